What follows belongs to an exercise in optimizing a design on an open flow for small area, a short achievable clock period and few clock cycles per item; a production flow would make more cautious choices. Only simulation tests tie the RTL to the original design; equivalence was not proved. The runs stand in the order in which they began. Some may have run side by side, so a run need not build on the results above it, and the first need not be the original design. Some runs may be left out. An edit can pass the tests and still lose a function that they never use.

File: constraint.sdc
create_clock -name core_clock -period 55.0 [get_ports {clk}]
set_input_delay 11.0000 -clock core_clock [delete_from_list [all_inputs] [get_ports {clk}]]
set_output_delay 11.0000 -clock core_clock [all_outputs]
set_load 0.01 [all_outputs]
File: config.mk
export PLATFORM = sky130hd
export DESIGN_NAME = rot_perm_cbc
export DESIGN_NICKNAME = rot_perm_cbc
export VERILOG_FILES = /design/flow/design.v
export SDC_FILE = /design/flow/constraint.sdc
export NUM_CORES = 8
export LEC_CHECK = 0
export CAP_MARGIN = 20
export CORE_MARGIN = 2
export CORE_UTILIZATION = 30
export SLEW_MARGIN = 20
File: run.sh
#!/bin/bash
# synth_recipe.tcl (not shown) runs the flow's synth.tcl, then flattens the netlist and writes it again
# the make line also repeats each setting of config.mk as NAME=value (left out here)
make -C /OpenROAD-flow-scripts/flow DESIGN_CONFIG=/design/flow/config.mk WORK_HOME=/design/flow/orfs CLKGATE_MAP_FILE= SYNTH_SCRIPT=/design/flow/synth_recipe.tcl finish
File: design.v
module rot_perm_cbc (
    input  wire        clk,
    input  wire        rst_n,
    input  wire        sel,
    input  wire        we,
    input  wire [5:0]  addr,
    input  wire [31:0] wdata,
    output reg  [31:0] rdata,
    output wire        irq
);
    localparam integer NP = 94;
    localparam [NP*8-1:0] ALPHA = {
        "~}|{`_^]\\[@?>=<;:/.-,+*)('&%$#\"!",
        "9876543210",
        "ZYXWVUTSRQPONMLKJIHGFEDCBA",
        "zyxwvutsrqponmlkjihgfedcba"
    };
    localparam [3:0] OP_NOP        = 4'd0;
    localparam [3:0] OP_START_ENC  = 4'd1;
    localparam [3:0] OP_START_DEC  = 4'd2;
    localparam [3:0] OP_ENC_BLOCK  = 4'd3;
    localparam [3:0] OP_ENC_FINAL  = 4'd4;
    localparam [3:0] OP_DEC_BLOCK  = 4'd5;
    localparam [3:0] OP_DEC_FINAL  = 4'd6;
    localparam [3:0] OP_RAW_ENC    = 4'd7;
    localparam [3:0] OP_RAW_DEC    = 4'd8;
    localparam [3:0] OP_LOAD_CHAIN = 4'd9;
    localparam [3:0] OP_ABORT      = 4'd10;
    localparam [3:0] E_ILLEGAL   = 4'd1;
    localparam [3:0] E_BUSY      = 4'd2;
    localparam [3:0] E_SEQ       = 4'd3;
    localparam [3:0] E_LOCKED    = 4'd4;
    localparam [3:0] E_LEN       = 4'd5;
    localparam [3:0] E_PAD_RANGE = 4'd6;
    localparam [3:0] E_BAD_PAD   = 4'd7;
    localparam [1:0] ST_IDLE = 2'd0;
    localparam [1:0] ST_ENC  = 2'd1;
    localparam [1:0] ST_DEC  = 2'd2;
    localparam [31:0] MSGLEN_MAX = 32'hFFFFFFF0;
    reg         alpha_sel;
    reg  [31:0] key;
    reg  [1:0]  irqen;
    reg         busy;
    reg  [1:0]  state;
    reg         done;
    reg  [3:0]  err;
    reg  [31:0] msglen;
    reg  [31:0] outlen;
    reg  [7:0]  padcnt;
    reg  [7:0]  padbyte;
    reg         unpad_skipped;
    reg  [127:0] iv;
    reg  [127:0] din;
    reg  [127:0] dout;
    reg  [127:0] chain;
    reg  [135:0] head;        
    reg  [3:0]  pend_op;
    reg  [3:0]  pend_n;
    function automatic [7:0] index_of;    
        input [7:0] b;
        integer i;
        begin
            index_of = 8'h00;
            for (i = 0; i < NP; i = i + 1)
                if (ALPHA[8*i +: 8] == b)
                    index_of = {1'b1, i[6:0]};
        end
    endfunction
    function automatic [7:0] byte_at;
        input [6:0] i;
        integer j;
        begin
            byte_at = 8'h00;
            for (j = 0; j < NP; j = j + 1)
                if (i == j[6:0])
                    byte_at = ALPHA[8*j +: 8];
        end
    endfunction
    wire [6:0] key_mod_np = key % NP;
    function automatic [7:0] rotate;
        input [7:0] b;
        input       asel;
        input [7:0] kfull;
        input [6:0] kp;
        reg   [7:0] fi;
        reg   [7:0] s;
        begin
            if (!asel) begin
                rotate = b + kfull;
            end else begin
                fi = index_of(b);
                if (!fi[7]) begin
                    rotate = b;
                end else begin
                    s = {1'b0, fi[6:0]} + {1'b0, kp};
                    if (s >= NP)
                        s = s - NP;
                    rotate = byte_at(s[6:0]);
                end
            end
        end
    endfunction
    function automatic [7:0] unrotate;
        input [7:0] b;
        input       asel;
        input [7:0] kfull;
        input [6:0] kp;
        reg   [7:0] fi;
        reg   [7:0] s;
        begin
            if (!asel) begin
                unrotate = b - kfull;
            end else begin
                fi = index_of(b);
                if (!fi[7]) begin
                    unrotate = b;
                end else begin
                    s = {1'b0, fi[6:0]} - {1'b0, kp};
                    if (s[7])
                        s = s + NP;
                    unrotate = byte_at(s[6:0]);
                end
            end
        end
    endfunction
    function automatic [127:0] shift_blk;
        input [127:0] b;
        input [3:0]   s;
        integer j;
        reg [3:0] src;
        begin
            for (j = 0; j < 16; j = j + 1) begin
                src = j[3:0] + s;
                shift_blk[8*j +: 8] = b[8*src +: 8];
            end
        end
    endfunction
    function automatic [127:0] unshift_blk;
        input [127:0] b;
        input [3:0]   s;
        integer j;
        reg [3:0] src;
        begin
            for (j = 0; j < 16; j = j + 1) begin
                src = j[3:0] - s;
                unshift_blk[8*j +: 8] = b[8*src +: 8];
            end
        end
    endfunction
    wire [4:0] pad_cnt  = 5'd16 - {1'b0, pend_n};
    wire [4:0] pad_off  = pad_cnt % NP;
    wire [4:0] din_off  = pad_off - msglen[4:0];
    wire [7:0] pad_byte_b = ({27'd0, pad_off} < msglen) ? head[8*pad_off +: 8]
                                                        : din[8*din_off[3:0] +: 8];
    wire [7:0] pad_byte = alpha_sel ? pad_byte_b : {3'd0, pad_cnt};
    reg [127:0] final_blk;
    integer fj;
    always @(*) begin
        for (fj = 0; fj < 16; fj = fj + 1)
            final_blk[8*fj +: 8] = (fj < pend_n) ? din[8*fj +: 8] : pad_byte;
    end
    reg [127:0] enc_in;
    always @(*) begin
        case (pend_op)
            OP_ENC_BLOCK: enc_in = din ^ chain;
            OP_ENC_FINAL: enc_in = final_blk ^ chain;
            default:      enc_in = din;
        endcase
    end
    reg [127:0] enc_sub;
    reg [127:0] dec_sub;
    wire [127:0] dec_unsh = unshift_blk(din, key[3:0]);
    integer li;
    always @(*) begin
        for (li = 0; li < 16; li = li + 1) begin
            enc_sub[8*li +: 8] = rotate(enc_in[8*li +: 8], alpha_sel, key[7:0], key_mod_np);
            dec_sub[8*li +: 8] = unrotate(dec_unsh[8*li +: 8], alpha_sel, key[7:0], key_mod_np);
        end
    end
    wire [127:0] enc_out = shift_blk(enc_sub, key[3:0]);
    wire [127:0] dec_out = dec_sub;               
    wire [127:0] dec_plain = dec_sub ^ chain;     
    wire [31:0] total_len = msglen + 32'd16;
    wire [7:0]  last_byte = dec_plain[127:120];
    wire        bad_pad   = ({24'd0, last_byte} > total_len);
    wire wr = sel & we;
    localparam [5:0] A_CAP = 6'h00, A_CTRL = 6'h01, A_STATUS = 6'h02, A_IRQEN = 6'h03,
                     A_CMD = 6'h04, A_KEY = 6'h05, A_MSGLEN = 6'h06, A_OUTLEN = 6'h07,
                     A_PADINFO = 6'h08;
    wire is_iv  = (addr[5:2] == 4'h3);    
    wire is_din = (addr[5:2] == 4'h4);    
    wire [3:0] cmd_op = wdata[3:0];
    wire [3:0] cmd_n  = wdata[7:4];
    wire [32:0] fin_len = {1'b0, msglen} + {29'd0, cmd_n};
    wire [4:0]  fin_off = (5'd16 - {1'b0, cmd_n}) % NP;
    reg [3:0] cmd_err;
    always @(*) begin
        cmd_err = 4'd0;
        if (busy)
            cmd_err = E_BUSY;
        else if (cmd_op >= 4'd11)
            cmd_err = E_ILLEGAL;
        else if ((cmd_op == OP_START_ENC || cmd_op == OP_START_DEC) && state != ST_IDLE)
            cmd_err = E_SEQ;
        else if ((cmd_op == OP_ENC_BLOCK || cmd_op == OP_ENC_FINAL) && state != ST_ENC)
            cmd_err = E_SEQ;
        else if ((cmd_op == OP_DEC_BLOCK || cmd_op == OP_DEC_FINAL) && state != ST_DEC)
            cmd_err = E_SEQ;
        else if ((cmd_op >= OP_ENC_BLOCK && cmd_op <= OP_DEC_FINAL) && msglen >= MSGLEN_MAX)
            cmd_err = E_LEN;
        else if (cmd_op == OP_ENC_FINAL && alpha_sel && ({28'd0, fin_off} >= fin_len))
            cmd_err = E_PAD_RANGE;
    end
    reg [3:0] bus_err;
    always @(*) begin
        bus_err = 4'd0;
        if (wr) begin
            if (addr == A_CMD) begin
                if (cmd_op != OP_NOP)
                    bus_err = cmd_err;
            end else if (addr == A_CTRL || addr == A_KEY) begin
                if (busy)
                    bus_err = E_BUSY;
                else if (state != ST_IDLE)
                    bus_err = E_LOCKED;
            end else if (is_iv || is_din) begin
                if (busy)
                    bus_err = E_BUSY;
            end
        end
    end
    wire issue   = wr && addr == A_CMD && cmd_op != OP_NOP && cmd_err == 4'd0;
    wire cfg_ok  = !busy && state == ST_IDLE;
    wire cpl_bad_pad = busy && pend_op == OP_DEC_FINAL && !alpha_sel && bad_pad;
    wire errclr  = wr && addr == A_STATUS && wdata[8];
    wire [3:0] err_after_bus = errclr ? 4'd0 :
                               (bus_err != 4'd0 && err == 4'd0) ? bus_err : err;
    wire [3:0] err_next = (cpl_bad_pad && err_after_bus == 4'd0) ? E_BAD_PAD : err_after_bus;
    integer hj;
    always @(posedge clk or negedge rst_n) begin
        if (!rst_n) begin
            alpha_sel     <= 1'b0;
            key           <= 32'd0;
            irqen         <= 2'd0;
            busy          <= 1'b0;
            state         <= ST_IDLE;
            done          <= 1'b0;
            err           <= 4'd0;
            msglen        <= 32'd0;
            outlen        <= 32'd0;
            padcnt        <= 8'd0;
            padbyte       <= 8'd0;
            unpad_skipped <= 1'b0;
            iv            <= 128'd0;
            din           <= 128'd0;
            dout          <= 128'd0;
            chain         <= 128'd0;
            head          <= 136'd0;
            pend_op       <= 4'd0;
            pend_n        <= 4'd0;
        end else begin
            err <= err_next;
            if (wr) begin
                case (addr)
                    A_CTRL:   if (cfg_ok) alpha_sel <= wdata[0];
                    A_KEY:    if (cfg_ok) key <= wdata;
                    A_IRQEN:  irqen <= wdata[1:0];
                    A_STATUS: if (wdata[3]) done <= 1'b0;
                    default: ;
                endcase
                if (is_iv && !busy)
                    iv[32*addr[1:0] +: 32] <= wdata;
                if (is_din && !busy)
                    din[32*addr[1:0] +: 32] <= wdata;
            end
            if (issue) begin
                busy    <= 1'b1;
                pend_op <= cmd_op;
                pend_n  <= cmd_n;
            end
            if (busy) begin
                busy <= 1'b0;
                done <= 1'b1;
                case (pend_op)
                    OP_START_ENC, OP_START_DEC: begin
                        chain         <= iv;
                        msglen        <= 32'd0;
                        outlen        <= 32'd0;
                        padcnt        <= 8'd0;
                        padbyte       <= 8'd0;
                        unpad_skipped <= 1'b0;
                        head          <= 136'd0;
                        state         <= (pend_op == OP_START_ENC) ? ST_ENC : ST_DEC;
                    end
                    OP_ENC_BLOCK: begin
                        for (hj = 0; hj < 16; hj = hj + 1)
                            if (msglen + hj <= 32'd16)
                                head[8*(msglen[4:0] + hj) +: 8] <= din[8*hj +: 8];
                        dout   <= enc_out;
                        chain  <= enc_out;
                        msglen <= msglen + 32'd16;
                    end
                    OP_ENC_FINAL: begin
                        dout          <= enc_out;
                        chain         <= enc_out;
                        msglen        <= msglen + 32'd16;
                        outlen        <= msglen + 32'd16;
                        padcnt        <= {3'd0, pad_cnt};
                        padbyte       <= pad_byte;
                        unpad_skipped <= 1'b0;
                        state         <= ST_IDLE;
                    end
                    OP_DEC_BLOCK: begin
                        dout   <= dec_plain;
                        chain  <= din;
                        msglen <= msglen + 32'd16;
                    end
                    OP_DEC_FINAL: begin
                        dout   <= dec_plain;
                        chain  <= din;
                        msglen <= total_len;
                        state  <= ST_IDLE;
                        if (!alpha_sel) begin
                            padcnt        <= last_byte;
                            padbyte       <= last_byte;
                            unpad_skipped <= 1'b0;
                            outlen        <= bad_pad ? 32'd0 : total_len - {24'd0, last_byte};
                        end else begin
                            padcnt        <= 8'd0;
                            padbyte       <= 8'd0;
                            unpad_skipped <= 1'b1;
                            outlen        <= total_len;
                        end
                    end
                    OP_RAW_ENC:    dout  <= enc_out;
                    OP_RAW_DEC:    dout  <= dec_out;
                    OP_LOAD_CHAIN: chain <= iv;
                    OP_ABORT:      state <= ST_IDLE;
                    default: ;
                endcase
            end
        end
    end
    always @(*) begin
        rdata = 32'd0;
        if (sel && !we && rst_n) begin
            case (addr)
                A_CAP:     rdata = {16'd0, NP[7:0], 8'h10};
                A_CTRL:    rdata = {31'd0, alpha_sel};
                A_STATUS:  rdata = {24'd0, err, done, state, busy};
                A_IRQEN:   rdata = {30'd0, irqen};
                A_KEY:     rdata = key;
                A_MSGLEN:  rdata = msglen;
                A_OUTLEN:  rdata = outlen;
                A_PADINFO: rdata = {15'd0, unpad_skipped, padbyte, padcnt};
                6'h0C, 6'h0D, 6'h0E, 6'h0F: rdata = iv[32*addr[1:0] +: 32];
                6'h10, 6'h11, 6'h12, 6'h13: rdata = din[32*addr[1:0] +: 32];
                6'h14, 6'h15, 6'h16, 6'h17: rdata = dout[32*addr[1:0] +: 32];
                6'h18, 6'h19, 6'h1A, 6'h1B: rdata = chain[32*addr[1:0] +: 32];
                default:   rdata = 32'd0;
            endcase
        end
    end
    assign irq = (irqen[0] & done) | (irqen[1] & (err != 4'd0));
endmodule
==> key figures, run 1 <==
Cells and area
  • Fillers: 58600
  • Most common cell after layout, fill and taps aside: nand2_1
  • Area of the multi-input gates: 0.135 sq mm
  • Final #Nets: 24200
  • Share of layout cells above drive strength 1: 8.75%
  • Seq. cell area: a little under 0.02 sq mm
  • Commonest non-fill, non-tap cells in the layout: nand2_1, nor2_1, o21ai_0
  • Final std cell area, no fill: 0.176 sq mm
  • Area growth syn-to-layout: 7.97%

Placed design
  • Post-DP Area: 0.172 sq mm
  • DP HPWL: 621000 microns
  • Port-buffer cells: 74
  • GP Congestion: 1.06

Hold path
  • Hold Path Class: flop to flop
  • Hold endpoint: outlen[9]$_DFFE_PN0P_
  • Hold Path Origin: outlen[9]$_DFFE_PN0P_
  • Hold Path Stages: 2

Logic synthesis
  • Register area share after synthesis: 11.9%
  • Synthesis-stage register bit count: 776
  • Synth async-reset ratio: 100%
  • Post-synth cell types: ~150
  • Post-Syn Nets: roughly 25000
  • Syn. warnings: 1
  • Post-synth EDFFs: 0
  • Synth Flop Type: dfrtp_1
  • Netlist Area Pre-Place: 0.163 sq mm
  • Avg Cell Area, Syn: 6.62 sq um
  • Post-Synthesis Cells: 24600

Setup path
  • CP arrival: 46.27 ns
  • Worst Setup End Kind: flop
  • Worst r2r src: key[1]$_DFFE_PN0P_
  • Max FO, Critical Path: 28
  • Critical R2R Capture: outlen[25]$_DFFE_PN0P_
  • Crit path kind: flop to flop
  • WP data required: 55.60 ns
  • Flop2flop setup slack: between 9 and 10 ns
  • Crit-path max cell delay: 0.95 ns
  • Slowest stage cell, crit path: o31ai_1
  • Worst Reg-to-Reg Cells: 119
  • Startpoint Class: flop

STA
  • Min Tclk post-route: 45.68 ns
  • # setup viols final: 0
  • Final period util: 83.0%
  • WHS: 0.483 ns
  • Setup TNS Final: 0 ns
  • Slew Limit Fails: 0
  • Setup Skew: 0.0845 ns
  • Unrepaired setup endpoints after global routing: no
  • Actual slew at the worst max-slew pin: 1.43 ns
  • Max-slew headroom: 4.10%
  • Max Fclk: around 22 MHz
  • Hold Fails Final Rpt: 0

CTS
  • CTS Root Buffer Type: clkbuf_16
  • Cts hold-fix bufs: 0
  • CTS max path bufs: 3
  • Post-CTS sizing: 0
  • CTS Sinks: 776
  • CTS buffer count: 90
  • Clock latency on the worst-skew pair: 0.81 ns
  • Clk pin slew, worst setup/hold paths: 0.07 ns
  • Htree depth: 3
  • Postcts setup bufs: 0
  • CTS tree: done

Global route
  • GRT Resource Usage Total: 29.2%
  • Remaining Overflow, GRT: 0
  • Initial antenna violation count: 68
  • Vias in the first global route: 182000
  • First-pass GRT wire length: approximately 1200000 microns
  • Largest net degree at the start of global routing: roughly 170

Route
  • DRC viols: 0
  • Via count: 207000
  • Post-route ant nets: 0
  • Post-Route WL: around 860000 microns
  • First drt pass iteration count: 14
  • WL/cell: 27.7 microns
  • Number of DRC markers in iteration 0: 35500
  • Vias/cell: 6.69

Die
  • Full die area: 0.549 sq mm
  • Core Rows: 270
  • Die Ht: ~740 microns
  • Initial Utilization: a little under a third
  • Num ports: 75
  • Chip width: 741 microns
  • Core region area: 0.541 sq mm

Run
  • Number of max-cap violations: 0

Status
  • Status: no timing/DRC/antenna violations
==> Yosys cell counts (all sizes together), types with 492 or more instances <==
master  instances  area (sq um)
dfrtp         776         19400
ha            514          6430
clkbuf       1767          6640
nand3         791          3960
nand2        3288         12300
o21ai        2396         12000
nor3          797          4050
nor2         2844         10700
a31oi         509          3200
xnor2         746          6570
o22ai         492          3090
mux2i         631          6320
a21oi        2226         11200
==> metrics by stage <==
stage | std cells | utilization [%] | worst slack [ns]
after floorplan | 24600 | - | 11.43
after global placement | 30700 | 31.9 | 10.30
after detailed placement | 30700 | 31.9 | 10.32
after CTS | 30800 | 32.5 | 10.19
after global routing | 30900 | 32.5 | 6.35
final | 30900 | 32.5 | 9.32
==> critical path: cells and delay by family (launching register included) <==
kind            cells  cell delay, ns
fa+ha+maj           3            1.13
simple gates       43           16.85
mux                 1            0.60
compound gates     59           20.73
xor+xnor            9            3.91
buf+inv             4            1.48
flops               1            0.73
==> cell families after synthesis <==
logic type,share of synthesized area [%]
and+or+nand+nor,25.6
AOI/OAI and AO/OA,36.4
buffers and inverters,6.05
muxes,9.39
xor gates and xnor gates,5.88
DFF,11.9
adders and majority gates,4.79
other,0.00461
==> sequential cells by signal, indices dropped and copies added (netlist names), 28 cells and up <==
name and flops:
msglen 28, head 136, key 32, chain 128
iv 128, din 128, dout 128, outlen 32
==> how the worst max path moves through the flow <==
stage	from	cells after the start	end
final	key[1]$_DFFE_PN0P_	119	outlen[25]$_DFFE_PN0P_
after global placement	key[1]$_DFFE_PN0P_	119	outlen[25]$_DFFE_PN0P_
after CTS	key[1]$_DFFE_PN0P_	119	outlen[25]$_DFFE_PN0P_
after floorplan	key[0]$_DFFE_PN0P_	138	outlen[31]$_DFFE_PN0P_
after detailed placement	key[1]$_DFFE_PN0P_	119	outlen[25]$_DFFE_PN0P_
after global routing	key[1]$_DFFE_PN0P_	120	outlen[27]$_DFFE_PN0P_
==> metal layers <==
layer	GRT usage, %	vias to the layer above	part of all wire, %
met4	19.0	50	7.9
met3	10.4	3071	14
met1	37.2	98000	38
li1	-	90300	-
met5	1.25	-	0.25
met2	41.3	15400	40
==> cell type report <==
cell class | count | area share, %
Multi-Input combinational cell | 21200 | 76.6
Sequential cell | 776 | 11.1
Timing Repair Buffer | 933 | 4.17
Tap cell | 7208 | 5.13
Clock inverter | 34 | 0.295
Clock buffer | 132 | 1.54
Antenna cell | 61 | 0.0868
Inverter | 515 | 1.11
Testbench counts, summed over its fixed seeds: cycles 19,358, blocks 1,358.
Power of run 1 is left out: the tool's default activity adds up to more than one toggle a clock period on the data nets, which glitch-free logic cannot reach.
==> run 2: changes to the inputs <==
==> design.v (replaced) <==
module rot_perm_cbc (
    input  wire        clk,
    input  wire        rst_n,
    input  wire        sel,
    input  wire        we,
    input  wire [5:0]  addr,
    input  wire [31:0] wdata,
    output reg  [31:0] rdata,
    output wire        irq
);
    localparam [3:0] OP_NOP        = 4'd0;
    localparam [3:0] OP_START_ENC  = 4'd1;
    localparam [3:0] OP_START_DEC  = 4'd2;
    localparam [3:0] OP_ENC_BLOCK  = 4'd3;
    localparam [3:0] OP_ENC_FINAL  = 4'd4;
    localparam [3:0] OP_DEC_BLOCK  = 4'd5;
    localparam [3:0] OP_DEC_FINAL  = 4'd6;
    localparam [3:0] OP_RAW_ENC    = 4'd7;
    localparam [3:0] OP_RAW_DEC    = 4'd8;
    localparam [3:0] OP_LOAD_CHAIN = 4'd9;
    localparam [3:0] OP_ABORT      = 4'd10;
    localparam [3:0] E_ILLEGAL   = 4'd1;
    localparam [3:0] E_BUSY      = 4'd2;
    localparam [3:0] E_SEQ       = 4'd3;
    localparam [3:0] E_LOCKED    = 4'd4;
    localparam [3:0] E_LEN       = 4'd5;
    localparam [3:0] E_PAD_RANGE = 4'd6;
    localparam [3:0] E_BAD_PAD   = 4'd7;
    localparam [1:0] ST_IDLE = 2'd0;
    localparam [1:0] ST_ENC  = 2'd1;
    localparam [1:0] ST_DEC  = 2'd2;
    localparam [1:0] PI_NONE  = 2'd0;    
    localparam [1:0] PI_ENC   = 2'd1;    
    localparam [1:0] PI_UNPAD = 2'd2;    
    localparam [1:0] PI_SKIP  = 2'd3;    
    reg         alpha_sel;
    reg  [31:0] key;
    reg  [1:0]  irqen;
    reg         busy;
    reg  [1:0]  state;
    reg         done;
    reg  [3:0]  err;
    reg  [27:0] msglen;       
    reg  [1:0]  pi_mode;
    reg  [7:0]  pbyte;
    reg  [4:0]  pcnt;
    reg  [127:0] iv;
    reg  [127:0] din;
    reg  [127:0] dout;
    reg  [127:0] chain;
    reg  [127:0] head;        
    reg  [3:0]  pend_op;
    reg  [3:0]  pend_n;
    wire wr = sel & we;
    localparam [5:0] A_CAP = 6'h00, A_CTRL = 6'h01, A_STATUS = 6'h02, A_IRQEN = 6'h03,
                     A_CMD = 6'h04, A_KEY = 6'h05, A_MSGLEN = 6'h06, A_OUTLEN = 6'h07,
                     A_PADINFO = 6'h08;
    wire is_iv  = (addr[5:2] == 4'h3);
    wire is_din = (addr[5:2] == 4'h4);
    wire [3:0] cmd_op = wdata[3:0];
    wire [3:0] cmd_n  = wdata[7:4];
    wire ml_zero = (msglen == 28'd0);
    wire ml_16   = (msglen == 28'd1);
    wire ml_max  = (msglen == 28'hFFFFFFF);
    wire pad_range = alpha_sel && ((ml_zero && cmd_n <= 4'd8) || (ml_16 && cmd_n == 4'd0));
    reg [3:0] cmd_err;
    always @(*) begin
        cmd_err = 4'd0;
        if (busy)
            cmd_err = E_BUSY;
        else if (cmd_op >= 4'd11)
            cmd_err = E_ILLEGAL;
        else if ((cmd_op == OP_START_ENC || cmd_op == OP_START_DEC) && state != ST_IDLE)
            cmd_err = E_SEQ;
        else if ((cmd_op == OP_ENC_BLOCK || cmd_op == OP_ENC_FINAL) && state != ST_ENC)
            cmd_err = E_SEQ;
        else if ((cmd_op == OP_DEC_BLOCK || cmd_op == OP_DEC_FINAL) && state != ST_DEC)
            cmd_err = E_SEQ;
        else if ((cmd_op >= OP_ENC_BLOCK && cmd_op <= OP_DEC_FINAL) && ml_max)
            cmd_err = E_LEN;
        else if (cmd_op == OP_ENC_FINAL && pad_range)
            cmd_err = E_PAD_RANGE;
    end
    reg [3:0] bus_err;
    always @(*) begin
        bus_err = 4'd0;
        if (wr) begin
            if (addr == A_CMD) begin
                if (cmd_op != OP_NOP)
                    bus_err = cmd_err;
            end else if (addr == A_CTRL || addr == A_KEY) begin
                if (busy)
                    bus_err = E_BUSY;
                else if (state != ST_IDLE)
                    bus_err = E_LOCKED;
            end else if (is_iv || is_din) begin
                if (busy)
                    bus_err = E_BUSY;
            end
        end
    end
    wire issue  = wr && addr == A_CMD && cmd_op != OP_NOP && cmd_err == 4'd0;
    wire cfg_ok = !busy && state == ST_IDLE;
    wire [3:0] cur_op = busy ? pend_op : cmd_op;
    wire [3:0] cur_n  = busy ? pend_n  : cmd_n;
    wire op_dp    = (cur_op >= OP_ENC_BLOCK) && (cur_op <= OP_RAW_DEC);
    wire op_dec   = (cur_op == OP_DEC_BLOCK) || (cur_op == OP_DEC_FINAL) || (cur_op == OP_RAW_DEC);
    wire op_xin   = (cur_op == OP_ENC_BLOCK) || (cur_op == OP_ENC_FINAL);
    wire op_final = (cur_op == OP_ENC_FINAL);
    wire op_xout  = (cur_op == OP_DEC_BLOCK) || (cur_op == OP_DEC_FINAL);
    wire [6:0] kp;
    kmod94 u_kmod (.key(key), .kp(kp));
    wire [6:0] kp_enc = (kp >= 7'd69) ? (kp - 7'd69) : (kp + 7'd25);     
    wire [6:0] kp_dec = (kp <= 7'd25) ? (7'd25 - kp) : (7'd119 - kp);    
    wire [7:0] k_enc  = alpha_sel ? {1'b0, kp_enc} : key[7:0];
    wire [7:0] k_dec  = alpha_sel ? {1'b0, kp_dec} : (8'd0 - key[7:0]);
    wire [7:0] lane_k = op_dec ? k_dec : k_enc;
    wire [3:0] amt  = op_dec ? (4'd0 - key[3:0]) : key[3:0];
    wire       half = amt[3] ^ busy;         
    wire [4:0] pad_cnt = 5'd16 - {1'b0, cur_n};
    reg  [7:0] pb_head, pb_din;
    integer pj;
    always @(*) begin
        pb_head = 8'd0;
        pb_din  = 8'd0;
        for (pj = 1; pj <= 16; pj = pj + 1)
            if (pad_cnt == pj) pb_head = head[8*(pj-1) +: 8];
        for (pj = 1; pj < 16; pj = pj + 1)
            if (pad_cnt == pj) pb_din = din[8*pj +: 8];
    end
    wire [7:0] pad_byte = !alpha_sel ? {3'd0, pad_cnt} : (ml_zero ? pb_din : pb_head);
    wire [63:0] din_h   = half ? din[127:64]   : din[63:0];
    wire [63:0] chain_h = half ? chain[127:64] : chain[63:0];
    reg  [63:0] lx;
    integer li;
    always @(*) begin
        for (li = 0; li < 8; li = li + 1)
            lx[8*li +: 8] = ((op_final && ({half, li[2:0]} >= cur_n)) ? pad_byte : din_h[8*li +: 8])
                            ^ (op_xin ? chain_h[8*li +: 8] : 8'd0);
    end
    wire [63:0] ly;
    genvar gl;
    generate
        for (gl = 0; gl < 8; gl = gl + 1) begin : g_lane
            lane u_lane (.x(lx[8*gl +: 8]), .asel(alpha_sel), .k(lane_k), .y(ly[8*gl +: 8]));
        end
    endgenerate
    wire [127:0] z = {ly, dout[63:0]};
    reg  [127:0] res;
    integer sj;
    reg [3:0] src;
    always @(*) begin
        for (sj = 0; sj < 16; sj = sj + 1) begin
            src = sj[3:0] + {1'b0, amt[2:0]};
            res[8*sj +: 8] = z[8*src +: 8];
        end
    end
    wire [127:0] dout_new = res ^ (op_xout ? chain : 128'd0);
    wire [27:0] ml_inc    = msglen + 28'd1;      
    wire [7:0]  last_byte = dout_new[127:120];
    wire        bad_pad   = (ml_inc[27:4] == 24'd0) && (last_byte > {ml_inc[3:0], 4'd0});
    wire cpl_bad_pad = busy && pend_op == OP_DEC_FINAL && !alpha_sel && bad_pad;
    wire errclr  = wr && addr == A_STATUS && wdata[8];
    wire [3:0] err_after_bus = errclr ? 4'd0 :
                               (bus_err != 4'd0 && err == 4'd0) ? bus_err : err;
    wire [3:0] err_next = (cpl_bad_pad && err_after_bus == 4'd0) ? E_BAD_PAD : err_after_bus;
    always @(posedge clk or negedge rst_n) begin
        if (!rst_n) begin
            alpha_sel <= 1'b0;
            key       <= 32'd0;
            irqen     <= 2'd0;
            busy      <= 1'b0;
            state     <= ST_IDLE;
            done      <= 1'b0;
            err       <= 4'd0;
            msglen    <= 28'd0;
            pi_mode   <= PI_NONE;
            iv        <= 128'd0;
            din       <= 128'd0;
            dout      <= 128'd0;
            chain     <= 128'd0;
        end else begin
            err <= err_next;
            if (wr) begin
                case (addr)
                    A_CTRL:   if (cfg_ok) alpha_sel <= wdata[0];
                    A_KEY:    if (cfg_ok) key <= wdata;
                    A_IRQEN:  irqen <= wdata[1:0];
                    A_STATUS: if (wdata[3]) done <= 1'b0;
                    default: ;
                endcase
                if (is_iv && !busy)
                    iv[32*addr[1:0] +: 32] <= wdata;
                if (is_din && !busy)
                    din[32*addr[1:0] +: 32] <= wdata;
            end
            if (issue) begin
                busy <= 1'b1;
                if (op_dp)
                    dout[63:0] <= ly;        
            end
            if (busy) begin
                busy <= 1'b0;
                done <= 1'b1;
                case (pend_op)
                    OP_START_ENC, OP_START_DEC: begin
                        chain   <= iv;
                        msglen  <= 28'd0;
                        pi_mode <= PI_NONE;
                        state   <= (pend_op == OP_START_ENC) ? ST_ENC : ST_DEC;
                    end
                    OP_ENC_BLOCK: begin
                        dout   <= dout_new;
                        chain  <= dout_new;
                        msglen <= ml_inc;
                    end
                    OP_ENC_FINAL: begin
                        dout    <= dout_new;
                        chain   <= dout_new;
                        msglen  <= ml_inc;
                        pi_mode <= PI_ENC;
                        state   <= ST_IDLE;
                    end
                    OP_DEC_BLOCK: begin
                        dout   <= dout_new;
                        chain  <= din;
                        msglen <= ml_inc;
                    end
                    OP_DEC_FINAL: begin
                        dout    <= dout_new;
                        chain   <= din;
                        msglen  <= ml_inc;
                        state   <= ST_IDLE;
                        pi_mode <= alpha_sel ? PI_SKIP : PI_UNPAD;
                    end
                    OP_RAW_ENC, OP_RAW_DEC: dout <= dout_new;
                    OP_LOAD_CHAIN: chain <= iv;
                    OP_ABORT:      state <= ST_IDLE;
                    default: ;
                endcase
            end
        end
    end
    always @(posedge clk) begin
        if (issue) begin
            pend_op <= cmd_op;
            pend_n  <= cmd_n;
        end
        if (busy && pend_op == OP_ENC_BLOCK) begin
            if (ml_zero)
                head[119:0] <= din[127:8];
            if (ml_16)
                head[127:120] <= din[7:0];
        end
        if (busy && pend_op == OP_ENC_FINAL) begin
            pbyte <= pad_byte;
            pcnt  <= pad_cnt;
        end
        if (busy && pend_op == OP_DEC_FINAL && !alpha_sel)
            pbyte <= last_byte;
    end
    wire [31:0] msglen_b = {msglen, 4'd0};
    wire [32:0] unpad    = {1'b0, msglen_b} - {25'd0, pbyte};
    wire [31:0] outlen   = (pi_mode == PI_UNPAD) ? (unpad[32] ? 32'd0 : unpad[31:0]) :
                           pi_mode[0] ? msglen_b : 32'd0;
    wire [7:0]  pi_cnt   = (pi_mode == PI_ENC) ? {3'd0, pcnt} : (pi_mode == PI_UNPAD) ? pbyte : 8'd0;
    wire [7:0]  pi_byte  = (pi_mode == PI_ENC || pi_mode == PI_UNPAD) ? pbyte : 8'd0;
    wire [31:0] padinfo  = {15'd0, pi_mode == PI_SKIP, pi_byte, pi_cnt};
    always @(*) begin
        case (addr)
            A_CAP:     rdata = 32'h00005E10;
            A_CTRL:    rdata = {31'd0, alpha_sel};
            A_STATUS:  rdata = {24'd0, err, done, state, busy};
            A_IRQEN:   rdata = {30'd0, irqen};
            A_KEY:     rdata = key;
            A_MSGLEN:  rdata = msglen_b;
            A_OUTLEN:  rdata = outlen;
            A_PADINFO: rdata = padinfo;
            6'h0C, 6'h0D, 6'h0E, 6'h0F: rdata = iv[32*addr[1:0] +: 32];
            6'h10, 6'h11, 6'h12, 6'h13: rdata = din[32*addr[1:0] +: 32];
            6'h14, 6'h15, 6'h16, 6'h17: rdata = dout[32*addr[1:0] +: 32];
            6'h18, 6'h19, 6'h1A, 6'h1B: rdata = chain[32*addr[1:0] +: 32];
            default:   rdata = 32'd0;
        endcase
    end
    assign irq = (irqen[0] & done) | (irqen[1] & (err != 4'd0));
endmodule
module lane (
    input  wire [7:0] x,
    input  wire       asel,
    input  wire [7:0] k,
    output wire [7:0] y
);
    wire [7:0] a;
    wire       v;
    lane_map u_map (.b(x), .asel(asel), .a(a), .v(v));
    wire [7:0] kk = (v | ~asel) ? k : 8'd0;
    wire [7:0] s;
    wire [8:0] c;
    assign c[0] = 1'b0;
    genvar i;
    generate
        for (i = 0; i < 8; i = i + 1) begin : g_add
            assign s[i]   = a[i] ^ kk[i] ^ c[i];
            assign c[i+1] = (a[i] & kk[i]) | (a[i] & c[i]) | (kk[i] & c[i]);
        end
    endgenerate
    lane_g u_g (.s(s), .v(v), .o(y));
endmodule
module lane_map(b, asel, a, v);
  input [7:0] b;
  wire [7:0] b;
  input asel;
  wire asel;
  output [7:0] a;
  wire [7:0] a;
  output v;
  wire v;
  wire _000_;
  wire _001_;
  wire _002_;
  wire _003_;
  wire _004_;
  wire _005_;
  wire _006_;
  wire _007_;
  wire _008_;
  wire _009_;
  wire _010_;
  wire _011_;
  wire _012_;
  wire _013_;
  wire _014_;
  wire _015_;
  wire _016_;
  wire _017_;
  wire _018_;
  wire _019_;
  wire _020_;
  wire _021_;
  wire _022_;
  wire _023_;
  wire _024_;
  wire _025_;
  wire _026_;
  wire _027_;
  wire _028_;
  wire _029_;
  wire _030_;
  wire _031_;
  wire _032_;
  wire _033_;
  wire _034_;
  wire _035_;
  wire _036_;
  wire _037_;
  wire _038_;
  wire _039_;
  wire _040_;
  wire _041_;
  wire _042_;
  wire _043_;
  wire _044_;
  wire _045_;
  wire _046_;
  wire _047_;
  wire _048_;
  wire _049_;
  wire _050_;
  wire _051_;
  wire _052_;
  wire _053_;
  wire _054_;
  wire _055_;
  wire _056_;
  wire _057_;
  wire _058_;
  wire _059_;
  wire _060_;
  wire _061_;
  wire _062_;
  wire _063_;
  wire _064_;
  wire _065_;
  wire _066_;
  wire _067_;
  wire _068_;
  wire _069_;
  wire _070_;
  wire _071_;
  wire _072_;
  wire _073_;
  wire _074_;
  wire _075_;
  wire _076_;
  wire _077_;
  wire _078_;
  wire _079_;
  wire _080_;
  wire _081_;
  wire _082_;
  wire _083_;
  wire _084_;
  wire _085_;
  wire _086_;
  wire _087_;
  wire _088_;
  wire _089_;
  wire _090_;
  wire _091_;
  wire _092_;
  wire _093_;
  wire _094_;
  wire _095_;
  wire _096_;
  wire _097_;
  wire _098_;
  wire _099_;
  wire _100_;
  wire _101_;
  wire _102_;
  wire _103_;
  wire _104_;
  wire _105_;
  wire _106_;
  wire _107_;
  wire _108_;
  wire _109_;
  wire _110_;
  wire _111_;
  wire _112_;
  wire _113_;
  wire _114_;
  wire _115_;
  wire _116_;
  wire _117_;
  wire _118_;
  wire _119_;
  wire _120_;
  wire _121_;
  wire _122_;
  wire _123_;
  wire _124_;
  wire _125_;
  wire _126_;
  wire _127_;
  wire _128_;
  wire _129_;
  wire _130_;
  wire _131_;
  wire _132_;
  wire _133_;
  wire _134_;
  wire _135_;
  wire _136_;
  wire _137_;
  wire _138_;
  wire _139_;
  wire _140_;
  wire _141_;
  wire _142_;
  wire _143_;
  wire _144_;
  wire _145_;
  wire _146_;
  wire _147_;
  wire _148_;
  wire _149_;
  wire _150_;
  wire _151_;
  wire _152_;
  wire \_43_.A ;
  wire \_43_.B ;
  wire \_44_.A ;
  wire \_45_.A ;
  wire \_45_.B ;
  wire \_46_.A ;
  wire \_48_.C ;
  wire \_50_.B ;
  wire \_51_.A ;
  wire \_52_.B1 ;
  wire \_54_.A1 ;
  wire \_54_.A2 ;
  wire \_54_.B1 ;
  wire \_54_.C1 ;
  wire \_55_.A ;
  wire \_57_.A ;
  wire \_57_.B ;
  wire \_60_.A1 ;
  wire \_60_.A2 ;
  wire \_60_.B1 ;
  wire \_62_.A ;
  wire \_64_.A ;
  wire \_65_.B ;
  wire \_66_.B ;
  wire \_66_.C ;
  wire \_67_.A2 ;
  wire \_67_.B1 ;
  wire \_68_.B1 ;
  wire \_68_.Y ;
  wire \_70_.B ;
  wire \_70_.X ;
  wire \_72_.B ;
  wire \_76_.A ;
  wire \_76_.B ;
  wire \_77_.A ;
  wire \_77_.B ;
  wire \_78_.B1 ;
  wire \_78_.B2 ;
  wire \_78_.X ;
  wire \_79_.X ;
  wire \_81_.A ;
  wire \_82_.A1 ;
  wire \_82_.Y ;
  wire \_84_.A1 ;
  wire \_84_.X ;
  wire \_87_.A ;
  wire \_88_.B1 ;
  assign \_45_.A  = ~b[4];
  assign \_43_.A  = ~b[3];
  assign \_43_.B  = _000_ & _001_;
  assign _000_ = ~b[2];
  assign _001_ = ~b[1];
  assign \_44_.A  = _002_ & _003_;
  assign _002_ = ~\_43_.A ;
  assign _003_ = ~\_43_.B ;
  assign \_45_.B  = ~\_44_.A ;
  assign \_46_.A  = _004_ & _005_;
  assign _004_ = ~\_45_.A ;
  assign _005_ = ~\_45_.B ;
  assign \_54_.A1  = ~\_46_.A ;
  assign \_48_.C  = ~b[0];
  assign _010_ = _006_ | _007_;
  assign _011_ = _010_ | _008_;
  assign \_54_.A2  = _011_ | _009_;
  assign _006_ = ~\_43_.B ;
  assign _007_ = ~\_43_.A ;
  assign _008_ = ~\_48_.C ;
  assign _009_ = ~\_45_.A ;
  assign \_50_.B  = ~asel;
  assign \_51_.A  = _012_ & _013_;
  assign _012_ = ~b[7];
  assign _013_ = ~\_50_.B ;
  assign \_52_.B1  = _014_ | _015_;
  assign _014_ = ~\_51_.A ;
  assign _015_ = ~b[5];
  assign _024_ = _016_ & _017_;
  assign _025_ = _018_ & _019_;
  assign _026_ = _020_ & _021_;
  assign _027_ = _022_ & _023_;
  assign _028_ = _024_ | _025_;
  assign _029_ = _028_ | _026_;
  assign \_54_.B1  = _029_ | _027_;
  assign _016_ = ~b[2];
  assign _017_ = ~\_52_.B1 ;
  assign _018_ = ~b[0];
  assign _019_ = ~\_52_.B1 ;
  assign _020_ = ~b[1];
  assign _021_ = ~\_52_.B1 ;
  assign _022_ = ~b[6];
  assign _023_ = ~\_52_.B1 ;
  assign \_54_.C1  = _030_ | _031_;
  assign _030_ = ~\_51_.A ;
  assign _031_ = ~b[6];
  assign _038_ = _032_ & _033_;
  assign _039_ = _038_ & _034_;
  assign _040_ = _035_ & _036_;
  assign _041_ = _040_ & _037_;
  assign \_55_.A  = _039_ | _041_;
  assign _032_ = ~\_54_.A1 ;
  assign _033_ = ~\_54_.B1 ;
  assign _034_ = ~\_54_.C1 ;
  assign _035_ = ~\_54_.A2 ;
  assign _036_ = ~\_54_.B1 ;
  assign _037_ = ~\_54_.C1 ;
  assign \_57_.A  = _042_ | _043_;
  assign _042_ = ~\_55_.A ;
  assign _043_ = ~\_54_.A1 ;
  assign \_57_.B  = _044_ | _045_;
  assign _044_ = ~\_54_.B1 ;
  assign _045_ = ~\_46_.A ;
  assign \_60_.A1  = _046_ | _047_;
  assign _046_ = ~\_57_.A ;
  assign _047_ = ~\_57_.B ;
  assign \_60_.A2  = ~b[1];
  assign \_60_.B1  = ~b[2];
  assign _052_ = _048_ & _049_;
  assign _053_ = _050_ & _051_;
  assign \_67_.B1  = _052_ | _053_;
  assign _048_ = ~\_60_.A1 ;
  assign _049_ = ~\_60_.B1 ;
  assign _050_ = ~\_60_.A2 ;
  assign _051_ = ~\_60_.B1 ;
  assign \_62_.A  = ~b[6];
  assign \_66_.B  = _054_ & _055_;
  assign _054_ = ~\_62_.A ;
  assign _055_ = ~\_54_.A1 ;
  assign _060_ = _056_ & _057_;
  assign _061_ = _060_ & _058_;
  assign \_64_.A  = _061_ & _059_;
  assign _056_ = ~\_45_.A ;
  assign _057_ = ~b[6];
  assign _058_ = ~\_44_.A ;
  assign _059_ = ~\_52_.B1 ;
  assign \_65_.B  = _062_ | _063_;
  assign _062_ = ~\_64_.A ;
  assign _063_ = ~\_48_.C ;
  assign \_66_.C  = _064_ & _065_;
  assign _064_ = ~b[1];
  assign _065_ = ~\_65_.B ;
  assign _069_ = _066_ & _067_;
  assign \_67_.A2  = _069_ & _068_;
  assign _066_ = ~\_52_.B1 ;
  assign _067_ = ~\_66_.B ;
  assign _068_ = ~\_66_.C ;
  assign _074_ = _070_ & _071_;
  assign _075_ = _072_ & _073_;
  assign \_68_.B1  = _074_ | _075_;
  assign _070_ = ~\_54_.A2 ;
  assign _071_ = ~\_67_.B1 ;
  assign _072_ = ~\_67_.A2 ;
  assign _073_ = ~\_67_.B1 ;
  assign _080_ = _076_ & _077_;
  assign _081_ = _078_ & _079_;
  assign \_68_.Y  = _080_ | _081_;
  assign _076_ = ~\_67_.B1 ;
  assign _077_ = ~\_68_.B1 ;
  assign _078_ = ~\_67_.A2 ;
  assign _079_ = ~\_68_.B1 ;
  assign _085_ = _082_ | _083_;
  assign \_70_.B  = _085_ | _084_;
  assign _082_ = ~\_57_.A ;
  assign _083_ = ~\_57_.B ;
  assign _084_ = ~\_65_.B ;
  assign _088_ = b[1] & _086_;
  assign _089_ = _087_ & \_70_.B ;
  assign \_70_.X  = _088_ | _089_;
  assign _086_ = ~\_70_.B ;
  assign _087_ = ~b[1];
  assign \_72_.B  = _090_ | _091_;
  assign _090_ = ~\_67_.B1 ;
  assign _091_ = ~\_67_.A2 ;
  assign \_76_.B  = _092_ & _093_;
  assign _092_ = ~\_43_.A ;
  assign _093_ = ~\_72_.B ;
  assign \_78_.B1  = _094_ & _095_;
  assign _094_ = ~\_64_.A ;
  assign _095_ = ~\_66_.B ;
  assign \_77_.A  = _096_ & _097_;
  assign _096_ = ~\_64_.A ;
  assign _097_ = ~\_60_.A1 ;
  assign _102_ = _098_ & _099_;
  assign _103_ = _100_ & _101_;
  assign \_76_.A  = _102_ | _103_;
  assign _098_ = ~\_67_.B1 ;
  assign _099_ = ~b[3];
  assign _100_ = ~\_67_.A2 ;
  assign _101_ = ~b[3];
  assign \_77_.B  = _104_ & _105_;
  assign _104_ = ~\_76_.A ;
  assign _105_ = ~\_76_.B ;
  assign _108_ = _106_ & _107_;
  assign _109_ = \_77_.A  & \_77_.B ;
  assign \_78_.B2  = _108_ | _109_;
  assign _106_ = ~\_77_.A ;
  assign _107_ = ~\_77_.B ;
  assign _110_ = b[4] & \_78_.B1 ;
  assign _111_ = b[4] & \_78_.B2 ;
  assign _112_ = \_55_.A  & \_78_.B1 ;
  assign _113_ = \_76_.B  & \_78_.B1 ;
  assign _114_ = \_55_.A  & \_78_.B2 ;
  assign _115_ = \_76_.B  & \_78_.B2 ;
  assign _116_ = _110_ | _111_;
  assign _117_ = _116_ | _112_;
  assign _118_ = _117_ | _113_;
  assign _119_ = _118_ | _114_;
  assign \_78_.X  = _119_ | _115_;
  assign _122_ = b[0] & _120_;
  assign _123_ = _121_ & \_64_.A ;
  assign \_79_.X  = _122_ | _123_;
  assign _120_ = ~\_64_.A ;
  assign _121_ = ~b[0];
  assign _127_ = _124_ | _125_;
  assign \_81_.A  = _127_ | _126_;
  assign _124_ = ~\_46_.A ;
  assign _125_ = ~\_60_.B1 ;
  assign _126_ = ~\_48_.C ;
  assign \_82_.A1  = _128_ | _129_;
  assign _128_ = ~\_81_.A ;
  assign _129_ = ~b[5];
  assign _134_ = _130_ & _131_;
  assign _135_ = _132_ & _133_;
  assign \_82_.Y  = _134_ | _135_;
  assign _130_ = ~\_82_.A1 ;
  assign _131_ = ~\_62_.A ;
  assign _132_ = ~\_51_.A ;
  assign _133_ = ~\_62_.A ;
  assign \_84_.A1  = _136_ | _137_;
  assign _136_ = ~\_76_.A ;
  assign _137_ = ~\_64_.A ;
  assign _138_ = \_84_.A1  & b[5];
  assign _139_ = _138_ & \_54_.C1 ;
  assign _140_ = \_55_.A  & \_81_.A ;
  assign \_84_.X  = _139_ | _140_;
  assign _144_ = _141_ | _142_;
  assign \_87_.A  = _144_ | _143_;
  assign _141_ = ~\_54_.A2 ;
  assign _142_ = ~b[5];
  assign _143_ = ~\_51_.A ;
  assign _148_ = _145_ | _146_;
  assign \_88_.B1  = _148_ | _147_;
  assign _145_ = ~\_87_.A ;
  assign _146_ = ~b[6];
  assign _147_ = ~\_51_.A ;
  assign _152_ = _149_ & _150_;
  assign v = _152_ | _151_;
  assign _149_ = ~\_87_.A ;
  assign _150_ = ~\_55_.A ;
  assign _151_ = ~\_88_.B1 ;
  assign a = { b[7], \_82_.Y , \_84_.X , \_78_.X , \_78_.B2 , \_68_.Y , \_70_.X , \_79_.X  };
endmodule
module lane_g(s, v, o);
  input [7:0] s;
  wire [7:0] s;
  input v;
  wire v;
  output [7:0] o;
  wire [7:0] o;
  wire _000_;
  wire _001_;
  wire _002_;
  wire _003_;
  wire _004_;
  wire _005_;
  wire _006_;
  wire _007_;
  wire _008_;
  wire _009_;
  wire _010_;
  wire _011_;
  wire _012_;
  wire _013_;
  wire _014_;
  wire _015_;
  wire _016_;
  wire _017_;
  wire _018_;
  wire _019_;
  wire _020_;
  wire _021_;
  wire _022_;
  wire _023_;
  wire _024_;
  wire _025_;
  wire _026_;
  wire _027_;
  wire _028_;
  wire _029_;
  wire _030_;
  wire _031_;
  wire _032_;
  wire _033_;
  wire _034_;
  wire _035_;
  wire _036_;
  wire _037_;
  wire _038_;
  wire _039_;
  wire _040_;
  wire _041_;
  wire _042_;
  wire _043_;
  wire _044_;
  wire _045_;
  wire _046_;
  wire _047_;
  wire _048_;
  wire _049_;
  wire _050_;
  wire _051_;
  wire _052_;
  wire _053_;
  wire _054_;
  wire _055_;
  wire _056_;
  wire _057_;
  wire _058_;
  wire _059_;
  wire _060_;
  wire _061_;
  wire _062_;
  wire _063_;
  wire _064_;
  wire _065_;
  wire _066_;
  wire _067_;
  wire _068_;
  wire _069_;
  wire _070_;
  wire _071_;
  wire _072_;
  wire _073_;
  wire _074_;
  wire _075_;
  wire _076_;
  wire _077_;
  wire _078_;
  wire _079_;
  wire _080_;
  wire _081_;
  wire _082_;
  wire _083_;
  wire _084_;
  wire _085_;
  wire _086_;
  wire _087_;
  wire _088_;
  wire _089_;
  wire _090_;
  wire _091_;
  wire _092_;
  wire _093_;
  wire _094_;
  wire _095_;
  wire _096_;
  wire _097_;
  wire _098_;
  wire _099_;
  wire _100_;
  wire _101_;
  wire _102_;
  wire _103_;
  wire _104_;
  wire _105_;
  wire _106_;
  wire _107_;
  wire _108_;
  wire _109_;
  wire _110_;
  wire _111_;
  wire _112_;
  wire _113_;
  wire _114_;
  wire _115_;
  wire _116_;
  wire _117_;
  wire _118_;
  wire _119_;
  wire _120_;
  wire _121_;
  wire _122_;
  wire _123_;
  wire _124_;
  wire _125_;
  wire _126_;
  wire _127_;
  wire _128_;
  wire _129_;
  wire _130_;
  wire _131_;
  wire _132_;
  wire _133_;
  wire _134_;
  wire _135_;
  wire _136_;
  wire _137_;
  wire _138_;
  wire _139_;
  wire _140_;
  wire _141_;
  wire _142_;
  wire _143_;
  wire _144_;
  wire _145_;
  wire _146_;
  wire _147_;
  wire _148_;
  wire _149_;
  wire _150_;
  wire _151_;
  wire _152_;
  wire _153_;
  wire _154_;
  wire _155_;
  wire _156_;
  wire _157_;
  wire _158_;
  wire _159_;
  wire _160_;
  wire _161_;
  wire _162_;
  wire _163_;
  wire _164_;
  wire _165_;
  wire _166_;
  wire _167_;
  wire _168_;
  wire _169_;
  wire _170_;
  wire _171_;
  wire _172_;
  wire _173_;
  wire _174_;
  wire _175_;
  wire _176_;
  wire _177_;
  wire _178_;
  wire _179_;
  wire _180_;
  wire _181_;
  wire _182_;
  wire _183_;
  wire _184_;
  wire _185_;
  wire _186_;
  wire _187_;
  wire _188_;
  wire _189_;
  wire _190_;
  wire _191_;
  wire _192_;
  wire _193_;
  wire _194_;
  wire _195_;
  wire _196_;
  wire _197_;
  wire _198_;
  wire _199_;
  wire _200_;
  wire _201_;
  wire _202_;
  wire _203_;
  wire _204_;
  wire _205_;
  wire _206_;
  wire _207_;
  wire _208_;
  wire _209_;
  wire _210_;
  wire _211_;
  wire _212_;
  wire _213_;
  wire _214_;
  wire _215_;
  wire _216_;
  wire _217_;
  wire _218_;
  wire _219_;
  wire _220_;
  wire _221_;
  wire _222_;
  wire _223_;
  wire _224_;
  wire _225_;
  wire _226_;
  wire _227_;
  wire _228_;
  wire _229_;
  wire _230_;
  wire _231_;
  wire _232_;
  wire _233_;
  wire _234_;
  wire _235_;
  wire _236_;
  wire _237_;
  wire _238_;
  wire _239_;
  wire _240_;
  wire _241_;
  wire _242_;
  wire _243_;
  wire _244_;
  wire _245_;
  wire _246_;
  wire _247_;
  wire _248_;
  wire _249_;
  wire _250_;
  wire _251_;
  wire _252_;
  wire _253_;
  wire _254_;
  wire _255_;
  wire _256_;
  wire _257_;
  wire _258_;
  wire _259_;
  wire _260_;
  wire _261_;
  wire _262_;
  wire _263_;
  wire _264_;
  wire _265_;
  wire _266_;
  wire _267_;
  wire _268_;
  wire _269_;
  wire _270_;
  wire _271_;
  wire \_081_.A ;
  wire \_081_.B ;
  wire \_082_.B1 ;
  wire \_084_.B1 ;
  wire \_086_.A ;
  wire \_086_.B ;
  wire \_087_.A1 ;
  wire \_087_.A3 ;
  wire \_087_.B1 ;
  wire \_091_.A ;
  wire \_091_.B ;
  wire \_093_.B ;
  wire \_094_.A1 ;
  wire \_094_.A2 ;
  wire \_096_.A ;
  wire \_096_.B ;
  wire \_098_.A ;
  wire \_099_.A2 ;
  wire \_099_.B2 ;
  wire \_100_.A ;
  wire \_100_.B ;
  wire \_100_.C_N ;
  wire \_103_.A1 ;
  wire \_104_.B ;
  wire \_104_.C_N ;
  wire \_105_.A ;
  wire \_105_.B ;
  wire \_105_.C ;
  wire \_106_.A ;
  wire \_108_.A ;
  wire \_110_.A ;
  wire \_112_.A ;
  wire \_112_.B ;
  wire \_114_.A1 ;
  wire \_116_.B ;
  wire \_117_.A ;
  wire \_117_.B ;
  wire \_119_.A2 ;
  wire \_119_.A3 ;
  wire \_119_.B1 ;
  wire \_121_.A ;
  wire \_122_.A2 ;
  wire \_122_.B1 ;
  wire \_123_.A ;
  wire \_124_.A1 ;
  wire \_124_.A2 ;
  wire \_126_.A ;
  wire \_126_.B ;
  wire \_128_.B1 ;
  wire \_129_.A ;
  wire \_129_.B ;
  wire \_131_.A1 ;
  wire \_131_.B1 ;
  wire \_132_.A ;
  wire \_132_.B ;
  wire \_134_.A ;
  wire \_135_.A ;
  wire \_135_.B ;
  wire \_136_.B ;
  wire \_137_.B1 ;
  wire \_139_.A ;
  wire \_142_.A1 ;
  wire \_142_.A2 ;
  wire \_143_.A1 ;
  wire \_143_.A3 ;
  wire \_143_.B1 ;
  wire \_143_.Y ;
  wire \_145_.A2 ;
  wire \_146_.B1 ;
  wire \_147_.B ;
  wire \_147_.X ;
  wire \_149_.B ;
  wire \_149_.X ;
  wire \_151_.B ;
  wire \_151_.X ;
  wire \_153_.B ;
  wire \_154_.B ;
  wire \_154_.X ;
  wire \_157_.A ;
  wire \_157_.B ;
  wire \_158_.B ;
  wire \_158_.X ;
  wire \_160_.B1 ;
  wire \_160_.Y ;
  wire \_161_.Y ;
  assign \_098_.A  = ~s[2];
  assign \_087_.A3  = ~s[4];
  assign \_081_.A  = ~s[3];
  assign \_081_.B  = _000_ & _001_;
  assign _000_ = ~s[2];
  assign _001_ = ~s[1];
  assign \_082_.B1  = _002_ & _003_;
  assign _002_ = ~\_081_.A ;
  assign _003_ = ~\_081_.B ;
  assign _007_ = _004_ & _005_;
  assign \_087_.A1  = _007_ | _006_;
  assign _004_ = ~s[2];
  assign _005_ = ~s[0];
  assign _006_ = ~\_082_.B1 ;
  assign \_084_.B1  = ~s[7];
  assign _012_ = _008_ & _009_;
  assign _013_ = _010_ & _011_;
  assign \_086_.A  = _012_ | _013_;
  assign _008_ = ~s[4];
  assign _009_ = ~\_084_.B1 ;
  assign _010_ = ~s[3];
  assign _011_ = ~\_084_.B1 ;
  assign \_086_.B  = ~s[6];
  assign \_087_.B1  = _014_ | _015_;
  assign _014_ = ~\_086_.A ;
  assign _015_ = ~\_086_.B ;
  assign _022_ = _016_ & _017_;
  assign _023_ = _018_ & _019_;
  assign _024_ = _020_ & _021_;
  assign _025_ = _022_ | _023_;
  assign \_105_.A  = _025_ | _024_;
  assign _016_ = ~\_087_.A1 ;
  assign _017_ = ~\_087_.B1 ;
  assign _018_ = ~s[5];
  assign _019_ = ~\_087_.B1 ;
  assign _020_ = ~\_087_.A3 ;
  assign _021_ = ~\_087_.B1 ;
  assign \_100_.A  = _026_ & _027_;
  assign _026_ = ~s[7];
  assign _027_ = ~s[5];
  assign \_091_.A  = _028_ | _029_;
  assign _028_ = ~s[4];
  assign _029_ = ~s[3];
  assign \_091_.B  = ~s[5];
  assign \_094_.A1  = _030_ & _031_;
  assign _030_ = ~\_091_.A ;
  assign _031_ = ~\_091_.B ;
  assign \_093_.B  = _032_ | _033_;
  assign _032_ = ~s[2];
  assign _033_ = ~s[1];
  assign \_094_.A2  = _034_ | _035_;
  assign _034_ = ~\_084_.B1 ;
  assign _035_ = ~\_093_.B ;
  assign _040_ = _036_ & _037_;
  assign _041_ = _038_ & _039_;
  assign \_096_.A  = _040_ | _041_;
  assign _036_ = ~\_094_.A1 ;
  assign _037_ = ~s[6];
  assign _038_ = ~\_094_.A2 ;
  assign _039_ = ~s[6];
  assign _046_ = _042_ & _043_;
  assign _047_ = _046_ | _044_;
  assign \_096_.B  = _047_ | _045_;
  assign _042_ = ~\_087_.A3 ;
  assign _043_ = ~\_081_.B ;
  assign _044_ = ~\_091_.B ;
  assign _045_ = ~\_086_.A ;
  assign \_100_.B  = _048_ | _049_;
  assign _048_ = ~\_096_.A ;
  assign _049_ = ~\_096_.B ;
  assign _053_ = _050_ & _051_;
  assign \_099_.A2  = _053_ | _052_;
  assign _050_ = ~s[2];
  assign _051_ = ~s[3];
  assign _052_ = ~s[4];
  assign \_099_.B2  = _054_ & _055_;
  assign _054_ = ~\_098_.A ;
  assign _055_ = ~\_081_.A ;
  assign _060_ = _056_ & _057_;
  assign _061_ = _058_ & _059_;
  assign \_100_.C_N  = _060_ | _061_;
  assign _056_ = ~s[5];
  assign _057_ = ~\_099_.B2 ;
  assign _058_ = ~s[7];
  assign _059_ = ~\_099_.A2 ;
  assign _064_ = _062_ & _063_;
  assign \_105_.B  = _064_ & \_100_.C_N ;
  assign _062_ = ~\_100_.A ;
  assign _063_ = ~\_100_.B ;
  assign _071_ = _065_ & _066_;
  assign _072_ = _071_ & _067_;
  assign _073_ = _068_ & _069_;
  assign _074_ = _073_ & _070_;
  assign \_104_.B  = _072_ | _074_;
  assign _065_ = ~\_099_.A2 ;
  assign _066_ = ~s[7];
  assign _067_ = ~\_094_.A1 ;
  assign _068_ = ~\_091_.B ;
  assign _069_ = ~s[7];
  assign _070_ = ~\_094_.A1 ;
  assign _078_ = _075_ & _076_;
  assign \_103_.A1  = _078_ | _077_;
  assign _075_ = ~s[0];
  assign _076_ = ~s[1];
  assign _077_ = ~\_099_.B2 ;
  assign _083_ = _079_ & _080_;
  assign _084_ = _081_ & _082_;
  assign \_104_.C_N  = _083_ | _084_;
  assign _079_ = ~\_103_.A1 ;
  assign _080_ = ~\_086_.B ;
  assign _081_ = ~\_087_.A3 ;
  assign _082_ = ~\_086_.B ;
  assign _087_ = _085_ & _086_;
  assign \_105_.C  = _087_ & \_104_.C_N ;
  assign _085_ = ~s[7];
  assign _086_ = ~\_104_.B ;
  assign _091_ = _088_ & _089_;
  assign \_106_.A  = _091_ & _090_;
  assign _088_ = ~\_105_.A ;
  assign _089_ = ~\_105_.B ;
  assign _090_ = ~\_105_.C ;
  assign \_132_.A  = ~\_106_.A ;
  assign \_108_.A  = ~s[0];
  assign \_124_.A1  = _092_ & _093_;
  assign _092_ = ~\_108_.A ;
  assign _093_ = ~\_105_.B ;
  assign \_110_.A  = _094_ & _095_;
  assign _094_ = ~\_087_.A3 ;
  assign _095_ = ~\_081_.B ;
  assign _100_ = _096_ | _097_;
  assign _101_ = _100_ | _098_;
  assign \_112_.A  = _101_ | _099_;
  assign _096_ = ~\_110_.A ;
  assign _097_ = ~\_086_.A ;
  assign _098_ = ~\_086_.B ;
  assign _099_ = ~s[5];
  assign _105_ = _102_ & _103_;
  assign \_112_.B  = _105_ | _104_;
  assign _102_ = ~\_091_.A ;
  assign _103_ = ~\_081_.B ;
  assign _104_ = ~\_100_.A ;
  assign \_119_.A2  = _106_ | _107_;
  assign _106_ = ~\_112_.A ;
  assign _107_ = ~\_112_.B ;
  assign \_114_.A1  = _108_ | _109_;
  assign _108_ = ~\_099_.A2 ;
  assign _109_ = ~\_091_.B ;
  assign _114_ = _110_ & _111_;
  assign _115_ = _112_ & _113_;
  assign \_117_.A  = _114_ | _115_;
  assign _110_ = ~\_114_.A1 ;
  assign _111_ = ~s[7];
  assign _112_ = ~s[6];
  assign _113_ = ~s[7];
  assign _120_ = _116_ | _117_;
  assign _121_ = _120_ | _118_;
  assign \_116_.B  = _121_ | _119_;
  assign _116_ = ~\_110_.A ;
  assign _117_ = ~s[3];
  assign _118_ = ~\_093_.B ;
  assign _119_ = ~\_100_.A ;
  assign \_117_.B  = _122_ | _123_;
  assign _122_ = ~\_112_.A ;
  assign _123_ = ~\_116_.B ;
  assign \_119_.A3  = _124_ & _125_;
  assign _124_ = ~\_117_.A ;
  assign _125_ = ~\_117_.B ;
  assign \_119_.B1  = _126_ | _127_;
  assign _126_ = ~\_100_.B ;
  assign _127_ = ~\_116_.B ;
  assign _132_ = _128_ & _129_;
  assign _133_ = _132_ & _130_;
  assign \_122_.A2  = _133_ | _131_;
  assign _128_ = ~\_100_.B ;
  assign _129_ = ~\_119_.A2 ;
  assign _130_ = ~\_119_.A3 ;
  assign _131_ = ~\_119_.B1 ;
  assign _137_ = _134_ | _135_;
  assign \_121_.A  = _137_ | _136_;
  assign _134_ = ~\_119_.A3 ;
  assign _135_ = ~\_096_.B ;
  assign _136_ = ~\_096_.A ;
  assign \_122_.B1  = _138_ & _139_;
  assign _138_ = ~\_121_.A ;
  assign _139_ = ~\_106_.A ;
  assign _144_ = _140_ & _141_;
  assign _145_ = _142_ & _143_;
  assign \_123_.A  = _144_ | _145_;
  assign _140_ = ~\_106_.A ;
  assign _141_ = ~\_122_.B1 ;
  assign _142_ = ~\_122_.A2 ;
  assign _143_ = ~\_122_.B1 ;
  assign \_124_.A2  = ~\_123_.A ;
  assign _149_ = _146_ & _147_;
  assign \_126_.A  = _149_ | _148_;
  assign _146_ = ~\_124_.A1 ;
  assign _147_ = ~\_124_.A2 ;
  assign _148_ = ~s[1];
  assign \_126_.B  = _150_ | _151_;
  assign _150_ = ~\_124_.A2 ;
  assign _151_ = ~\_124_.A1 ;
  assign \_129_.A  = _152_ | _153_;
  assign _152_ = ~\_126_.A ;
  assign _153_ = ~\_126_.B ;
  assign \_128_.B1  = _154_ | _155_;
  assign _154_ = ~\_104_.C_N ;
  assign _155_ = ~\_119_.A2 ;
  assign _159_ = _156_ & _157_;
  assign \_129_.B  = _159_ | _158_;
  assign _156_ = ~\_100_.B ;
  assign _157_ = ~\_119_.A2 ;
  assign _158_ = ~\_128_.B1 ;
  assign \_131_.A1  = _160_ | _161_;
  assign _160_ = ~\_129_.A ;
  assign _161_ = ~\_129_.B ;
  assign \_131_.B1  = _162_ & _163_;
  assign _162_ = ~\_129_.B ;
  assign _163_ = ~\_129_.A ;
  assign _168_ = _164_ & _165_;
  assign _169_ = _166_ & _167_;
  assign \_132_.B  = _168_ | _169_;
  assign _164_ = ~\_131_.A1 ;
  assign _165_ = ~\_131_.B1 ;
  assign _166_ = ~\_098_.A ;
  assign _167_ = ~\_131_.B1 ;
  assign \_135_.A  = \_132_.A  | \_132_.B ;
  assign \_134_.A  = _170_ | _171_;
  assign _170_ = ~\_132_.B ;
  assign _171_ = ~\_132_.A ;
  assign \_135_.B  = _172_ | _173_;
  assign _172_ = ~\_134_.A ;
  assign _173_ = ~\_081_.A ;
  assign \_136_.B  = _174_ | _175_;
  assign _174_ = ~\_135_.A ;
  assign _175_ = ~\_135_.B ;
  assign \_137_.B1  = _176_ & _177_;
  assign _176_ = ~\_087_.A3 ;
  assign _177_ = ~\_136_.B ;
  assign _181_ = _178_ & _179_;
  assign \_143_.A1  = _181_ | _180_;
  assign _178_ = ~s[5];
  assign _179_ = ~\_098_.A ;
  assign _180_ = ~\_137_.B1 ;
  assign \_139_.A  = ~v;
  assign \_142_.A2  = _182_ & _183_;
  assign _182_ = ~\_139_.A ;
  assign _183_ = ~\_105_.B ;
  assign _187_ = _184_ & _185_;
  assign \_143_.A3  = _187_ | _186_;
  assign _184_ = ~\_086_.B ;
  assign _185_ = ~\_104_.B ;
  assign _186_ = ~\_121_.A ;
  assign \_142_.A1  = _188_ | _189_;
  assign _188_ = ~\_135_.A ;
  assign _189_ = ~\_094_.A1 ;
  assign _194_ = _190_ & _191_;
  assign _195_ = _192_ & _193_;
  assign \_143_.B1  = _194_ | _195_;
  assign _190_ = ~\_142_.A1 ;
  assign _191_ = ~s[6];
  assign _192_ = ~\_142_.A2 ;
  assign _193_ = ~s[6];
  assign _202_ = _196_ & _197_;
  assign _203_ = _198_ & _199_;
  assign _204_ = _200_ & _201_;
  assign _205_ = _202_ | _203_;
  assign \_143_.Y  = _205_ | _204_;
  assign _196_ = ~\_143_.A1 ;
  assign _197_ = ~\_143_.B1 ;
  assign _198_ = ~\_142_.A2 ;
  assign _199_ = ~\_143_.B1 ;
  assign _200_ = ~\_143_.A3 ;
  assign _201_ = ~\_143_.B1 ;
  assign \_145_.A2  = ~\_119_.A3 ;
  assign _210_ = _206_ & _207_;
  assign _211_ = _208_ & _209_;
  assign \_146_.B1  = _210_ | _211_;
  assign _206_ = ~\_137_.B1 ;
  assign _207_ = ~\_139_.A ;
  assign _208_ = ~\_145_.A2 ;
  assign _209_ = ~\_139_.A ;
  assign _215_ = _212_ & _213_;
  assign \_147_.B  = _215_ | _214_;
  assign _212_ = ~\_145_.A2 ;
  assign _213_ = ~\_137_.B1 ;
  assign _214_ = ~\_146_.B1 ;
  assign _218_ = \_091_.B  & _216_;
  assign _219_ = _217_ & \_147_.B ;
  assign \_147_.X  = _218_ | _219_;
  assign _216_ = ~\_147_.B ;
  assign _217_ = ~\_091_.B ;
  assign _223_ = _220_ | _221_;
  assign \_149_.B  = _223_ | _222_;
  assign _220_ = ~\_135_.A ;
  assign _221_ = ~\_135_.B ;
  assign _222_ = ~\_142_.A2 ;
  assign _226_ = \_087_.A3  & _224_;
  assign _227_ = _225_ & \_149_.B ;
  assign \_149_.X  = _226_ | _227_;
  assign _224_ = ~\_149_.B ;
  assign _225_ = ~\_087_.A3 ;
  assign _231_ = _228_ | _229_;
  assign \_151_.B  = _231_ | _230_;
  assign _228_ = ~\_135_.A ;
  assign _229_ = ~v;
  assign _230_ = ~\_134_.A ;
  assign _234_ = \_081_.A  & _232_;
  assign _235_ = _233_ & \_151_.B ;
  assign \_151_.X  = _234_ | _235_;
  assign _232_ = ~\_151_.B ;
  assign _233_ = ~\_081_.A ;
  assign \_153_.B  = _236_ | _237_;
  assign _236_ = ~\_131_.A1 ;
  assign _237_ = ~v;
  assign \_154_.B  = _238_ & _239_;
  assign _238_ = ~\_131_.B1 ;
  assign _239_ = ~\_153_.B ;
  assign _242_ = s[2] & _240_;
  assign _243_ = _241_ & \_154_.B ;
  assign \_154_.X  = _242_ | _243_;
  assign _240_ = ~\_154_.B ;
  assign _241_ = ~s[2];
  assign \_157_.A  = _244_ & _245_;
  assign _244_ = ~\_124_.A1 ;
  assign _245_ = ~\_124_.A2 ;
  assign \_157_.B  = _246_ | _247_;
  assign _246_ = ~\_126_.B ;
  assign _247_ = ~v;
  assign \_158_.B  = _248_ & _249_;
  assign _248_ = ~\_157_.A ;
  assign _249_ = ~\_157_.B ;
  assign _252_ = s[1] & _250_;
  assign _253_ = _251_ & \_158_.B ;
  assign \_158_.X  = _252_ | _253_;
  assign _250_ = ~\_158_.B ;
  assign _251_ = ~s[1];
  assign \_160_.B1  = _254_ & _255_;
  assign _254_ = ~s[0];
  assign _255_ = ~\_142_.A2 ;
  assign _260_ = _256_ & _257_;
  assign _261_ = _258_ & _259_;
  assign \_160_.Y  = _260_ | _261_;
  assign _256_ = ~v;
  assign _257_ = ~\_160_.B1 ;
  assign _258_ = ~\_124_.A1 ;
  assign _259_ = ~\_160_.B1 ;
  assign _268_ = _262_ & _263_;
  assign _269_ = _264_ & _265_;
  assign _270_ = _266_ & _267_;
  assign _271_ = _268_ | _269_;
  assign \_161_.Y  = _271_ | _270_;
  assign _262_ = ~\_142_.A1 ;
  assign _263_ = ~\_084_.B1 ;
  assign _264_ = ~\_086_.B ;
  assign _265_ = ~\_084_.B1 ;
  assign _266_ = ~v;
  assign _267_ = ~\_084_.B1 ;
  assign o = { \_161_.Y , \_143_.Y , \_147_.X , \_149_.X , \_151_.X , \_154_.X , \_158_.X , \_160_.Y  };
endmodule
module kmod94 (input wire [31:0] key, output wire [6:0] kp);
    wire h1, h2;
    assign {h2, h1} = key[1] + key[7] + key[9];
    wire h3, h4;
    assign {h4, h3} = key[11] + key[12] + key[13];
    wire h5, h6;
    assign {h6, h5} = key[16] + key[19] + key[20];
    wire h7, h8;
    assign {h8, h7} = key[24] + key[30] + h1;
    wire h9, h10;
    assign {h10, h9} = h3 + h5 + h7;
    wire h11, h12;
    assign {h12, h11} = key[2] + key[8] + key[10];
    wire h13, h14;
    assign {h14, h13} = key[12] + key[13] + key[14];
    wire h15, h16;
    assign {h16, h15} = key[17] + key[20] + key[21];
    wire h17, h18;
    assign {h18, h17} = key[25] + key[31] + h2;
    wire h19, h20;
    assign {h20, h19} = h4 + h6 + h8;
    wire h21, h22;
    assign {h22, h21} = h10 + h11 + h13;
    wire h23, h24;
    assign {h24, h23} = h15 + h17 + h19;
    wire h25, h26;
    assign {h26, h25} = key[3] + key[9] + key[11];
    wire h27, h28;
    assign {h28, h27} = key[13] + key[14] + key[15];
    wire h29, h30;
    assign {h30, h29} = key[18] + key[21] + key[22];
    wire h31, h32;
    assign {h32, h31} = key[26] + h12 + h14;
    wire h33, h34;
    assign {h34, h33} = h16 + h18 + h20;
    wire h35, h36;
    assign {h36, h35} = h22 + h24 + h25;
    wire h37, h38;
    assign {h38, h37} = h27 + h29 + h31;
    wire h39, h40;
    assign {h40, h39} = h33 + h35 + h37;
    wire h41, h42;
    assign {h42, h41} = key[4] + key[10] + key[12];
    wire h43, h44;
    assign {h44, h43} = key[14] + key[15] + key[16];
    wire h45, h46;
    assign {h46, h45} = key[19] + key[22] + key[23];
    wire h47, h48;
    assign {h48, h47} = key[27] + h26 + h28;
    wire h49, h50;
    assign {h50, h49} = h30 + h32 + h34;
    wire h51, h52;
    assign {h52, h51} = h36 + h38 + h40;
    wire h53, h54;
    assign {h54, h53} = h41 + h43 + h45;
    wire h55, h56;
    assign {h56, h55} = h47 + h49 + h51;
    wire h57, h58;
    assign {h58, h57} = key[5] + key[7] + key[9];
    wire h59, h60;
    assign {h60, h59} = key[12] + key[15] + key[17];
    wire h61, h62;
    assign {h62, h61} = key[19] + key[23] + key[28];
    wire h63, h64;
    assign {h64, h63} = key[30] + h42 + h44;
    wire h65, h66;
    assign {h66, h65} = h46 + h48 + h50;
    wire h67, h68;
    assign {h68, h67} = h52 + h54 + h56;
    wire h69, h70;
    assign {h70, h69} = h57 + h59 + h61;
    wire h71, h72;
    assign {h72, h71} = h63 + h65 + h67;
    wire h73, h74;
    assign {h74, h73} = key[6] + key[8] + key[10];
    wire h75, h76;
    assign {h76, h75} = key[11] + key[18] + key[29];
    wire h77, h78;
    assign {h78, h77} = key[31] + h58 + h60;
    wire h79, h80;
    assign {h80, h79} = h62 + h64 + h66;
    wire h81, h82;
    assign {h82, h81} = h68 + h70 + h72;
    wire h83, h84;
    assign {h84, h83} = h73 + h75 + h77;
    wire h85, h86;
    assign {h86, h85} = h79 + h81 + h83;
    wire h87, h88;
    assign {h88, h87} = h9 + h74 + h76;
    wire h89, h90;
    assign {h90, h89} = h78 + h80 + h82;
    wire h91, h92;
    assign {h92, h91} = h84 + h86 + h87;
    wire h93, h94;
    assign {h94, h93} = h21 + h23 + h88;
    wire h95, h96;
    assign {h96, h95} = h90 + h92 + h93;
    wire h97, h98;
    assign {h98, h97} = h39 + h94 + h96;
    wire h99, h100;
    assign {h100, h99} = h53 + h55 + h98;
    wire h101, h102;
    assign {h102, h101} = h69 + h71 + h74;
    wire h103, h104;
    assign {h104, h103} = h76 + h78 + h80;
    wire h105, h106;
    assign {h106, h105} = h82 + h84 + h86;
    wire h107, h108;
    assign {h108, h107} = h100 + h101 + h103;
    wire h109, h110;
    assign {h110, h109} = h85 + h102 + h104;
    wire h111, h112;
    assign {h112, h111} = h106 + h108 + h109;
    wire h113, h114;
    assign {h114, h113} = h89 + h91 + h110;
    wire h115, h116;
    assign {h116, h115} = h105 + h107 + h110;
    wire [6:0] ra = {h111,h112,h99,h97,h95,h112,key[0]};
    wire [6:0] rb = {h116,h115,1'b0,1'b0,h114,h113,1'b0};
    wire [7:0] s1 = {1'b0, ra} + {1'b0, rb};                  
    wire [7:0] s2 = {1'b0, s1[6:0]} + (s1[7] ? 8'd34 : 8'd0);   
    assign kp = (s2 >= 8'd94) ? (s2 - 8'd94) : s2[6:0];
endmodule
--- a/config.mk
+++ b/config.mk
@@ -5,7 +5,8 @@
 export SDC_FILE = /design/flow/constraint.sdc
 export NUM_CORES = 8
 export LEC_CHECK = 0
+export ABC_AREA = 1
 export CAP_MARGIN = 20
 export CORE_MARGIN = 2
-export CORE_UTILIZATION = 30
+export CORE_UTILIZATION = 40
 export SLEW_MARGIN = 20
==> key figures, run 2 <==
Status
  • Status: no timing/DRC/antenna violations

CTS
  • Htree depth: 3
  • Cts hold-fix bufs: 0
  • CTS max path bufs: 3
  • Clk pin slew, worst setup/hold paths: 0.06 ns
  • Post-CTS sizing: 0
  • CTS Root Buffer Type: clkbuf_16
  • CTS Sinks: 734
  • CTS buffer count: 95
  • Postcts setup bufs: 0
  • CTS tree: done
  • Clock latency on the worst-skew pair: 0.79 ns

STA
  • # setup viols final: 0
  • Max Fclk: around 35 MHz
  • Setup TNS Final: 0 ns
  • Unrepaired setup endpoints after global routing: no
  • Slew Limit Fails: 0
  • Min Tclk post-route: 28.55 ns
  • Max-slew headroom: 8.64%
  • Final period util: 51.9%
  • Setup Skew: 0.0893 ns
  • Actual slew at the worst max-slew pin: roughly 1.4 ns
  • Hold Fails Final Rpt: 0
  • WHS: between 0.4 and 0.5 ns

Route
  • First drt pass iteration count: 7
  • DRC viols: 0
  • WL/cell: 36.4 microns
  • Number of DRC markers in iteration 0: 11800
  • Via count: 72800
  • Post-Route WL: 408000 microns
  • Vias/cell: 6.50
  • Post-route ant nets: 0

Global route
  • Remaining Overflow, GRT: 0
  • Largest net degree at the start of global routing: 135
  • Vias in the first global route: about 66000
  • Most Crowded Layer GR: met2
  • GRT met2 Usage: 70.0%
  • GRT Resource Usage Total: 50.3%
  • Initial antenna violation count: 44
  • First-pass GRT wire length: about 550000 microns
  • Met3 Usage GRT: between 10% and 20%
  • Met1 Use GR: around three fifths

Logic synthesis
  • Post-Synthesis Cells: 9191
  • Netlist Area Pre-Place: 0.0619 sq mm
  • Synth area leader: dfrtp_1
  • Post-Syn Nets: 9404
  • Compound-Gate Fraction of Synth Area: 19.9%
  • Leading post-synthesis cells by cell area: dfrtp_1, nand2_1, inv_1
  • Synth top area share: 23.6%
  • Register area share after synthesis: between 30% and 40%
  • Synth async-reset ratio: 79.7%
  • Area share of fa/ha/maj cells after synthesis: 4.75%
  • Xor-xnor portion of the synthesized cell area: 2.68%
  • Post-synthesis mux area share: 0.652%
  • Post-synth EDFFs: around 150
  • Post-synth cell types: 82
  • Top-count cell post-synth: nand2_1
  • Synthesis-stage register bit count: 734
  • Commonest cells in the netlist: nand2_1, inv_1, nand3_1
  • Main combinational cell family by area after synthesis: simple AND/OR/NAND/NOR gates
  • Syn. warnings: 1
  • Synth Flop Type: dfrtp_1
  • Avg Cell Area, Syn: 6.74 sq um
  • Simple-gate area share of the yosys netlist: 29.9%

Setup path
  • Slowest stage cell, crit path: clkinv_2
  • Crit path kind: primary input to output port
  • Critical path startpoint: addr[0]
  • CP arrival: 17.55 ns
  • Worst Setup End Kind: output port
  • Max FO, Critical Path: between 40 and 50
  • Worst r2r src: key[1]$_DFFE_PN0P_
  • Crit-path max cell delay: about 0.84 ns
  • WP data required: 44.00 ns
  • CP Cell Sequence: buf_4 -> inv_2 -> ha_1 -> inv_1 -> nand4_1 -> nand2_1 -> nor2_4 -> buf_4 -> clkinv_2 -> buf_4 -> o22ai_1 -> a21oi_1 -> a32o_1 -> a21oi_1 -> o21ai_0 -> o2111ai_1 -> clkdlybuf4s50_1
  • Critical Path Most Common Cell: buf_4
  • Startpoint Class: primary input

Die
  • Core region area: 0.154 sq mm
  • Chip width: between 300 and 400 microns
  • Full die area: 0.158 sq mm
  • Initial Utilization: 40.3%
  • Num ports: 75
  • Core Rows: 144
  • Die Ht: 398 microns

Cells and area
  • Commonest non-fill, non-tap cells in the layout: nand2_1, inv_1, nand3_1
  • Seq. cell area: 0.0191 sq mm
  • Final std cell area, no fill: 0.0682 sq mm
  • Area of the multi-input gates: 0.0363 sq mm
  • Most common cell after layout, fill and taps aside: nand2_1
  • Fillers: approximately 16000
  • Final #Nets: 9263
  • Area growth syn-to-layout: 10.0%
  • Share of layout cells above drive strength 1: 7.02%

Placed design
  • DP HPWL: 308000 microns
  • Post-DP Area: around 0.065 sq mm
  • GP Congestion: around 1.1
  • Port-buffer cells: 74

Run
  • Number of max-cap violations: 0

Hold path
  • Hold Path Class: flop to flop
  • Hold Path Origin: din[30]$_DFFE_PN0P_
## run 2: changes by cell type in the layout (fill, tap and decap cells not counted), moves of 323 or more
cell / change
o21ai_0: -1716
a21oi_1: -1830
buf_4: -680
xnor2_1: -698
a22o_1: -323
ha_1: -448
inv_1: +756
nand2_1: -1009
nor2_1: -2095
mux2i_1: -604
a31oi_1: -462
nor3_1: -672
## run 2: cell type report
type | count | area share (%)
Tap cell | 2044 | 3.75
Inverter | 1234 | 6.84
Clock inverter | 46 | 0.931
Sequential cell | 734 | 28.1
Multi-Input combinational cell | 6733 | 53.2
Timing Repair Buffer | 252 | 3.17
Clock buffer | 134 | 3.97
Antenna cell | 24 | 0.0881
## run 2: through the flow
| step | setup WS (ns) | util, % | cells |
|---|---|---|---|
| 6_report | 26.45 | 44.3 | 11200 |
| 2_1_floorplan | 29.97 | - | 9191 |
| 4_1_cts | 26.79 | 44.2 | 11200 |
| 5_1_grt | 26.52 | 44.3 | 11200 |
| 3_5_place_dp | 26.80 | 42.0 | 11000 |
| 3_3_place_gp | 26.87 | 42.0 | 11000 |
## run 2: path summary, 6_finish.rpt
path / endpoint / slack, ns / cells after the start
min in group asynchronous: msglen[14]$_DFFE_PN0P_ / 10.24 / 1
worst min-delay path: head[22]$_DFFE_PP_ / 0.44 / 0
worst max register to register: err[1]$_DFF_PN0_ / 32.28 / 93
max in group asynchronous: chain[109]$_DFFE_PN0P_ / 42.15 / 3
worst min register to register: head[22]$_DFFE_PP_ / 0.44 / 0
worst max-delay path: rdata[18] / 26.45 / 17
## run 2: critical path: cells and delay by family
family,cells,cell delay (ns)
buf+inv,7,3.52
simple gates,3,0.65
fa+ha+maj,1,0.43
compound gates,6,1.83
## run 2: cells by family (layout without fill, tap and decap cells)
kind of cell | after synthesis | in the layout
compound gates | 2046 | 2046
xor+xnor | 186 | 186
fa+ha+maj | 171 | 171
buf+inv | 1724 | 1666
flops | 734 | 734
mux | 38 | 38
other cells | 0 | 24
simple gates | 4292 | 4292
## run 2: routing by layer
metal / up-vias / wire [microns] / share of wire, %
li1: 30500 / - / -
met1: 35000 / 147000 / 36
met2: 5726 / 162000 / 40
met3: 1462 / 54500 / 13
met4: 34 / 43200 / 11
met5: - / 444 / 0.11
Testbench counts for the RTL of run 2, summed over its fixed seeds: cycles 19,358, blocks 1,358.
Power of run 2 is left out for the same reason.
==> run 3: changes to the inputs <==
==> flow/run.sh (new file) <==
#!/bin/bash
# Own layout flow: the standard flow (standard.sh), with one step added
# between synthesis and floorplan. The combinational cells of the standard
# synthesis netlist are re-mapped by ABC with an area-oriented script; every
# sequential cell keeps the instance name and cell type the standard
# synthesis gave it. Each tool's full output goes to a log file of its own in
# this folder.
set -euo pipefail
W=$(pwd)
P=${FLOW_PLATFORM}
R=$W/orfs/results/$P/rot_perm_cbc/base
LIB=$FLOW_HOME/platforms/$P/lib/sky130_fd_sc_hd__tt_025C_1v80.lib
YOSYS=$(command -v yosys || echo "$FLOW_HOME/../tools/install/yosys/bin/yosys")

# 1. the standard synthesis
bash standard.sh synth > "$W/log_1_synth.txt" 2>&1
cp "$R/1_2_yosys.v" "$W/standard_1_2_yosys.v"

# 2. re-map the combinational logic (sequential cells stay black boxes)
SEQ=$(awk '/^[ \t]*cell[ \t]*\(/ {n=$0; gsub(/.*\(["]?|["]?\).*/,"",n)}
           /^[ \t]*(ff|latch|ff_bank|latch_bank|statetable)[ \t]*\(/ {print n}' "$LIB" | sort -u | tr '\n' ' ')
DU=""
for c in $(sed -n '/DONT_USE_CELLS += /,/^#/p' "$FLOW_HOME/platforms/$P/config.mk" | grep -o "sky130_fd_sc_hd__[a-z0-9_]*"); do
    DU="$DU -dont_use $c"
done
NETLIST="$R/1_2_yosys.v" TOP="$FLOW_TOP" LIB="$LIB" SEQCELLS="$SEQ" DONTUSE="$DU" \
    ABCSCRIPT="$W/flow/area.abc" "$YOSYS" -c "$W/flow/remap.tcl" > "$W/log_2_remap.txt" 2>&1
rm -f "$R/1_synth.odb" "$R/1_synth.sdc"

# 3. the rest of the standard flow, from the re-mapped netlist
bash standard.sh finish > "$W/log_3_layout.txt" 2>&1
==> flow/area.abc (new file) <==
strash
&get -n
&dch -f
&nf -R 1000
&put
strash
&get -n
&dch -f
&nf -R 1000
&put
strash
&get -n
&dch -f
&nf -R 1000
&put
topo
==> flow/remap.tcl (new file) <==
# Re-map the combinational logic of the standard synthesis netlist for area.
# Registers (and every other sequential cell) stay exactly as the standard
# synthesis made them: same instances, names and cell types.
# env: NETLIST (in/out), TOP, LIB, SEQCELLS, DONTUSE, ABCSCRIPT
yosys read_liberty -ignore_miss_func $::env(LIB)
yosys blackbox {*}$::env(SEQCELLS)
yosys read_verilog $::env(NETLIST)
yosys hierarchy -check -top $::env(TOP)
yosys flatten
yosys techmap
yosys opt -fast -purge
yosys read_liberty -overwrite -setattr liberty_cell -lib $::env(LIB)
yosys tee -o $::env(NETLIST).pre.stat stat
yosys abc -script $::env(ABCSCRIPT) -liberty $::env(LIB) {*}$::env(DONTUSE)
yosys setundef -zero
yosys splitnets
yosys opt_clean -purge
yosys hilomap -singleton -hicell sky130_fd_sc_hd__conb_1 HI -locell sky130_fd_sc_hd__conb_1 LO
yosys insbuf -buf sky130_fd_sc_hd__buf_4 A X
yosys check -assert -mapped
yosys tee -o $::env(NETLIST).stat stat -liberty $::env(LIB)
yosys write_verilog -noattr -nohex -nodec $::env(NETLIST)
==> standard.sh (new file) <==
#!/bin/bash
# synth_recipe.tcl (not shown) runs the flow's synth.tcl, then flattens the netlist and writes it again
# the make line also repeats each setting of config.mk as NAME=value (left out here)
make -C /OpenROAD-flow-scripts/flow DESIGN_CONFIG=/design/flow/config.mk WORK_HOME=/design/flow/orfs CLKGATE_MAP_FILE= SYNTH_SCRIPT=/design/flow/synth_recipe.tcl "${@:-finish}"
removed: run.sh
==> key figures, run 3 <==
STA
  • Max Fclk: 36.5 MHz
  • # setup viols final: 0
  • Actual slew at the worst max-slew pin: 1.32 ns
  • Unrepaired setup endpoints after global routing: no
  • Final period util: 49.8%
  • Setup Skew: 0.0458 ns
  • Slew Limit Fails: 0
  • Min Tclk post-route: 27.38 ns
  • Max-slew headroom: 11.2%
  • Setup TNS Final: 0 ns
  • Hold Fails Final Rpt: 0

Logic synthesis
  • Avg Cell Area, Syn: approximately 8 sq um
  • Syn. warnings: 1
  • Post-Synthesis Cells: 6655
  • Netlist Area Pre-Place: 0.0523 sq mm
  • Post-Syn Nets: between 6000 and 7000

Route
  • Vias/cell: 6.79
  • First drt pass iteration count: 13
  • Post-route ant nets: 0
  • WL/cell: 32.8 microns
  • Number of DRC markers in iteration 0: 11200
  • Via count: 59700
  • DRC viols: 0
  • Post-Route WL: 288000 microns

Setup path
  • Worst Setup End Kind: flop
  • Crit-path max cell delay: around 0.87 ns
  • WP data required: ~56 ns
  • Slowest stage cell, crit path: clkdlybuf4s50_1
  • Flop2flop setup slack: 34.56 ns
  • Max FO, Critical Path: 16
  • Crit path kind: primary input to flop
  • CP arrival: roughly 28 ns
  • Startpoint Class: primary input

CTS
  • CTS Root Buffer Type: clkbuf_16
  • CTS tree: done
  • CTS Sinks: 734
  • Htree depth: 3
  • CTS max path bufs: 3
  • Post-CTS sizing: 0
  • Postcts setup bufs: 0
  • CTS buffer count: 86
  • Clock latency on the worst-skew pair: roughly 0.74 ns
  • Cts hold-fix bufs: 0
  • Clk pin slew, worst setup/hold paths: 0.07 ns

Global route
  • Initial antenna violation count: 23
  • First-pass GRT wire length: between 400000 and 500000 microns
  • Remaining Overflow, GRT: 0
  • Vias in the first global route: 54700
  • Largest net degree at the start of global routing: 164
  • GRT Resource Usage Total: 42.2%

Cells and area
  • Area growth syn-to-layout: 14.4%
  • Final #Nets: about 7000
  • Most common cell after layout, fill and taps aside: nand2_1
  • Area of the multi-input gates: 0.0329 sq mm
  • Fillers: 13000
  • Commonest non-fill, non-tap cells in the layout: nand2_1, nor2_1, o21ai_0
  • Seq. cell area: between 0.015 and 0.02 sq mm
  • Share of layout cells above drive strength 1: approximately 5.5%

Run
  • Number of max-cap violations: 0

Hold path
  • Hold Path Class: flop to flop

Placed design
  • Port-buffer cells: 74
  • GP Congestion: between 1 and 1.5
  • DP HPWL: 203000 microns

Die
  • Chip width: 366 microns
  • Num ports: 75
  • Full die area: 0.134 sq mm
  • Initial Utilization: roughly two fifths
  • Core Rows: approximately 130
  • Die Ht: 366 microns
  • Core region area: 0.130 sq mm

Status
  • Status: no timing/DRC/antenna violations
==> run 3: layout make-up <==
type	instances	share of cell area (%)
multi-input combinational	5785	55.0
tap	1742	3.64
clock buffer	108	3.96
clock inverter	53	1.06
antenna	5	0.0209
sequential	734	31.9
timing repair buffer	263	3.74
inverter	104	0.652
==> run 3: per-stage QoR <==
step	util, %	worst slack (ns)	instance area (sq um)	cells	hold slack, ns
finish	46.2	27.62	59900	8794	0.468
global route	46.2	26.70	59800	8789	0.491
CTS	46.1	28.43	59800	8788	0.469
detailed placement	43.8	27.75	56800	8627	0.455
global placement	43.8	27.90	56800	8627	0.449
floorplan	-	22.51	52300	6655	0.438
==> run 3: critical path, delay by kind of cell <==
family | cells | cell delay (ns)
adders and majority gates | 8 | 2.17
and+or+nand+nor | 19 | 4.30
xor gates and xnor gates | 4 | 2.54
AOI/OAI and AO/OA | 21 | 4.97
buffers and inverters | 9 | 2.48
muxes | 2 | 0.51
==> run 3: worst paths after layout <==
path | start | to | depth (start not counted)
max in group asynchronous | rst_n | dout[2]$_DFF_PN0_ | 4
hold / removal | dout[95]$_DFFE_PN0P_ | dout[95]$_DFFE_PN0P_ | 2
min in group asynchronous | rst_n | key[13]$_DFFE_PN0P_ | 1
hold reg to reg | dout[95]$_DFFE_PN0P_ | dout[95]$_DFFE_PN0P_ | 2
setup reg to reg | key[12]$_DFFE_PN0P_ | err[0]$_DFF_PN0_ | 88
setup / recovery | wdata[4] | err[0]$_DFF_PN0_ | 63
==> run 3: per-layer routing <==
| metal | vias up | wire (microns) | GRT usage (%) |
|---|---|---|---|
| li1 | 25200 | - | - |
| met1 | 28500 | 104000 | 52.9 |
| met3 | 1195 | 42800 | 16.0 |
| met5 | - | 140 | 0 |
| met2 | 4827 | 113000 | 57.8 |
| met4 | 20 | 28200 | 33.5 |
Power of run 3 is left out for the same reason.
==> run 4: changes to the inputs <==
--- a/design.v
+++ b/design.v
@@ -51,6 +51,7 @@
     reg  [127:0] head;        
     reg  [3:0]  pend_op;
     reg  [3:0]  pend_n;
+    reg         chk_pad;      
     wire wr = sel & we;
     localparam [5:0] A_CAP = 6'h00, A_CTRL = 6'h01, A_STATUS = 6'h02, A_IRQEN = 6'h03,
                      A_CMD = 6'h04, A_KEY = 6'h05, A_MSGLEN = 6'h06, A_OUTLEN = 6'h07,
@@ -110,32 +111,40 @@
     wire op_xout  = (cur_op == OP_DEC_BLOCK) || (cur_op == OP_DEC_FINAL);
     wire [6:0] kp;
     kmod94 u_kmod (.key(key), .kp(kp));
-    wire [6:0] kp_enc = (kp >= 7'd69) ? (kp - 7'd69) : (kp + 7'd25);     
-    wire [6:0] kp_dec = (kp <= 7'd25) ? (7'd25 - kp) : (7'd119 - kp);    
+    wire [6:0] kp_enc = kp;                                               
+    wire [7:0] kp_d8  = (kp <= 7'd50) ? (8'd50 - {1'b0, kp}) : (8'd144 - {1'b0, kp});
+    wire [6:0] kp_dec = kp_d8[6:0];                                       
     wire [7:0] k_enc  = alpha_sel ? {1'b0, kp_enc} : key[7:0];
     wire [7:0] k_dec  = alpha_sel ? {1'b0, kp_dec} : (8'd0 - key[7:0]);
     wire [7:0] lane_k = op_dec ? k_dec : k_enc;
     wire [3:0] amt  = op_dec ? (4'd0 - key[3:0]) : key[3:0];
-    wire       half = amt[3] ^ busy;         
-    wire [4:0] pad_cnt = 5'd16 - {1'b0, cur_n};
-    reg  [7:0] pb_head, pb_din;
-    integer pj;
+    wire       half = busy;                  
+    reg  [7:0] pb_lo, pb_hi, pb_din;
+    integer pa;
     always @(*) begin
-        pb_head = 8'd0;
-        pb_din  = 8'd0;
-        for (pj = 1; pj <= 16; pj = pj + 1)
-            if (pad_cnt == pj) pb_head = head[8*(pj-1) +: 8];
-        for (pj = 1; pj < 16; pj = pj + 1)
-            if (pad_cnt == pj) pb_din = din[8*pj +: 8];
+        pb_lo  = 8'd0;
+        pb_hi  = 8'd0;
+        pb_din = 8'd0;
+        for (pa = 0; pa < 8; pa = pa + 1) begin
+            if (cmd_n[2:0] == pa) pb_lo = head[8*(15-pa) +: 8];      
+            if (cmd_n[2:0] == pa) pb_hi = head[8*(7-pa) +: 8];       
+        end
+        for (pa = 1; pa < 8; pa = pa + 1)
+            if (cmd_n[2:0] == pa) pb_din = din[8*(8-pa) +: 8];       
     end
-    wire [7:0] pad_byte = !alpha_sel ? {3'd0, pad_cnt} : (ml_zero ? pb_din : pb_head);
+    wire [4:0] pad_cnt_c  = 5'd16 - {1'b0, cmd_n};
+    wire [7:0] pad_byte_a = !alpha_sel ? {3'd0, pad_cnt_c} : pb_lo;
+    wire [7:0] pad_byte_c = !alpha_sel ? {3'd0, pad_cnt_c} :
+                            !cmd_n[3]  ? pb_lo : (ml_zero ? pb_din : pb_hi);
+    wire [7:0] lane_pad   = busy ? pbyte : pad_byte_a;
+    wire [4:0] pad_cnt    = 5'd16 - {1'b0, pend_n};
     wire [63:0] din_h   = half ? din[127:64]   : din[63:0];
     wire [63:0] chain_h = half ? chain[127:64] : chain[63:0];
     reg  [63:0] lx;
     integer li;
     always @(*) begin
         for (li = 0; li < 8; li = li + 1)
-            lx[8*li +: 8] = ((op_final && ({half, li[2:0]} >= cur_n)) ? pad_byte : din_h[8*li +: 8])
+            lx[8*li +: 8] = ((op_final && ({half, li[2:0]} >= cur_n)) ? lane_pad : din_h[8*li +: 8])
                             ^ (op_xin ? chain_h[8*li +: 8] : 8'd0);
     end
     wire [63:0] ly;
@@ -145,31 +154,41 @@
             lane u_lane (.x(lx[8*gl +: 8]), .asel(alpha_sel), .k(lane_k), .y(ly[8*gl +: 8]));
         end
     endgenerate
-    wire [127:0] z = {ly, dout[63:0]};
+    reg  [63:0] lr;
+    integer ri;
+    reg [2:0] rsrc;
+    always @(*) begin
+        for (ri = 0; ri < 8; ri = ri + 1) begin
+            rsrc = ri[2:0] + amt[2:0];
+            lr[8*ri +: 8] = ly[8*rsrc +: 8];
+        end
+    end
     reg  [127:0] res;
     integer sj;
-    reg [3:0] src;
+    reg        from_v;
     always @(*) begin
-        for (sj = 0; sj < 16; sj = sj + 1) begin
-            src = sj[3:0] + {1'b0, amt[2:0]};
-            res[8*sj +: 8] = z[8*src +: 8];
+        for (sj = 0; sj < 8; sj = sj + 1) begin
+            from_v = ({1'b0, sj[2:0]} + {1'b0, amt[2:0]} >= 4'd8) ^ amt[3];
+            res[8*sj +: 8]     = from_v ? lr[8*sj +: 8] : dout[8*sj +: 8];
+            res[64+8*sj +: 8]  = from_v ? dout[8*sj +: 8] : lr[8*sj +: 8];
         end
     end
     wire [127:0] dout_new = res ^ (op_xout ? chain : 128'd0);
     wire [27:0] ml_inc    = msglen + 28'd1;      
     wire [7:0]  last_byte = dout_new[127:120];
-    wire        bad_pad   = (ml_inc[27:4] == 24'd0) && (last_byte > {ml_inc[3:0], 4'd0});
-    wire cpl_bad_pad = busy && pend_op == OP_DEC_FINAL && !alpha_sel && bad_pad;
+    wire [31:0] msglen_b = {msglen, 4'd0};
+    wire [32:0] unpad    = {1'b0, msglen_b} - {25'd0, pbyte};
+    wire [3:0]  err_cur  = (chk_pad && err == 4'd0 && unpad[32]) ? E_BAD_PAD : err;
     wire errclr  = wr && addr == A_STATUS && wdata[8];
-    wire [3:0] err_after_bus = errclr ? 4'd0 :
-                               (bus_err != 4'd0 && err == 4'd0) ? bus_err : err;
-    wire [3:0] err_next = (cpl_bad_pad && err_after_bus == 4'd0) ? E_BAD_PAD : err_after_bus;
+    wire [3:0] err_next = errclr ? 4'd0 :
+                          (bus_err != 4'd0 && err_cur == 4'd0) ? bus_err : err_cur;
     always @(posedge clk or negedge rst_n) begin
         if (!rst_n) begin
             alpha_sel <= 1'b0;
             key       <= 32'd0;
             irqen     <= 2'd0;
             busy      <= 1'b0;
+            chk_pad   <= 1'b0;
             state     <= ST_IDLE;
             done      <= 1'b0;
             err       <= 4'd0;
@@ -180,7 +199,8 @@
             dout      <= 128'd0;
             chain     <= 128'd0;
         end else begin
-            err <= err_next;
+            err     <= err_next;
+            chk_pad <= busy && pend_op == OP_DEC_FINAL && !alpha_sel;
             if (wr) begin
                 case (addr)
                     A_CTRL:   if (cfg_ok) alpha_sel <= wdata[0];
@@ -197,7 +217,7 @@
             if (issue) begin
                 busy <= 1'b1;
                 if (op_dp)
-                    dout[63:0] <= ly;        
+                    dout[63:0] <= lr;        
             end
             if (busy) begin
                 busy <= 1'b0;
@@ -242,48 +262,52 @@
         end
     end
     always @(posedge clk) begin
-        if (issue) begin
-            pend_op <= cmd_op;
-            pend_n  <= cmd_n;
-        end
+        pend_op <= cmd_op;
+        pend_n  <= cmd_n;
         if (busy && pend_op == OP_ENC_BLOCK) begin
             if (ml_zero)
                 head[119:0] <= din[127:8];
             if (ml_16)
                 head[127:120] <= din[7:0];
         end
-        if (busy && pend_op == OP_ENC_FINAL) begin
-            pbyte <= pad_byte;
+        if (issue && cmd_op == OP_ENC_FINAL)
+            pbyte <= pad_byte_c;
+        if (busy && pend_op == OP_ENC_FINAL)
             pcnt  <= pad_cnt;
-        end
         if (busy && pend_op == OP_DEC_FINAL && !alpha_sel)
             pbyte <= last_byte;
     end
-    wire [31:0] msglen_b = {msglen, 4'd0};
-    wire [32:0] unpad    = {1'b0, msglen_b} - {25'd0, pbyte};
     wire [31:0] outlen   = (pi_mode == PI_UNPAD) ? (unpad[32] ? 32'd0 : unpad[31:0]) :
                            pi_mode[0] ? msglen_b : 32'd0;
     wire [7:0]  pi_cnt   = (pi_mode == PI_ENC) ? {3'd0, pcnt} : (pi_mode == PI_UNPAD) ? pbyte : 8'd0;
     wire [7:0]  pi_byte  = (pi_mode == PI_ENC || pi_mode == PI_UNPAD) ? pbyte : 8'd0;
     wire [31:0] padinfo  = {15'd0, pi_mode == PI_SKIP, pi_byte, pi_cnt};
+    wire [3:0] a_w = {addr[1:0] == 2'd3, addr[1:0] == 2'd2, addr[1:0] == 2'd1, addr[1:0] == 2'd0};
+    wire g_0  = addr[5:2] == 4'h0;
+    wire g_1  = addr[5:2] == 4'h1;
+    wire g_2  = addr[5:2] == 4'h2;
+    wire g_iv = addr[5:2] == 4'h3;
+    wire g_di = addr[5:2] == 4'h4;
+    wire g_do = addr[5:2] == 4'h5;
+    wire g_ch = addr[5:2] == 4'h6;
+    function automatic [31:0] sel_word;
+        input [127:0] b;
+        input         g;
+        input [3:0]   w;
+        begin
+            sel_word = ({32{g & w[0]}} & b[31:0])  | ({32{g & w[1]}} & b[63:32]) |
+                       ({32{g & w[2]}} & b[95:64]) | ({32{g & w[3]}} & b[127:96]);
+        end
+    endfunction
     always @(*) begin
-        case (addr)
-            A_CAP:     rdata = 32'h00005E10;
-            A_CTRL:    rdata = {31'd0, alpha_sel};
-            A_STATUS:  rdata = {24'd0, err, done, state, busy};
-            A_IRQEN:   rdata = {30'd0, irqen};
-            A_KEY:     rdata = key;
-            A_MSGLEN:  rdata = msglen_b;
-            A_OUTLEN:  rdata = outlen;
-            A_PADINFO: rdata = padinfo;
-            6'h0C, 6'h0D, 6'h0E, 6'h0F: rdata = iv[32*addr[1:0] +: 32];
-            6'h10, 6'h11, 6'h12, 6'h13: rdata = din[32*addr[1:0] +: 32];
-            6'h14, 6'h15, 6'h16, 6'h17: rdata = dout[32*addr[1:0] +: 32];
-            6'h18, 6'h19, 6'h1A, 6'h1B: rdata = chain[32*addr[1:0] +: 32];
-            default:   rdata = 32'd0;
-        endcase
+        rdata = sel_word(iv, g_iv, a_w) | sel_word(din, g_di, a_w) |
+                sel_word(dout, g_do, a_w) | sel_word(chain, g_ch, a_w) |
+                sel_word({{30'd0, irqen}, {24'd0, err_cur, done, state, busy},
+                          {31'd0, alpha_sel}, 32'h00005E10}, g_0, a_w) |
+                sel_word({outlen, msglen_b, key, 32'd0}, g_1, a_w) |
+                ({32{g_2 & a_w[0]}} & padinfo);
     end
-    assign irq = (irqen[0] & done) | (irqen[1] & (err != 4'd0));
+    assign irq = (irqen[0] & done) | (irqen[1] & (err_cur != 4'd0));
 endmodule
 module lane (
     input  wire [7:0] x,
@@ -1443,124 +1467,128 @@
   assign o = { \_161_.Y , \_143_.Y , \_147_.X , \_149_.X , \_151_.X , \_154_.X , \_158_.X , \_160_.Y  };
 endmodule
 module kmod94 (input wire [31:0] key, output wire [6:0] kp);
-    wire h1, h2;
-    assign {h2, h1} = key[1] + key[7] + key[9];
-    wire h3, h4;
-    assign {h4, h3} = key[11] + key[12] + key[13];
-    wire h5, h6;
-    assign {h6, h5} = key[16] + key[19] + key[20];
-    wire h7, h8;
-    assign {h8, h7} = key[24] + key[30] + h1;
-    wire h9, h10;
-    assign {h10, h9} = h3 + h5 + h7;
-    wire h11, h12;
-    assign {h12, h11} = key[2] + key[8] + key[10];
-    wire h13, h14;
-    assign {h14, h13} = key[12] + key[13] + key[14];
+    wire h1 = ~key[10];
+    wire h2 = ~key[10];
+    wire h3 = ~key[11];
+    wire h4 = ~key[11];
+    wire h5 = ~key[12];
+    wire h6 = ~key[12];
+    wire h7 = ~key[13];
+    wire h8 = ~key[14];
+    wire h9 = ~key[15];
+    wire h10 = ~key[19];
+    wire h11 = ~key[20];
+    wire h12 = ~key[21];
+    wire h13 = ~key[22];
+    wire h14 = ~key[23];
     wire h15, h16;
-    assign {h16, h15} = key[17] + key[20] + key[21];
+    assign {h16, h15} = key[1] + key[7] + key[9];
     wire h17, h18;
-    assign {h18, h17} = key[25] + key[31] + h2;
+    assign {h18, h17} = h1 + h7 + key[16];
     wire h19, h20;
-    assign {h20, h19} = h4 + h6 + h8;
+    assign {h20, h19} = h11 + key[24] + key[30];
     wire h21, h22;
-    assign {h22, h21} = h10 + h11 + h13;
+    assign {h22, h21} = 1'b1 + h15 + h17;
     wire h23, h24;
-    assign {h24, h23} = h15 + h17 + h19;
+    assign {h24, h23} = key[2] + key[8] + h3;
     wire h25, h26;
-    assign {h26, h25} = key[3] + key[9] + key[11];
+    assign {h26, h25} = h8 + key[17] + key[19];
     wire h27, h28;
-    assign {h28, h27} = key[13] + key[14] + key[15];
+    assign {h28, h27} = h12 + key[25] + key[31];
     wire h29, h30;
-    assign {h30, h29} = key[18] + key[21] + key[22];
+    assign {h30, h29} = h16 + h18 + h20;
     wire h31, h32;
-    assign {h32, h31} = key[26] + h12 + h14;
+    assign {h32, h31} = h22 + h23 + h25;
     wire h33, h34;
-    assign {h34, h33} = h16 + h18 + h20;
+    assign {h34, h33} = h27 + h29 + h31;
     wire h35, h36;
-    assign {h36, h35} = h22 + h24 + h25;
+    assign {h36, h35} = key[3] + key[9] + h2;
     wire h37, h38;
-    assign {h38, h37} = h27 + h29 + h31;
+    assign {h38, h37} = h5 + h9 + key[18];
     wire h39, h40;
-    assign {h40, h39} = h33 + h35 + h37;
+    assign {h40, h39} = key[20] + h13 + key[26];
     wire h41, h42;
-    assign {h42, h41} = key[4] + key[10] + key[12];
+    assign {h42, h41} = h24 + h26 + h28;
     wire h43, h44;
-    assign {h44, h43} = key[14] + key[15] + key[16];
+    assign {h44, h43} = h30 + h32 + h34;
     wire h45, h46;
-    assign {h46, h45} = key[19] + key[22] + key[23];
+    assign {h46, h45} = h35 + h37 + h39;
     wire h47, h48;
-    assign {h48, h47} = key[27] + h26 + h28;
+    assign {h48, h47} = h41 + h43 + h45;
     wire h49, h50;
-    assign {h50, h49} = h30 + h32 + h34;
+    assign {h50, h49} = key[4] + h4 + key[13];
     wire h51, h52;
-    assign {h52, h51} = h36 + h38 + h40;
+    assign {h52, h51} = key[16] + key[19] + key[21];
     wire h53, h54;
-    assign {h54, h53} = h41 + h43 + h45;
+    assign {h54, h53} = h14 + key[27] + h36;
     wire h55, h56;
-    assign {h56, h55} = h47 + h49 + h51;
+    assign {h56, h55} = h38 + h40 + h42;
     wire h57, h58;
-    assign {h58, h57} = key[5] + key[7] + key[9];
+    assign {h58, h57} = h44 + h46 + h48;
     wire h59, h60;
-    assign {h60, h59} = key[12] + key[15] + key[17];
+    assign {h60, h59} = h49 + h51 + h53;
     wire h61, h62;
-    assign {h62, h61} = key[19] + key[23] + key[28];
+    assign {h62, h61} = h55 + h57 + h59;
     wire h63, h64;
-    assign {h64, h63} = key[30] + h42 + h44;
+    assign {h64, h63} = key[5] + key[7] + key[9];
     wire h65, h66;
-    assign {h66, h65} = h46 + h48 + h50;
+    assign {h66, h65} = h6 + key[14] + key[17];
     wire h67, h68;
-    assign {h68, h67} = h52 + h54 + h56;
+    assign {h68, h67} = key[22] + key[28] + key[30];
     wire h69, h70;
-    assign {h70, h69} = h57 + h59 + h61;
+    assign {h70, h69} = 1'b1 + h50 + h52;
     wire h71, h72;
-    assign {h72, h71} = h63 + h65 + h67;
+    assign {h72, h71} = h54 + h56 + h58;
     wire h73, h74;
-    assign {h74, h73} = key[6] + key[8] + key[10];
+    assign {h74, h73} = h60 + h62 + h63;
     wire h75, h76;
-    assign {h76, h75} = key[11] + key[18] + key[29];
+    assign {h76, h75} = h65 + h67 + h69;
     wire h77, h78;
-    assign {h78, h77} = key[31] + h58 + h60;
+    assign {h78, h77} = h71 + h73 + h75;
     wire h79, h80;
-    assign {h80, h79} = h62 + h64 + h66;
+    assign {h80, h79} = key[6] + key[8] + key[15];
     wire h81, h82;
-    assign {h82, h81} = h68 + h70 + h72;
+    assign {h82, h81} = key[18] + h10 + key[23];
     wire h83, h84;
-    assign {h84, h83} = h73 + h75 + h77;
+    assign {h84, h83} = key[29] + key[31] + h64;
     wire h85, h86;
-    assign {h86, h85} = h79 + h81 + h83;
+    assign {h86, h85} = h66 + h68 + h70;
     wire h87, h88;
-    assign {h88, h87} = h9 + h74 + h76;
+    assign {h88, h87} = h72 + h74 + h76;
     wire h89, h90;
-    assign {h90, h89} = h78 + h80 + h82;
+    assign {h90, h89} = h78 + h79 + h81;
     wire h91, h92;
-    assign {h92, h91} = h84 + h86 + h87;
+    assign {h92, h91} = h83 + h85 + h87;
     wire h93, h94;
-    assign {h94, h93} = h21 + h23 + h88;
+    assign {h94, h93} = h19 + h21 + h80;
     wire h95, h96;
-    assign {h96, h95} = h90 + h92 + h93;
+    assign {h96, h95} = h82 + h84 + h86;
     wire h97, h98;
-    assign {h98, h97} = h39 + h94 + h96;
+    assign {h98, h97} = h88 + h90 + h92;
     wire h99, h100;
-    assign {h100, h99} = h53 + h55 + h98;
+    assign {h100, h99} = h93 + h95 + h97;
     wire h101, h102;
-    assign {h102, h101} = h69 + h71 + h74;
+    assign {h102, h101} = h33 + h94 + h96;
     wire h103, h104;
-    assign {h104, h103} = h76 + h78 + h80;
+    assign {h104, h103} = h98 + h100 + h101;
     wire h105, h106;
-    assign {h106, h105} = h82 + h84 + h86;
+    assign {h106, h105} = h47 + h102 + h104;
     wire h107, h108;
-    assign {h108, h107} = h100 + h101 + h103;
+    assign {h108, h107} = h77 + h80 + h82;
     wire h109, h110;
-    assign {h110, h109} = h85 + h102 + h104;
+    assign {h110, h109} = h84 + h86 + h88;
     wire h111, h112;
-    assign {h112, h111} = h106 + h108 + h109;
+    assign {h112, h111} = h90 + h92 + h107;
     wire h113, h114;
-    assign {h114, h113} = h89 + h91 + h110;
+    assign {h114, h113} = h89 + h91 + h108;
     wire h115, h116;
-    assign {h116, h115} = h105 + h107 + h110;
-    wire [6:0] ra = {h111,h112,h99,h97,h95,h112,key[0]};
-    wire [6:0] rb = {h116,h115,1'b0,1'b0,h114,h113,1'b0};
+    assign {h116, h115} = h110 + h112 + h113;
+    wire h117, h118;
+    assign {h118, h117} = h99 + h114 + h116;
+    wire h119, h120;
+    assign {h120, h119} = h109 + h111 + h114;
+    wire [6:0] ra = {h115,h116,h61,h105,h103,h117,key[0]};
+    wire [6:0] rb = {h120,h119,h106,1'b0,h118,1'b0,1'b1};
     wire [7:0] s1 = {1'b0, ra} + {1'b0, rb};                  
     wire [7:0] s2 = {1'b0, s1[6:0]} + (s1[7] ? 8'd34 : 8'd0);   
     assign kp = (s2 >= 8'd94) ? (s2 - 8'd94) : s2[6:0];
--- a/flow/run.sh
+++ b/flow/run.sh
@@ -1,10 +1,13 @@
 #!/bin/bash
-# Own layout flow: the standard flow (standard.sh), with one step added
-# between synthesis and floorplan. The combinational cells of the standard
-# synthesis netlist are re-mapped by ABC with an area-oriented script; every
-# sequential cell keeps the instance name and cell type the standard
-# synthesis gave it. Each tool's full output goes to a log file of its own in
-# this folder.
+# Own layout flow: the standard flow (standard.sh), with these changes:
+#  - between synthesis and floorplan, the combinational cells of the standard
+#    synthesis netlist are re-mapped by ABC with an area-oriented script; every
+#    sequential cell keeps the instance name and cell type the standard
+#    synthesis gave it;
+#  - the ports are buffered with sky130_fd_sc_hd__buf_2;
+#  - the resizer's setup repair aims for 30.5 ns of setup slack (same clock
+#    and constraints; it only repairs harder).
+# Each tool's full output goes to a log file of its own in this folder.
 set -euo pipefail
 W=$(pwd)
 P=${FLOW_PLATFORM}
@@ -28,4 +31,5 @@
 rm -f "$R/1_synth.odb" "$R/1_synth.sdc"
 
 # 3. the rest of the standard flow, from the re-mapped netlist
-bash standard.sh finish > "$W/log_3_layout.txt" 2>&1
+bash standard.sh "BUFFER_PORTS_ARGS=-buffer_cell sky130_fd_sc_hd__buf_2" SETUP_SLACK_MARGIN=30.5 \
+    finish > "$W/log_3_layout.txt" 2>&1
--- a/flow/area.abc
+++ b/flow/area.abc
@@ -1,3 +1,13 @@
+strash
+&get -n
+&dch -f
+&nf -R 1000
+&put
+strash
+&get -n
+&dch -f
+&nf -R 1000
+&put
 strash
 &get -n
 &dch -f
--- a/config.mk
+++ b/config.mk
@@ -8,5 +8,7 @@
 export ABC_AREA = 1
 export CAP_MARGIN = 20
 export CORE_MARGIN = 2
-export CORE_UTILIZATION = 40
+export CORE_UTILIZATION = 60
+export CTS_CLUSTER_DIAMETER = 80
+export CTS_CLUSTER_SIZE = 20
 export SLEW_MARGIN = 20
==> key figures, run 4 <==
Die
  • Full die area: 0.0856 sq mm
  • Core region area: roughly 0.082 sq mm
  • Chip width: roughly 290 microns
  • Die Ht: 293 microns
  • Initial Utilization: 60.7%
  • Core Rows: around 110
  • Num ports: 75

STA
  • Max-slew headroom: ~15%
  • Final period util: 44.7%
  • Min Tclk post-route: 24.56 ns
  • Max Fclk: 40.7 MHz
  • Setup TNS Final: 0 ns
  • Slew Limit Fails: 0
  • Actual slew at the worst max-slew pin: 1.24 ns
  • Hold Fails Final Rpt: 0
  • Setup Skew: just under 0.03 ns
  • # setup viols final: 0
  • Unrepaired setup endpoints after global routing: yes

CTS
  • Cts hold-fix bufs: 0
  • Clock latency on the worst-skew pair: between 0.6 and 0.7 ns
  • Clk pin slew, worst setup/hold paths: 0.09 ns
  • CTS buffer count: 44
  • CTS Root Buffer Type: clkbuf_16
  • CTS max path bufs: 3
  • CTS tree: done
  • CTS Sinks: 735
  • Htree depth: 2

Global route
  • Remaining Overflow, GRT: 0
  • First-pass GRT wire length: 326000 microns
  • Vias in the first global route: 47000
  • Largest net degree at the start of global routing: about 110
  • Initial antenna violation count: 5
  • GRT Resource Usage Total: between 50% and 60%

Hold path
  • Hold Path Stages: 2
  • Hold Path Class: flop to flop
  • Hold Path Origin: dout[71]$_DFFE_PN0P_
  • Hold endpoint: dout[71]$_DFFE_PN0P_

Logic synthesis
  • Netlist Area Pre-Place: 0.0500 sq mm
  • Post-Synthesis Cells: 5683
  • Syn. warnings: 1
  • Avg Cell Area, Syn: a little under 9 sq um
  • Post-Syn Nets: 5725

Setup path
  • Max FO, Critical Path: 32
  • Worst Setup End Kind: output port
  • Crit-path max cell delay: between 0.6 and 0.7 ns
  • Top Family by Delay on Critical Path: buffers and inverters
  • Worst Reg-to-Reg Cells: between 80 and 90
  • Crit path kind: primary input to output port
  • Slowest stage cell, crit path: buf_4
  • Startpoint Class: primary input
  • Buf/Inv on CP: 4
  • Worst r2r src: key[16]$_DFFE_PN0P_
  • WP data required: 44.00 ns
  • Critical R2R Capture: pbyte[3]$_DFFE_PP_
  • CP arrival: about 14 ns
  • Flop2flop setup slack: 35.65 ns
  • CP Cell Sequence: buf_2 -> nor2b_1 -> nand2_2 -> buf_4 -> nor2_4 -> buf_4 -> a222oi_1 -> nand4_1 -> a211oi_1 -> o21ai_0 -> buf_2

Placed design
  • DP HPWL: 157000 microns
  • Port-buffer cells: 74
  • GP Congestion: between 1 and 1.5

Cells and area
  • Commonest non-fill, non-tap cells in the layout: nand2_1, nor2_1, dfrtp_1
  • Most common cell after layout, fill and taps aside: nand2_1
  • Post-Route Utilization: 66.6%
  • Area of the multi-input gates: 0.0312 sq mm
  • Final #Nets: 5962
  • Area growth syn-to-layout: 9.57%
  • Seq. cell area: 0.0191 sq mm
  • Fillers: 7001
  • Share of layout cells above drive strength 1: 6.68%

Route
  • Post-route ant nets: 0
  • Via count: 51200
  • WL/cell: between 30 and 40 microns
  • Number of DRC markers in iteration 0: 9006
  • DRC viols: 0
  • First drt pass iteration count: 13
  • Vias/cell: 7.30
  • Post-Route WL: 229000 microns

Status
  • Status: no timing/DRC/antenna violations

Run
  • Number of max-cap violations: 0
run 4: timing repair:
item / CTS / global route
setup endpoints to repair: 29 / 100
resized for setup: 23 / 47
pin swaps: 7 / 7
gates cloned: 0 / 0
setup buffers: 13 / 3
hold endpoints to repair: 0 / 0
run 4: layer usage:
| metal | vias to the layer above | GRT usage (%) | wire length, microns |
|---|---|---|---|
| met2 | 4312 | 71.1 | 87900 |
| met5 | - | 3.80 | 1110 |
| met4 | 16 | 43.5 | 25100 |
| met3 | 1295 | 24.2 | 38300 |
| met1 | 24000 | 62.6 | 76200 |
| li1 | 21600 | - | - |
run 4: worst max path at each step:
stage | slack [ns] | cells after the start | endpoint | from
floorplan | 30.37 | 9 | rdata[6] | addr[4]
global placement | 30.01 | 11 | rdata[5] | addr[0]
detailed placement | 29.98 | 11 | rdata[5] | addr[0]
CTS | 30.50 | 12 | rdata[5] | addr[4]
global route | 30.38 | 52 | chain[126]$_DFFE_PN0P_ | wdata[5]
finish | 30.44 | 11 | rdata[9] | addr[4]
run 4: worst reg2reg max path: cells and delay by family, from the launching register on:
family                   cells  cell delay, ns
buffers and inverters        4            0.68
AND/OR/NAND/NOR             41            6.77
XOR/XNOR                    14            3.99
AO/OA/AOI/OAI               15            2.67
adder cells (fa/ha/maj)      7            2.62
multiplexers                 4            1.65
flip-flops                   1            0.84
run 4: layout make-up:
cell class,instances,share of cell area [%]
Multi-Input combinational cell,4834,56.9
Sequential cell,735,34.8
Timing Repair Buffer,223,2.86
Tap cell,1070,2.45
Clock buffer,64,2.22
Inverter,82,0.562
Clock inverter,8,0.123
Antenna cell,8,0.0366
run 4: metrics by stage:
stage / cells / hold WS [ns] / worst slack (ns) / area, sq um
finish: 7024 / 0.474 / 30.44 / 54700
CTS: 7011 / 0.476 / 30.50 / 54400
floorplan: 5683 / 0.438 / 30.37 / 50000
global placement: 6925 / 0.450 / 30.01 / 52900
detailed placement: 6926 / 0.457 / 29.98 / 52900
global route: 7016 / 0.486 / 30.38 / 54700
Testbench counts for the RTL of run 4, summed over its fixed seeds: cycles 19,358, blocks 1,358.
Power of run 4 is left out for the same reason.
==> run 5: changes to the inputs <==
--- a/design.v
+++ b/design.v
@@ -52,6 +52,7 @@
     reg  [3:0]  pend_op;
     reg  [3:0]  pend_n;
     reg         chk_pad;      
+    reg         chain_pend;   
     wire wr = sel & we;
     localparam [5:0] A_CAP = 6'h00, A_CTRL = 6'h01, A_STATUS = 6'h02, A_IRQEN = 6'h03,
                      A_CMD = 6'h04, A_KEY = 6'h05, A_MSGLEN = 6'h06, A_OUTLEN = 6'h07,
@@ -139,7 +140,7 @@
     wire [7:0] lane_pad   = busy ? pbyte : pad_byte_a;
     wire [4:0] pad_cnt    = 5'd16 - {1'b0, pend_n};
     wire [63:0] din_h   = half ? din[127:64]   : din[63:0];
-    wire [63:0] chain_h = half ? chain[127:64] : chain[63:0];
+    wire [63:0] chain_h = half ? chain[127:64] : (chain_pend ? dout[63:0] : chain[63:0]);
     reg  [63:0] lx;
     integer li;
     always @(*) begin
@@ -163,25 +164,23 @@
             lr[8*ri +: 8] = ly[8*rsrc +: 8];
         end
     end
-    reg  [127:0] res;
+    wire [63:0] dx_lo = lr ^ (op_xout ? chain[63:0]   : 64'd0);
+    wire [63:0] dx_hi = lr ^ (op_xout ? chain[127:64] : 64'd0);
+    reg  [7:0]  to_lo;           
     integer sj;
-    reg        from_v;
     always @(*) begin
-        for (sj = 0; sj < 8; sj = sj + 1) begin
-            from_v = ({1'b0, sj[2:0]} + {1'b0, amt[2:0]} >= 4'd8) ^ amt[3];
-            res[8*sj +: 8]     = from_v ? lr[8*sj +: 8] : dout[8*sj +: 8];
-            res[64+8*sj +: 8]  = from_v ? dout[8*sj +: 8] : lr[8*sj +: 8];
-        end
+        for (sj = 0; sj < 8; sj = sj + 1)
+            to_lo[sj] = ~(({1'b0, sj[2:0]} + {1'b0, amt[2:0]} >= 4'd8) ^ amt[3] ^ busy);
     end
-    wire [127:0] dout_new = res ^ (op_xout ? chain : 128'd0);
     wire [27:0] ml_inc    = msglen + 28'd1;      
-    wire [7:0]  last_byte = dout_new[127:120];
+    wire [7:0]  last_byte = to_lo[7] ? dout[127:120] : dx_hi[63:56];
     wire [31:0] msglen_b = {msglen, 4'd0};
     wire [32:0] unpad    = {1'b0, msglen_b} - {25'd0, pbyte};
     wire [3:0]  err_cur  = (chk_pad && err == 4'd0 && unpad[32]) ? E_BAD_PAD : err;
     wire errclr  = wr && addr == A_STATUS && wdata[8];
     wire [3:0] err_next = errclr ? 4'd0 :
                           (bus_err != 4'd0 && err_cur == 4'd0) ? bus_err : err_cur;
+    integer dj;
     always @(posedge clk or negedge rst_n) begin
         if (!rst_n) begin
             alpha_sel <= 1'b0;
@@ -189,6 +188,7 @@
             irqen     <= 2'd0;
             busy      <= 1'b0;
             chk_pad   <= 1'b0;
+            chain_pend <= 1'b0;
             state     <= ST_IDLE;
             done      <= 1'b0;
             err       <= 4'd0;
@@ -214,11 +214,19 @@
                 if (is_din && !busy)
                     din[32*addr[1:0] +: 32] <= wdata;
             end
-            if (issue) begin
+            if (issue)
                 busy <= 1'b1;
-                if (op_dp)
-                    dout[63:0] <= lr;        
+            if ((issue || busy) && op_dp) begin
+                for (dj = 0; dj < 8; dj = dj + 1) begin
+                    if (to_lo[dj])
+                        dout[8*dj +: 8] <= dx_lo[8*dj +: 8];
+                    else
+                        dout[64+8*dj +: 8] <= dx_hi[8*dj +: 8];
+                end
             end
+            chain_pend <= 1'b0;
+            if (chain_pend)
+                chain <= dout;
             if (busy) begin
                 busy <= 1'b0;
                 done <= 1'b1;
@@ -230,30 +238,25 @@
                         state   <= (pend_op == OP_START_ENC) ? ST_ENC : ST_DEC;
                     end
                     OP_ENC_BLOCK: begin
-                        dout   <= dout_new;
-                        chain  <= dout_new;
-                        msglen <= ml_inc;
+                        chain_pend <= 1'b1;
+                        msglen     <= ml_inc;
                     end
                     OP_ENC_FINAL: begin
-                        dout    <= dout_new;
-                        chain   <= dout_new;
+                        chain_pend <= 1'b1;
                         msglen  <= ml_inc;
                         pi_mode <= PI_ENC;
                         state   <= ST_IDLE;
                     end
                     OP_DEC_BLOCK: begin
-                        dout   <= dout_new;
                         chain  <= din;
                         msglen <= ml_inc;
                     end
                     OP_DEC_FINAL: begin
-                        dout    <= dout_new;
                         chain   <= din;
                         msglen  <= ml_inc;
                         state   <= ST_IDLE;
                         pi_mode <= alpha_sel ? PI_SKIP : PI_UNPAD;
                     end
-                    OP_RAW_ENC, OP_RAW_DEC: dout <= dout_new;
                     OP_LOAD_CHAIN: chain <= iv;
                     OP_ABORT:      state <= ST_IDLE;
                     default: ;
@@ -288,8 +291,8 @@
     wire g_2  = addr[5:2] == 4'h2;
     wire g_iv = addr[5:2] == 4'h3;
     wire g_di = addr[5:2] == 4'h4;
-    wire g_do = addr[5:2] == 4'h5;
-    wire g_ch = addr[5:2] == 4'h6;
+    wire g_do = (addr[5:2] == 4'h5) | ((addr[5:2] == 4'h6) & chain_pend);
+    wire g_ch = (addr[5:2] == 4'h6) & ~chain_pend;
     function automatic [31:0] sel_word;
         input [127:0] b;
         input         g;
==> key figures, run 5 <==
Status
  • Status: no timing/DRC/antenna violations

Logic synthesis
  • Syn. warnings: 1
  • Post-Syn Nets: between 5000 and 6000
  • Post-Synthesis Cells: 5334
  • Netlist Area Pre-Place: ~0.049 sq mm
  • Avg Cell Area, Syn: 9.09 sq um

STA
  • Setup TNS Final: 0 ns
  • Min Tclk post-route: 24.67 ns
  • # setup viols final: 0
  • Actual slew at the worst max-slew pin: 1.30 ns
  • Hold Fails Final Rpt: 0
  • Slew Limit Fails: 0
  • Unrepaired setup endpoints after global routing: yes
  • Max-slew headroom: 13.4%
  • Setup Skew: 0.0808 ns
  • Max Fclk: 40.5 MHz
  • Final period util: about 45%

Global route
  • GRT Resource Usage Total: slightly above 50%
  • Initial antenna violation count: 15
  • Largest net degree at the start of global routing: 135
  • First-pass GRT wire length: 303000 microns
  • Remaining Overflow, GRT: 0
  • Vias in the first global route: ~44000

Route
  • DRC viols: 0
  • WL/cell: approximately 32 microns
  • Number of DRC markers in iteration 0: 9216
  • Vias/cell: 7.25
  • First drt pass iteration count: 13
  • Via count: 48100
  • Post-Route WL: 214000 microns
  • Post-route ant nets: 0

Setup path
  • Max FO, Critical Path: 32
  • CP Cell Sequence: buf_2 -> nand2b_1 -> or3_4 -> nor2_4 -> buf_4 -> a22oi_1 -> nand4_1 -> a221oi_1 -> nand4_1 -> a21oi_2 -> o21ai_1 -> buf_2
  • Worst Setup End Kind: output port
  • Slowest stage cell, crit path: buf_4
  • WP data required: 44.00 ns
  • Critical path startpoint: addr[5]
  • Crit-path max cell delay: ~0.61 ns
  • Startpoint Class: primary input
  • Crit path kind: primary input to output port
  • Worst r2r src: key[2]$_DFFE_PN0P_
  • CP arrival: 13.67 ns

Cells and area
  • Final #Nets: ~5600
  • Fillers: 6722
  • Commonest non-fill, non-tap cells in the layout: nand2_1, nor2_1, dfrtp_1
  • Seq. cell area: 0.0191 sq mm
  • Most common cell after layout, fill and taps aside: nand2_1
  • Area growth syn-to-layout: 8.79%
  • Area of the multi-input gates: 0.0293 sq mm
  • Share of layout cells above drive strength 1: 5.85%

Placed design
  • Port-buffer cells: 74
  • DP HPWL: 150000 microns
  • GP Congestion: about 1

Die
  • Num ports: 75
  • Full die area: between 0.08 and 0.09 sq mm
  • Initial Utilization: approximately 60%
  • Chip width: 288 microns
  • Die Ht: 288 microns
  • Core Rows: around 100
  • Core region area: 0.0803 sq mm

Hold path
  • Hold Path Origin: iv[76]$_DFFE_PN0P_
  • Hold Path Class: flop to flop

CTS
  • CTS Root Buffer Type: clkbuf_16
  • Clock latency on the worst-skew pair: 0.68 ns
  • Cts hold-fix bufs: 0
  • CTS max path bufs: 3
  • Htree depth: 2
  • CTS Sinks: 736
  • CTS buffer count: 43
  • Clk pin slew, worst setup/hold paths: 0.09 ns
  • CTS tree: done

Run
  • Number of max-cap violations: 0
==> run 5: worst paths after layout <==
path | endpoint | slack (ns) | cells after the start
worst max register to register | pbyte[4]$_DFFE_PP_ | 35.72 | 80
worst min-delay path | chain[76]$_DFF_PN0_ | 0.51 | 2
max in group asynchronous | key[21]$_DFFE_PN0P_ | 42.04 | 3
min in group asynchronous | err[3]$_DFF_PN0_ | 10.41 | 1
worst max-delay path | rdata[29] | 30.33 | 12
worst min register to register | chain[76]$_DFF_PN0_ | 0.51 | 2
==> run 5: final cells by class <==
type                       instances  area share [%]
multi-input combinational       4475            55.4
sequential                       736            36.2
timing repair buffer             197            2.64
tap                             1060            2.51
clock buffer                      67            2.23
inverter                          91           0.647
clock inverter                     8           0.301
antenna                            8          0.0379
==> run 5: what timing repair did <==
| item | in CTS | in global routing |
|---|---|---|
| pin swaps | 2 | 5 |
| resized for setup | 22 | 28 |
| setup buffers | 2 | 3 |
| endpoints found under the setup margin | 27 | 23 |
==> run 5: worst max-delay path, delay by kind of cell <==
family / cells / cell delay, ns
AOI/OAI and AO/OA: 4 / 0.59
buffers and inverters: 3 / 0.94
and+or+nand+nor: 5 / 1.08
==> run 5: per-stage QoR <==
stage | hold WS, ns | instances | util [%] | setup WS, ns | instance area [sq um]
after floorplan | 0.466 | 5334 | - | 30.51 | 48500
after global placement | 0.477 | 6553 | 63.8 | 29.26 | 51200
after detailed placement | 0.500 | 6553 | 63.8 | 29.29 | 51200
after CTS | 0.520 | 6630 | 65.5 | 30.42 | 52600
after global routing | 0.549 | 6636 | 65.7 | 30.44 | 52700
final | 0.513 | 6642 | 65.7 | 30.33 | 52800
==> run 5: per-layer routing <==
metal	GRT usage (%)	vias up	routed length [microns]
li1	-	20300	-
met1	63.3	22800	74500
met2	70.1	3942	85100
met3	19.8	1110	33600
met4	36.4	10	20200
met5	0.852	-	154
Testbench counts for the RTL of run 5, summed over its fixed seeds: cycles 19,358, blocks 1,358.
Power of run 5 is not shown: the default activity estimate is doubtful for this run.
==> run 6: changes to the inputs <==
--- a/flow/area.abc
+++ b/flow/area.abc
@@ -1,3 +1,38 @@
+strash
+&get -n
+&dch -f
+&nf -R 1000
+&put
+strash
+&get -n
+&dch -f
+&nf -R 1000
+&put
+strash
+&get -n
+&dch -f
+&nf -R 1000
+&put
+strash
+&get -n
+&dch -f
+&nf -R 1000
+&put
+strash
+&get -n
+&dch -f
+&nf -R 1000
+&put
+strash
+&get -n
+&dch -f
+&nf -R 1000
+&put
+strash
+&get -n
+&dch -f
+&nf -R 1000
+&put
 strash
 &get -n
 &dch -f
==> key figures, run 6 <==
Status
  • Status: no timing/DRC/antenna violations

Setup path
  • CP arrival: approximately 14 ns
  • WP data required: ~44 ns
  • Crit path kind: primary input to output port
  • Startpoint Class: primary input
  • Worst r2r src: key[10]$_DFFE_PN0P_
  • Worst Setup End Kind: output port
  • Max FO, Critical Path: 15
  • Critical path startpoint: addr[2]

CTS
  • CTS buffer count: 43
  • CTS Root Buffer Type: clkbuf_16
  • CTS max path bufs: 3
  • Htree depth: 2
  • CTS Sinks: 736
  • Clock latency on the worst-skew pair: 0.66 ns
  • CTS tree: done
  • Cts hold-fix bufs: 0
  • Clk pin slew, worst setup/hold paths: ~0.090 ns

STA
  • Min Tclk post-route: 24.62 ns
  • Setup Skew: approximately 0.035 ns
  • Slew Limit Fails: 0
  • Unrepaired setup endpoints after global routing: yes
  • Final period util: 44.8%
  • Actual slew at the worst max-slew pin: 1.20 ns
  • Max Fclk: 40.6 MHz
  • # setup viols final: 0
  • Max-slew headroom: between 15 and 20%
  • Hold Fails Final Rpt: 0
  • Setup TNS Final: 0 ns

Route
  • Vias/cell: 7.31
  • Via count: 48600
  • WL/cell: 32.4 microns
  • Post-route ant nets: 0
  • Post-Route WL: 215000 microns
  • DRC viols: 0
  • First drt pass iteration count: 12
  • Number of DRC markers in iteration 0: 9092

Global route
  • GRT Resource Usage Total: between 50 and 60%
  • Initial antenna violation count: 8
  • First-pass GRT wire length: 306000 microns
  • Vias in the first global route: 43700
  • Remaining Overflow, GRT: 0
  • Largest net degree at the start of global routing: 99

Placed design
  • DP HPWL: between 100000 and 150000 microns
  • GP Congestion: 1.05
  • Port-buffer cells: 74

Die
  • Chip width: 288 microns
  • Core Rows: about 100
  • Num ports: 75
  • Core region area: 0.0802 sq mm
  • Die Ht: 288 microns
  • Initial Utilization: 60.2%
  • Full die area: ~0.083 sq mm

Logic synthesis
  • Netlist Area Pre-Place: 0.0483 sq mm
  • Syn. warnings: 1
  • Post-Syn Nets: ~5400
  • Post-Synthesis Cells: 5349
  • Avg Cell Area, Syn: approximately 9.0 sq um

Cells and area
  • Final #Nets: ~5600
  • Share of layout cells above drive strength 1: under 10%
  • Most common cell after layout, fill and taps aside: nor2_1
  • Area growth syn-to-layout: 8.81%
  • Commonest non-fill, non-tap cells in the layout: nor2_1, nand2_1, dfrtp_1

Hold path
  • Hold Path Origin: iv[123]$_DFFE_PN0P_
  • Hold Path Class: flop to flop

Run
  • Number of max-cap violations: 0
[run 6: routing by layer]
metal	GRT usage [%]	vias to the layer above	wire length, microns
met3	19.3	1015	35200
met4	34.8	4	20000
li1	-	20300	-
met5	0	-	76
met2	70.3	4158	84000
met1	66.5	23100	76100
[run 6: worst paths after layout]
check                      cells after the start                  end  slack (ns)
setup reg to reg                              88   pbyte[6]$_DFFE_PP_       36.67
max in group asynchronous                      4  din[20]$_DFFE_PN0P_       41.82
hold / removal                                 1  iv[123]$_DFFE_PN0P_        0.52
hold reg to reg                                1  iv[123]$_DFFE_PN0P_        0.52
setup / recovery                               8            rdata[29]       30.38
min in group asynchronous                      1   iv[65]$_DFFE_PN0P_       10.34
[run 6: area by class of cell]
type	instances	area [sq um]
multi-input cells	4483	29100
fillers	6809	27600
flip-flops and latches	736	19100
repair buffers	188	1360
well taps	1060	1330
clock buffers	65	1190
inverters	98	368
clock inverters	6	76.3
diodes	6	15.0
[run 6: critical path, cell delays in order]
cell and delay, ns:
buf_2 0.12, nor2b_1 0.31, nand2_1 0.30, nor3_2 0.25
buf_4 0.45, nand2_4 0.36, o21ai_0 0.58, buf_2 0.24
[run 6: timing repair]
action                                  CTS  global route
endpoints found under the setup margin   31            30
pin swaps                                 3             4
gates resized for setup                  24            30
setup buffers                             6             5
[run 6: metrics by stage]
stage	instance area, sq um	std cells	setup WS, ns	utilization [%]	hold WS [ns]
finish	52500	6642	30.38	65.6	0.523
floorplan	48300	5349	30.52	-	0.461
global placement	50900	6551	29.38	63.5	0.496
detailed placement	50900	6552	29.31	63.5	0.503
CTS	52300	6629	30.45	65.2	0.522
global route	52500	6636	30.46	65.5	0.545
Power of run 6 is left out: the tool's default activity adds up to more than one toggle a clock period on the data nets, which glitch-free logic cannot reach.
==> run 7: changes to the inputs <==
--- a/design.v
+++ b/design.v
@@ -280,8 +280,6 @@
         if (busy && pend_op == OP_DEC_FINAL && !alpha_sel)
             pbyte <= last_byte;
     end
-    wire [31:0] outlen   = (pi_mode == PI_UNPAD) ? (unpad[32] ? 32'd0 : unpad[31:0]) :
-                           pi_mode[0] ? msglen_b : 32'd0;
     wire [7:0]  pi_cnt   = (pi_mode == PI_ENC) ? {3'd0, pcnt} : (pi_mode == PI_UNPAD) ? pbyte : 8'd0;
     wire [7:0]  pi_byte  = (pi_mode == PI_ENC || pi_mode == PI_UNPAD) ? pbyte : 8'd0;
     wire [31:0] padinfo  = {15'd0, pi_mode == PI_SKIP, pi_byte, pi_cnt};
@@ -307,7 +305,9 @@
                 sel_word(dout, g_do, a_w) | sel_word(chain, g_ch, a_w) |
                 sel_word({{30'd0, irqen}, {24'd0, err_cur, done, state, busy},
                           {31'd0, alpha_sel}, 32'h00005E10}, g_0, a_w) |
-                sel_word({outlen, msglen_b, key, 32'd0}, g_1, a_w) |
+                ({32{g_1 & a_w[1]}} & key) |
+                ({32{g_1 & (a_w[2] | (a_w[3] & pi_mode[0]))}} & msglen_b) |    
+                ({32{g_1 & a_w[3] & (pi_mode == PI_UNPAD) & ~unpad[32]}} & unpad[31:0]) |
                 ({32{g_2 & a_w[0]}} & padinfo);
     end
     assign irq = (irqen[0] & done) | (irqen[1] & (err_cur != 4'd0));
--- a/flow/run.sh
+++ b/flow/run.sh
@@ -1,8 +1,9 @@
 #!/bin/bash
 # Own layout flow: the standard flow (standard.sh), with these changes:
 #  - between synthesis and floorplan, the combinational cells of the standard
-#    synthesis netlist are re-mapped by ABC with an area-oriented script; every
-#    sequential cell keeps the instance name and cell type the standard
+#    synthesis netlist, all but its full adders, are re-mapped by ABC with
+#    area-oriented scripts (several are tried; the smallest result is kept);
+#    every sequential cell keeps the instance name and cell type the standard
 #    synthesis gave it;
 #  - the ports are buffered with sky130_fd_sc_hd__buf_2;
 #  - the resizer's setup repair aims for 30.5 ns of setup slack (same clock
@@ -19,15 +20,29 @@
 bash standard.sh synth > "$W/log_1_synth.txt" 2>&1
 cp "$R/1_2_yosys.v" "$W/standard_1_2_yosys.v"
 
-# 2. re-map the combinational logic (sequential cells stay black boxes)
+# 2. re-map the combinational logic (sequential cells and full adders stay
+#    black boxes)
 SEQ=$(awk '/^[ \t]*cell[ \t]*\(/ {n=$0; gsub(/.*\(["]?|["]?\).*/,"",n)}
            /^[ \t]*(ff|latch|ff_bank|latch_bank|statetable)[ \t]*\(/ {print n}' "$LIB" | sort -u | tr '\n' ' ')
+SEQ="$SEQ sky130_fd_sc_hd__fa_1 sky130_fd_sc_hd__fa_2 sky130_fd_sc_hd__fa_4"
 DU=""
 for c in $(sed -n '/DONT_USE_CELLS += /,/^#/p' "$FLOW_HOME/platforms/$P/config.mk" | grep -o "sky130_fd_sc_hd__[a-z0-9_]*"); do
     DU="$DU -dont_use $c"
 done
-NETLIST="$R/1_2_yosys.v" TOP="$FLOW_TOP" LIB="$LIB" SEQCELLS="$SEQ" DONTUSE="$DU" \
-    ABCSCRIPT="$W/flow/area.abc" "$YOSYS" -c "$W/flow/remap.tcl" > "$W/log_2_remap.txt" 2>&1
+best=""; best_area=""
+for s in area_a area_b area_c area_d area_e area_f area_g area_h; do
+    cp "$W/standard_1_2_yosys.v" "$W/remap_$s.v"
+    NETLIST="$W/remap_$s.v" TOP="$FLOW_TOP" LIB="$LIB" SEQCELLS="$SEQ" DONTUSE="$DU" \
+        ABCSCRIPT="$W/flow/$s.abc" "$YOSYS" -c "$W/flow/remap.tcl" > "$W/log_2_remap_$s.txt" 2>&1 || continue
+    a=$(awk '/Chip area/ {print $NF}' "$W/remap_$s.v.stat")
+    echo "remap $s: $a" >> "$W/log_2_remap_choice.txt"
+    if [[ -z "$best" ]] || awk -v a="$a" -v b="$best_area" 'BEGIN {exit !(a < b)}'; then
+        best=$s; best_area=$a
+    fi
+done
+echo "kept $best ($best_area)" >> "$W/log_2_remap_choice.txt"
+cp "$W/remap_$best.v" "$R/1_2_yosys.v"
+for f in "$W"/remap_area_*.v; do [[ "$f" == "$W/remap_$best.v" ]] || rm -f "$f"; done
 rm -f "$R/1_synth.odb" "$R/1_synth.sdc"
 
 # 3. the rest of the standard flow, from the re-mapped netlist
==> flow/area_a.abc (new file) <==
strash
&get -n
&dch -f
&nf -R 1000
&put
strash
&get -n
&dch -f
&nf -R 1000
&put
strash
&get -n
&dch -f
&nf -R 1000
&put
strash
&get -n
&dch -f
&nf -R 1000
&put
strash
&get -n
&dch -f
&nf -R 1000
&put
strash
&get -n
&dch -f
&nf -R 1000
&put
strash
&get -n
&dch -f
&nf -R 1000
&put
strash
&get -n
&dch -f
&nf -R 1000
&put
strash
&get -n
&dch -f
&nf -R 1000
&put
strash
&get -n
&dch -f
&nf -R 1000
&put
strash
&get -n
&dch -f
&nf -R 1000
&put
strash
&get -n
&dch -f
&nf -R 1000
&put
topo
==> flow/area_b.abc (new file) <==
strash
&get -n
&dch -f
&nf -R 1000
&put
strash
&get -n
&dch -f
&nf -R 1000
&put
strash
&get -n
&dch -f
&nf -R 1000
&put
strash
&get -n
&dch -f
&nf -R 1000
&put
strash
&get -n
&dch -f
&nf -R 1000
&put
strash
&get -n
&dch -f
&nf -R 1000
&put
strash
&get -n
&dch -f
&nf -R 1000
&put
strash
&get -n
&dch -f
&nf -R 1000
&put
topo
==> flow/area_c.abc (new file) <==
strash
&get -n
&dch -f
&nf -R 1000
&put
strash
&get -n
&dch -f
&nf -R 1000
&put
strash
&get -n
&dch -f
&nf -R 1000
&put
strash
&get -n
&dch -f
&nf -R 1000
&put
strash
&get -n
&dch -f
&nf -R 1000
&put
strash
&get -n
&dch -f
&nf -R 1000
&put
strash
&get -n
&dch -f
&nf -R 1000
&put
strash
&get -n
&dch -f
&nf -R 1000
&put
strash
&get -n
&dch -f
&nf -R 1000
&put
strash
&get -n
&dch -f
&nf -R 1000
&put
strash
&get -n
&dch -f
&nf -R 1000
&put
strash
&get -n
&dch -f
&nf -R 1000
&put
strash
&get -n
&dch -f
&nf -R 1000
&put
strash
&get -n
&dch -f
&nf -R 1000
&put
strash
&get -n
&dch -f
&nf -R 1000
&put
strash
&get -n
&dch -f
&nf -R 1000
&put
strash
&get -n
&dch -f
&nf -R 1000
&put
strash
&get -n
&dch -f
&nf -R 1000
&put
strash
&get -n
&dch -f
&nf -R 1000
&put
strash
&get -n
&dch -f
&nf -R 1000
&put
topo
==> flow/area_d.abc (new file) <==
strash
&get -n
&dch -f
&nf -R 1000
&put
strash
&get -n
&dch -f
&nf -R 1000
&put
strash
&get -n
&dch -f
&nf -R 1000
&put
strash
&get -n
&dch -f
&nf -R 1000
&put
strash
&get -n
&dch -f
&nf -R 1000
&put
topo
==> flow/area_e.abc (new file) <==
strash
dc2
strash
&get -n
&dch -f
&nf -R 1000
&put
strash
&get -n
&dch -f
&nf -R 1000
&put
strash
&get -n
&dch -f
&nf -R 1000
&put
strash
&get -n
&dch -f
&nf -R 1000
&put
strash
&get -n
&dch -f
&nf -R 1000
&put
topo
==> flow/area_f.abc (new file) <==
strash
dch -f
amap
strash
&get -n
&dch -f
&nf -R 1000
&put
strash
&get -n
&dch -f
&nf -R 1000
&put
strash
&get -n
&dch -f
&nf -R 1000
&put
topo
==> flow/area_g.abc (new file) <==
strash
&get -n
&dch -f
&nf -R 1000
&put
strash
&get -n
&dch -f
&nf -R 1000
&put
strash
&get -n
&dch -f
&nf -R 1000
&put
strash
&get -n
&dch -f
&nf -R 1000
&put
strash
&get -n
&dch -f
&nf -R 1000
&put
strash
&get -n
&dch -f
&nf -R 1000
&put
strash
&get -n
&dch -f
&nf -R 1000
&put
strash
&get -n
&dch -f
&nf -R 1000
&put
strash
&get -n
&dch -f
&nf -R 1000
&put
strash
&get -n
&dch -f
&nf -R 1000
&put
topo
==> flow/area_h.abc (new file) <==
strash
&get -n
&dch -f
&nf -R 1000
&put
strash
&get -n
&dch -f
&nf -R 1000
&put
strash
&get -n
&dch -f
&nf -R 1000
&put
strash
&get -n
&dch -f
&nf -R 1000
&put
strash
&get -n
&dch -f
&nf -R 1000
&put
strash
&get -n
&dch -f
&nf -R 1000
&put
strash
&get -n
&dch -f
&nf -R 1000
&put
strash
&get -n
&dch -f
&nf -R 1000
&put
strash
&get -n
&dch -f
&nf -R 1000
&put
strash
&get -n
&dch -f
&nf -R 1000
&put
strash
&get -n
&dch -f
&nf -R 1000
&put
strash
&get -n
&dch -f
&nf -R 1000
&put
strash
&get -n
&dch -f
&nf -R 1000
&put
strash
&get -n
&dch -f
&nf -R 1000
&put
strash
&get -n
&dch -f
&nf -R 1000
&put
strash
&get -n
&dch -f
&nf -R 1000
&put
topo
--- a/flow/remap.tcl
+++ b/flow/remap.tcl
@@ -1,6 +1,7 @@
 # Re-map the combinational logic of the standard synthesis netlist for area.
-# Registers (and every other sequential cell) stay exactly as the standard
-# synthesis made them: same instances, names and cell types.
+# The cells named in SEQCELLS (every sequential cell; the flow also adds the
+# full adders) stay exactly as the standard synthesis made them: same
+# instances, names and cell types.
 # env: NETLIST (in/out), TOP, LIB, SEQCELLS, DONTUSE, ABCSCRIPT
 yosys read_liberty -ignore_miss_func $::env(LIB)
 yosys blackbox {*}$::env(SEQCELLS)
removed: flow/area.abc
==> key figures, run 7 <==
CTS
  • Clock latency on the worst-skew pair: 0.67 ns
  • CTS max path bufs: 3
  • Cts hold-fix bufs: 0
  • CTS Root Buffer Type: clkbuf_16
  • Clk pin slew, worst setup/hold paths: around 0.08 ns
  • CTS buffer count: 46
  • CTS tree: done
  • CTS Sinks: 736
  • Htree depth: 2

STA
  • Slew Limit Fails: 0
  • Min Tclk post-route: between 20 and 25 ns
  • # setup viols final: 0
  • Setup Skew: 0.0820 ns
  • Unrepaired setup endpoints after global routing: yes
  • Final period util: 44.8%
  • Actual slew at the worst max-slew pin: 1.32 ns
  • Hold Fails Final Rpt: 0
  • WHS: approximately 0.52 ns
  • Setup TNS Final: 0 ns
  • Max-slew headroom: 10.8%
  • Max Fclk: 40.6 MHz

Route
  • Vias/cell: roughly 7.3
  • Post-Route WL: roughly 210000 microns
  • Number of DRC markers in iteration 0: 8443
  • Post-route ant nets: 0
  • First drt pass iteration count: 12
  • WL/cell: 33.4 microns
  • Via count: around 46000
  • DRC viols: 0

Cells and area
  • Most common cell after layout, fill and taps aside: nand2_1
  • Share of layout cells above drive strength 1: 7.00%
  • Area growth syn-to-layout: 9.73%
  • Final #Nets: 5384
  • Area of the multi-input gates: 0.0283 sq mm
  • Commonest non-fill, non-tap cells in the layout: nand2_1, dfrtp_1, nor2_1
  • Fillers: 6634
  • Seq. cell area: 0.0191 sq mm

Logic synthesis
  • Syn. warnings: 1
  • Post-Syn Nets: 5152
  • Netlist Area Pre-Place: approximately 0.047 sq mm
  • Post-Synthesis Cells: 5011
  • Avg Cell Area, Syn: approximately 9.5 sq um

Global route
  • Largest net degree at the start of global routing: roughly 170
  • Initial antenna violation count: 6
  • Vias in the first global route: between 40000 and 50000
  • GRT Resource Usage Total: ~51%
  • Remaining Overflow, GRT: 0
  • First-pass GRT wire length: between 300000 and 400000 microns

Status
  • Status: no timing/DRC/antenna violations

Placed design
  • DP HPWL: 148000 microns
  • Port-buffer cells: 74
  • GP Congestion: 1.05

Setup path
  • Worst Setup End Kind: output port
  • CP arrival: 13.65 ns
  • Startpoint Class: primary input
  • Crit path kind: primary input to output port
  • CP Cell Sequence: buf_2 -> nand2b_1 -> or3_4 -> nor2_4 -> buf_4 -> a222oi_1 -> nand4_1 -> a221o_1 -> a211oi_1 -> o21ai_0 -> buf_2
  • Max FO, Critical Path: 32
  • Slowest stage cell, crit path: buf_4
  • Flop2flop setup slack: roughly 34 ns
  • Critical Path Most Common Cell: buf_2
  • Crit-path max cell delay: between 0.6 and 0.7 ns
  • Worst Reg-to-Reg Cells: between 70 and 80
  • WP data required: 44.00 ns
  • Worst r2r src: key[1]$_DFFE_PN0P_
  • Critical R2R Capture: pbyte[4]$_DFFE_PP_

Die
  • Num ports: 75
  • Core region area: 0.0786 sq mm
  • Die Ht: between 200 and 300 microns
  • Chip width: about 290 microns
  • Core Rows: 103
  • Full die area: 0.0814 sq mm
  • Initial Utilization: 60.4%

Hold path
  • Hold Path Stages: 2
  • Hold Path Class: flop to flop
  • Hold Path Origin: dout[115]$_DFFE_PN0P_
  • Hold endpoint: dout[115]$_DFFE_PN0P_

Run
  • Number of max-cap violations: 0
-- run 7: what timing repair did --
action	in CTS	in global routing
cloned	0	1
setup buffers	9	14
resized for setup	20	56
pin swaps	6	10
endpoints found under the setup margin	32	75
-- run 7: final cells by class --
class / instances / area share (%)
repair buffers: 216 / 2.99
multi-input cells: 4136 / 54.3
flip-flops and latches: 736 / 36.7
clock buffers: 66 / 2.39
clock inverters: 11 / 0.353
diodes: 4 / 0.0192
inverters: 107 / 0.793
well taps: 1050 / 2.52
-- run 7: worst max path at each step --
stage	from	to	slack [ns]	cells past startpoint
after global placement	addr[0]	rdata[14]	29.81	15
after CTS	addr[0]	rdata[14]	30.36	15
final	addr[5]	rdata[15]	30.35	11
after detailed placement	addr[0]	rdata[14]	29.66	15
after floorplan	addr[5]	rdata[14]	30.52	11
after global routing	addr[3]	rdata[14]	30.40	15
-- run 7: critical path: cells and delay by family --
kind | cells | cell delay, ns
AOI/OAI and AO/OA | 4 | 0.74
and+or+nand+nor | 4 | 0.87
buffers and inverters | 3 | 1.02
-- run 7: metal layers --
metal	GRT usage, %	wire (microns)	up-vias
met5	0	14	-
met4	34.8	19500	2
met1	65.0	72800	22000
li1	-	-	19100
met2	69.8	82700	4035
met3	21.8	36000	997
-- run 7: stage by stage --
| step | utilization, % | instances | instance area [sq um] | setup slack (ns) |
|---|---|---|---|---|
| CTS | 65.8 | 6306 | 51700 | 30.36 |
| detailed placement | 63.8 | 6220 | 50100 | 29.66 |
| global placement | 63.8 | 6220 | 50100 | 29.81 |
| floorplan | - | 5011 | 47500 | 30.52 |
| finish | 66.3 | 6326 | 52100 | 30.35 |
| global route | 66.3 | 6324 | 52100 | 30.40 |
Testbench counts for the RTL of run 7, summed over its fixed seeds: cycles 19,358, blocks 1,358.
Power of run 7 is left out for the same reason.
==> run 8: changes to the inputs <==
--- a/design.v
+++ b/design.v
@@ -44,11 +44,17 @@
     reg  [1:0]  pi_mode;
     reg  [7:0]  pbyte;
     reg  [4:0]  pcnt;
-    reg  [127:0] iv;
-    reg  [127:0] din;
-    reg  [127:0] dout;
-    reg  [127:0] chain;
+    reg  [127:0] iv;          
+    reg  [3:0]   iv_ok;
+    reg  [127:0] din;         
+    reg  [3:0]   din_ok;
+    reg  [127:0] dout;        
+    reg          dout_ok;
+    reg  [127:0] chain;       
+    reg          chain_ok;
     reg  [127:0] head;        
+    reg  [3:0]   head_ok;     
+    reg          head16_ok;   
     reg  [3:0]  pend_op;
     reg  [3:0]  pend_n;
     reg         chk_pad;      
@@ -133,20 +139,27 @@
         for (pa = 1; pa < 8; pa = pa + 1)
             if (cmd_n[2:0] == pa) pb_din = din[8*(8-pa) +: 8];       
     end
+    wire pb_lo_ok  = (cmd_n[2:0] == 3'd0) ? head16_ok : (cmd_n[2:0] <= 3'd4) ? head_ok[3] : head_ok[2];
+    wire pb_hi_ok  = (cmd_n[2:0] == 3'd0) ? head_ok[2] : (cmd_n[2:0] <= 3'd4) ? head_ok[1] : head_ok[0];
+    wire pb_din_ok = (cmd_n[2:0] <= 3'd4) ? din_ok[1] : din_ok[0];
+    wire [7:0] pb_lo_v  = pb_lo  & {8{pb_lo_ok}};
+    wire [7:0] pb_hi_v  = pb_hi  & {8{pb_hi_ok}};
+    wire [7:0] pb_din_v = pb_din & {8{pb_din_ok}};
     wire [4:0] pad_cnt_c  = 5'd16 - {1'b0, cmd_n};
-    wire [7:0] pad_byte_a = !alpha_sel ? {3'd0, pad_cnt_c} : pb_lo;
+    wire [7:0] pad_byte_a = !alpha_sel ? {3'd0, pad_cnt_c} : pb_lo_v;
     wire [7:0] pad_byte_c = !alpha_sel ? {3'd0, pad_cnt_c} :
-                            !cmd_n[3]  ? pb_lo : (ml_zero ? pb_din : pb_hi);
+                            !cmd_n[3]  ? pb_lo_v : (ml_zero ? pb_din_v : pb_hi_v);
     wire [7:0] lane_pad   = busy ? pbyte : pad_byte_a;
     wire [4:0] pad_cnt    = 5'd16 - {1'b0, pend_n};
-    wire [63:0] din_h   = half ? din[127:64]   : din[63:0];
+    wire [63:0] din_h   = ({{32{half & din_ok[3]}},  {32{half & din_ok[2]}}}  & din[127:64]) |
+                          ({{32{~half & din_ok[1]}}, {32{~half & din_ok[0]}}} & din[63:0]);
     wire [63:0] chain_h = half ? chain[127:64] : (chain_pend ? dout[63:0] : chain[63:0]);
     reg  [63:0] lx;
     integer li;
     always @(*) begin
         for (li = 0; li < 8; li = li + 1)
             lx[8*li +: 8] = ((op_final && ({half, li[2:0]} >= cur_n)) ? lane_pad : din_h[8*li +: 8])
-                            ^ (op_xin ? chain_h[8*li +: 8] : 8'd0);
+                            ^ (op_xin & (chain_ok | (chain_pend & ~busy)) ? chain_h[8*li +: 8] : 8'd0);
     end
     wire [63:0] ly;
     genvar gl;
@@ -164,8 +177,8 @@
             lr[8*ri +: 8] = ly[8*rsrc +: 8];
         end
     end
-    wire [63:0] dx_lo = lr ^ (op_xout ? chain[63:0]   : 64'd0);
-    wire [63:0] dx_hi = lr ^ (op_xout ? chain[127:64] : 64'd0);
+    wire [63:0] dx_lo = lr ^ (op_xout & chain_ok ? chain[63:0]   : 64'd0);
+    wire [63:0] dx_hi = lr ^ (op_xout & chain_ok ? chain[127:64] : 64'd0);
     reg  [7:0]  to_lo;           
     integer sj;
     always @(*) begin
@@ -180,6 +193,9 @@
     wire errclr  = wr && addr == A_STATUS && wdata[8];
     wire [3:0] err_next = errclr ? 4'd0 :
                           (bus_err != 4'd0 && err_cur == 4'd0) ? bus_err : err_cur;
+    wire ch_iv  = busy && (pend_op == OP_START_ENC || pend_op == OP_START_DEC || pend_op == OP_LOAD_CHAIN);
+    wire ch_din = busy && (pend_op == OP_DEC_BLOCK || pend_op == OP_DEC_FINAL);
+    wire ch_ld  = ch_iv | ch_din | chain_pend;
     integer dj;
     always @(posedge clk or negedge rst_n) begin
         if (!rst_n) begin
@@ -194,10 +210,10 @@
             err       <= 4'd0;
             msglen    <= 28'd0;
             pi_mode   <= PI_NONE;
-            iv        <= 128'd0;
-            din       <= 128'd0;
-            dout      <= 128'd0;
-            chain     <= 128'd0;
+            iv_ok     <= 4'd0;
+            din_ok    <= 4'd0;
+            dout_ok   <= 1'b0;
+            chain_ok  <= 1'b0;
         end else begin
             err     <= err_next;
             chk_pad <= busy && pend_op == OP_DEC_FINAL && !alpha_sel;
@@ -210,29 +226,22 @@
                     default: ;
                 endcase
                 if (is_iv && !busy)
-                    iv[32*addr[1:0] +: 32] <= wdata;
+                    iv_ok[addr[1:0]] <= 1'b1;
                 if (is_din && !busy)
-                    din[32*addr[1:0] +: 32] <= wdata;
+                    din_ok[addr[1:0]] <= 1'b1;
             end
             if (issue)
                 busy <= 1'b1;
-            if ((issue || busy) && op_dp) begin
-                for (dj = 0; dj < 8; dj = dj + 1) begin
-                    if (to_lo[dj])
-                        dout[8*dj +: 8] <= dx_lo[8*dj +: 8];
-                    else
-                        dout[64+8*dj +: 8] <= dx_hi[8*dj +: 8];
-                end
-            end
+            if (busy && op_dp)
+                dout_ok <= 1'b1;
             chain_pend <= 1'b0;
-            if (chain_pend)
-                chain <= dout;
+            if (ch_ld)
+                chain_ok <= 1'b1;
             if (busy) begin
                 busy <= 1'b0;
                 done <= 1'b1;
                 case (pend_op)
                     OP_START_ENC, OP_START_DEC: begin
-                        chain   <= iv;
                         msglen  <= 28'd0;
                         pi_mode <= PI_NONE;
                         state   <= (pend_op == OP_START_ENC) ? ST_ENC : ST_DEC;
@@ -248,16 +257,14 @@
                         state   <= ST_IDLE;
                     end
                     OP_DEC_BLOCK: begin
-                        chain  <= din;
                         msglen <= ml_inc;
                     end
                     OP_DEC_FINAL: begin
-                        chain   <= din;
                         msglen  <= ml_inc;
                         state   <= ST_IDLE;
                         pi_mode <= alpha_sel ? PI_SKIP : PI_UNPAD;
                     end
-                    OP_LOAD_CHAIN: chain <= iv;
+                    OP_LOAD_CHAIN: ;
                     OP_ABORT:      state <= ST_IDLE;
                     default: ;
                 endcase
@@ -265,13 +272,37 @@
         end
     end
     always @(posedge clk) begin
+        if (wr && is_din && !busy && addr[1:0] == 2'd0) din[31:0]   <= wdata;
+        if (wr && is_din && !busy && addr[1:0] == 2'd1) din[63:32]  <= wdata;
+        if (wr && is_din && !busy && addr[1:0] == 2'd2) din[95:64]  <= wdata;
+        if (wr && is_din && !busy && addr[1:0] == 2'd3) din[127:96] <= wdata;
+        if (wr && is_iv && !busy && addr[1:0] == 2'd0) iv[31:0]   <= wdata;
+        if (wr && is_iv && !busy && addr[1:0] == 2'd1) iv[63:32]  <= wdata;
+        if (wr && is_iv && !busy && addr[1:0] == 2'd2) iv[95:64]  <= wdata;
+        if (wr && is_iv && !busy && addr[1:0] == 2'd3) iv[127:96] <= wdata;
+        if (ch_ld)
+            chain <= (iv & {{32{ch_iv & iv_ok[3]}}, {32{ch_iv & iv_ok[2]}},
+                            {32{ch_iv & iv_ok[1]}}, {32{ch_iv & iv_ok[0]}}}) | (din & {{32{ch_din & din_ok[3]}}, {32{ch_din & din_ok[2]}},
+                             {32{ch_din & din_ok[1]}}, {32{ch_din & din_ok[0]}}}) | (dout & {128{chain_pend}});
+        if ((issue || busy) && op_dp) begin
+            for (dj = 0; dj < 8; dj = dj + 1) begin
+                if (to_lo[dj])
+                    dout[8*dj +: 8] <= dx_lo[8*dj +: 8];
+                else
+                    dout[64+8*dj +: 8] <= dx_hi[8*dj +: 8];
+            end
+        end
         pend_op <= cmd_op;
         pend_n  <= cmd_n;
         if (busy && pend_op == OP_ENC_BLOCK) begin
             if (ml_zero)
                 head[119:0] <= din[127:8];
+            if (ml_zero)
+                head_ok <= din_ok;
             if (ml_16)
                 head[127:120] <= din[7:0];
+            if (ml_16)
+                head16_ok <= din_ok[0];
         end
         if (issue && cmd_op == OP_ENC_FINAL)
             pbyte <= pad_byte_c;
@@ -289,8 +320,8 @@
     wire g_2  = addr[5:2] == 4'h2;
     wire g_iv = addr[5:2] == 4'h3;
     wire g_di = addr[5:2] == 4'h4;
-    wire g_do = (addr[5:2] == 4'h5) | ((addr[5:2] == 4'h6) & chain_pend);
-    wire g_ch = (addr[5:2] == 4'h6) & ~chain_pend;
+    wire g_do = ((addr[5:2] == 4'h5) | ((addr[5:2] == 4'h6) & chain_pend)) & dout_ok;
+    wire g_ch = (addr[5:2] == 4'h6) & ~chain_pend & chain_ok;
     function automatic [31:0] sel_word;
         input [127:0] b;
         input         g;
@@ -301,7 +332,7 @@
         end
     endfunction
     always @(*) begin
-        rdata = sel_word(iv, g_iv, a_w) | sel_word(din, g_di, a_w) |
+        rdata = sel_word(iv, g_iv, a_w & iv_ok) | sel_word(din, g_di, a_w & din_ok) |
                 sel_word(dout, g_do, a_w) | sel_word(chain, g_ch, a_w) |
                 sel_word({{30'd0, irqen}, {24'd0, err_cur, done, state, busy},
                           {31'd0, alpha_sel}, 32'h00005E10}, g_0, a_w) |
@@ -996,478 +1027,402 @@
   wire _240_;
   wire _241_;
   wire _242_;
-  wire _243_;
-  wire _244_;
-  wire _245_;
-  wire _246_;
-  wire _247_;
-  wire _248_;
-  wire _249_;
-  wire _250_;
-  wire _251_;
-  wire _252_;
-  wire _253_;
-  wire _254_;
-  wire _255_;
-  wire _256_;
-  wire _257_;
-  wire _258_;
-  wire _259_;
-  wire _260_;
-  wire _261_;
-  wire _262_;
-  wire _263_;
-  wire _264_;
-  wire _265_;
-  wire _266_;
-  wire _267_;
-  wire _268_;
-  wire _269_;
-  wire _270_;
-  wire _271_;
+  wire \_072_.A1 ;
+  wire \_072_.A2 ;
+  wire \_072_.B1 ;
+  wire \_073_.A ;
+  wire \_075_.A ;
+  wire \_076_.B ;
+  wire \_078_.B1 ;
+  wire \_079_.A1 ;
+  wire \_079_.A2 ;
+  wire \_079_.C1 ;
   wire \_081_.A ;
   wire \_081_.B ;
-  wire \_082_.B1 ;
-  wire \_084_.B1 ;
-  wire \_086_.A ;
-  wire \_086_.B ;
-  wire \_087_.A1 ;
-  wire \_087_.A3 ;
+  wire \_084_.A ;
+  wire \_085_.B1 ;
+  wire \_086_.A1 ;
+  wire \_086_.C1 ;
+  wire \_087_.A2 ;
   wire \_087_.B1 ;
-  wire \_091_.A ;
-  wire \_091_.B ;
-  wire \_093_.B ;
+  wire \_087_.B2 ;
+  wire \_089_.A2 ;
+  wire \_093_.A ;
   wire \_094_.A1 ;
   wire \_094_.A2 ;
+  wire \_094_.B1 ;
+  wire \_095_.C ;
   wire \_096_.A ;
-  wire \_096_.B ;
-  wire \_098_.A ;
-  wire \_099_.A2 ;
-  wire \_099_.B2 ;
+  wire \_099_.B ;
   wire \_100_.A ;
-  wire \_100_.B ;
-  wire \_100_.C_N ;
-  wire \_103_.A1 ;
-  wire \_104_.B ;
-  wire \_104_.C_N ;
+  wire \_100_.D ;
+  wire \_101_.A ;
+  wire \_103_.A ;
   wire \_105_.A ;
-  wire \_105_.B ;
   wire \_105_.C ;
-  wire \_106_.A ;
-  wire \_108_.A ;
-  wire \_110_.A ;
-  wire \_112_.A ;
+  wire \_107_.A ;
+  wire \_107_.B ;
+  wire \_107_.C ;
+  wire \_107_.D ;
+  wire \_108_.A3 ;
+  wire \_108_.B1 ;
+  wire \_110_.A1 ;
+  wire \_111_.B ;
   wire \_112_.B ;
-  wire \_114_.A1 ;
+  wire \_114_.A ;
+  wire \_115_.A1 ;
+  wire \_115_.B1 ;
+  wire \_116_.A ;
   wire \_116_.B ;
-  wire \_117_.A ;
-  wire \_117_.B ;
-  wire \_119_.A2 ;
-  wire \_119_.A3 ;
-  wire \_119_.B1 ;
-  wire \_121_.A ;
-  wire \_122_.A2 ;
-  wire \_122_.B1 ;
-  wire \_123_.A ;
-  wire \_124_.A1 ;
-  wire \_124_.A2 ;
-  wire \_126_.A ;
-  wire \_126_.B ;
-  wire \_128_.B1 ;
+  wire \_117_.B1 ;
+  wire \_118_.B ;
+  wire \_120_.A ;
+  wire \_120_.B ;
+  wire \_121_.A2 ;
+  wire \_123_.B ;
+  wire \_123_.C ;
+  wire \_124_.B ;
+  wire \_125_.B1 ;
+  wire \_127_.A ;
+  wire \_127_.B ;
+  wire \_128_.B ;
   wire \_129_.A ;
   wire \_129_.B ;
-  wire \_131_.A1 ;
-  wire \_131_.B1 ;
-  wire \_132_.A ;
-  wire \_132_.B ;
-  wire \_134_.A ;
-  wire \_135_.A ;
-  wire \_135_.B ;
-  wire \_136_.B ;
-  wire \_137_.B1 ;
+  wire \_132_.A1 ;
+  wire \_133_.A1 ;
+  wire \_134_.A3 ;
+  wire \_134_.B1 ;
+  wire \_135_.A1 ;
+  wire \_135_.B1 ;
+  wire \_135_.Y ;
+  wire \_137_.A1 ;
+  wire \_137_.Y ;
   wire \_139_.A ;
-  wire \_142_.A1 ;
-  wire \_142_.A2 ;
-  wire \_143_.A1 ;
-  wire \_143_.A3 ;
-  wire \_143_.B1 ;
-  wire \_143_.Y ;
-  wire \_145_.A2 ;
-  wire \_146_.B1 ;
-  wire \_147_.B ;
-  wire \_147_.X ;
-  wire \_149_.B ;
-  wire \_149_.X ;
-  wire \_151_.B ;
-  wire \_151_.X ;
-  wire \_153_.B ;
-  wire \_154_.B ;
-  wire \_154_.X ;
-  wire \_157_.A ;
-  wire \_157_.B ;
-  wire \_158_.B ;
-  wire \_158_.X ;
-  wire \_160_.B1 ;
-  wire \_160_.Y ;
-  wire \_161_.Y ;
-  assign \_098_.A  = ~s[2];
-  assign \_087_.A3  = ~s[4];
-  assign \_081_.A  = ~s[3];
-  assign \_081_.B  = _000_ & _001_;
-  assign _000_ = ~s[2];
-  assign _001_ = ~s[1];
-  assign \_082_.B1  = _002_ & _003_;
-  assign _002_ = ~\_081_.A ;
-  assign _003_ = ~\_081_.B ;
-  assign _007_ = _004_ & _005_;
-  assign \_087_.A1  = _007_ | _006_;
-  assign _004_ = ~s[2];
-  assign _005_ = ~s[0];
-  assign _006_ = ~\_082_.B1 ;
-  assign \_084_.B1  = ~s[7];
-  assign _012_ = _008_ & _009_;
-  assign _013_ = _010_ & _011_;
-  assign \_086_.A  = _012_ | _013_;
-  assign _008_ = ~s[4];
-  assign _009_ = ~\_084_.B1 ;
-  assign _010_ = ~s[3];
-  assign _011_ = ~\_084_.B1 ;
-  assign \_086_.B  = ~s[6];
-  assign \_087_.B1  = _014_ | _015_;
-  assign _014_ = ~\_086_.A ;
-  assign _015_ = ~\_086_.B ;
-  assign _022_ = _016_ & _017_;
-  assign _023_ = _018_ & _019_;
-  assign _024_ = _020_ & _021_;
-  assign _025_ = _022_ | _023_;
-  assign \_105_.A  = _025_ | _024_;
-  assign _016_ = ~\_087_.A1 ;
-  assign _017_ = ~\_087_.B1 ;
-  assign _018_ = ~s[5];
-  assign _019_ = ~\_087_.B1 ;
-  assign _020_ = ~\_087_.A3 ;
-  assign _021_ = ~\_087_.B1 ;
-  assign \_100_.A  = _026_ & _027_;
-  assign _026_ = ~s[7];
-  assign _027_ = ~s[5];
-  assign \_091_.A  = _028_ | _029_;
-  assign _028_ = ~s[4];
-  assign _029_ = ~s[3];
-  assign \_091_.B  = ~s[5];
-  assign \_094_.A1  = _030_ & _031_;
-  assign _030_ = ~\_091_.A ;
-  assign _031_ = ~\_091_.B ;
-  assign \_093_.B  = _032_ | _033_;
-  assign _032_ = ~s[2];
-  assign _033_ = ~s[1];
-  assign \_094_.A2  = _034_ | _035_;
-  assign _034_ = ~\_084_.B1 ;
-  assign _035_ = ~\_093_.B ;
-  assign _040_ = _036_ & _037_;
-  assign _041_ = _038_ & _039_;
-  assign \_096_.A  = _040_ | _041_;
-  assign _036_ = ~\_094_.A1 ;
-  assign _037_ = ~s[6];
-  assign _038_ = ~\_094_.A2 ;
+  wire \_139_.Y ;
+  wire \_141_.A ;
+  wire \_141_.Y ;
+  wire \_142_.X ;
+  wire \_143_.X ;
+  assign \_086_.C1  = ~v;
+  assign \_072_.A1  = ~s[2];
+  assign \_072_.A2  = ~s[1];
+  assign \_072_.B1  = ~s[3];
+  assign _004_ = _000_ & _001_;
+  assign _005_ = _002_ & _003_;
+  assign \_073_.A  = _004_ | _005_;
+  assign _000_ = ~\_072_.A1 ;
+  assign _001_ = ~\_072_.B1 ;
+  assign _002_ = ~\_072_.A2 ;
+  assign _003_ = ~\_072_.B1 ;
+  assign \_079_.A1  = ~\_073_.A ;
+  assign \_075_.A  = _006_ & _007_;
+  assign _006_ = ~\_072_.A1 ;
+  assign _007_ = ~\_072_.B1 ;
+  assign \_076_.B  = ~\_075_.A ;
+  assign \_079_.A2  = _008_ & _009_;
+  assign _008_ = ~\_072_.A2 ;
+  assign _009_ = ~\_076_.B ;
+  assign \_078_.B1  = ~s[4];
+  assign _014_ = _010_ & _011_;
+  assign _015_ = _012_ & _013_;
+  assign \_079_.C1  = _014_ | _015_;
+  assign _010_ = ~\_072_.A1 ;
+  assign _011_ = ~\_078_.B1 ;
+  assign _012_ = ~\_072_.B1 ;
+  assign _013_ = ~\_078_.B1 ;
+  assign _020_ = _016_ & _017_;
+  assign _021_ = _020_ | _018_;
+  assign \_081_.A  = _021_ | _019_;
+  assign _016_ = ~\_079_.A1 ;
+  assign _017_ = ~\_079_.A2 ;
+  assign _018_ = ~s[6];
+  assign _019_ = ~\_079_.C1 ;
+  assign \_081_.B  = _022_ & _023_;
+  assign _022_ = ~s[7];
+  assign _023_ = ~s[5];
+  assign \_087_.A2  = _024_ | _025_;
+  assign _024_ = ~\_081_.A ;
+  assign _025_ = ~\_081_.B ;
+  assign \_087_.B1  = ~s[5];
+  assign _030_ = _026_ & _027_;
+  assign _031_ = _030_ | _028_;
+  assign \_084_.A  = _031_ | _029_;
+  assign _026_ = ~s[2];
+  assign _027_ = ~s[1];
+  assign _028_ = ~s[7];
+  assign _029_ = ~s[4];
+  assign \_085_.B1  = _032_ | _033_;
+  assign _032_ = ~\_084_.A ;
+  assign _033_ = ~s[5];
+  assign _037_ = _034_ & _035_;
+  assign \_086_.A1  = _037_ | _036_;
+  assign _034_ = ~\_078_.B1 ;
+  assign _035_ = ~\_079_.A1 ;
+  assign _036_ = ~\_085_.B1 ;
+  assign _044_ = _038_ & _039_;
+  assign _045_ = _044_ & _040_;
+  assign _046_ = _041_ & _042_;
+  assign _047_ = _046_ & _043_;
+  assign \_087_.B2  = _045_ | _047_;
+  assign _038_ = ~\_086_.A1 ;
   assign _039_ = ~s[6];
-  assign _046_ = _042_ & _043_;
-  assign _047_ = _046_ | _044_;
-  assign \_096_.B  = _047_ | _045_;
-  assign _042_ = ~\_087_.A3 ;
-  assign _043_ = ~\_081_.B ;
-  assign _044_ = ~\_091_.B ;
-  assign _045_ = ~\_086_.A ;
-  assign \_100_.B  = _048_ | _049_;
-  assign _048_ = ~\_096_.A ;
-  assign _049_ = ~\_096_.B ;
+  assign _040_ = ~\_086_.C1 ;
+  assign _041_ = ~s[7];
+  assign _042_ = ~s[6];
+  assign _043_ = ~\_086_.C1 ;
+  assign _052_ = _048_ & _049_;
   assign _053_ = _050_ & _051_;
-  assign \_099_.A2  = _053_ | _052_;
-  assign _050_ = ~s[2];
-  assign _051_ = ~s[3];
-  assign _052_ = ~s[4];
-  assign \_099_.B2  = _054_ & _055_;
-  assign _054_ = ~\_098_.A ;
-  assign _055_ = ~\_081_.A ;
-  assign _060_ = _056_ & _057_;
-  assign _061_ = _058_ & _059_;
-  assign \_100_.C_N  = _060_ | _061_;
-  assign _056_ = ~s[5];
-  assign _057_ = ~\_099_.B2 ;
-  assign _058_ = ~s[7];
-  assign _059_ = ~\_099_.A2 ;
-  assign _064_ = _062_ & _063_;
-  assign \_105_.B  = _064_ & \_100_.C_N ;
-  assign _062_ = ~\_100_.A ;
-  assign _063_ = ~\_100_.B ;
-  assign _071_ = _065_ & _066_;
-  assign _072_ = _071_ & _067_;
-  assign _073_ = _068_ & _069_;
-  assign _074_ = _073_ & _070_;
-  assign \_104_.B  = _072_ | _074_;
-  assign _065_ = ~\_099_.A2 ;
-  assign _066_ = ~s[7];
-  assign _067_ = ~\_094_.A1 ;
-  assign _068_ = ~\_091_.B ;
-  assign _069_ = ~s[7];
-  assign _070_ = ~\_094_.A1 ;
-  assign _078_ = _075_ & _076_;
-  assign \_103_.A1  = _078_ | _077_;
-  assign _075_ = ~s[0];
-  assign _076_ = ~s[1];
-  assign _077_ = ~\_099_.B2 ;
-  assign _083_ = _079_ & _080_;
-  assign _084_ = _081_ & _082_;
-  assign \_104_.C_N  = _083_ | _084_;
-  assign _079_ = ~\_103_.A1 ;
-  assign _080_ = ~\_086_.B ;
-  assign _081_ = ~\_087_.A3 ;
-  assign _082_ = ~\_086_.B ;
-  assign _087_ = _085_ & _086_;
-  assign \_105_.C  = _087_ & \_104_.C_N ;
-  assign _085_ = ~s[7];
-  assign _086_ = ~\_104_.B ;
-  assign _091_ = _088_ & _089_;
-  assign \_106_.A  = _091_ & _090_;
-  assign _088_ = ~\_105_.A ;
-  assign _089_ = ~\_105_.B ;
-  assign _090_ = ~\_105_.C ;
-  assign \_132_.A  = ~\_106_.A ;
-  assign \_108_.A  = ~s[0];
-  assign \_124_.A1  = _092_ & _093_;
-  assign _092_ = ~\_108_.A ;
-  assign _093_ = ~\_105_.B ;
-  assign \_110_.A  = _094_ & _095_;
-  assign _094_ = ~\_087_.A3 ;
-  assign _095_ = ~\_081_.B ;
-  assign _100_ = _096_ | _097_;
-  assign _101_ = _100_ | _098_;
-  assign \_112_.A  = _101_ | _099_;
-  assign _096_ = ~\_110_.A ;
-  assign _097_ = ~\_086_.A ;
-  assign _098_ = ~\_086_.B ;
-  assign _099_ = ~s[5];
-  assign _105_ = _102_ & _103_;
-  assign \_112_.B  = _105_ | _104_;
-  assign _102_ = ~\_091_.A ;
-  assign _103_ = ~\_081_.B ;
-  assign _104_ = ~\_100_.A ;
-  assign \_119_.A2  = _106_ | _107_;
-  assign _106_ = ~\_112_.A ;
-  assign _107_ = ~\_112_.B ;
-  assign \_114_.A1  = _108_ | _109_;
-  assign _108_ = ~\_099_.A2 ;
-  assign _109_ = ~\_091_.B ;
-  assign _114_ = _110_ & _111_;
-  assign _115_ = _112_ & _113_;
-  assign \_117_.A  = _114_ | _115_;
-  assign _110_ = ~\_114_.A1 ;
-  assign _111_ = ~s[7];
-  assign _112_ = ~s[6];
-  assign _113_ = ~s[7];
-  assign _120_ = _116_ | _117_;
-  assign _121_ = _120_ | _118_;
-  assign \_116_.B  = _121_ | _119_;
-  assign _116_ = ~\_110_.A ;
-  assign _117_ = ~s[3];
-  assign _118_ = ~\_093_.B ;
-  assign _119_ = ~\_100_.A ;
-  assign \_117_.B  = _122_ | _123_;
-  assign _122_ = ~\_112_.A ;
-  assign _123_ = ~\_116_.B ;
-  assign \_119_.A3  = _124_ & _125_;
-  assign _124_ = ~\_117_.A ;
-  assign _125_ = ~\_117_.B ;
-  assign \_119_.B1  = _126_ | _127_;
-  assign _126_ = ~\_100_.B ;
-  assign _127_ = ~\_116_.B ;
-  assign _132_ = _128_ & _129_;
-  assign _133_ = _132_ & _130_;
-  assign \_122_.A2  = _133_ | _131_;
-  assign _128_ = ~\_100_.B ;
-  assign _129_ = ~\_119_.A2 ;
-  assign _130_ = ~\_119_.A3 ;
-  assign _131_ = ~\_119_.B1 ;
-  assign _137_ = _134_ | _135_;
-  assign \_121_.A  = _137_ | _136_;
-  assign _134_ = ~\_119_.A3 ;
-  assign _135_ = ~\_096_.B ;
-  assign _136_ = ~\_096_.A ;
-  assign \_122_.B1  = _138_ & _139_;
-  assign _138_ = ~\_121_.A ;
-  assign _139_ = ~\_106_.A ;
-  assign _144_ = _140_ & _141_;
-  assign _145_ = _142_ & _143_;
-  assign \_123_.A  = _144_ | _145_;
-  assign _140_ = ~\_106_.A ;
-  assign _141_ = ~\_122_.B1 ;
-  assign _142_ = ~\_122_.A2 ;
-  assign _143_ = ~\_122_.B1 ;
-  assign \_124_.A2  = ~\_123_.A ;
-  assign _149_ = _146_ & _147_;
-  assign \_126_.A  = _149_ | _148_;
-  assign _146_ = ~\_124_.A1 ;
-  assign _147_ = ~\_124_.A2 ;
-  assign _148_ = ~s[1];
-  assign \_126_.B  = _150_ | _151_;
-  assign _150_ = ~\_124_.A2 ;
-  assign _151_ = ~\_124_.A1 ;
-  assign \_129_.A  = _152_ | _153_;
-  assign _152_ = ~\_126_.A ;
-  assign _153_ = ~\_126_.B ;
-  assign \_128_.B1  = _154_ | _155_;
-  assign _154_ = ~\_104_.C_N ;
-  assign _155_ = ~\_119_.A2 ;
+  assign \_129_.A  = _052_ | _053_;
+  assign _048_ = ~\_087_.B1 ;
+  assign _049_ = ~\_087_.B2 ;
+  assign _050_ = ~\_086_.C1 ;
+  assign _051_ = ~\_087_.A2 ;
+  assign \_089_.A2  = ~s[0];
+  assign _058_ = _054_ & _055_;
+  assign _059_ = _056_ & _057_;
+  assign \_108_.A3  = _058_ | _059_;
+  assign _054_ = ~\_072_.A1 ;
+  assign _055_ = ~\_079_.A1 ;
+  assign _056_ = ~\_089_.A2 ;
+  assign _057_ = ~\_079_.A1 ;
+  assign \_094_.A1  = _060_ & _061_;
+  assign _060_ = ~s[5];
+  assign _061_ = ~\_075_.A ;
+  assign \_094_.A2  = _062_ & _063_;
+  assign _062_ = ~s[7];
+  assign _063_ = ~\_079_.A2 ;
+  assign \_093_.A  = ~\_079_.C1 ;
+  assign \_094_.B1  = _064_ | _065_;
+  assign _064_ = ~\_093_.A ;
+  assign _065_ = ~\_084_.A ;
+  assign _069_ = _066_ & _067_;
+  assign \_095_.C  = _069_ | _068_;
+  assign _066_ = ~\_094_.A1 ;
+  assign _067_ = ~\_094_.A2 ;
+  assign _068_ = ~\_094_.B1 ;
+  assign _073_ = _070_ & _071_;
+  assign \_096_.A  = _073_ & _072_;
+  assign _070_ = ~s[6];
+  assign _071_ = ~\_081_.B ;
+  assign _072_ = ~\_095_.C ;
+  assign \_107_.A  = ~\_096_.A ;
+  assign \_100_.A  = ~s[6];
+  assign _078_ = _074_ & _075_;
+  assign _079_ = _076_ & _077_;
+  assign \_099_.B  = _078_ | _079_;
+  assign _074_ = ~\_089_.A2 ;
+  assign _075_ = ~\_076_.B ;
+  assign _076_ = ~\_072_.A2 ;
+  assign _077_ = ~\_076_.B ;
+  assign \_100_.D  = _080_ & _081_;
+  assign _080_ = ~s[4];
+  assign _081_ = ~\_099_.B ;
+  assign _086_ = _082_ & _083_;
+  assign _087_ = _086_ & _084_;
+  assign \_101_.A  = _087_ & _085_;
+  assign _082_ = ~\_100_.A ;
+  assign _083_ = ~s[7];
+  assign _084_ = ~\_086_.A1 ;
+  assign _085_ = ~\_100_.D ;
+  assign \_107_.B  = _088_ | _089_;
+  assign _088_ = ~\_101_.A ;
+  assign _089_ = ~\_095_.C ;
+  assign \_103_.A  = _090_ | _091_;
+  assign _090_ = ~s[4];
+  assign _091_ = ~s[3];
+  assign \_105_.A  = _092_ & _093_;
+  assign _092_ = ~\_103_.A ;
+  assign _093_ = ~\_087_.B1 ;
+  assign \_105_.C  = ~s[7];
+  assign _097_ = _094_ | _095_;
+  assign \_107_.C  = _097_ | _096_;
+  assign _094_ = ~\_105_.A ;
+  assign _095_ = ~s[6];
+  assign _096_ = ~\_105_.C ;
+  assign _101_ = _098_ | _099_;
+  assign \_107_.D  = _101_ | _100_;
+  assign _098_ = ~\_100_.A ;
+  assign _099_ = ~\_103_.A ;
+  assign _100_ = ~s[7];
+  assign _106_ = _102_ | _103_;
+  assign _107_ = _106_ | _104_;
+  assign \_108_.B1  = _107_ | _105_;
+  assign _102_ = ~\_107_.A ;
+  assign _103_ = ~\_107_.B ;
+  assign _104_ = ~\_107_.C ;
+  assign _105_ = ~\_107_.D ;
+  assign _112_ = _108_ & _109_;
+  assign _113_ = _112_ & _110_;
+  assign \_116_.A  = _113_ | _111_;
+  assign _108_ = ~\_087_.B1 ;
+  assign _109_ = ~s[4];
+  assign _110_ = ~\_108_.A3 ;
+  assign _111_ = ~\_108_.B1 ;
+  assign \_110_.A1  = _114_ | _115_;
+  assign _114_ = ~\_087_.B1 ;
+  assign _115_ = ~\_103_.A ;
+  assign _120_ = _116_ & _117_;
+  assign _121_ = _118_ & _119_;
+  assign \_111_.B  = _120_ | _121_;
+  assign _116_ = ~\_110_.A1 ;
+  assign _117_ = ~\_105_.A ;
+  assign _118_ = ~s[6];
+  assign _119_ = ~\_105_.A ;
+  assign \_112_.B  = _122_ | _123_;
+  assign _122_ = ~\_086_.A1 ;
+  assign _123_ = ~\_111_.B ;
+  assign \_115_.A1  = _124_ | _125_;
+  assign _124_ = ~\_107_.A ;
+  assign _125_ = ~\_112_.B ;
+  assign _129_ = _126_ & _127_;
+  assign \_114_.A  = _129_ | _128_;
+  assign _126_ = ~\_100_.A ;
+  assign _127_ = ~\_110_.A1 ;
+  assign _128_ = ~\_112_.B ;
+  assign \_115_.B1  = _130_ & _131_;
+  assign _130_ = ~\_114_.A ;
+  assign _131_ = ~\_087_.A2 ;
+  assign _136_ = _132_ & _133_;
+  assign _137_ = _134_ & _135_;
+  assign \_116_.B  = _136_ | _137_;
+  assign _132_ = ~\_115_.A1 ;
+  assign _133_ = ~\_115_.B1 ;
+  assign _134_ = ~s[7];
+  assign _135_ = ~\_115_.B1 ;
+  assign _140_ = _138_ & _139_;
+  assign _141_ = \_116_.A  & \_116_.B ;
+  assign \_117_.B1  = _140_ | _141_;
+  assign _138_ = ~\_116_.A ;
+  assign _139_ = ~\_116_.B ;
+  assign _146_ = _142_ & _143_;
+  assign _147_ = _144_ & _145_;
+  assign \_118_.B  = _146_ | _147_;
+  assign _142_ = ~s[0];
+  assign _143_ = ~\_117_.B1 ;
+  assign _144_ = ~\_107_.A ;
+  assign _145_ = ~\_117_.B1 ;
+  assign \_120_.A  = _148_ & _149_;
+  assign _148_ = ~\_086_.C1 ;
+  assign _149_ = ~\_118_.B ;
+  assign _153_ = _150_ | _151_;
+  assign \_120_.B  = _153_ | _152_;
+  assign _150_ = ~\_117_.B1 ;
+  assign _151_ = ~s[0];
+  assign _152_ = ~\_107_.A ;
+  assign \_121_.A2  = _154_ | _155_;
+  assign _154_ = ~\_120_.A ;
+  assign _155_ = ~\_120_.B ;
   assign _159_ = _156_ & _157_;
-  assign \_129_.B  = _159_ | _158_;
-  assign _156_ = ~\_100_.B ;
-  assign _157_ = ~\_119_.A2 ;
-  assign _158_ = ~\_128_.B1 ;
-  assign \_131_.A1  = _160_ | _161_;
-  assign _160_ = ~\_129_.A ;
-  assign _161_ = ~\_129_.B ;
-  assign \_131_.B1  = _162_ & _163_;
-  assign _162_ = ~\_129_.B ;
-  assign _163_ = ~\_129_.A ;
-  assign _168_ = _164_ & _165_;
-  assign _169_ = _166_ & _167_;
-  assign \_132_.B  = _168_ | _169_;
-  assign _164_ = ~\_131_.A1 ;
-  assign _165_ = ~\_131_.B1 ;
-  assign _166_ = ~\_098_.A ;
-  assign _167_ = ~\_131_.B1 ;
-  assign \_135_.A  = \_132_.A  | \_132_.B ;
-  assign \_134_.A  = _170_ | _171_;
-  assign _170_ = ~\_132_.B ;
-  assign _171_ = ~\_132_.A ;
-  assign \_135_.B  = _172_ | _173_;
-  assign _172_ = ~\_134_.A ;
-  assign _173_ = ~\_081_.A ;
-  assign \_136_.B  = _174_ | _175_;
-  assign _174_ = ~\_135_.A ;
-  assign _175_ = ~\_135_.B ;
-  assign \_137_.B1  = _176_ & _177_;
-  assign _176_ = ~\_087_.A3 ;
-  assign _177_ = ~\_136_.B ;
-  assign _181_ = _178_ & _179_;
-  assign \_143_.A1  = _181_ | _180_;
-  assign _178_ = ~s[5];
-  assign _179_ = ~\_098_.A ;
-  assign _180_ = ~\_137_.B1 ;
-  assign \_139_.A  = ~v;
-  assign \_142_.A2  = _182_ & _183_;
-  assign _182_ = ~\_139_.A ;
-  assign _183_ = ~\_105_.B ;
-  assign _187_ = _184_ & _185_;
-  assign \_143_.A3  = _187_ | _186_;
-  assign _184_ = ~\_086_.B ;
-  assign _185_ = ~\_104_.B ;
-  assign _186_ = ~\_121_.A ;
-  assign \_142_.A1  = _188_ | _189_;
-  assign _188_ = ~\_135_.A ;
-  assign _189_ = ~\_094_.A1 ;
-  assign _194_ = _190_ & _191_;
-  assign _195_ = _192_ & _193_;
-  assign \_143_.B1  = _194_ | _195_;
-  assign _190_ = ~\_142_.A1 ;
-  assign _191_ = ~s[6];
-  assign _192_ = ~\_142_.A2 ;
-  assign _193_ = ~s[6];
-  assign _202_ = _196_ & _197_;
-  assign _203_ = _198_ & _199_;
+  assign \_123_.B  = _159_ | _158_;
+  assign _156_ = ~s[1];
+  assign _157_ = ~\_121_.A2 ;
+  assign _158_ = ~\_120_.A ;
+  assign _163_ = _160_ & _161_;
+  assign \_123_.C  = _163_ | _162_;
+  assign _160_ = ~\_101_.A ;
+  assign _161_ = ~\_115_.A1 ;
+  assign _162_ = ~v;
+  assign _164_ = \_072_.A1  & \_123_.B ;
+  assign _165_ = \_072_.A1  & \_123_.C ;
+  assign _166_ = \_123_.B  & \_123_.C ;
+  assign _167_ = _164_ | _165_;
+  assign \_124_.B  = _167_ | _166_;
+  assign _170_ = \_072_.B1  & _168_;
+  assign _171_ = _169_ & \_124_.B ;
+  assign \_125_.B1  = _170_ | _171_;
+  assign _168_ = ~\_124_.B ;
+  assign _169_ = ~\_072_.B1 ;
+  assign _175_ = _172_ & _173_;
+  assign \_127_.A  = _175_ | _174_;
+  assign _172_ = ~\_086_.C1 ;
+  assign _173_ = ~\_116_.A ;
+  assign _174_ = ~\_125_.B1 ;
+  assign \_127_.B  = _176_ | _177_;
+  assign _176_ = ~\_124_.B ;
+  assign _177_ = ~\_072_.B1 ;
+  assign \_128_.B  = _178_ | _179_;
+  assign _178_ = ~\_127_.A ;
+  assign _179_ = ~\_127_.B ;
+  assign \_129_.B  = _180_ & _181_;
+  assign _180_ = ~\_078_.B1 ;
+  assign _181_ = ~\_128_.B ;
+  assign _184_ = \_129_.A  & _182_;
+  assign _185_ = _183_ & \_129_.B ;
+  assign \_135_.A1  = _184_ | _185_;
+  assign _182_ = ~\_129_.B ;
+  assign _183_ = ~\_129_.A ;
+  assign \_133_.A1  = _186_ & _187_;
+  assign _186_ = ~\_086_.C1 ;
+  assign _187_ = ~\_096_.A ;
+  assign \_132_.A1  = _188_ | _189_;
+  assign _188_ = ~\_099_.B ;
+  assign _189_ = ~\_105_.A ;
+  assign _196_ = _190_ & _191_;
+  assign _197_ = _192_ & _193_;
+  assign _198_ = _194_ & _195_;
+  assign _199_ = _196_ | _197_;
+  assign \_134_.A3  = _199_ | _198_;
+  assign _190_ = ~\_132_.A1 ;
+  assign _191_ = ~\_105_.C ;
+  assign _192_ = ~\_100_.A ;
+  assign _193_ = ~\_105_.C ;
+  assign _194_ = ~v;
+  assign _195_ = ~\_105_.C ;
   assign _204_ = _200_ & _201_;
-  assign _205_ = _202_ | _203_;
-  assign \_143_.Y  = _205_ | _204_;
-  assign _196_ = ~\_143_.A1 ;
-  assign _197_ = ~\_143_.B1 ;
-  assign _198_ = ~\_142_.A2 ;
-  assign _199_ = ~\_143_.B1 ;
-  assign _200_ = ~\_143_.A3 ;
-  assign _201_ = ~\_143_.B1 ;
-  assign \_145_.A2  = ~\_119_.A3 ;
-  assign _210_ = _206_ & _207_;
-  assign _211_ = _208_ & _209_;
-  assign \_146_.B1  = _210_ | _211_;
-  assign _206_ = ~\_137_.B1 ;
-  assign _207_ = ~\_139_.A ;
-  assign _208_ = ~\_145_.A2 ;
-  assign _209_ = ~\_139_.A ;
-  assign _215_ = _212_ & _213_;
-  assign \_147_.B  = _215_ | _214_;
-  assign _212_ = ~\_145_.A2 ;
-  assign _213_ = ~\_137_.B1 ;
-  assign _214_ = ~\_146_.B1 ;
-  assign _218_ = \_091_.B  & _216_;
-  assign _219_ = _217_ & \_147_.B ;
-  assign \_147_.X  = _218_ | _219_;
-  assign _216_ = ~\_147_.B ;
-  assign _217_ = ~\_091_.B ;
-  assign _223_ = _220_ | _221_;
-  assign \_149_.B  = _223_ | _222_;
-  assign _220_ = ~\_135_.A ;
-  assign _221_ = ~\_135_.B ;
-  assign _222_ = ~\_142_.A2 ;
-  assign _226_ = \_087_.A3  & _224_;
-  assign _227_ = _225_ & \_149_.B ;
-  assign \_149_.X  = _226_ | _227_;
-  assign _224_ = ~\_149_.B ;
-  assign _225_ = ~\_087_.A3 ;
-  assign _231_ = _228_ | _229_;
-  assign \_151_.B  = _231_ | _230_;
-  assign _228_ = ~\_135_.A ;
-  assign _229_ = ~v;
-  assign _230_ = ~\_134_.A ;
-  assign _234_ = \_081_.A  & _232_;
-  assign _235_ = _233_ & \_151_.B ;
-  assign \_151_.X  = _234_ | _235_;
-  assign _232_ = ~\_151_.B ;
-  assign _233_ = ~\_081_.A ;
-  assign \_153_.B  = _236_ | _237_;
-  assign _236_ = ~\_131_.A1 ;
-  assign _237_ = ~v;
-  assign \_154_.B  = _238_ & _239_;
-  assign _238_ = ~\_131_.B1 ;
-  assign _239_ = ~\_153_.B ;
-  assign _242_ = s[2] & _240_;
-  assign _243_ = _241_ & \_154_.B ;
-  assign \_154_.X  = _242_ | _243_;
-  assign _240_ = ~\_154_.B ;
-  assign _241_ = ~s[2];
-  assign \_157_.A  = _244_ & _245_;
-  assign _244_ = ~\_124_.A1 ;
-  assign _245_ = ~\_124_.A2 ;
-  assign \_157_.B  = _246_ | _247_;
-  assign _246_ = ~\_126_.B ;
-  assign _247_ = ~v;
-  assign \_158_.B  = _248_ & _249_;
-  assign _248_ = ~\_157_.A ;
-  assign _249_ = ~\_157_.B ;
-  assign _252_ = s[1] & _250_;
-  assign _253_ = _251_ & \_158_.B ;
-  assign \_158_.X  = _252_ | _253_;
-  assign _250_ = ~\_158_.B ;
-  assign _251_ = ~s[1];
-  assign \_160_.B1  = _254_ & _255_;
-  assign _254_ = ~s[0];
-  assign _255_ = ~\_142_.A2 ;
-  assign _260_ = _256_ & _257_;
-  assign _261_ = _258_ & _259_;
-  assign \_160_.Y  = _260_ | _261_;
-  assign _256_ = ~v;
-  assign _257_ = ~\_160_.B1 ;
-  assign _258_ = ~\_124_.A1 ;
-  assign _259_ = ~\_160_.B1 ;
-  assign _268_ = _262_ & _263_;
-  assign _269_ = _264_ & _265_;
-  assign _270_ = _266_ & _267_;
-  assign _271_ = _268_ | _269_;
-  assign \_161_.Y  = _271_ | _270_;
-  assign _262_ = ~\_142_.A1 ;
-  assign _263_ = ~\_084_.B1 ;
-  assign _264_ = ~\_086_.B ;
-  assign _265_ = ~\_084_.B1 ;
-  assign _266_ = ~v;
-  assign _267_ = ~\_084_.B1 ;
-  assign o = { \_161_.Y , \_143_.Y , \_147_.X , \_149_.X , \_151_.X , \_154_.X , \_158_.X , \_160_.Y  };
+  assign _205_ = _202_ & _203_;
+  assign \_134_.B1  = _204_ | _205_;
+  assign _200_ = ~\_133_.A1 ;
+  assign _201_ = ~s[6];
+  assign _202_ = ~\_132_.A1 ;
+  assign _203_ = ~s[6];
+  assign _206_ = \_133_.A1  & \_132_.A1 ;
+  assign _207_ = _206_ & \_134_.A3 ;
+  assign \_135_.B1  = _207_ | \_134_.B1 ;
+  assign _212_ = _208_ & _209_;
+  assign _213_ = _210_ & _211_;
+  assign \_135_.Y  = _212_ | _213_;
+  assign _208_ = ~\_135_.A1 ;
+  assign _209_ = ~\_135_.B1 ;
+  assign _210_ = ~\_114_.A ;
+  assign _211_ = ~\_135_.B1 ;
+  assign _218_ = _214_ & _215_;
+  assign _219_ = _216_ & _217_;
+  assign \_137_.A1  = _218_ | _219_;
+  assign _214_ = ~\_127_.A ;
+  assign _215_ = ~s[4];
+  assign _216_ = ~\_127_.B ;
+  assign _217_ = ~s[4];
+  assign _223_ = _220_ & _221_;
+  assign \_137_.Y  = _223_ | _222_;
+  assign _220_ = ~\_137_.A1 ;
+  assign _221_ = ~\_129_.B ;
+  assign _222_ = ~\_107_.A ;
+  assign _224_ = \_086_.C1  | \_116_.A ;
+  assign \_139_.A  = _224_ | \_125_.B1 ;
+  assign \_139_.Y  = _225_ | _226_;
+  assign _225_ = ~\_139_.A ;
+  assign _226_ = ~\_127_.A ;
+  assign _229_ = \_072_.A1  & _227_;
+  assign _230_ = _228_ & \_123_.C ;
+  assign \_141_.A  = _229_ | _230_;
+  assign _227_ = ~\_123_.C ;
+  assign _228_ = ~\_072_.A1 ;
+  assign _233_ = _231_ & _232_;
+  assign _234_ = \_141_.A  & \_123_.B ;
+  assign \_141_.Y  = _233_ | _234_;
+  assign _231_ = ~\_141_.A ;
+  assign _232_ = ~\_123_.B ;
+  assign _237_ = \_072_.A2  & _235_;
+  assign _238_ = _236_ & \_121_.A2 ;
+  assign \_142_.X  = _237_ | _238_;
+  assign _235_ = ~\_121_.A2 ;
+  assign _236_ = ~\_072_.A2 ;
+  assign _241_ = s[0] & _239_;
+  assign _242_ = _240_ & \_133_.A1 ;
+  assign \_143_.X  = _241_ | _242_;
+  assign _239_ = ~\_133_.A1 ;
+  assign _240_ = ~s[0];
+  assign o = { \_134_.A3 , \_135_.Y , \_135_.A1 , \_137_.Y , \_139_.Y , \_141_.Y , \_142_.X , \_143_.X  };
 endmodule
 module kmod94 (input wire [31:0] key, output wire [6:0] kp);
     wire h1 = ~key[10];
--- a/flow/run.sh
+++ b/flow/run.sh
@@ -6,7 +6,7 @@
 #    every sequential cell keeps the instance name and cell type the standard
 #    synthesis gave it;
 #  - the ports are buffered with sky130_fd_sc_hd__buf_2;
-#  - the resizer's setup repair aims for 30.5 ns of setup slack (same clock
+#  - the resizer's setup repair aims for 30.7 ns of setup slack (same clock
 #    and constraints; it only repairs harder).
 # Each tool's full output goes to a log file of its own in this folder.
 set -euo pipefail
@@ -46,5 +46,5 @@
 rm -f "$R/1_synth.odb" "$R/1_synth.sdc"
 
 # 3. the rest of the standard flow, from the re-mapped netlist
-bash standard.sh "BUFFER_PORTS_ARGS=-buffer_cell sky130_fd_sc_hd__buf_2" SETUP_SLACK_MARGIN=30.5 \
+bash standard.sh "BUFFER_PORTS_ARGS=-buffer_cell sky130_fd_sc_hd__buf_2" SETUP_SLACK_MARGIN=30.7 \
     finish > "$W/log_3_layout.txt" 2>&1
==> key figures, run 8 <==
Status
  • Status: no timing/DRC/antenna violations

Placed design
  • DP HPWL: 153000 microns
  • Placed Instances: 5628
  • GP Congestion: 1.09
  • Pre-CTS worst setup slack: 29.32 ns
  • Port-buffer cells: 74

Cells and area
  • Area growth syn-to-layout: 11.2%
  • Most common cell after layout, fill and taps aside: edfxtp_1
  • Fillers: 5963
  • Commonest non-fill, non-tap cells in the layout: edfxtp_1, nand2_1, nor2_1
  • Final #Nets: 4910
  • Fin cells: 5774
  • Share of layout cells above drive strength 1: between 9 and 10%

CTS
  • CTS buffer count: 44
  • CTS Root Buffer Type: clkbuf_16
  • Clk pin slew, worst setup/hold paths: 0.09 ns
  • CTS max path bufs: 3
  • CTS tree: done
  • Clock latency on the worst-skew pair: approximately 0.66 ns
  • Cts hold-fix bufs: 0
  • CTS Sinks: 751
  • Htree depth: 2

STA
  • # setup viols final: 0
  • Actual slew at the worst max-slew pin: roughly 1.3 ns
  • Final period util: 44.4%
  • Slew Limit Fails: 0
  • Setup Skew: 0.0351 ns
  • Hold Fails Final Rpt: 0
  • Unrepaired setup endpoints after global routing: yes
  • Max-slew headroom: a little under an eighth
  • Min Tclk post-route: roughly 24 ns
  • Setup TNS Final: 0 ns
  • Max Fclk: 40.9 MHz
  • Worst setup margin: 30.58 ns

Setup path
  • Startpoint Class: primary input
  • Crit path kind: primary input to output port
  • WP data required: 44.00 ns
  • Max FO, Critical Path: 4
  • Worst Setup End Kind: output port
  • Worst Reg-to-Reg Cells: 74
  • Worst r2r src: key[1]$_DFFE_PN0P_
  • Flop2flop setup slack: 33.64 ns
  • Critical R2R Capture: dout[102]$_DFFE_PP_
  • CP arrival: approximately 13 ns

Route
  • Via count: around 45000
  • First drt pass iteration count: 15
  • Number of DRC markers in iteration 0: 11300
  • DRT met1 WL: about 71000 microns
  • WL/cell: 37.8 microns
  • Post-Route WL: 218000 microns
  • Vias/cell: 7.73
  • DR WL met3: 41500 microns
  • Post-route ant nets: 0
  • Max layer used: met5
  • DRC viols: 0
  • Met2 wire length: 81600 microns

Global route
  • First-pass GRT wire length: between 200000 and 300000 microns
  • Largest net degree at the start of global routing: between 70 and 80
  • Initial antenna violation count: 13
  • Remaining Overflow, GRT: 0
  • Vias in the first global route: 39900
  • GRT Resource Usage Total: 54.4%

Hold path
  • Hold Path Class: flop to flop
  • Hold Path Origin: iv_ok[1]$_DFFE_PN0P_
  • Hold Path Stages: 1
  • Hold endpoint: iv_ok[1]$_DFFE_PN0P_

Die
  • Die Ht: 281 microns
  • Initial Utilization: 60.6%
  • Chip width: 281 microns
  • Num ports: 75
  • Core Rows: around 100
  • Full die area: 0.0788 sq mm
  • Core region area: between 0.07 and 0.08 sq mm

Run
  • Number of max-cap violations: 0

Logic synthesis
  • Post-Synthesis Cells: 4476
  • Syn. warnings: 1
  • Netlist Area Pre-Place: 0.0459 sq mm
  • Avg Cell Area, Syn: 10.3 sq um
  • Post-Syn Nets: 4633
[run 8: layout make-up]
type                    count  area, sq um  area share (%)
diodes                      7         17.5          0.0343
well taps                 978         1220            2.40
repair buffers            263         2120            4.16
multi-input cells        3537        23700            46.5
flip-flops and latches    751        22100            43.2
clock buffers              77         1270            2.48
clock inverters             5         47.5          0.0931
inverters                 156          586            1.15
[run 8: through the flow]
step | area (sq um) | util [%] | hold WS, ns
3_3_place_gp | 48500 | 64.0 | 0.456
5_1_grt | 51000 | 67.3 | 0.517
6_report | 51100 | 67.3 | 0.496
2_1_floorplan | 45900 | - | 0.427
4_1_cts | 50300 | 66.3 | 0.497
3_5_place_dp | 48500 | 64.0 | 0.453
[run 8: how the worst max path moves through the flow]
stage                     cells past startpoint      from  slack (ns)                 end
after detailed placement                     14   addr[3]       29.32            rdata[6]
after floorplan                              11   addr[3]       30.62            rdata[6]
after global routing                         54  wdata[3]       30.52  pbyte[6]$_DFFE_PP_
after global placement                       14   addr[3]       29.36            rdata[6]
after CTS                                    13   addr[4]       30.63            rdata[6]
final                                        12   addr[2]       30.58           rdata[16]
[run 8: routing by layer]
metal,track usage [%],vias up
li1,-,17600
met1,68.5,20900
met2,71.5,4836
met3,26.1,1273
met4,41.6,18
met5,1.06,-
[run 8: critical path: stages]
cell,delay (ns)
buf_2,0.13
nor2b_1,0.16
a21o_1,0.19
nand3_4,0.15
buf_6,0.12
nor2_4,0.04
buf_12,0.15
a222oi_1,0.69
o21ai_2,0.26
a221oi_2,0.23
nand2_1,0.13
buf_2,0.16
[run 8: repair_timing]
action                                  CTS  global route
setup buffers                            26            27
endpoints found under the setup margin   33           101
gates cloned                              1             2
gates resized for setup                  58            90
pin swaps                                15            24
Testbench counts for the RTL of run 8, summed over its fixed seeds: cycles 19,358, blocks 1,358.
Power of run 8 is left out for the same reason.
==> run 9: changes to the inputs <==
--- a/config.mk
+++ b/config.mk
@@ -9,6 +9,7 @@
 export CAP_MARGIN = 20
 export CORE_MARGIN = 2
 export CORE_UTILIZATION = 60
-export CTS_CLUSTER_DIAMETER = 80
-export CTS_CLUSTER_SIZE = 20
+export CTS_BUF_LIST = sky130_fd_sc_hd__clkbuf_8
+export CTS_CLUSTER_DIAMETER = 60
+export CTS_CLUSTER_SIZE = 14
 export SLEW_MARGIN = 20
==> key figures, run 9 <==
Global route
  • First-pass GRT wire length: around 300000 microns
  • Vias in the first global route: roughly 40000
  • Remaining Overflow, GRT: 0
  • GRT Resource Usage Total: a little over half
  • Initial antenna violation count: 18
  • Largest net degree at the start of global routing: 76

Cells and area
  • Fin cells: 5804
  • Commonest non-fill, non-tap cells in the layout: edfxtp_1, nand2_1, nor2_1
  • Area growth syn-to-layout: 10.3%
  • Share of layout cells above drive strength 1: a little under a tenth
  • Fillers: roughly 6000
  • Most common cell after layout, fill and taps aside: edfxtp_1
  • Post-Route Utilization: ~67%
  • Final #Nets: 4917
  • Seq. cell area: 0.0221 sq mm
  • Area of the multi-input gates: 0.0237 sq mm

Logic synthesis
  • Post-Synthesis Cells: 4476
  • Avg Cell Area, Syn: a little over 10 sq um
  • Post-Syn Nets: 4633
  • Syn. warnings: 1
  • Netlist Area Pre-Place: 0.0459 sq mm

Setup path
  • Worst r2r src: key[1]$_DFFE_PN0P_
  • Critical R2R Capture: pbyte[3]$_DFFE_PP_
  • Startpoint Class: primary input
  • CP arrival: 13.39 ns
  • Flop2flop setup slack: 33.61 ns
  • Worst Setup End Kind: output port
  • Worst Reg-to-Reg Cells: 73
  • Max FO, Critical Path: 4
  • WP data required: roughly 44 ns
  • Crit path kind: primary input to output port

STA
  • Setup Skew: ~0.051 ns
  • Actual slew at the worst max-slew pin: roughly 1.4 ns
  • Slew Limit Fails: 0
  • Max-slew headroom: 7.92%
  • Hold Fails Final Rpt: 0
  • Max Fclk: ~40 MHz
  • # setup viols final: 0
  • Unrepaired setup endpoints after global routing: yes
  • Min Tclk post-route: 24.39 ns
  • Final period util: 44.4%
  • Setup TNS Final: 0 ns

Hold path
  • Hold Path Class: flop to flop
  • Hold Path Stages: 1
  • Hold endpoint: iv_ok[1]$_DFFE_PN0P_
  • Hold Path Origin: iv_ok[1]$_DFFE_PN0P_

Placed design
  • DP HPWL: 153000 microns
  • Port-buffer cells: 74
  • Placed Instances: 5628
  • GP Congestion: 1.09

Route
  • DRC viols: 0
  • Post-route ant nets: 0
  • Number of DRC markers in iteration 0: around 11000
  • First drt pass iteration count: 14
  • Vias/cell: 7.70
  • Post-Route WL: 218000 microns
  • Via count: ~45000
  • WL/cell: 37.6 microns

Die
  • Num ports: 75
  • Initial Utilization: roughly three fifths
  • Core Rows: 101
  • Die Ht: 281 microns
  • Full die area: 0.0788 sq mm
  • Core region area: 0.0758 sq mm
  • Chip width: 281 microns

CTS
  • CTS max path bufs: 3
  • Htree depth: 2
  • CTS buffer count: 61
  • CTS Root Buffer Type: clkbuf_8
  • Clk pin slew, worst setup/hold paths: roughly 0.1 ns
  • CTS Sinks: 751
  • CTS tree: done
  • Clock latency on the worst-skew pair: 0.79 ns

Status
  • Status: no timing/DRC/antenna violations

Run
  • Number of max-cap violations: 0
## run 9: what timing repair did
item                       CTS  global route
hold buffers                 0             0
setup endpoints to repair   32           110
gates resized for setup     56            66
cloned                       1             1
pin swaps                   14            18
setup buffers               26            18
## run 9: how the worst max path moves through the flow
| stage | to | slack, ns | start | cells past startpoint |
|---|---|---|---|---|
| 2_1_floorplan | rdata[6] | 30.62 | addr[3] | 11 |
| 6_report | rdata[16] | 30.61 | addr[2] | 12 |
| 4_1_cts | rdata[6] | 30.62 | addr[4] | 13 |
| 3_5_place_dp | rdata[6] | 29.32 | addr[3] | 14 |
| 3_3_place_gp | rdata[6] | 29.36 | addr[3] | 14 |
| 5_1_grt | pbyte[6]$_DFFE_PP_ | 30.61 | wdata[4] | 55 |
## run 9: layout make-up
class,instances,share of cell area (%)
Multi-Input combinational cell,3537,46.7
Timing Repair Buffer,253,3.89
Inverter,156,1.16
Tap cell,978,2.42
Clock inverter,49,0.412
Antenna cell,14,0.0692
Sequential cell,751,43.5
Clock buffer,66,1.79
## run 9: stage by stage
| step | hold slack (ns) | instance area, sq um | worst slack [ns] |
|---|---|---|---|
| floorplan | 0.427 | 45900 | 30.62 |
| global placement | 0.456 | 48500 | 29.36 |
| detailed placement | 0.453 | 48500 | 29.32 |
| CTS | 0.499 | 50100 | 30.62 |
| global route | 0.520 | 50600 | 30.61 |
| finish | 0.500 | 50700 | 30.61 |
## run 9: routing by layer
layer  part of all wire, %  GRT usage (%)  vias to the layer above
met4                    11           41.6                       14
met1                    33           68.9                    20800
met5                 0.096              0                        -
li1                      -              -                    17600
met3                    19           25.7                     1313
met2                    37           71.3                     4947
## run 9: critical path, cell delays in order
cell,delay (ns)
buf_2,0.14
nor2b_4,0.14
a21o_1,0.18
nand3_4,0.13
buf_6,0.12
nor2_4,0.04
buf_12,0.15
a222oi_1,0.71
o21ai_2,0.26
a221oi_2,0.23
nand2_1,0.13
buf_2,0.16
Power of run 9 is left out for the same reason.
==> run 10: changes to the inputs <==
--- a/config.mk
+++ b/config.mk
@@ -10,6 +10,6 @@
 export CORE_MARGIN = 2
 export CORE_UTILIZATION = 60
 export CTS_BUF_LIST = sky130_fd_sc_hd__clkbuf_8
-export CTS_CLUSTER_DIAMETER = 60
-export CTS_CLUSTER_SIZE = 14
+export CTS_CLUSTER_DIAMETER = 50
+export CTS_CLUSTER_SIZE = 12
 export SLEW_MARGIN = 20
==> key figures, run 10 <==
Cells and area
  • Most common cell after layout, fill and taps aside: edfxtp_1
  • Area growth syn-to-layout: 11.2%
  • Fin cells: 5834
  • Final #Nets: 4936
  • Share of layout cells above drive strength 1: 9.82%
  • Commonest non-fill, non-tap cells in the layout: edfxtp_1, nand2_1, nor2_1
  • Fillers: between 5000 and 6000

Setup path
  • Worst Reg-to-Reg Cells: 77
  • Worst Setup End Kind: output port
  • WP data required: 44.00 ns
  • Critical R2R Capture: pbyte[6]$_DFFE_PP_
  • CP arrival: roughly 13 ns
  • Max FO, Critical Path: 4
  • Worst r2r src: key[1]$_DFFE_PN0P_
  • Startpoint Class: primary input
  • Flop2flop setup slack: 33.60 ns
  • Crit path kind: primary input to output port

STA
  • Hold Fails Final Rpt: 0
  • Max-slew headroom: 13.6%
  • # setup viols final: 0
  • Unrepaired setup endpoints after global routing: yes
  • Max Fclk: 41.0 MHz
  • Actual slew at the worst max-slew pin: around 1.3 ns
  • Setup Skew: around 0.046 ns
  • Slew Limit Fails: 0
  • Min Tclk post-route: 24.41 ns
  • Setup TNS Final: 0 ns
  • Final period util: 44.4%
  • Worst setup margin: 30.59 ns

Die
  • Num ports: 75
  • Core Rows: 101
  • Full die area: 0.0788 sq mm
  • Die Ht: about 280 microns
  • Initial Utilization: 60.6%
  • Core region area: 0.0758 sq mm
  • Chip width: 281 microns

Placed design
  • Placed Instances: 5628
  • Pre-CTS worst setup slack: approximately 30 ns
  • DP HPWL: 153000 microns
  • GP Congestion: 1.09
  • Port-buffer cells: 74

CTS
  • Clock latency on the worst-skew pair: 0.77 ns
  • CTS max path bufs: 3
  • CTS Root Buffer Type: clkbuf_8
  • Htree depth: 3
  • CTS Sinks: 751
  • Clk pin slew, worst setup/hold paths: 0.09 ns
  • CTS buffer count: 78
  • CTS tree: done

Hold path
  • Hold Path Stages: 1
  • Hold Path Origin: iv_ok[1]$_DFFE_PN0P_
  • Hold Path Class: flop to flop
  • Hold endpoint: iv_ok[1]$_DFFE_PN0P_

Route
  • Vias/cell: around 7.7
  • Post-route ant nets: 0
  • Via count: 44900
  • Post-Route WL: ~220000 microns
  • DRC viols: 0
  • WL/cell: 37.3 microns
  • First drt pass iteration count: 15
  • Number of DRC markers in iteration 0: 10400

Global route
  • Met1 Use GR: 68.6%
  • First-pass GRT wire length: 300000 microns
  • Met3 Usage GRT: 27.5%
  • Initial antenna violation count: 17
  • Vias in the first global route: 40400
  • GRT Resource Usage Total: 54.6%
  • Most Crowded Layer GR: met2
  • Largest net degree at the start of global routing: 76
  • GRT met2 Usage: 70.8%
  • Remaining Overflow, GRT: 0

Logic synthesis
  • Syn. warnings: 1
  • Post-Syn Nets: about 4600
  • Avg Cell Area, Syn: 10.3 sq um
  • Netlist Area Pre-Place: 0.0459 sq mm
  • Post-Synthesis Cells: around 4500

Status
  • Status: no timing/DRC/antenna violations

Run
  • Number of max-cap violations: 0
[run 10: changes by cell type in the layout (fill, tap and decap cells not counted), moves of 2 or more]
cell	change
clkbuf_8	+20
inv_6	+4
buf_6	+3
bufinv_16	+3
diode_2	+3
a21oi_1	-2
a21oi_2	+2
clkinv_2	+2
clkinv_4	+2
inv_1	-2
o21ai_1	+2
[run 10: repair_timing]
item / in CTS / in global routing
setup buffers: 26 / 21
pin swaps: 14 / 16
hold buffers: 0 / 0
gates resized for setup: 56 / 67
endpoints found under the setup margin: 32 / 111
gates cloned: 1 / 1
[run 10: how the worst max path moves through the flow]
stage	startpoint	endpoint	slack, ns
6_report	addr[3]	rdata[16]	30.59
5_1_grt	wdata[4]	pbyte[6]$_DFFE_PP_	30.58
4_1_cts	addr[4]	rdata[6]	30.63
3_5_place_dp	addr[3]	rdata[6]	29.32
3_3_place_gp	addr[3]	rdata[6]	29.36
2_1_floorplan	addr[3]	rdata[6]	30.62
[run 10: critical path, cell delays in order]
cell	delay, ns
buf_4	0.14
nor2b_4	0.13
a21o_1	0.20
nand3_4	0.12
buf_6	0.12
nor2_4	0.04
buf_12	0.15
a222oi_1	0.71
o21ai_2	0.25
a221oi_2	0.24
nand2_1	0.14
buf_2	0.16
[run 10: metal layers]
metal / wire length [microns] / up-vias
met4: 23500 / 18
li1: - / 17700
met5: 289 / -
met1: 71400 / 21100
met3: 41600 / 1300
met2: 81000 / 4812
[run 10: metrics by stage]
step / cell area, sq um / hold slack [ns] / util [%]
floorplan: 45900 / 0.427 / -
global placement: 48500 / 0.456 / 64.0
detailed placement: 48500 / 0.453 / 64.0
CTS: 50500 / 0.495 / 66.6
global route: 51000 / 0.516 / 67.3
finish: 51100 / 0.495 / 67.4
[run 10: layout make-up]
cell class	instances	area, sq um	area share [%]
Sequential cell	751	22100	43.2
Multi-Input combinational cell	3537	23700	46.4
Clock buffer	86	1180	2.32
Tap cell	978	1220	2.40
Antenna cell	17	42.5	0.0833
Timing Repair Buffer	255	1980	3.87
Clock inverter	54	325	0.637
Inverter	156	586	1.15
Power of run 10 is left out for the same reason.
==> run 11: changes to the inputs <==
--- a/config.mk
+++ b/config.mk
@@ -9,7 +9,7 @@
 export CAP_MARGIN = 20
 export CORE_MARGIN = 2
 export CORE_UTILIZATION = 60
-export CTS_BUF_LIST = sky130_fd_sc_hd__clkbuf_8
-export CTS_CLUSTER_DIAMETER = 50
-export CTS_CLUSTER_SIZE = 12
+export CTS_BUF_LIST = sky130_fd_sc_hd__clkbuf_8 sky130_fd_sc_hd__clkbuf_16
+export CTS_CLUSTER_DIAMETER = 60
+export CTS_CLUSTER_SIZE = 14
 export SLEW_MARGIN = 20
==> key figures, run 11 <==
Status
  • Status: no timing/DRC/antenna violations

Die
  • Chip width: 281 microns
  • Initial Utilization: about three fifths
  • Die Ht: 281 microns
  • Core Rows: 101
  • Core region area: between 0.07 and 0.08 sq mm
  • Full die area: 0.0788 sq mm
  • Num ports: 75

Global route
  • Initial antenna violation count: 10
  • Vias in the first global route: 40100
  • Remaining Overflow, GRT: 0
  • GRT Resource Usage Total: 54.4%
  • Largest net degree at the start of global routing: 76
  • First-pass GRT wire length: between 200000 and 300000 microns

Logic synthesis
  • Avg Cell Area, Syn: ~10 sq um
  • Netlist Area Pre-Place: 0.0459 sq mm
  • Post-Synthesis Cells: 4476
  • Post-Syn Nets: approximately 4600
  • Syn. warnings: 1

Route
  • First drt pass iteration count: 17
  • Via count: 44700
  • WL/cell: approximately 37 microns
  • DRC viols: 0
  • Vias/cell: 7.69
  • Post-route ant nets: 0
  • Post-Route WL: 218000 microns
  • Number of DRC markers in iteration 0: around 11000

CTS
  • CTS max path bufs: 3
  • Clock latency on the worst-skew pair: 0.70 ns
  • CTS buffer count: between 60 and 70
  • Htree depth: 2
  • CTS Root Buffer Type: clkbuf_16
  • Clk pin slew, worst setup/hold paths: 0.07 ns
  • CTS tree: done
  • CTS Sinks: approximately 750
  • Cts hold-fix bufs: 0

STA
  • WHS: 0.493 ns
  • Max-slew headroom: about a tenth
  • Setup Skew: 0.0402 ns
  • Unrepaired setup endpoints after global routing: yes
  • Hold Fails Final Rpt: 0
  • Max Fclk: a little over 40 MHz
  • # setup viols final: 0
  • Actual slew at the worst max-slew pin: 1.33 ns
  • Setup TNS Final: 0 ns
  • Min Tclk post-route: 24.45 ns
  • Slew Limit Fails: 0
  • Final period util: 44.5%

Placed design
  • GP Congestion: 1.09
  • Port-buffer cells: 74
  • Placed Instances: ~5600
  • DP HPWL: 153000 microns

Run
  • Number of max-cap violations: 0

Hold path
  • Hold endpoint: iv_ok[1]$_DFFE_PN0P_
  • Hold Path Class: flop to flop
  • Hold Path Stages: 1
  • Hold Path Origin: iv_ok[1]$_DFFE_PN0P_

Cells and area
  • Area growth syn-to-layout: 12.0%
  • Share of layout cells above drive strength 1: 9.39%
  • Fin cells: 5806
  • Most common cell after layout, fill and taps aside: edfxtp_1
  • Final #Nets: 4921
  • Commonest non-fill, non-tap cells in the layout: edfxtp_1, nand2_1, nor2_1

Setup path
  • Critical R2R Capture: dout[54]$_DFFE_PP_
  • Worst Reg-to-Reg Cells: 74
  • Worst r2r src: key[1]$_DFFE_PN0P_
  • Crit path kind: primary input to output port
  • CP arrival: ~13 ns
  • Startpoint Class: primary input
  • Flop2flop setup slack: around 34 ns
  • Max FO, Critical Path: 4
  • Worst Setup End Kind: output port
  • WP data required: 44.00 ns
==> run 11: worst max-delay path by stage <==
stage	startpoint	to	slack, ns
after global routing	wdata[4]	pbyte[6]$_DFFE_PP_	30.41
after detailed placement	addr[3]	rdata[6]	29.32
final	addr[3]	rdata[16]	30.55
after floorplan	addr[3]	rdata[6]	30.62
after CTS	addr[4]	rdata[6]	30.62
after global placement	addr[3]	rdata[6]	29.36
==> run 11: repair_timing <==
| action | CTS | global route |
|---|---|---|
| gates resized for setup | 57 | 76 |
| setup endpoints to repair | 33 | 106 |
| setup buffers | 26 | 23 |
| pin swaps | 14 | 23 |
| cloned | 1 | 1 |
==> run 11: critical path, stage by stage <==
cell and delay, ns:
buf_2 0.14, nor2b_4 0.14, a21o_1 0.20, nand3_4 0.14, buf_6 0.12, nor2_4 0.04, buf_12 0.15, a222oi_1 0.74
o21ai_2 0.25, a221oi_2 0.23, nand2_1 0.13, buf_2 0.16
==> run 11: per-layer routing <==
metal	share of wire (%)	global-route usage, %
met1	32	68.8
met2	38	71.4
met3	20	25.8
met4	11	41.2
met5	0.14	1.44
==> run 11: metrics by stage <==
| step | instance area [sq um] | setup slack [ns] | util, % |
|---|---|---|---|
| 2_1_floorplan | 45900 | 30.62 | - |
| 3_3_place_gp | 48500 | 29.36 | 64.0 |
| 3_5_place_dp | 48500 | 29.32 | 64.0 |
| 4_1_cts | 50800 | 30.62 | 67.0 |
| 5_1_grt | 51400 | 30.41 | 67.8 |
| 6_report | 51400 | 30.55 | 67.8 |
==> run 11: layout make-up <==
class	count	area (sq um)
clock inverter	49	220
fill	5920	24400
multi-input combinational	3537	23700
timing repair buffer	257	2030
antenna	12	30.0
inverter	156	586
clock buffer	66	1600
sequential	751	22100
tap	978	1220
Power of run 11 is left out for the same reason.

[static timing again, ports no longer ideal]
In the flow no input, the clock included, has a driving cell. The finished layouts below were timed again as built, in two steps. Step 1 sets driving cells, clkbuf_16 on the clock port and buf_2 on the other inputs (assumed; they add their load-dependent delay and slew). Step 2 also shifts input and output timing later by t, the mid clock arrival at the registers, as if the neighbouring blocks saw the same clock. Slacks: no drivers / after step 1 / after step 2; pairs: no drivers / after step 1.
run | shift t [ns] | setup WS [ns] | worst register clock-pin slew, ns
run 1 | 0.882 | 9.323 / 9.323 / 9.323 | 0.07 / 0.07
run 2 | 0.844 | 26.453 / 26.410 / 26.410 | 0.07 / 0.07
run 3 | 0.793 | 27.618 / 27.665 / 26.872 | 0.07 / 0.07
run 4 | 0.716 | 30.437 / 30.416 / 30.416 | 0.10 / 0.10
run 5 | 0.709 | 30.334 / 30.315 / 30.315 | 0.10 / 0.10
run 6 | 0.722 | 30.378 / 30.355 / 30.355 | 0.10 / 0.10
run 7 | 0.707 | 30.347 / 30.328 / 30.328 | 0.10 / 0.10
run 8 | 0.711 | 30.579 / 30.557 / 30.555 | 0.10 / 0.10
run 9 | 0.832 | 30.607 / 30.585 / 30.420 | 0.12 / 0.12
run 10 | 0.825 | 30.588 / 30.565 / 30.266 | 0.10 / 0.10
run 11 | 0.752 | 30.549 / 30.527 / 30.424 | 0.08 / 0.08
After both steps setup and hold are still met in every run listed. The setup slack of run 3, which loses most, moves by +0.047 ns with the drivers and by -0.746 ns with both steps.
